Context: an optimization exercise on an open-source flow, tuned for small area. The choices shown serve that exercise and are no tape-out recipe. RTL that was checked went through simulation tests only; none was proved equivalent to the original. Runs are listed by start time; runs that overlapped did not see each other's results, and the first one shown may already differ from the original design. The series may have gaps, and a smaller design here may also do less where the tests do not look. For runs 3 to 5 and 7, only the layout was checked, not whether the RTL still works.

<file path="flow/config.mk">
export PLATFORM = sky130hd
export DESIGN_NAME = stepper_sequencer
export DESIGN_NICKNAME = stepper_sequencer
export VERILOG_FILES = /design/flow/design.v
export SDC_FILE = /design/flow/constraint.sdc
export NUM_CORES = 4
export LEC_CHECK = 0
export CAP_MARGIN = 20
export CORE_MARGIN = 2
export CORE_UTILIZATION = 40
export SLEW_MARGIN = 20
</file>
<file path="flow/run.sh">
#!/bin/bash
# synth_recipe.tcl (not shown) runs the flow's synth.tcl, then flattens the netlist and writes it again
# the make line also repeats each setting of config.mk as NAME=value (left out here)
make -C /OpenROAD-flow-scripts/flow DESIGN_CONFIG=/design/flow/config.mk WORK_HOME=/design/flow/orfs CLKGATE_MAP_FILE= SYNTH_SCRIPT=/design/flow/synth_recipe.tcl finish
</file>
<file path="flow/constraint.sdc">
create_clock -name core_clock -period 22.0 [get_ports {clk}]
set_input_delay 4.4000 -clock core_clock [delete_from_list [all_inputs] [get_ports {clk}]]
set_output_delay 4.4000 -clock core_clock [all_outputs]
set_load 0.01 [all_outputs]
</file>
<file path="flow/design.v">
module stepper_sequencer (
    input  wire        clk,
    input  wire        rst,           
    input  wire        cmd_valid,
    output wire        cmd_ready,
    input  wire [47:0] cmd,
    output wire        rsp_valid,
    output reg  [39:0] rsp,
    output reg         ser_latch,
    output reg         ser_data,
    output reg         ser_clk,
    output wire [7:0]  duty_a1,
    output wire [7:0]  duty_b1,
    output wire [7:0]  duty_a2,
    output wire [7:0]  duty_b2,
    output wire        delay_req,
    output wire [31:0] delay_ms,
    input  wire        delay_ack
);
    localparam [3:0] OP_NEW      = 4'd1;
    localparam [3:0] OP_SETSPEED = 4'd2;
    localparam [3:0] OP_ONESTEP  = 4'd3;
    localparam [3:0] OP_STEP     = 4'd4;
    localparam [3:0] OP_RELEASE  = 4'd5;
    localparam [3:0] OP_LATCHW   = 4'd6;
    localparam [2:0] ST_SINGLE     = 3'd1;
    localparam [2:0] ST_DOUBLE     = 3'd2;
    localparam [2:0] ST_INTERLEAVE = 3'd3;
    localparam [2:0] ST_MICROSTEP  = 3'd4;
    localparam [2:0] DIR_FWD = 3'd1;
    localparam [2:0] DIR_BWD = 3'd2;
    localparam [1:0] S_CONFIG = 2'd1;
    localparam [1:0] S_ARITH  = 2'd2;
    localparam [2:0] C_BAD_ENCODING    = 3'd1;
    localparam [2:0] C_BAD_PORT        = 3'd2;
    localparam [2:0] C_NOT_CONSTRUCTED = 3'd3;
    localparam [2:0] C_BAD_DIRECTION   = 3'd4;
    localparam [2:0] C_BAD_STYLE       = 3'd5;
    localparam [2:0] C_DIV_BY_ZERO     = 3'd1;
    localparam [25:0] SIXTY_MILLION = 26'd60000000;
    localparam [4:0] F_IDLE      = 5'd0;
    localparam [4:0] F_DECODE    = 5'd1;
    localparam [4:0] F_MUL       = 5'd2;
    localparam [4:0] F_DIV       = 5'd3;
    localparam [4:0] F_DIV_START = 5'd4;
    localparam [4:0] F_STEP_INIT = 5'd5;
    localparam [4:0] F_STEP_LOOP = 5'd6;
    localparam [4:0] F_CORE      = 5'd7;
    localparam [4:0] F_TX        = 5'd8;
    localparam [4:0] F_PWM_A     = 5'd9;
    localparam [4:0] F_PWM_B     = 5'd10;
    localparam [4:0] F_PACE      = 5'd11;
    localparam [4:0] F_PACE_X    = 5'd12;
    localparam [4:0] F_RESP      = 5'd13;
    reg [4:0]  state;
    reg [47:0] cmd_r;
    reg [7:0]  latch_word;
    reg        ctx_valid [1:2];
    reg [31:0] ctx_spr   [1:2];
    reg [5:0]  ctx_pos   [1:2];
    reg [25:0] ctx_usps  [1:2];
    reg [10:0] ctx_rem   [1:2];
    reg [7:0]  ctx_ocra  [1:2];
    reg [7:0]  ctx_ocrb  [1:2];
    reg [4:0]  tx_cnt;          
    reg        after_tx_pwm;    
    reg        in_step;         
    reg [7:0]  new_ocra;
    reg [7:0]  new_ocrb;
    reg [35:0] step_n;          
    reg [25:0] step_us;         
    reg [63:0] prod;            
    reg [25:0] div_rem;
    reg [25:0] div_quo;
    reg [4:0]  div_bit;
    reg [10:0] pace_rem;        
    wire [3:0]  f_op    = cmd_r[47:44];
    wire [2:0]  f_port  = cmd_r[43:41];
    wire [2:0]  f_dir   = cmd_r[40:38];
    wire [2:0]  f_style = cmd_r[37:35];
    wire [2:0]  f_rsv   = cmd_r[34:32];
    wire [31:0] f_imm   = cmd_r[31:0];
    wire        port_ok  = (f_port == 3'd1) || (f_port == 3'd2);
    wire        port_sel = (f_port == 3'd2);      
    wire [1:0]  pidx     = port_sel ? 2'd2 : 2'd1;
    wire        dir_ok   = (f_dir == DIR_FWD) || (f_dir == DIR_BWD);
    wire        style_ok = (f_style >= ST_SINGLE) && (f_style <= ST_MICROSTEP);
    reg enc_ok;
    always @(*) begin
        case (f_op)
            OP_NEW, OP_SETSPEED: enc_ok = (f_dir == 3'd0) && (f_style == 3'd0) && (f_rsv == 3'd0);
            OP_ONESTEP:          enc_ok = (f_rsv == 3'd0) && (f_imm == 32'd0);
            OP_STEP:             enc_ok = (f_rsv == 3'd0);
            OP_RELEASE:          enc_ok = (f_dir == 3'd0) && (f_style == 3'd0) && (f_rsv == 3'd0) && (f_imm == 32'd0);
            OP_LATCHW:           enc_ok = (f_port == 3'd0) && (f_dir == 3'd0) && (f_style == 3'd0) && (f_rsv == 3'd0) && (f_imm[31:16] == 16'd0);
            default:             enc_ok = 1'b0;
        endcase
    end
    reg        err;
    reg [1:0]  err_status;
    reg [2:0]  err_cause;
    always @(*) begin
        err        = 1'b1;
        err_status = S_CONFIG;
        err_cause  = 3'd0;
        if (!enc_ok)
            err_cause = C_BAD_ENCODING;
        else if (f_op == OP_LATCHW)
            err = 1'b0;
        else if (!port_ok)
            err_cause = C_BAD_PORT;
        else if (f_op != OP_NEW && !ctx_valid[pidx])
            err_cause = C_NOT_CONSTRUCTED;
        else if ((f_op == OP_ONESTEP || f_op == OP_STEP) && !dir_ok)
            err_cause = C_BAD_DIRECTION;
        else if ((f_op == OP_ONESTEP || f_op == OP_STEP) && !style_ok)
            err_cause = C_BAD_STYLE;
        else
            err = 1'b0;
    end
    function [7:0] curve;
        input [4:0] i;
        begin
            case (i)
                5'd0:  curve = 8'd0;
                5'd1:  curve = 8'd25;
                5'd2:  curve = 8'd50;
                5'd3:  curve = 8'd74;
                5'd4:  curve = 8'd98;
                5'd5:  curve = 8'd120;
                5'd6:  curve = 8'd141;
                5'd7:  curve = 8'd162;
                5'd8:  curve = 8'd180;
                5'd9:  curve = 8'd197;
                5'd10: curve = 8'd212;
                5'd11: curve = 8'd225;
                5'd12: curve = 8'd236;
                5'd13: curve = 8'd244;
                5'd14: curve = 8'd250;
                5'd15: curve = 8'd253;
                default: curve = 8'd255;
            endcase
        end
    endfunction
    function [3:0] phase8;
        input [2:0] k;
        begin
            case (k)
                3'd0: phase8 = 4'b0001;   
                3'd1: phase8 = 4'b0011;   
                3'd2: phase8 = 4'b0010;   
                3'd3: phase8 = 4'b0110;   
                3'd4: phase8 = 4'b0100;   
                3'd5: phase8 = 4'b1100;   
                3'd6: phase8 = 4'b1000;   
                default: phase8 = 4'b1001;   
            endcase
        end
    endfunction
    function [7:0] enbits;
        input       p2;
        input [3:0] s;
        begin
            if (!p2)
                enbits = {3'b000, s[3], s[2], s[0], s[1], 1'b0};         
            else
                enbits = {s[2], s[3], s[0], 4'b0000, s[1]};              
        end
    endfunction
    wire [7:0] pmask = port_sel ? 8'hE1 : 8'h1E;
    wire [5:0] cur_pos = ctx_pos[pidx];
    wire       idx_odd = cur_pos[3];
    reg [5:0] delta;
    always @(*) begin
        case (f_style)
            ST_SINGLE:     delta = idx_odd ? 6'd8  : 6'd16;
            ST_DOUBLE:     delta = idx_odd ? 6'd16 : 6'd8;
            ST_INTERLEAVE: delta = 6'd8;
            default:       delta = 6'd1;
        endcase
    end
    wire [5:0] next_pos = (f_dir == DIR_FWD) ? cur_pos + delta : cur_pos - delta;
    wire [1:0] nq   = next_pos[5:4];
    wire [3:0] noff = next_pos[3:0];
    wire [7:0] duty_lo = curve({1'b0, noff});
    wire [7:0] duty_hi = curve(5'd16 - {1'b0, noff});
    wire [7:0] next_ocra = nq[0] ? duty_lo : duty_hi;
    wire [7:0] next_ocrb = nq[0] ? duty_hi : duty_lo;
    wire [3:0] next_set = (f_style == ST_MICROSTEP) ? phase8({nq, 1'b1}) : phase8(next_pos[5:3]);
    wire [7:0] next_latch = (latch_word & ~pmask) | enbits(port_sel, next_set);
    wire [25:0] us_ms   = step_us / 26'd1000;
    wire [25:0] us_mod  = step_us % 26'd1000;
    wire [9:0]  us_frac = us_mod[9:0];
    wire tail_more = (f_style == ST_MICROSTEP) && (cur_pos != 6'd0) && (cur_pos != 6'd16);
    wire [25:0] div_shift = {div_rem[24:0], SIXTY_MILLION[div_bit]};
    wire        div_ge    = {38'd0, div_shift} >= prod;
    assign cmd_ready = (state == F_IDLE);
    assign rsp_valid = (state == F_RESP);
    assign delay_req = (state == F_PACE) || (state == F_PACE_X);
    assign delay_ms  = (state == F_PACE_X) ? 32'd1 : {6'd0, us_ms};
    assign duty_a1 = ctx_ocra[1];
    assign duty_b1 = ctx_ocrb[1];
    assign duty_a2 = ctx_ocra[2];
    assign duty_b2 = ctx_ocrb[2];
    integer i;
    always @(posedge clk) begin
        if (rst) begin
            state        <= F_IDLE;
            cmd_r        <= 48'd0;
            latch_word   <= 8'd0;
            for (i = 1; i <= 2; i = i + 1) begin
                ctx_valid[i] <= 1'b0;
                ctx_spr[i]   <= 32'd0;
                ctx_pos[i]   <= 6'd0;
                ctx_usps[i]  <= 26'd0;
                ctx_rem[i]   <= 11'd0;
                ctx_ocra[i]  <= 8'd0;
                ctx_ocrb[i]  <= 8'd0;
            end
            tx_cnt       <= 5'd0;
            after_tx_pwm <= 1'b0;
            in_step      <= 1'b0;
            new_ocra     <= 8'd0;
            new_ocrb     <= 8'd0;
            step_n       <= 36'd0;
            step_us      <= 26'd0;
            prod         <= 64'd0;
            div_rem      <= 26'd0;
            div_quo      <= 26'd0;
            div_bit      <= 5'd0;
            pace_rem     <= 11'd0;
            ser_latch    <= 1'b0;
            ser_data     <= 1'b0;
            ser_clk      <= 1'b0;
            rsp          <= 40'd0;
        end else begin
            case (state)
                F_IDLE: begin
                    if (cmd_valid) begin
                        cmd_r <= cmd;
                        state <= F_DECODE;
                    end
                end
                F_DECODE: begin
                    rsp <= 40'd0;
                    if (err) begin
                        rsp   <= {err_status, err_cause, 35'd0};
                        state <= F_RESP;
                    end else begin
                        case (f_op)
                            OP_NEW: begin
                                ctx_valid[pidx] <= 1'b1;
                                ctx_spr[pidx]   <= f_imm;
                                ctx_pos[pidx]   <= 6'd0;
                                ctx_usps[pidx]  <= 26'd0;
                                ctx_rem[pidx]   <= 11'd0;
                                state           <= F_RESP;
                            end
                            OP_SETSPEED: begin
                                state <= F_MUL;
                            end
                            OP_ONESTEP: begin
                                in_step <= 1'b0;
                                state   <= F_CORE;
                            end
                            OP_STEP: begin
                                in_step <= 1'b1;
                                state   <= F_STEP_INIT;
                            end
                            OP_RELEASE: begin
                                latch_word   <= latch_word & ~pmask;
                                new_ocra     <= 8'd0;
                                new_ocrb     <= 8'd0;
                                after_tx_pwm <= 1'b1;
                                in_step      <= 1'b0;
                                tx_cnt       <= 5'd0;
                                state        <= F_TX;
                            end
                            default: begin   
                                latch_word   <= (latch_word & ~f_imm[15:8]) | (f_imm[7:0] & f_imm[15:8]);
                                after_tx_pwm <= 1'b0;
                                in_step      <= 1'b0;
                                tx_cnt       <= 5'd0;
                                state        <= F_TX;
                            end
                        endcase
                    end
                end
                F_MUL: begin
                    prod <= ctx_spr[pidx] * f_imm;
                    state <= F_DIV_START;
                end
                F_DIV_START: begin
                    if (prod == 64'd0) begin
                        rsp   <= {S_ARITH, C_DIV_BY_ZERO, 35'd0};
                        state <= F_RESP;
                    end else begin
                        div_rem <= 26'd0;
                        div_quo <= 26'd0;
                        div_bit <= 5'd25;
                        state   <= F_DIV;
                    end
                end
                F_DIV: begin
                    if (div_ge) begin
                        div_rem <= div_shift - prod[25:0];
                        div_quo[div_bit] <= 1'b1;
                    end else begin
                        div_rem <= div_shift;
                    end
                    if (div_bit == 5'd0) begin
                        ctx_usps[pidx] <= {div_quo[25:1], div_ge};
                        ctx_rem[pidx]  <= 11'd0;
                        state          <= F_RESP;
                    end else begin
                        div_bit <= div_bit - 5'd1;
                    end
                end
                F_STEP_INIT: begin
                    case (f_style)
                        ST_INTERLEAVE: begin
                            step_us <= ctx_usps[pidx] >> 1;
                            step_n  <= {4'd0, f_imm};
                        end
                        ST_MICROSTEP: begin
                            step_us <= ctx_usps[pidx] >> 4;
                            step_n  <= {f_imm, 4'd0};
                        end
                        default: begin
                            step_us <= ctx_usps[pidx];
                            step_n  <= {4'd0, f_imm};
                        end
                    endcase
                    state <= F_STEP_LOOP;
                end
                F_STEP_LOOP: begin
                    if (step_n != 36'd0) begin
                        step_n <= step_n - 36'd1;
                        state  <= F_CORE;
                    end else if (tail_more) begin
                        state  <= F_CORE;
                    end else begin
                        state  <= F_RESP;
                    end
                end
                F_CORE: begin
                    ctx_pos[pidx] <= next_pos;
                    latch_word    <= next_latch;
                    new_ocra      <= next_ocra;
                    new_ocrb      <= next_ocrb;
                    after_tx_pwm  <= 1'b1;
                    tx_cnt        <= 5'd0;
                    if (!in_step)
                        rsp <= {34'd0, next_pos};
                    state         <= F_TX;
                end
                F_TX: begin
                    if (tx_cnt == 5'd0) begin
                        ser_latch <= 1'b0;
                    end else if (tx_cnt == 5'd1) begin
                        ser_data <= 1'b0;
                    end else if (tx_cnt == 5'd26) begin
                        ser_latch <= 1'b1;
                    end else begin
                        case ((tx_cnt - 5'd2) % 3)
                            0: ser_clk  <= 1'b0;
                            1: ser_data <= latch_word[7 - ((tx_cnt - 5'd2) / 3)];
                            default: ser_clk <= 1'b1;
                        endcase
                    end
                    if (tx_cnt == 5'd26) begin
                        if (after_tx_pwm)
                            state <= F_PWM_A;
                        else
                            state <= F_RESP;
                    end else begin
                        tx_cnt <= tx_cnt + 5'd1;
                    end
                end
                F_PWM_A: begin
                    ctx_ocra[pidx] <= new_ocra;
                    state          <= F_PWM_B;
                end
                F_PWM_B: begin
                    ctx_ocrb[pidx] <= new_ocrb;
                    if (in_step) begin
                        pace_rem <= ctx_rem[pidx] + {1'b0, us_frac};
                        state    <= F_PACE;
                    end else begin
                        state    <= F_RESP;
                    end
                end
                F_PACE: begin
                    if (delay_ack) begin
                        if (pace_rem > 11'd1000) begin
                            state <= F_PACE_X;
                        end else begin
                            ctx_rem[pidx] <= pace_rem;
                            state         <= F_STEP_LOOP;
                        end
                    end
                end
                F_PACE_X: begin
                    if (delay_ack) begin
                        ctx_rem[pidx] <= pace_rem - 11'd1000;
                        state         <= F_STEP_LOOP;
                    end
                end
                F_RESP: begin
                    state <= F_IDLE;
                end
                default: state <= F_IDLE;
            endcase
        end
    end
endmodule
</file>
==> summary.txt, run 1 <==
crit path buf inv count: 2
outcome: complete, no violations
drt initial violations: 3390
Top delay family on crit path: compound AO/OA/AOI/OAI gates
Seq/Total Area, Yosys: 17.2%
dpl hpwl: 122000 um
Clock Skews: 0.0399 ns
first-pass GRT wire length: 276000 um
total grt overflow: 0
die span in x: 393 um
cts repair resizes: 0
final hold vios: 0
Crit. Startpoint: step_us[25]$_SDFFE_PP0P_
num rows: 142
FFs w/ async S/R, synth: 0%
Crit-path slowest cell: dfxtp_1
Antenna diodes: 0
final core utilization: 43.4%
largest net degree at the start of global routing: 94
Final nets: 8454
core area: 150000 um^2
Area growth syn-to-layout: 7.70%
gr usage total: 22.2%
Pre-antenna DRT Iters: 5
Initial Utilization: 40.3%
Post-synth EDFFs: 92
Final Max Slew Viols: 0
# DRC: 0
post-synth cell types: 133
clk buf depth: 3
Routed Antenna Nets: 0
clock latency on the worst-skew pair: 0.68 ns
crit path launch type: flop
Syn Inst Count: 7337
Setup-failing EPs final: 0
via count: 48.7k
critical path arrival: 14.71 ns
Synth Register Bits: 473
Num Clock Sinks: 473
crit path kind: flop to primary output
I/O Pins: 162
worst r2r src: step_us[25]$_SDFFE_PP0P_
Synthesis Warnings: 1
RePlAce Congestion: 0.843
Wirelength per Cell: 18.1 um
setup repair bufs after CTS: 0
CTS Hold Bufs: 0
share of cells above drive strength 1: 4.74%
fin crit share: 86.9%
min Tclk post-route: 19.11 ns
Reg clk slew, reported paths: 0.06 ns
min-delay worst type: flop to flop
number of global-route vias before repair: 50.5k
die height: 393 um
CTS buffer count: 56
Synth Flop Type: dfxtp_1
port bufs: 117
Max-Cap Viols: 0
Slew headroom: 25.2%
Avg Cell Area, Syn: 8.25 um^2
Synth Cell Area: 60500 um^2
CP max stage delay: 0.85 ns
RSZ-0062 raised after global routing: false
CTS root buffer: clkbuf_16
routed vias/inst: 5.28
Hold Startpoint: prod[37]$_SDFFE_PP0P_
CTS tree: built
H-tree depth: 2
CP required: 17.60 ns
final wirelength: 167000 um
die footprint: 154000 um^2
initial antenna violation count: 2
Fin Setup TNS: 0 ns
Slew @ Worst Pin: 1.11 ns
critical path fanouts, max: 27
Fmax: 0.0523 GHz
Crit. End Element: primary output
==> logic make-up after synthesis <==
kind of cell | count (synthesis) | synth area share (%)
other | 1 | 0.00620
AND/OR/NAND/NOR | 2680 | 19.7
buffers and inverters | 1558 | 10.1
AO/OA/AOI/OAI | 1164 | 12.8
flip-flops | 473 | 17.2
XOR/XNOR | 147 | 2.23
adder cells (fa/ha/maj) | 1236 | 36.7
multiplexers | 78 | 1.36
==> cells in the final DEF (no fill, tap or decap), types with 116 or more instances in the layout <==
| cell | instances |
|---|---|
| a21oi_1 | 410 |
| and2_1 | 315 |
| clkdlybuf4s50_1 | 116 |
| dfxtp_1 | 369 |
| fa_1 | 899 |
| ha_1 | 332 |
| inv_1 | 1063 |
| nand2_1 | 1509 |
| nor2_1 | 390 |
| o21ai_0 | 176 |
==> flip-flops by register name (all words and copies together), names as in the netlist, 5 cells and up, named ones only <==
register,cells
ctx_ocra,16
ctx_rem,22
div_bit,5
rsp,11
ctx_pos,12
ctx_spr,64
div_rem,25
step_n,36
div_quo,25
prod,64
tx_cnt,5
new_ocrb,8
ctx_usps,52
step_us,26
new_ocra,8
cmd_r,48
pace_rem,11
ctx_ocrb,16
==> cell usage after synthesis (38+ instances only) <==
library cell	count	area share (%)
nand2_1	1518	9.4
inv_1	1063	6.6
fa_1	899	30
a21oi_1	410	3.4
clkbuf_1	408	2.5
nor2_1	393	2.4
dfxtp_1	381	13
ha_1	332	6.9
and2_1	316	3.3
o21ai_0	177	1.5
nor3_1	104	0.86
xnor2_1	99	1.4
edfxtp_1	92	4.6
nand3_1	82	0.68
a22oi_1	80	0.99
a21o_1	69	0.86
mux2i_1	65	1.1
buf_4	50	0.62
nor4_1	44	0.45
xor2_1	41	0.59
a211oi_1	40	0.50
a31oi_1	40	0.41
or3_1	38	0.39
==> tightest hold or removal path: cells and delay by family (launching register included) <==
family             cells  cell delay (ns)
DFF                    1             0.30
and+or+nand+nor        1             0.05
AOI/OAI and AO/OA      1             0.05
==> per-stage QoR <==
step	hold WS [ns]	area [um^2]	instances	setup WS (ns)
floorplan	0.427	60700	7380	6.92
global placement	0.439	63200	9129	3.47
detailed placement	0.447	63200	9129	3.67
CTS	0.454	65200	9235	2.94
global route	0.473	65200	9235	1.74
finish	0.450	65200	9235	2.89
==> per-layer routing <==
layer	GRT usage, %	part of all wire (%)	up-vias
met4	5.87	2.5	0
met3	2.51	4.9	224
met5	0	0	-
li1	-	-	22940
met1	29.9	44	24440
met2	37.7	48	1113
==> layout make-up <==
type | instances | area, um^2
Inverter | 1066 | 4000
Fill cell | 14972 | 84900
Multi-Input combinational cell | 5349 | 44300
Tap cell | 2016 | 2520
Clock inverter | 28 | 334
Timing Repair Buffer | 225 | 1990
Clock buffer | 78 | 1610
Sequential cell | 473 | 10400
==> path summary, 6_finish.rpt <==
kind              depth (start not counted)  slack (ns)                   endpoint
setup / recovery                         39        2.89                delay_ms[0]
setup reg to reg                         50        6.47  pace_rem[10]$_SDFFE_PP0P_
hold reg to reg                           2        0.45      prod[37]$_SDFFE_PP0P_
hold / removal                            2        0.45      prod[37]$_SDFFE_PP0P_
Power of run 1 is not shown: the default activity estimate is doubtful for this run.
==> inputs of run 2 (changes only) <==
==> flow/design.v (replaced) <==
module stepper_sequencer (
    input  wire        clk,
    input  wire        rst,           
    input  wire        cmd_valid,
    output wire        cmd_ready,
    input  wire [47:0] cmd,
    output wire        rsp_valid,
    output wire [39:0] rsp,
    output reg         ser_latch,
    output reg         ser_data,
    output reg         ser_clk,
    output wire [7:0]  duty_a1,
    output wire [7:0]  duty_b1,
    output wire [7:0]  duty_a2,
    output wire [7:0]  duty_b2,
    output wire        delay_req,
    output wire [31:0] delay_ms,
    input  wire        delay_ack
);
    localparam [3:0] S_IDLE = 4'd0;
    localparam [3:0] S_DIV  = 4'd1;    
    localparam [3:0] S_LOAD = 4'd2;    
    localparam [3:0] S_LOOP = 4'd3;
    localparam [3:0] S_CORE = 4'd4;
    localparam [3:0] S_TX   = 4'd5;
    localparam [3:0] S_PWA  = 4'd6;
    localparam [3:0] S_PWB  = 4'd7;
    localparam [3:0] S_P1   = 4'd8;    
    localparam [3:0] S_P3   = 4'd9;    
    localparam [3:0] S_RESP = 4'd10;
    localparam [2:0] O_NEW  = 3'd0;
    localparam [2:0] O_SET  = 3'd1;
    localparam [2:0] O_ONE  = 3'd2;
    localparam [2:0] O_STEP = 3'd3;
    localparam [2:0] O_REL  = 3'd4;
    localparam [2:0] O_LW   = 3'd5;
    localparam [25:0] SIXTY_MILLION = 26'd60000000;
    reg [3:0]  st;
    reg [2:0]  op;
    reg [2:0]  rc;       
    reg        ps;       
    reg        dirb;     
    reg [1:0]  sty;      
    reg [31:0] imm;
    reg [3:0]  mcnt;     
    reg [4:0]  cnt;
    reg [25:0] sc;       
    reg [7:0]  lw;       
    reg        valid0, valid1;
    reg        nz0, nz1;
    reg [25:0] sq0, sq1;
    reg [25:0] us0, us1;
    reg [9:0]  rem0, rem1;
    reg [5:0]  pos0, pos1;
    reg [7:0]  da1, db1, da2, db2;
    wire [3:0] c_op   = cmd[47:44];
    wire [2:0] c_port = cmd[43:41];
    wire [2:0] c_dir  = cmd[40:38];
    wire [2:0] c_sty  = cmd[37:35];
    wire [2:0] c_rsv  = cmd[34:32];
    wire       z_hi   = ~|cmd[31:16];
    wire       z_imm  = z_hi & ~|cmd[15:0];
    wire       z_dsr  = ~|cmd[40:32];
    reg c_legal;
    always @(*) begin
        case (c_op)
            4'd1, 4'd2: c_legal = z_dsr;
            4'd3:       c_legal = (c_rsv == 3'd0) && z_imm;
            4'd4:       c_legal = (c_rsv == 3'd0);
            4'd5:       c_legal = z_dsr && z_imm;
            4'd6:       c_legal = (c_port == 3'd0) && z_dsr && z_hi;
            default:    c_legal = 1'b0;
        endcase
    end
    wire c_port_ok = (c_port == 3'd1) || (c_port == 3'd2);
    wire c_ps      = c_port[1];
    wire c_valid   = c_ps ? valid1 : valid0;
    wire c_nz      = c_ps ? nz1 : nz0;
    wire c_dir_ok  = (c_dir == 3'd1) || (c_dir == 3'd2);
    wire c_sty_ok  = (c_sty != 3'd0) && (c_sty <= 3'd4);
    wire c_motion  = (c_op == 4'd3) || (c_op == 4'd4);
    reg [2:0] c_rc;
    always @(*) begin
        if (!c_legal)                          c_rc = 3'd1;
        else if (c_op == 4'd6)                 c_rc = 3'd0;
        else if (!c_port_ok)                   c_rc = 3'd2;
        else if (c_op != 4'd1 && !c_valid)     c_rc = 3'd3;
        else if (c_motion && !c_dir_ok)        c_rc = 3'd4;
        else if (c_motion && !c_sty_ok)        c_rc = 3'd5;
        else if (c_op == 4'd2 && (!c_nz || z_imm)) c_rc = 3'd6;
        else                                   c_rc = 3'd0;
    end
    wire [5:0] curpos = ps ? pos1 : pos0;
    wire [9:0] currem = ps ? rem1 : rem0;
    wire       micro  = (sty == 2'd3);
    wire m1k   = (st == S_LOAD);
    wire k60   = SIXTY_MILLION[5'd25 - cnt];
    wire sqmsb = ps ? sq1[25] : sq0[25];
    wire usmsb = ps ? us1[25] : us0[25];
    wire dbit  = m1k ? usmsb : ((op == O_NEW) ? k60 : sqmsb);
    wire [26:0] opnd  = {sc[25:16], (m1k ? dbit : sc[15]), sc[14:0], dbit};
    wire [26:0] dv    = m1k ? (27'd1000 << 16) : imm[26:0];
    wire        dv_hi = ~m1k & (|imm[31:27]);
    wire [27:0] df    = {1'b0, opnd} - {1'b0, dv};
    wire        ge    = ~df[27] & ~dv_hi;
    wire [25:0] sc_n  = ge ? df[25:0] : opnd[25:0];
    reg [4:0] ld_last;
    always @(*) begin
        case (sty)
            2'd2:    ld_last = 5'd24;
            2'd3:    ld_last = 5'd21;
            default: ld_last = 5'd25;
        endcase
    end
    wire ld_step = (cnt <= ld_last);
    wire       odd = curpos[3];
    wire       d1  = micro;
    wire       d8  = (sty == 2'd0 && odd) || (sty == 2'd1 && !odd) || (sty == 2'd2);
    wire       d16 = (sty == 2'd0 && !odd) || (sty == 2'd1 && odd);
    wire [5:0] delta = {1'b0, d16, d8, 2'b00, d1};
    wire [5:0] np = dirb ? curpos - delta : curpos + delta;
    function [3:0] phase8;    
        input [2:0] k;
        begin
            case (k)
                3'd0: phase8 = 4'b0001;
                3'd1: phase8 = 4'b0011;
                3'd2: phase8 = 4'b0010;
                3'd3: phase8 = 4'b0110;
                3'd4: phase8 = 4'b0100;
                3'd5: phase8 = 4'b1100;
                3'd6: phase8 = 4'b1000;
                default: phase8 = 4'b1001;
            endcase
        end
    endfunction
    wire [3:0] set = (op == O_REL) ? 4'b0000 : phase8({np[5:4], micro | np[3]});
    wire [7:0] en_bits = ps ? {set[2], set[3], set[0], 4'b0000, set[1]}
                            : {3'b000, set[3], set[2], set[0], set[1], 1'b0};
    wire [7:0] pmask   = ps ? 8'hE1 : 8'h1E;
    wire [7:0] l_m     = (op == O_LW) ? imm[15:8] : pmask;
    wire [7:0] l_v     = (op == O_LW) ? imm[7:0]  : en_bits;
    function [7:0] curve2;
        input [4:0] i;
        begin
            case (i)
                5'd0:  curve2 = 8'd0;
                5'd1:  curve2 = 8'd25;
                5'd2:  curve2 = 8'd50;
                5'd3:  curve2 = 8'd74;
                5'd4:  curve2 = 8'd98;
                5'd5:  curve2 = 8'd120;
                5'd6:  curve2 = 8'd141;
                5'd7:  curve2 = 8'd162;
                5'd8:  curve2 = 8'd180;
                5'd9:  curve2 = 8'd197;
                5'd10: curve2 = 8'd212;
                5'd11: curve2 = 8'd225;
                5'd12: curve2 = 8'd236;
                5'd13: curve2 = 8'd244;
                5'd14: curve2 = 8'd250;
                5'd15: curve2 = 8'd253;
                5'd16: curve2 = 8'd255;
                5'd17: curve2 = 8'd253;
                5'd18: curve2 = 8'd250;
                5'd19: curve2 = 8'd244;
                5'd20: curve2 = 8'd236;
                5'd21: curve2 = 8'd225;
                5'd22: curve2 = 8'd212;
                5'd23: curve2 = 8'd197;
                5'd24: curve2 = 8'd180;
                5'd25: curve2 = 8'd162;
                5'd26: curve2 = 8'd141;
                5'd27: curve2 = 8'd120;
                5'd28: curve2 = 8'd98;
                5'd29: curve2 = 8'd74;
                5'd30: curve2 = 8'd50;
                default: curve2 = 8'd25;
            endcase
        end
    endfunction
    wire       flip = curpos[4] ^ (st == S_PWA);
    wire [7:0] dval = (op == O_REL) ? 8'd0 : curve2({flip, curpos[3:0]});
    wire [9:0]  addend = (st == S_P3) ? 10'd24 : sc[25:16];
    wire [10:0] rsum   = {1'b0, currem} + {1'b0, addend};
    wire        over   = (rsum > 11'd1000);
    wire iz     = ~|imm;
    wire mz     = (mcnt == 4'd0);
    wire n_nz   = ~iz | ~mz;
    wire i_dec  = ~micro | mz;           
    wire home   = (curpos == 6'd0) || (curpos == 6'd16);
    reg [1:0] tx_act;    
    reg       tx_val;
    always @(*) begin
        tx_act = 2'd1;
        tx_val = 1'b0;
        case (cnt)
            5'd0:  begin tx_act = 2'd0; tx_val = 1'b0; end
            5'd1:  begin tx_act = 2'd1; tx_val = 1'b0; end
            5'd26: begin tx_act = 2'd0; tx_val = 1'b1; end
            5'd2, 5'd5, 5'd8, 5'd11, 5'd14, 5'd17, 5'd20, 5'd23:
                   begin tx_act = 2'd2; tx_val = 1'b0; end
            5'd4, 5'd7, 5'd10, 5'd13, 5'd16, 5'd19, 5'd22, 5'd25:
                   begin tx_act = 2'd2; tx_val = 1'b1; end
            5'd3:  begin tx_act = 2'd1; tx_val = lw[7]; end
            5'd6:  begin tx_act = 2'd1; tx_val = lw[6]; end
            5'd9:  begin tx_act = 2'd1; tx_val = lw[5]; end
            5'd12: begin tx_act = 2'd1; tx_val = lw[4]; end
            5'd15: begin tx_act = 2'd1; tx_val = lw[3]; end
            5'd18: begin tx_act = 2'd1; tx_val = lw[2]; end
            5'd21: begin tx_act = 2'd1; tx_val = lw[1]; end
            default: begin tx_act = 2'd1; tx_val = lw[0]; end
        endcase
    end
    assign cmd_ready = (st == S_IDLE);
    assign rsp_valid = (st == S_RESP);
    assign delay_req = (st == S_P1) || (st == S_P3);
    assign delay_ms  = (st == S_P3) ? 32'd1 : {16'd0, sc[15:0]};
    wire [1:0] r_status = (rc == 3'd0) ? 2'd0 : (rc == 3'd6) ? 2'd2 : 2'd1;
    wire [2:0] r_cause  = (rc == 3'd6) ? 3'd1 : rc;
    wire       r_pos    = (op == O_ONE) && (rc == 3'd0);
    assign rsp = {r_status, r_cause, 29'd0, r_pos ? curpos : 6'd0};
    assign duty_a1 = da1;
    assign duty_b1 = db1;
    assign duty_a2 = da2;
    assign duty_b2 = db2;
    always @(posedge clk) begin
        if (rst) begin
            st        <= S_IDLE;
            lw        <= 8'd0;
            valid0    <= 1'b0;
            valid1    <= 1'b0;
            da1       <= 8'd0;
            db1       <= 8'd0;
            da2       <= 8'd0;
            db2       <= 8'd0;
            ser_latch <= 1'b0;
            ser_data  <= 1'b0;
            ser_clk   <= 1'b0;
        end else begin
            case (st)
                S_IDLE: if (cmd_valid) begin
                    if (c_rc != 3'd0)
                        st <= S_RESP;
                    else case (c_op)
                        4'd1, 4'd2: st <= S_DIV;
                        4'd4:       st <= S_LOAD;
                        default:    st <= S_CORE;
                    endcase
                end
                S_DIV: begin
                    if (op == O_NEW) begin
                        if (ps) valid1 <= 1'b1; else valid0 <= 1'b1;
                    end
                    if (cnt == 5'd25) st <= S_RESP;
                end
                S_LOAD: if (cnt == 5'd25) st <= S_LOOP;
                S_LOOP: begin
                    if (n_nz || (micro && !home)) st <= S_CORE;
                    else st <= S_RESP;
                end
                S_CORE: begin
                    lw <= (lw & ~l_m) | (l_v & l_m);
                    st <= S_TX;
                end
                S_TX: begin
                    case (tx_act)
                        2'd0:    ser_latch <= tx_val;
                        2'd1:    ser_data  <= tx_val;
                        default: ser_clk   <= tx_val;
                    endcase
                    if (cnt == 5'd26) st <= (op == O_LW) ? S_RESP : S_PWA;
                end
                S_PWA: begin
                    if (ps) da2 <= dval; else da1 <= dval;
                    st <= S_PWB;
                end
                S_PWB: begin
                    if (ps) db2 <= dval; else db1 <= dval;
                    st <= (op == O_STEP) ? S_P1 : S_RESP;
                end
                S_P1: if (delay_ack) st <= over ? S_P3 : S_LOOP;
                S_P3: if (delay_ack) st <= S_LOOP;
                default: st <= S_IDLE;    
            endcase
        end
    end
    always @(posedge clk) begin
        if (st == S_DIV || st == S_LOAD || st == S_TX)
            cnt <= cnt + 5'd1;
        else
            cnt <= 5'd0;
        if (st == S_IDLE)
            sc <= 26'd0;
        else if (st == S_DIV)
            sc <= sc_n;
        else if (st == S_LOAD && ld_step)
            sc <= {sc_n[25:1], ge};
        if (st == S_IDLE) begin
            op   <= c_op[2:0] - 3'd1;
            rc   <= c_rc;
            ps   <= c_ps;
            dirb <= c_dir[1];
            sty  <= c_sty[1:0] - 2'd1;
            imm  <= cmd[31:0];
            mcnt <= 4'd0;
        end else if (st == S_LOOP && n_nz) begin
            if (micro) mcnt <= mcnt - 4'd1;
            if (i_dec) imm  <= imm - 32'd1;
        end
        if (st == S_DIV) begin
            if (op == O_NEW) begin
                if (ps) begin
                    sq1  <= {sq1[24:0], ge};
                    us1  <= {us1[24:0], 1'b0};
                    nz1  <= ~iz;
                    pos1 <= 6'd0;
                end else begin
                    sq0  <= {sq0[24:0], ge};
                    us0  <= {us0[24:0], 1'b0};
                    nz0  <= ~iz;
                    pos0 <= 6'd0;
                end
            end else begin
                if (ps) begin
                    sq1 <= {sq1[24:0], sq1[25]};
                    us1 <= {us1[24:0], ge};
                end else begin
                    sq0 <= {sq0[24:0], sq0[25]};
                    us0 <= {us0[24:0], ge};
                end
            end
            if (ps) rem1 <= 10'd0; else rem0 <= 10'd0;
        end
        if (st == S_LOAD) begin
            if (ps) us1 <= {us1[24:0], us1[25]};
            else    us0 <= {us0[24:0], us0[25]};
        end
        if (st == S_CORE && (op == O_ONE || op == O_STEP)) begin
            if (ps) pos1 <= np; else pos0 <= np;
        end
        if ((st == S_P1 || st == S_P3) && delay_ack) begin
            if (ps) rem1 <= rsum[9:0]; else rem0 <= rsum[9:0];
        end
    end
endmodule
==> run 2 against run 1 <==
- still clean on timing, DRC and antenna
- non-clock buffer count decreased by 93
- cell count decreased by 76%
- count of clock-buffer cells in the layout down 36
- via count is 76% lower
- hold slack got worse by 0.032 ns
- sequential cell count decreased by 209
- synthesized cell count shrank 78%
- first-iteration DRC count fell by 72%
- worst setup slack improved by 12 ns
- critical endpoint is now delay_ms[1]
- largest cell class unchanged
- highest routed layer unchanged
==> summary.txt, run 2 <==
outcome: complete, no violations
Hold Startpoint: sq0[2]$_DFFE_PP_
post-synth cell types: 74
RePlAce Congestion: 0.880
commonest non-fill, non-tap cells in the layout: 201 x nor2_1, 146 x edfxtp_1, 128 x o21ai_0
Routed Antenna Nets: 0
CTS tree: built
min-delay worst type: flop to flop
number of global-route vias before repair: 11.1k
Cell Area, Placed: 16700 um^2
Synth top cells by count: 201 x nor2_1, 146 x edfxtp_1, 129 x o21ai_0
Synthesis Warnings: 1
Synth Flop Type: edfxtp_1
routed vias/inst: 5.29
dpl hpwl: 27000 um
CTS Hold Bufs: 0
num rows: 71
Final Max Slew Viols: 0
total grt overflow: 0
clock latency on the worst-skew pair: 0.55 ns
cts repair resizes: 0
Final nets: 1836
Design Area, Final: 17800 um^2
clk buf depth: 3
critical path fanouts, max: 26
Slew headroom: 32.9%
largest cells by area after synthesis: edfxtp_1 29%, dfxtp_1 15%, mux2i_1 7.7%, ha_1 5.6%, nor2_1 4.9%
min Tclk post-route: 7.54 ns
CTS buffer count: 30
first-pass GRT wire length: 59600 um
port bufs: 116
FFs w/ async S/R, synth: 0%
Pre-antenna DRT Iters: 5
Layout fillers: 3651
critical path arrival: 3.14 ns
commonest non-fill, non-tap cell in the layout: nor2_1
final hold vios: 0
Synth Cell Area: 15300 um^2
H-tree depth: 1
crit path launch type: flop
die span in x: 199 um
Synth Register Bits: 264
Crit. Startpoint: st[1]$_SDFFE_PP0P_
Reg clk slew, reported paths: 0.06 ns
gr usage total: 18.6%
CP required: 17.60 ns
Slew @ Worst Pin: 1.01 ns
Syn Inst Count: 1631
crit path kind: flop to primary output
Crit. End Element: primary output
Num Clock Sinks: 264
Post-synth EDFFs: 146
dominant cell type by area after synthesis: edfxtp_1
# DRC: 0
final core utilization: 47.2%
Initial Utilization: 40.6%
die height: 199 um
initial antenna violation count: 0
share of cells above drive strength 1: 6.11%
Clock Skews: 0.00585 ns
Area growth syn-to-layout: 16.3%
Avg Cell Area, Syn: 9.37 um^2
count leader, synth: nor2_1
final wirelength: 37600 um
CTS root buffer: clkbuf_16
die footprint: 39800 um^2
RSZ-0062 raised after global routing: false
core area: 37700 um^2
Sequential Area: 6750 um^2
area share of the leading cell type in the synthesized netlist: 28.7%
Antenna diodes: 0
Seq/Total Area, Yosys: 44.1%
multi-input logic area: 7860 um^2
via count: 11.9k
Max-Cap Viols: 0
fin crit share: 34.3%
largest net degree at the start of global routing: 72
setup repair bufs after CTS: 0
I/O Pins: 162
Setup-failing EPs final: 0
Wirelength per Cell: 16.7 um
Fin Setup TNS: 0 ns
worst r2r src: st[1]$_SDFFE_PP0P_
drt initial violations: 935
Fmax: 0.133 GHz
## run 2: cell type report
type / count / share of cell area, %
timing repair buffer: 132 / 7.30
clock buffer: 42 / 4.82
sequential: 264 / 38.0
tap: 511 / 3.60
clock inverter: 13 / 0.803
multi-input combinational: 1226 / 44.2
inverter: 59 / 1.25
## run 2: final timing paths
path	end	slack [ns]	cells after the start
hold / removal	sq0[3]$_DFFE_PP_	0.42	0
setup / recovery	delay_ms[1]	14.46	4
setup reg to reg	st[1]$_SDFFE_PP0P_	16.71	14
hold reg to reg	sq0[3]$_DFFE_PP_	0.42	0
## run 2: metrics by stage
stage	cells	worst slack, ns	hold WS [ns]
after floorplan	1675	15.60	0.400
after global placement	2191	14.63	0.405
after detailed placement	2191	14.67	0.405
after CTS	2246	14.45	0.419
after global routing	2247	14.24	0.424
final	2247	14.46	0.417
## run 2: logic make-up (layout without fill, tap and decap cells)
kind of cell	Yosys count	after routing	share of synthesized area, %
compound gates	340	340	13.4
xor+xnor	80	80	4.59
fa+ha+maj	71	71	5.96
buf+inv	185	246	5.67
flops	264	264	44.1
mux	129	129	8.55
other cells	1	45	0.0245
simple gates	561	561	17.6
## run 2: worst max-delay path, cell delays in order (launching register included)
cell and delay (ns):
dfxtp_1 0.42, nor2_1 0.50, and3_1 0.88, nor2b_1 0.23, clkdlybuf4s50_1 0.54
## run 2: metal layers
metal	track usage [%]	vias up	part of all wire, %
met3	2.41	48	4.6
met2	29.7	258	45
met5	0	-	0
met4	4.50	0	2.1
li1	-	5920	-
met1	26.7	5656	48
Power of run 2 is not shown: the default activity estimate is doubtful for this run.
==> inputs of run 3 (changes only) <==
--- a/flow/design.v
+++ b/flow/design.v
@@ -45,6 +45,8 @@
     reg [3:0]  mcnt;     
     reg [4:0]  cnt;
     reg [25:0] sc;       
+    reg        bw;       
+    reg        mdone;    
     reg [7:0]  lw;       
     reg        valid0, valid1;
     reg        nz0, nz1;
@@ -184,10 +186,11 @@
     wire [9:0]  addend = (st == S_P3) ? 10'd24 : sc[25:16];
     wire [10:0] rsum   = {1'b0, currem} + {1'b0, addend};
     wire        over   = (rsum > 11'd1000);
-    wire iz     = ~|imm;
     wire mz     = (mcnt == 4'd0);
-    wire n_nz   = ~iz | ~mz;
     wire i_dec  = ~micro | mz;           
+    wire b_cur  = (cnt == 5'd0) ? i_dec : bw;
+    wire n_zero = b_cur & ~imm[0];       
+    wire main_more = ~mdone & ~n_zero;
     wire home   = (curpos == 6'd0) || (curpos == 6'd16);
     reg [1:0] tx_act;    
     reg       tx_val;
@@ -255,8 +258,8 @@
                     if (cnt == 5'd25) st <= S_RESP;
                 end
                 S_LOAD: if (cnt == 5'd25) st <= S_LOOP;
-                S_LOOP: begin
-                    if (n_nz || (micro && !home)) st <= S_CORE;
+                S_LOOP: if (cnt == 5'd31) begin
+                    if (main_more || (micro && !home)) st <= S_CORE;
                     else st <= S_RESP;
                 end
                 S_CORE: begin
@@ -285,62 +288,56 @@
             endcase
         end
     end
+    wire acc_ok = (st == S_IDLE) && cmd_valid && (c_rc == 3'd0);
+    wire new_op = (op == O_NEW);
+    wire us_en  = (st == S_DIV) || (st == S_LOAD);
+    wire us_in  = (st == S_LOAD) ? usmsb : (~new_op & ge);
+    wire sq_en  = (st == S_DIV);
+    wire sq_in  = new_op ? ge : sqmsb;
+    wire pace_w = ((st == S_P1) || (st == S_P3)) && delay_ack;
+    wire rem_en = (st == S_DIV) || pace_w;
+    wire [9:0] rem_d = (st == S_DIV) ? 10'd0 : rsum[9:0];
+    wire pos_en = ((st == S_DIV) && new_op) || ((st == S_CORE) && (op == O_ONE || op == O_STEP));
+    wire [5:0] pos_d = (st == S_DIV) ? 6'd0 : np;
+    wire nz_en  = acc_ok && (c_op == 4'd1);
+    wire sc_en  = (st == S_IDLE) || (st == S_DIV) || (m1k && ld_step);
+    wire [25:0] sc_d = (st == S_IDLE) ? 26'd0 : {sc_n[25:1], m1k ? ge : sc_n[0]};
+    wire imm_en = (st == S_IDLE) || (st == S_LOOP);
+    wire [31:0] imm_d = (st == S_IDLE) ? cmd[31:0] : {imm[0] ^ b_cur, imm[31:1]};
     always @(posedge clk) begin
-        if (st == S_DIV || st == S_LOAD || st == S_TX)
+        if ((st == S_DIV || st == S_LOAD || st == S_TX || st == S_LOOP) && !(st == S_LOAD && cnt == 5'd25))
             cnt <= cnt + 5'd1;
         else
             cnt <= 5'd0;
-        if (st == S_IDLE)
-            sc <= 26'd0;
-        else if (st == S_DIV)
-            sc <= sc_n;
-        else if (st == S_LOAD && ld_step)
-            sc <= {sc_n[25:1], ge};
+        if (sc_en) sc <= sc_d;
+        if (imm_en) imm <= imm_d;
+        bw <= b_cur & ~imm[0];
         if (st == S_IDLE) begin
-            op   <= c_op[2:0] - 3'd1;
-            rc   <= c_rc;
-            ps   <= c_ps;
-            dirb <= c_dir[1];
-            sty  <= c_sty[1:0] - 2'd1;
-            imm  <= cmd[31:0];
-            mcnt <= 4'd0;
-        end else if (st == S_LOOP && n_nz) begin
-            if (micro) mcnt <= mcnt - 4'd1;
-            if (i_dec) imm  <= imm - 32'd1;
+            op    <= c_op[2:0] - 3'd1;
+            rc    <= c_rc;
+            ps    <= c_ps;
+            dirb  <= c_dir[1];
+            sty   <= c_sty[1:0] - 2'd1;
+            mcnt  <= 4'd0;
+            mdone <= 1'b0;
+        end else if (st == S_LOOP && cnt == 5'd31) begin
+            if (micro && main_more) mcnt <= mcnt - 4'd1;
+            if (!main_more) mdone <= 1'b1;
         end
-        if (st == S_DIV) begin
-            if (op == O_NEW) begin
-                if (ps) begin
-                    sq1  <= {sq1[24:0], ge};
-                    us1  <= {us1[24:0], 1'b0};
-                    nz1  <= ~iz;
-                    pos1 <= 6'd0;
-                end else begin
-                    sq0  <= {sq0[24:0], ge};
-                    us0  <= {us0[24:0], 1'b0};
-                    nz0  <= ~iz;
-                    pos0 <= 6'd0;
-                end
-            end else begin
-                if (ps) begin
-                    sq1 <= {sq1[24:0], sq1[25]};
-                    us1 <= {us1[24:0], ge};
-                end else begin
-                    sq0 <= {sq0[24:0], sq0[25]};
-                    us0 <= {us0[24:0], ge};
-                end
-            end
-            if (ps) rem1 <= 10'd0; else rem0 <= 10'd0;
+        if (nz_en) begin
+            if (c_ps) nz1 <= ~z_imm; else nz0 <= ~z_imm;
+        end
+        if (us_en) begin
+            if (ps) us1 <= {us1[24:0], us_in}; else us0 <= {us0[24:0], us_in};
         end
-        if (st == S_LOAD) begin
-            if (ps) us1 <= {us1[24:0], us1[25]};
-            else    us0 <= {us0[24:0], us0[25]};
+        if (sq_en) begin
+            if (ps) sq1 <= {sq1[24:0], sq_in}; else sq0 <= {sq0[24:0], sq_in};
         end
-        if (st == S_CORE && (op == O_ONE || op == O_STEP)) begin
-            if (ps) pos1 <= np; else pos0 <= np;
+        if (rem_en) begin
+            if (ps) rem1 <= rem_d; else rem0 <= rem_d;
         end
-        if ((st == S_P1 || st == S_P3) && delay_ack) begin
-            if (ps) rem1 <= rsum[9:0]; else rem0 <= rsum[9:0];
+        if (pos_en) begin
+            if (ps) pos1 <= pos_d; else pos0 <= pos_d;
         end
     end
 endmodule
--- a/flow/config.mk
+++ b/flow/config.mk
@@ -7,5 +7,8 @@
 export LEC_CHECK = 0
 export CAP_MARGIN = 20
 export CORE_MARGIN = 2
-export CORE_UTILIZATION = 40
+export CORE_UTILIZATION = 70
+export CTS_BUF_LIST = sky130_fd_sc_hd__clkbuf_4
+export CTS_CLUSTER_SIZE = 20
+export PLACE_DENSITY = 0.8
 export SLEW_MARGIN = 20
==> run 3 against run 2 <==
- critical path depth stayed put
- non-clock buffer count did not move
- hold slack got worse by 0.0094 ns
- worst setup slack got worse by 0.014 ns
- clock skew is 0.046 ns higher
- fmax decreased by 0.18%
- global-route usage increased by 13 points
- cell count is 15% lower
- design area down 7.2%
- critical endpoint is now rsp[0]
- sequential cell count up 2
- area after synthesis decreased by 6.2%
==> summary.txt, run 3 <==
Cell Area, Placed: 15600 um^2
worst r2r src: cnt[2]$_SDFF_PN0_
CTS tree: built
clock latency on the worst-skew pair: 0.70 ns
crit path launch type: flop
hold depth: 0
cell chain of the critical path: buf_4 -> mux2i_1 -> nor2_1 -> clkdlybuf4s50_1
Synth top cells by count: 225 x nand2_1, 206 x edfxtp_1, 145 x nor2_1
Crit. End Element: primary output
CTS buffer count: 67
Initial Utilization: 71.1%
core area: 20200 um^2
gr usage total: 31.8%
outcome: complete, no violations
via count: 11.5k
Avg Cell Area, Syn: 9.95 um^2
Clock Skews: 0.0520 ns
worst reg2reg path endpoint: sc[22]$_SDFFCE_PP0P_
Synth Cell Area: 14300 um^2
Synth Flop Type: edfxtp_1
drt initial violations: 1010
number of global-route vias before repair: 10.7k
H-tree depth: 3
I/O Pins: 162
RePlAce Congestion: 0.920
Placed Cells: 1787
commonest non-fill, non-tap cells in the layout: 225 x nand2_1, 206 x edfxtp_1, 142 x nor2_1
dominant cell type by area after synthesis: edfxtp_1
count leader, synth: nand2_1
final core utilization: 81.7%
dpl hpwl: 23700 um
routed vias/inst: 6.00
final hold vios: 0
critical path fanouts, max: 31
CP max stage delay: 0.66 ns
min Tclk post-route: 7.56 ns
RSZ-0062 raised after global routing: false
Fin Setup TNS: 0 ns
worst r2r path cells: 19
Post-synth EDFFs: 206
port bufs: 116
Routed Antenna Nets: 0
CTS Hold Bufs: 0
Fmax: 0.132 GHz
crit path buf inv count: 2
largest cells by area after synthesis: edfxtp_1 43%, dfxtp_1 8.4%, nand2_1 5.9%, ha_1 5.8%, nor2_1 3.8%
Setup-failing EPs final: 0
crit path kind: flop to primary output
num rows: 52
FFs w/ async S/R, synth: 0%
commonest non-fill, non-tap cell in the layout: nand2_1
min-delay worst type: flop to flop
Slew headroom: 34.0%
Reg clk slew, reported paths: 0.07 ns
Max-Cap Viols: 0
clk buf depth: 3
post-synth cell types: 75
largest net degree at the start of global routing: 71
final wirelength: 34500 um
cts repair resizes: 0
CP required: 17.60 ns
setup repair bufs after CTS: 0
max FFs per register: 32
Syn Inst Count: 1441
die span in x: 147 um
die footprint: 21600 um^2
fin crit share: 34.3%
# DRC: 0
Pre-antenna DRT Iters: 6
r2r setup slk: 16.61 ns
Synth Register Bits: 266
critical path arrival: 3.16 ns
first-pass GRT wire length: 54600 um
Crit-path slowest cell: edfxtp_1
Design Area, Final: 16500 um^2
area share of the leading cell type in the synthesized netlist: 43.1%
Hold Path Sink: us0[25]$_DFFE_PP_
Area growth syn-to-layout: 15.0%
Slew @ Worst Pin: 0.991 ns
Seq/Total Area, Yosys: 51.5%
total grt overflow: 0
Top delay family on crit path: buffers and inverters
Finished Layout Cells: 1908
Final Max Slew Viols: 0
Most flops, register: imm
Final nets: 1708
Wirelength per Cell: 18.1 um
initial antenna violation count: 1
die height: 147 um
share of cells above drive strength 1: 10.4%
Hold Startpoint: us0[24]$_DFFE_PP_
CTS root buffer: clkbuf_4
Synthesis Warnings: 1
Num Clock Sinks: 266
## run 3: changes by cell type after synthesis, moves of 56 or more
| cell | previous run | this run |
|---|---|---|
| mux2i_1 | 117 | 29 |
| dfxtp_1 | 118 | 60 |
| o21ai_0 | 129 | 42 |
| nand2_1 | 111 | 225 |
| nor2_1 | 201 | 145 |
| edfxtp_1 | 146 | 206 |
## run 3: worst max path at each step
stage                            start       endpoint  depth (start not counted)
after floorplan                cmd[36]  nz0$_DFFE_PP_                          7
after global placement         cmd[44]  nz0$_DFFE_PP_                         10
after detailed placement       cmd[44]  nz0$_DFFE_PP_                         10
after CTS                 ps$_DFFE_PP_         rsp[0]                          4
after global routing      ps$_DFFE_PP_         rsp[1]                          4
final                     ps$_DFFE_PP_         rsp[0]                          4
## run 3: metal layers
metal	routed length, um	vias up	GRT usage [%]	share of wire (%)
met1	14400	5357	44.7	42
li1	-	5411	-	-
met4	1030	0	12.8	3.0
met3	3350	95	7.17	9.7
met5	0	-	0	0
met2	15600	587	48.6	45
## run 3: logic make-up (layout without fill, tap and decap cells)
group / count (synthesis) / in the layout / share of synthesized area [%]
other: 1 / 46 / 0.0262
XOR/XNOR: 50 / 50 / 3.05
multiplexers: 41 / 41 / 2.97
AND/OR/NAND/NOR: 556 / 556 / 17.5
AO/OA/AOI/OAI: 299 / 299 / 13.3
flip-flops: 266 / 266 / 51.5
buffers and inverters: 158 / 310 / 5.37
adder cells (fa/ha/maj): 70 / 70 / 6.27
## run 3: metrics by stage
stage          setup slack (ns)  hold slack (ns)
6_report                  14.44            0.408
2_1_floorplan             15.36            0.400
3_5_place_dp              14.62            0.405
5_1_grt                   14.32            0.404
3_3_place_gp              14.74            0.401
4_1_cts                   14.41            0.391
## run 3: cell type report
type	instances	area [um^2]
antenna	1	2.50
clock buffer	100	751
clock inverter	20	126
fill	1291	3680
inverter	58	218
multi-input combinational	1061	6390
sequential	266	7390
tap	270	338
timing repair buffer	132	1280
## run 3: worst register-to-register path, cell delays in order (launching register included)
cell and delay, ns:
dfxtp_1 0.82, inv_1 0.18, ha_1 0.32, mux2_2 0.34
o22ai_1 0.15, a21oi_1 0.09, nor3_1 0.17, o21ai_0 0.17
nor2b_1 0.18, ha_1 0.24, fa_1 0.41, nor2b_1 0.20
o211ai_1 0.15, a21oi_1 0.31, o41ai_1 0.12, buf_4 0.16
or4_1 0.59, a311oi_1 0.30, xnor2_1 0.16, o21ai_1 0.07
Power of run 3 is not shown: the default activity estimate is doubtful for this run.
==> inputs of run 4 (changes only) <==
--- a/flow/design.v
+++ b/flow/design.v
@@ -28,6 +28,7 @@
     localparam [3:0] S_P1   = 4'd8;    
     localparam [3:0] S_P3   = 4'd9;    
     localparam [3:0] S_RESP = 4'd10;
+    localparam [3:0] S_LCOR = 4'd11;   
     localparam [2:0] O_NEW  = 3'd0;
     localparam [2:0] O_SET  = 3'd1;
     localparam [2:0] O_ONE  = 3'd2;
@@ -35,6 +36,7 @@
     localparam [2:0] O_REL  = 3'd4;
     localparam [2:0] O_LW   = 3'd5;
     localparam [25:0] SIXTY_MILLION = 26'd60000000;
+    localparam [10:0] THOUSAND      = 11'd1000;
     reg [3:0]  st;
     reg [2:0]  op;
     reg [2:0]  rc;       
@@ -43,8 +45,14 @@
     reg [1:0]  sty;      
     reg [31:0] imm;
     reg [3:0]  mcnt;     
-    reg [4:0]  cnt;
-    reg [25:0] sc;       
+    reg [4:0]  cnt;      
+    reg [4:0]  ph;       
+    reg        run;      
+    reg        fp;       
+    reg [26:0] sc;       
+    reg        prev;     
+    reg        cy;       
+    reg        sub;      
     reg        bw;       
     reg        mdone;    
     reg [7:0]  lw;       
@@ -95,26 +103,36 @@
     wire [5:0] curpos = ps ? pos1 : pos0;
     wire [9:0] currem = ps ? rem1 : rem0;
     wire       micro  = (sty == 2'd3);
-    wire m1k   = (st == S_LOAD);
-    wire k60   = SIXTY_MILLION[5'd25 - cnt];
-    wire sqmsb = ps ? sq1[25] : sq0[25];
-    wire usmsb = ps ? us1[25] : us0[25];
-    wire dbit  = m1k ? usmsb : ((op == O_NEW) ? k60 : sqmsb);
-    wire [26:0] opnd  = {sc[25:16], (m1k ? dbit : sc[15]), sc[14:0], dbit};
-    wire [26:0] dv    = m1k ? (27'd1000 << 16) : imm[26:0];
-    wire        dv_hi = ~m1k & (|imm[31:27]);
-    wire [27:0] df    = {1'b0, opnd} - {1'b0, dv};
-    wire        ge    = ~df[27] & ~dv_hi;
-    wire [25:0] sc_n  = ge ? df[25:0] : opnd[25:0];
-    reg [4:0] ld_last;
+    wire       new_op = (op == O_NEW);
+    wire s_div  = (st == S_DIV);
+    wire s_load = (st == S_LOAD);
+    wire s_cor  = (st == S_LCOR);
+    wire m1k    = s_load | s_cor;                     
+    wire act    = run | (ph == 5'd25) | s_cor;        
+    wire first  = (cnt == 5'd0);
+    wire a_end  = (cnt == 5'd10);                     
+    wire p_end  = (cnt == 5'd26);                     
+    wire sqtap  = ps ? sq1[0] : sq0[0];
+    wire ustap  = ps ? us1[0] : us0[0];
+    wire k60    = SIXTY_MILLION[ph];
+    wire dbit   = s_load ? ustap : (new_op ? k60 : sqtap);
+    wire ring0  = m1k ? sc[16] : sc[0];               
+    wire a_bit  = s_cor ? sc[16] : (first ? dbit : (prev & ~fp));
+    wire dv_bit = m1k ? THOUSAND[cnt[3:0]] : imm[0];
+    wire b_bit  = s_cor ? (dv_bit & ~sub) : (dv_bit ^ sub);
+    wire c_in   = first ? (sub & ~s_cor) : cy;
+    wire s_bit  = a_bit ^ b_bit ^ c_in;
+    wire c_out  = (a_bit & b_bit) | (a_bit & c_in) | (b_bit & c_in);
+    wire q_bit  = ~s_bit & (m1k | ~(imm[0] | (|imm[31:27])));
+    reg [4:0] ld_k;
     always @(*) begin
         case (sty)
-            2'd2:    ld_last = 5'd24;
-            2'd3:    ld_last = 5'd21;
-            default: ld_last = 5'd25;
+            2'd2:    ld_k = 5'd1;
+            2'd3:    ld_k = 5'd4;
+            default: ld_k = 5'd0;
         endcase
     end
-    wire ld_step = (cnt <= ld_last);
+    wire rd_ok  = s_div | (s_load & (cnt <= 5'd10));   
     wire       odd = curpos[3];
     wire       d1  = micro;
     wire       d8  = (sty == 2'd0 && odd) || (sty == 2'd1 && !odd) || (sty == 2'd2);
@@ -140,8 +158,8 @@
     wire [7:0] en_bits = ps ? {set[2], set[3], set[0], 4'b0000, set[1]}
                             : {3'b000, set[3], set[2], set[0], set[1], 1'b0};
     wire [7:0] pmask   = ps ? 8'hE1 : 8'h1E;
-    wire [7:0] l_m     = (op == O_LW) ? imm[15:8] : pmask;
-    wire [7:0] l_v     = (op == O_LW) ? imm[7:0]  : en_bits;
+    wire [7:0] l_m     = rst ? 8'hFF : (op == O_LW) ? imm[15:8] : pmask;
+    wire [7:0] l_v     = rst ? 8'h00 : (op == O_LW) ? imm[7:0]  : en_bits;
     function [7:0] curve2;
         input [4:0] i;
         begin
@@ -182,13 +200,14 @@
         end
     endfunction
     wire       flip = curpos[4] ^ (st == S_PWA);
-    wire [7:0] dval = (op == O_REL) ? 8'd0 : curve2({flip, curpos[3:0]});
-    wire [9:0]  addend = (st == S_P3) ? 10'd24 : sc[25:16];
+    wire [7:0] dval = (rst || op == O_REL) ? 8'd0 : curve2({flip, curpos[3:0]});
+    wire [9:0]  frac   = sc[25:16];
+    wire [9:0]  addend = (st == S_P3) ? 10'd24 : frac;
     wire [10:0] rsum   = {1'b0, currem} + {1'b0, addend};
     wire        over   = (rsum > 11'd1000);
     wire mz     = (mcnt == 4'd0);
     wire i_dec  = ~micro | mz;           
-    wire b_cur  = (cnt == 5'd0) ? i_dec : bw;
+    wire b_cur  = first ? i_dec : bw;
     wire n_zero = b_cur & ~imm[0];       
     wire main_more = ~mdone & ~n_zero;
     wire home   = (curpos == 6'd0) || (curpos == 6'd16);
@@ -218,7 +237,9 @@
     assign cmd_ready = (st == S_IDLE);
     assign rsp_valid = (st == S_RESP);
     assign delay_req = (st == S_P1) || (st == S_P3);
-    assign delay_ms  = (st == S_P3) ? 32'd1 : {16'd0, sc[15:0]};
+    wire [15:0] ms = {sc[0], sc[1], sc[2], sc[3], sc[4], sc[5], sc[6], sc[7],
+                      sc[8], sc[9], sc[10], sc[11], sc[12], sc[13], sc[14], sc[15]};
+    assign delay_ms  = (st == S_P3) ? 32'd1 : {16'd0, ms};
     wire [1:0] r_status = (rc == 3'd0) ? 2'd0 : (rc == 3'd6) ? 2'd2 : 2'd1;
     wire [2:0] r_cause  = (rc == 3'd6) ? 3'd1 : rc;
     wire       r_pos    = (op == O_ONE) && (rc == 3'd0);
@@ -230,16 +251,6 @@
     always @(posedge clk) begin
         if (rst) begin
             st        <= S_IDLE;
-            lw        <= 8'd0;
-            valid0    <= 1'b0;
-            valid1    <= 1'b0;
-            da1       <= 8'd0;
-            db1       <= 8'd0;
-            da2       <= 8'd0;
-            db2       <= 8'd0;
-            ser_latch <= 1'b0;
-            ser_data  <= 1'b0;
-            ser_clk   <= 1'b0;
         end else begin
             case (st)
                 S_IDLE: if (cmd_valid) begin
@@ -251,66 +262,85 @@
                         default:    st <= S_CORE;
                     endcase
                 end
-                S_DIV: begin
-                    if (op == O_NEW) begin
-                        if (ps) valid1 <= 1'b1; else valid0 <= 1'b1;
-                    end
-                    if (cnt == 5'd25) st <= S_RESP;
-                end
-                S_LOAD: if (cnt == 5'd25) st <= S_LOOP;
+                S_DIV: if (p_end && ph == 5'd0) st <= S_RESP;
+                S_LOAD: if (p_end && ph == ld_k) st <= S_LCOR;
+                S_LCOR: if (a_end) st <= S_LOOP;
                 S_LOOP: if (cnt == 5'd31) begin
                     if (main_more || (micro && !home)) st <= S_CORE;
                     else st <= S_RESP;
                 end
-                S_CORE: begin
-                    lw <= (lw & ~l_m) | (l_v & l_m);
-                    st <= S_TX;
-                end
-                S_TX: begin
-                    case (tx_act)
-                        2'd0:    ser_latch <= tx_val;
-                        2'd1:    ser_data  <= tx_val;
-                        default: ser_clk   <= tx_val;
-                    endcase
-                    if (cnt == 5'd26) st <= (op == O_LW) ? S_RESP : S_PWA;
-                end
-                S_PWA: begin
-                    if (ps) da2 <= dval; else da1 <= dval;
-                    st <= S_PWB;
-                end
-                S_PWB: begin
-                    if (ps) db2 <= dval; else db1 <= dval;
-                    st <= (op == O_STEP) ? S_P1 : S_RESP;
-                end
+                S_CORE: st <= S_TX;
+                S_TX:   if (cnt == 5'd26) st <= (op == O_LW) ? S_RESP : S_PWA;
+                S_PWA:  st <= S_PWB;
+                S_PWB:  st <= (op == O_STEP) ? S_P1 : S_RESP;
                 S_P1: if (delay_ack) st <= over ? S_P3 : S_LOOP;
                 S_P3: if (delay_ack) st <= S_LOOP;
                 default: st <= S_IDLE;    
             endcase
         end
     end
+    wire s_tx = (st == S_TX);
+    wire pv   = ~rst & tx_val;
+    always @(posedge clk) begin
+        if (rst | (st == S_CORE)) lw <= (lw & ~l_m) | (l_v & l_m);
+        if (rst | (s_tx & (tx_act == 2'd0))) ser_latch <= pv;
+        if (rst | (s_tx & (tx_act == 2'd1))) ser_data  <= pv;
+        if (rst | (s_tx & (tx_act == 2'd2))) ser_clk   <= pv;
+        if (rst | ((st == S_PWA) & ~ps)) da1 <= dval;
+        if (rst | ((st == S_PWA) &  ps)) da2 <= dval;
+        if (rst | ((st == S_PWB) & ~ps)) db1 <= dval;
+        if (rst | ((st == S_PWB) &  ps)) db2 <= dval;
+        if (rst | (s_div & new_op & ~ps)) valid0 <= ~rst;
+        if (rst | (s_div & new_op &  ps)) valid1 <= ~rst;
+    end
     wire acc_ok = (st == S_IDLE) && cmd_valid && (c_rc == 3'd0);
-    wire new_op = (op == O_NEW);
-    wire us_en  = (st == S_DIV) || (st == S_LOAD);
-    wire us_in  = (st == S_LOAD) ? usmsb : (~new_op & ge);
-    wire sq_en  = (st == S_DIV);
-    wire sq_in  = new_op ? ge : sqmsb;
+    wire sq_w   = s_div & new_op & p_end;
+    wire us_w   = s_div & (new_op | p_end);
     wire pace_w = ((st == S_P1) || (st == S_P3)) && delay_ack;
-    wire rem_en = (st == S_DIV) || pace_w;
-    wire [9:0] rem_d = (st == S_DIV) ? 10'd0 : rsum[9:0];
-    wire pos_en = ((st == S_DIV) && new_op) || ((st == S_CORE) && (op == O_ONE || op == O_STEP));
-    wire [5:0] pos_d = (st == S_DIV) ? 6'd0 : np;
+    wire rem_en = s_div || pace_w;
+    wire [9:0] rem_d = s_div ? 10'd0 : rsum[9:0];
+    wire pos_en = (s_div && new_op) || ((st == S_CORE) && (op == O_ONE || op == O_STEP));
+    wire [5:0] pos_d = s_div ? 6'd0 : np;
     wire nz_en  = acc_ok && (c_op == 4'd1);
-    wire sc_en  = (st == S_IDLE) || (st == S_DIV) || (m1k && ld_step);
-    wire [25:0] sc_d = (st == S_IDLE) ? 26'd0 : {sc_n[25:1], m1k ? ge : sc_n[0]};
-    wire imm_en = (st == S_IDLE) || (st == S_LOOP);
-    wire [31:0] imm_d = (st == S_IDLE) ? cmd[31:0] : {imm[0] ^ b_cur, imm[31:1]};
+    wire us_bit = ~new_op & q_bit;
+    wire sc_hi_en = act & (s_div | (m1k & (cnt <= 5'd10)));
+    wire sc_lo_en = act & (s_div | (s_load & a_end));
+    wire imm_lo_en = (st == S_IDLE) || (st == S_LOOP) || (s_div & act);
+    wire imm_hi_en = (st == S_IDLE) || (st == S_LOOP);
+    always @(posedge clk) begin
+        ph  <= (ph == 5'd0) ? 5'd25 : ph - 5'd1;
+        sq0 <= {(sq_w & ~ps) ? q_bit : sq0[0], sq0[25:1]};
+        sq1 <= {(sq_w &  ps) ? q_bit : sq1[0], sq1[25:1]};
+        us0 <= {(us_w & ~ps) ? us_bit : us0[0], us0[25:1]};
+        us1 <= {(us_w &  ps) ? us_bit : us1[0], us1[25:1]};
+    end
     always @(posedge clk) begin
-        if ((st == S_DIV || st == S_LOAD || st == S_TX || st == S_LOOP) && !(st == S_LOAD && cnt == 5'd25))
+        if ((s_div | s_load | s_cor) ? (act & ~p_end & ~(s_cor & a_end))
+                                     : (st == S_TX || st == S_LOOP))
             cnt <= cnt + 5'd1;
         else
             cnt <= 5'd0;
-        if (sc_en) sc <= sc_d;
-        if (imm_en) imm <= imm_d;
+        if (st == S_IDLE) begin
+            run <= 1'b0;
+            fp  <= 1'b1;
+        end else if (s_div | s_load) begin
+            if (ph == 5'd25) run <= 1'b1;
+            if (p_end) fp <= 1'b0;
+        end
+        prev <= ring0;
+        cy   <= c_out;
+        if ((s_div & p_end) | (s_load & a_end))
+            sub <= ~s_bit;
+        else if (st == S_IDLE)
+            sub <= 1'b1;
+        if (sc_hi_en) sc[26:16] <= {s_bit, sc[26:17]};
+        if (sc_lo_en) sc[15:0]  <= {s_div ? sc[16] : q_bit, sc[15:1]};
+        if (imm_lo_en)
+            imm[26:0] <= (st == S_IDLE) ? cmd[26:0]
+                       : {(s_div ? imm[0] : imm[27]), imm[26:1]};
+        if (imm_hi_en)
+            imm[31:27] <= (st == S_IDLE) ? cmd[31:27]
+                        : {imm[0] ^ b_cur, imm[31:28]};
         bw <= b_cur & ~imm[0];
         if (st == S_IDLE) begin
             op    <= c_op[2:0] - 3'd1;
@@ -327,12 +357,6 @@
         if (nz_en) begin
             if (c_ps) nz1 <= ~z_imm; else nz0 <= ~z_imm;
         end
-        if (us_en) begin
-            if (ps) us1 <= {us1[24:0], us_in}; else us0 <= {us0[24:0], us_in};
-        end
-        if (sq_en) begin
-            if (ps) sq1 <= {sq1[24:0], sq_in}; else sq0 <= {sq0[24:0], sq_in};
-        end
         if (rem_en) begin
             if (ps) rem1 <= rem_d; else rem0 <= rem_d;
         end
==> flow/flow/run.sh (new file) <==
#!/bin/bash
# Own layout flow: the standard ORFS flow, with
#  - port buffers of the smallest buffer cell (every port still gets its buffer),
#  - a clock tree without dummy loads, built from clkbuf_16 clusters of at most 24 sinks.
# The full make output goes to run_make.log in the work folder; ORFS's own
# per-step logs stay under orfs/logs.
set -euo pipefail
CTS="-sink_clustering_enable -repair_clock_nets -dont_use_dummy_load -buf_list sky130_fd_sc_hd__clkbuf_16 -sink_clustering_size 24 -sink_clustering_max_diameter 80"
bash standard.sh \
  "BUFFER_PORTS_ARGS=-buffer_cell sky130_fd_sc_hd__buf_1" \
  "CTS_ARGS=$CTS" \
  finish > run_make.log 2>&1
==> flow/standard.sh (new file) <==
#!/bin/bash
# synth_recipe.tcl (not shown) runs the flow's synth.tcl, then flattens the netlist and writes it again
# the make line also repeats each setting of config.mk as NAME=value (left out here)
make -C /OpenROAD-flow-scripts/flow DESIGN_CONFIG=/design/flow/config.mk WORK_HOME=/design/flow/orfs CLKGATE_MAP_FILE= SYNTH_SCRIPT=/design/flow/synth_recipe.tcl "${@:-finish}"
--- a/flow/config.mk
+++ b/flow/config.mk
@@ -7,8 +7,6 @@
 export LEC_CHECK = 0
 export CAP_MARGIN = 20
 export CORE_MARGIN = 2
-export CORE_UTILIZATION = 70
-export CTS_BUF_LIST = sky130_fd_sc_hd__clkbuf_4
-export CTS_CLUSTER_SIZE = 20
-export PLACE_DENSITY = 0.8
+export CORE_UTILIZATION = 65
+export PLACE_DENSITY = 0.75
 export SLEW_MARGIN = 20
removed: flow/run.sh
==> run 4 against run 3 <==
- still clean
- synthesized cell count shrank 24%
- cell count decreased by 25%
- area after synthesis decreased by 17%
- utilization is 11 points lower
- count of clock-buffer cells in the layout is 85 lower
- sequential cell count up 11
- register-to-register slack improved by 0.92 ns
- global-route usage fell by 6.3 points
- first-iteration DRC count is 24% lower
- hold slack worse by 0.095 ns
- critical endpoint is now delay_ms[0]
==> summary.txt, run 4 <==
drt initial violations: 771
min-delay worst type: flop to flop
Most flops, register: imm
share of cells above drive strength 1: 5.50%
H-tree depth: 1
xor/xnor cell area share of the yosys netlist: 1.92%
CP max stage delay: 0.63 ns
Antenna diodes: 0
Slew @ Worst Pin: 0.994 ns
setup repair bufs after CTS: 0
Final Max Slew Viols: 0
Crit. End Element: primary output
gr usage total: 25.5%
cell chain of the critical path: nor2_1 -> nand2_1 -> nor2_1 -> buf_4 -> or2_2 -> buf_1
via count: 8184
post-synth cell types: 66
mux share of post-synthesis cell area: 2.62%
crit path kind: flop to primary output
CTS root buffer: clkbuf_16
main combinational cell family by area after synthesis: simple AND/OR/NAND/NOR gates
final hold vios: 0
outcome: complete, no violations
Area growth syn-to-layout: 7.36%
first-pass GRT wire length: 40400 um
Final nets: 1297
Simple-Gate Fraction of Synth Area: 15.4%
largest net degree at the start of global routing: 48
clk buf depth: 3
CTS tree: built
Synth Flop Type: edfxtp_1
die footprint: 19400 um^2
port bufs: 116
Seq/Total Area, Yosys: 59.2%
critical path arrival: 2.23 ns
Clock Skews: 0.0423 ns
Reg clk slew, reported paths: 0.10 ns
Synth top cells by count: 154 x nand2_1, 149 x edfxtp_1, 128 x dfxtp_1
routed vias/inst: 5.73
clock latency on the worst-skew pair: 0.49 ns
commonest non-fill, non-tap cells in the layout: 154 x nand2_1, 149 x edfxtp_1, 128 x dfxtp_1
final wirelength: 24600 um
# DRC: 0
Num Clock Sinks: 277
Slew headroom: 32.0%
CP required: 17.60 ns
Crit-path slowest cell: dfxtp_1
max FFs per register: 32
final worst setup slack: 15.37 ns
CP most frequent cell: nor2_1
Synth Cell Area: 11900 um^2
Setup-failing EPs final: 0
fin crit share: 30.2%
commonest non-fill, non-tap cell in the layout: nand2_1
CTS Hold Bufs: 0
Cell Area, Placed: 12400 um^2
Post-synth EDFFs: 149
FFs w/ async S/R, synth: 0%
die height: 139 um
min Tclk post-route: 6.63 ns
Wirelength per Cell: 17.2 um
Pre-antenna DRT Iters: 5
Design Area, Final: 12800 um^2
CTS buffer count: 15
RePlAce Congestion: 0.891
initial antenna violation count: 0
Synth Register Bits: 277
Fmax: 0.151 GHz
critical path fanouts, max: 25
total grt overflow: 0
Syn Inst Count: 1100
Fin Setup TNS: 0 ns
Routed Antenna Nets: 0
Largest regs: imm: 32 flops, sc: 27 flops
fraction of the mapped netlist area in adder cells: 4.72%
crit path launch type: flop
Synthesis Warnings: 1
I/O Pins: 162
Initial Utilization: 66.2%
Max-Cap Viols: 0
dpl hpwl: 17400 um
cts repair resizes: 0
post-synthesis compound-gate area fraction: 10.4%
largest cells by area after synthesis: edfxtp_1 38%, dfxtp_1 22%, nand2_1 4.9%, ha_1 4.2%, nor2_1 3.0%
core area: 18000 um^2
RSZ-0062 raised after global routing: false
num rows: 49
dominant cell type by area after synthesis: edfxtp_1
area share of the leading cell type in the synthesized netlist: 37.6%
number of global-route vias before repair: 7989
Avg Cell Area, Syn: 10.8 um^2
count leader, synth: nand2_1
die span in x: 139 um
pre-CTS WS: 15.03 ns
-- run 4: cell count changes in the layout (fill, tap and decap cells not counted), moves of 49 or more --
cell             before  now
clkbuf_4            100    0
edfxtp_1            206  149
a21oi_1             104   55
nand2_1             225  154
dfxtp_1              60  128
clkdlybuf4s50_1     115    0
buf_1                 0  116
-- run 4: final timing paths --
| check | to | slack (ns) | cells past startpoint | start |
|---|---|---|---|---|
| setup reg to reg | flop | 17.53 | 15 | ps$_DFFE_PP_ |
| setup / recovery | delay_ms[0] | 15.37 | 6 | st[1]$_SDFFE_PP0P_ |
| hold reg to reg | sq0[2]$_DFF_P_ | 0.31 | 0 | sq0[3]$_DFF_P_ |
| hold / removal | sq0[2]$_DFF_P_ | 0.31 | 0 | sq0[3]$_DFF_P_ |
-- run 4: final cells by class --
cell class	count	area, um^2
Tap cell	229	287
Multi-Input combinational cell	732	4340
Fill cell	1363	5200
Clock buffer	15	375
Timing Repair Buffer	132	556
Inverter	44	165
Sequential cell	277	7040
-- run 4: kinds of logic (layout without fill, tap and decap cells) --
kind of cell,count (synthesis),in the layout
AND/OR/NAND/NOR,393,393
multiplexers,29,29
buffers and inverters,135,191
AO/OA/AOI/OAI,196,196
other,1,45
flip-flops,277,277
XOR/XNOR,26,26
adder cells (fa/ha/maj),43,43
-- run 4: layer usage --
layer  share of wire (%)  wire, um  global-route usage, %
met5                   0         0                      0
met3                 5.5      1360                   3.13
met2                  48     11900                   43.8
met1                  43     10700                   35.2
met4                 2.5       626                   5.90
-- run 4: worst max-delay path, delay by kind of cell, from the launching register on --
| family | cells | cell delay, ns |
|---|---|---|
| buffers and inverters | 2 | 0.34 |
| flip-flops | 1 | 0.63 |
| AND/OR/NAND/NOR | 4 | 0.77 |
-- run 4: per-stage QoR --
stage / cells / hold slack (ns) / util [%]
finish: 1429 / 0.312 / 71.0
global route: 1429 / 0.324 / 71.0
CTS: 1429 / 0.313 / 71.0
detailed placement: 1414 / 0.312 / 68.9
global placement: 1414 / 0.311 / 68.9
floorplan: 1144 / 0.310 / -
Power of run 4 is not shown: the default activity estimate is doubtful for this run.
==> inputs of run 5 (changes only) <==
==> flow/flow/run.sh (replaced) <==
#!/bin/bash
# Own layout flow: the standard ORFS flow, with
#  - port buffers of the smallest buffer cell (every port still gets its buffer),
#  - a clock tree without dummy loads, built from clkbuf_8 clusters of at most 14 sinks.
# The full make output goes to run_make.log in the work folder; ORFS's own
# per-step logs stay under orfs/logs.
set -euo pipefail
CTS="-sink_clustering_enable -repair_clock_nets -dont_use_dummy_load -buf_list sky130_fd_sc_hd__clkbuf_8 -sink_clustering_size 14 -sink_clustering_max_diameter 60"
bash standard.sh \
  "BUFFER_PORTS_ARGS=-buffer_cell sky130_fd_sc_hd__buf_1" \
  "CTS_ARGS=$CTS" \
  finish > run_make.log 2>&1
==> run 5 against run 4 <==
- sequential cell count stayed put
- fmax shrank 0.41%
- still clean on timing, DRC and antenna
- critical path depth is the same
- utilization fell by 0.25 points
- via count about the same
- critical path type unchanged
- critical endpoint unchanged
==> summary.txt, run 5 <==
outcome: complete, no violations
RSZ-0062 raised after global routing: false
number of global-route vias before repair: 8039
Area growth syn-to-layout: 6.98%
Setup-failing EPs final: 0
Max-Cap Viols: 0
die height: 139 um
commonest non-fill, non-tap cell in the layout: nand2_1
Num Clock Sinks: 277
critical path fanouts, max: 25
setup repair bufs after CTS: 0
fin crit share: 30.3%
first-pass GRT wire length: 40100 um
clk buf depth: 3
Synthesis Warnings: 1
CTS tree: built
largest cells by area after synthesis: edfxtp_1 38%, dfxtp_1 22%, nand2_1 4.9%, ha_1 4.2%, nor2_1 3.0%
Hold Path Sink: sq1[15]$_DFF_P_
die span in x: 139 um
Avg Cell Area, Syn: 10.8 um^2
core area: 18000 um^2
min-delay worst type: flop to flop
Final nets: 1306
max FFs per register: 32
Seq/Total Area, Yosys: 59.2%
Crit. End Element: primary output
drt initial violations: 769
Post-synth EDFFs: 149
Synth Cell Area: 11900 um^2
gr usage total: 25.4%
CP required: 17.60 ns
FFs w/ async S/R, synth: 0%
RePlAce Congestion: 0.891
Fin Setup TNS: 0 ns
post-synth cell types: 66
r2r setup slk: 17.51 ns
final hold vios: 0
Slew headroom: 31.4%
worst r2r src: ps$_DFFE_PP_
I/O Pins: 162
critical path arrival: 2.26 ns
CTS buffer count: 24
die footprint: 19400 um^2
commonest non-fill, non-tap cells in the layout: 154 x nand2_1, 149 x edfxtp_1, 128 x dfxtp_1
Reg clk slew, reported paths: 0.09 ns
initial antenna violation count: 0
Wirelength per Cell: 17.0 um
Routed Antenna Nets: 0
worst r2r path cells: 15
Final Max Slew Viols: 0
crit path launch type: flop
share of cells above drive strength 1: 6.20%
Synth top cells by count: 154 x nand2_1, 149 x edfxtp_1, 128 x dfxtp_1
Largest regs: imm: 32 flops, sc: 27 flops
Syn Inst Count: 1100
clock latency on the worst-skew pair: 0.54 ns
Synth Flop Type: edfxtp_1
dpl hpwl: 17400 um
Most flops, register: imm
CTS root buffer: clkbuf_8
dominant cell type by area after synthesis: edfxtp_1
num rows: 49
count leader, synth: nand2_1
H-tree depth: 1
cts repair resizes: 0
Hold Startpoint: sq1[16]$_DFF_P_
largest net degree at the start of global routing: 48
Slew @ Worst Pin: 1.00 ns
final core utilization: 70.8%
area share of the leading cell type in the synthesized netlist: 37.6%
hold depth: 0
CTS Hold Bufs: 0
crit path kind: flop to primary output
via count: 8179
final wirelength: 24500 um
Clock Skews: 0.0246 ns
final hold slack: 0.309 ns
Pre-antenna DRT Iters: 5
total grt overflow: 0
Initial Utilization: 66.2%
port bufs: 116
Synth Register Bits: 277
min Tclk post-route: 6.66 ns
Antenna diodes: 0
# DRC: 0
Fmax: 0.150 GHz
routed vias/inst: 5.69
## run 5: cell families (layout without fill, tap and decap cells)
group                    Yosys count  in the layout  synth area share (%)
AO/OA/AOI/OAI                    196            196                  10.4
XOR/XNOR                          26             26                  1.92
adder cells (fa/ha/maj)           43             43                  4.72
buffers and inverters            135            200                  5.74
flip-flops                       277            277                  59.2
multiplexers                      29             29                  2.62
other                              1             45                0.0316
AND/OR/NAND/NOR                  393            393                  15.4
## run 5: cell type report
type | count | area (um^2)
Timing Repair Buffer | 132 | 556
Inverter | 44 | 165
Sequential cell | 277 | 7040
Tap cell | 229 | 287
Clock buffer | 24 | 330
Fill cell | 1389 | 5250
Multi-Input combinational cell | 732 | 4340
## run 5: worst max path at each step
stage / from / endpoint / slack (ns) / depth (start not counted)
2_1_floorplan: cmd[44] / st[1]$_SDFFE_PP0P_ / 15.37 / 10
3_3_place_gp: cmd[16] / st[1]$_SDFFE_PP0P_ / 15.09 / 9
3_5_place_dp: cmd[16] / st[1]$_SDFFE_PP0P_ / 15.03 / 9
4_1_cts: st[1]$_SDFFE_PP0P_ / delay_ms[0] / 15.35 / 6
5_1_grt: st[1]$_SDFFE_PP0P_ / delay_ms[0] / 15.15 / 6
6_report: st[1]$_SDFFE_PP0P_ / delay_ms[0] / 15.34 / 6
## run 5: routing by layer
metal  global-route usage [%]  part of all wire, %  vias to the layer above
li1                         -                    -                     3979
met1                     34.5                   43                     3851
met2                     43.0                   48                      296
met3                     3.44                  6.6                       53
met4                     7.55                  2.5                        0
met5                        0                    0                        -
## run 5: through the flow
stage,setup slack [ns],instances,instance area [um^2]
finish,15.34,1438,12700
global route,15.15,1438,12700
CTS,15.35,1438,12700
detailed placement,15.03,1414,12400
global placement,15.09,1414,12400
floorplan,15.37,1144,12100
## run 5: worst max-delay path, stage by stage (launching register included)
cell and delay (ns):
dfxtp_1 0.62, nor2_1 0.18, nand2_1 0.22, nor2_1 0.06
buf_4 0.21, or2_2 0.30, buf_1 0.13
Power of run 5 is not shown: the default activity estimate is doubtful for this run.
==> inputs of run 6 (changes only) <==
--- a/flow/design.v
+++ b/flow/design.v
@@ -60,7 +60,8 @@
     reg        nz0, nz1;
     reg [25:0] sq0, sq1;
     reg [25:0] us0, us1;
-    reg [9:0]  rem0, rem1;
+    reg [10:0] rem0, rem1;
+    reg        ovr;      
     reg [5:0]  pos0, pos1;
     reg [7:0]  da1, db1, da2, db2;
     wire [3:0] c_op   = cmd[47:44];
@@ -101,7 +102,7 @@
         else                                   c_rc = 3'd0;
     end
     wire [5:0] curpos = ps ? pos1 : pos0;
-    wire [9:0] currem = ps ? rem1 : rem0;
+    wire       remtap = ps ? rem1[0] : rem0[0];
     wire       micro  = (sty == 2'd3);
     wire       new_op = (op == O_NEW);
     wire s_div  = (st == S_DIV);
@@ -116,11 +117,15 @@
     wire ustap  = ps ? us1[0] : us0[0];
     wire k60    = SIXTY_MILLION[ph];
     wire dbit   = s_load ? ustap : (new_op ? k60 : sqtap);
+    wire radd   = (st == S_TX) & (op == O_STEP) & (cnt <= 5'd10);
+    wire rsub   = (st == S_LOOP) & ovr & (cnt <= 5'd10);
+    wire remop  = radd | rsub;
+    wire kbit   = THOUSAND[cnt[3:0]];
     wire ring0  = m1k ? sc[16] : sc[0];               
-    wire a_bit  = s_cor ? sc[16] : (first ? dbit : (prev & ~fp));
-    wire dv_bit = m1k ? THOUSAND[cnt[3:0]] : imm[0];
-    wire b_bit  = s_cor ? (dv_bit & ~sub) : (dv_bit ^ sub);
-    wire c_in   = first ? (sub & ~s_cor) : cy;
+    wire a_bit  = remop ? remtap : s_cor ? sc[16] : (first ? dbit : (prev & ~fp));
+    wire dv_bit = m1k ? kbit : imm[0];
+    wire b_bit  = radd ? sc[16] : rsub ? ~kbit : s_cor ? (dv_bit & ~sub) : (dv_bit ^ sub);
+    wire c_in   = first ? (rsub | (sub & ~s_cor & ~radd)) : cy;
     wire s_bit  = a_bit ^ b_bit ^ c_in;
     wire c_out  = (a_bit & b_bit) | (a_bit & c_in) | (b_bit & c_in);
     wire q_bit  = ~s_bit & (m1k | ~(imm[0] | (|imm[31:27])));
@@ -132,7 +137,6 @@
             default: ld_k = 5'd0;
         endcase
     end
-    wire rd_ok  = s_div | (s_load & (cnt <= 5'd10));   
     wire       odd = curpos[3];
     wire       d1  = micro;
     wire       d8  = (sty == 2'd0 && odd) || (sty == 2'd1 && !odd) || (sty == 2'd2);
@@ -201,10 +205,8 @@
     endfunction
     wire       flip = curpos[4] ^ (st == S_PWA);
     wire [7:0] dval = (rst || op == O_REL) ? 8'd0 : curve2({flip, curpos[3:0]});
-    wire [9:0]  frac   = sc[25:16];
-    wire [9:0]  addend = (st == S_P3) ? 10'd24 : frac;
-    wire [10:0] rsum   = {1'b0, currem} + {1'b0, addend};
-    wire        over   = (rsum > 11'd1000);
+    wire ovr_c  = ~first & ovr;
+    wire ovr_n  = kbit ? (s_bit & ovr_c) : (s_bit | ovr_c);
     wire mz     = (mcnt == 4'd0);
     wire i_dec  = ~micro | mz;           
     wire b_cur  = first ? i_dec : bw;
@@ -273,7 +275,7 @@
                 S_TX:   if (cnt == 5'd26) st <= (op == O_LW) ? S_RESP : S_PWA;
                 S_PWA:  st <= S_PWB;
                 S_PWB:  st <= (op == O_STEP) ? S_P1 : S_RESP;
-                S_P1: if (delay_ack) st <= over ? S_P3 : S_LOOP;
+                S_P1: if (delay_ack) st <= ovr ? S_P3 : S_LOOP;
                 S_P3: if (delay_ack) st <= S_LOOP;
                 default: st <= S_IDLE;    
             endcase
@@ -296,14 +298,13 @@
     wire acc_ok = (st == S_IDLE) && cmd_valid && (c_rc == 3'd0);
     wire sq_w   = s_div & new_op & p_end;
     wire us_w   = s_div & (new_op | p_end);
-    wire pace_w = ((st == S_P1) || (st == S_P3)) && delay_ack;
-    wire rem_en = s_div || pace_w;
-    wire [9:0] rem_d = s_div ? 10'd0 : rsum[9:0];
+    wire rem_en = s_div | remop;
+    wire rem_in = ~s_div & s_bit;
     wire pos_en = (s_div && new_op) || ((st == S_CORE) && (op == O_ONE || op == O_STEP));
     wire [5:0] pos_d = s_div ? 6'd0 : np;
     wire nz_en  = acc_ok && (c_op == 4'd1);
     wire us_bit = ~new_op & q_bit;
-    wire sc_hi_en = act & (s_div | (m1k & (cnt <= 5'd10)));
+    wire sc_hi_en = (act & (s_div | (m1k & (cnt <= 5'd10)))) | radd;
     wire sc_lo_en = act & (s_div | (s_load & a_end));
     wire imm_lo_en = (st == S_IDLE) || (st == S_LOOP) || (s_div & act);
     wire imm_hi_en = (st == S_IDLE) || (st == S_LOOP);
@@ -333,7 +334,13 @@
             sub <= ~s_bit;
         else if (st == S_IDLE)
             sub <= 1'b1;
-        if (sc_hi_en) sc[26:16] <= {s_bit, sc[26:17]};
+        if (sc_hi_en) sc[26:16] <= {radd ? sc[16] : s_bit, sc[26:17]};
+        if (st == S_IDLE)
+            ovr <= 1'b0;
+        else if (radd)
+            ovr <= ovr_n;
+        else if (rsub & (cnt == 5'd10))
+            ovr <= 1'b0;
         if (sc_lo_en) sc[15:0]  <= {s_div ? sc[16] : q_bit, sc[15:1]};
         if (imm_lo_en)
             imm[26:0] <= (st == S_IDLE) ? cmd[26:0]
@@ -358,7 +365,7 @@
             if (c_ps) nz1 <= ~z_imm; else nz0 <= ~z_imm;
         end
         if (rem_en) begin
-            if (ps) rem1 <= rem_d; else rem0 <= rem_d;
+            if (ps) rem1 <= {rem_in, rem1[10:1]}; else rem0 <= {rem_in, rem0[10:1]};
         end
         if (pos_en) begin
             if (ps) pos1 <= pos_d; else pos0 <= pos_d;
==> flow/flow/run.sh (replaced) <==
#!/bin/bash
# Own layout flow: the standard ORFS flow, with
#  - port buffers of the smallest buffer cell (every port still gets its buffer),
#  - a clock tree without dummy loads, built from clkbuf_16 clusters of at most 24 sinks.
# The full make output goes to run_make.log in the work folder; ORFS's own
# per-step logs stay under orfs/logs.
set -euo pipefail
CTS="-sink_clustering_enable -repair_clock_nets -dont_use_dummy_load -buf_list sky130_fd_sc_hd__clkbuf_16 -sink_clustering_size 24 -sink_clustering_max_diameter 80"
bash standard.sh \
  "BUFFER_PORTS_ARGS=-buffer_cell sky130_fd_sc_hd__buf_1" \
  "CTS_ARGS=$CTS" \
  finish > run_make.log 2>&1
==> run 6 against run 5 <==
- still clean on timing, DRC and antenna
- non-clock buffer count is the same
- design area shrank 2.2%
- cell count shrank 5.0%
- sequential share of layout area grew 1.9 points
- utilization grew 0.83 points
- routed wire length shrank 8.3%
- fmax shrank 0.11%
- via count shrank 5.8%
- area after synthesis shrank 2.8%
- die area shrank 2.7%
- count of clock-buffer cells in the layout shrank 9
- worst setup slack lost 0.0073 ns
- critical path type unchanged
- critical endpoint unchanged
- largest cell class unchanged
- highest routed layer unchanged
==> summary.txt, run 6 <==
Synth Register Bits: 280
Largest regs: imm: 32 flops, sc: 27 flops
final hold slack: 0.311 ns
Max-Cap Viols: 0
Initial Utilization: 66.6%
min Tclk post-route: 6.67 ns
drt initial violations: 787
CP required: 17.60 ns
Design Area, Final: 12400 um^2
dominant cell type by area after synthesis: edfxtp_1
Pre-antenna DRT Iters: 7
final core utilization: 71.6%
num rows: 48
port bufs: 116
Final nets: 1228
cts repair resizes: 0
area share of the leading cell type in the synthesized netlist: 39.2%
Setup-failing EPs final: 0
Wirelength per Cell: 16.4 um
dpl hpwl: 15900 um
fin crit share: 30.3%
# DRC: 0
Area growth syn-to-layout: 7.57%
commonest non-fill, non-tap cells in the layout: 151 x edfxtp_1, 144 x nand2_1, 129 x dfxtp_1
core area: 17400 um^2
final wirelength: 22400 um
CTS root buffer: clkbuf_16
crit path kind: flop to primary output
Synth Flop Type: edfxtp_1
Avg Cell Area, Syn: 11.1 um^2
share of cells above drive strength 1: 4.47%
Slew @ Worst Pin: 1.03 ns
Antenna diodes: 0
commonest non-fill, non-tap cell in the layout: edfxtp_1
final hold vios: 0
Crit. End Element: primary output
I/O Pins: 162
outcome: complete, no violations
Synthesis Warnings: 1
Synth top cells by count: 151 x edfxtp_1, 144 x nand2_1, 129 x dfxtp_1
H-tree depth: 1
CTS Hold Bufs: 0
Routed Antenna Nets: 0
die footprint: 18900 um^2
Post-synth EDFFs: 151
largest cells by area after synthesis: edfxtp_1 39%, dfxtp_1 22%, nand2_1 4.7%, ha_1 3.4%, nor2_1 3.2%
Clock Skews: 0.0211 ns
routed vias/inst: 5.64
Most flops, register: imm
first-pass GRT wire length: 35200 um
die height: 137 um
Layout fillers: 1266
min-delay worst type: flop to flop
count leader, synth: edfxtp_1
Final Max Slew Viols: 0
max FFs per register: 32
largest net degree at the start of global routing: 51
crit path launch type: flop
via count: 7702
CTS tree: built
number of global-route vias before repair: 6805
post-synth cell types: 77
Slew headroom: 31.1%
initial antenna violation count: 0
RePlAce Congestion: 0.988
setup repair bufs after CTS: 0
die span in x: 137 um
Fmax: 0.150 GHz
Syn Inst Count: 1040
RSZ-0062 raised after global routing: false
CTS buffer count: 15
FFs w/ async S/R, synth: 0%
clock latency on the worst-skew pair: 0.48 ns
Cell Area, Placed: 12100 um^2
Num Clock Sinks: 280
clk buf depth: 3
critical path arrival: 2.27 ns
critical path fanouts, max: 24
total grt overflow: 0
Seq/Total Area, Yosys: 61.6%
gr usage total: 23.8%
Reg clk slew, reported paths: 0.09 ns
Synth Cell Area: 11600 um^2
Fin Setup TNS: 0 ns
## run 6: per-layer routing
| metal | track usage (%) | vias to the layer above | share of wire [%] |
|---|---|---|---|
| met1 | 35.3 | 3599 | 46 |
| met2 | 36.7 | 286 | 45 |
| li1 | - | 3772 | - |
| met3 | 3.16 | 45 | 6.0 |
| met4 | 7.67 | 0 | 2.7 |
| met5 | 0 | - | 0 |
## run 6: kinds of logic (layout without fill, tap and decap cells)
logic type / Yosys count / after routing / share of synthesized area, %
compound gates: 178 / 178 / 9.86
mux: 20 / 20 / 1.93
fa+ha+maj: 34 / 34 / 3.79
buf+inv: 126 / 183 / 5.55
other cells: 1 / 45 / 0.0325
simple gates: 380 / 380 / 15.6
xor+xnor: 21 / 21 / 1.59
flops: 280 / 280 / 61.6
## run 6: final timing paths
check	from	depth (start not counted)	endpoint	slack [ns]
worst max-delay path	st[1]$_SDFFE_PP0P_	5	delay_ms[0]	15.33
worst min-delay path	sq0[18]$_DFF_P_	0	sq0[17]$_DFF_P_	0.31
worst max register to register	ps$_DFFE_PP_	17	flop	17.40
worst min register to register	sq0[18]$_DFF_P_	0	sq0[17]$_DFF_P_	0.31
## run 6: layout make-up
| class | count | area, um^2 | area share (%) |
|---|---|---|---|
| sequential | 280 | 7120 | 57.3 |
| multi-input combinational | 678 | 3970 | 31.9 |
| timing repair buffer | 132 | 556 | 4.47 |
| clock buffer | 15 | 375 | 3.02 |
| tap | 225 | 282 | 2.26 |
| inverter | 36 | 135 | 1.09 |
## run 6: through the flow
| step | setup slack (ns) | cells |
|---|---|---|
| floorplan | 15.23 | 1084 |
| global placement | 15.06 | 1351 |
| detailed placement | 15.00 | 1351 |
| CTS | 15.36 | 1366 |
| global route | 15.20 | 1366 |
| finish | 15.33 | 1366 |
## run 6: worst max-delay path, cell delays in order, from the launching register on
cell,delay [ns]
dfxtp_1,0.53
or2_1,0.41
nor3_1,0.26
buf_4,0.26
or2_1,0.16
buf_1,0.16
Power of run 6 is not shown: the default activity estimate is doubtful for this run.
==> inputs of run 7 (changes only) <==
--- a/flow/design.v
+++ b/flow/design.v
@@ -29,12 +29,12 @@
     localparam [3:0] S_P3   = 4'd9;    
     localparam [3:0] S_RESP = 4'd10;
     localparam [3:0] S_LCOR = 4'd11;   
-    localparam [2:0] O_NEW  = 3'd0;
-    localparam [2:0] O_SET  = 3'd1;
-    localparam [2:0] O_ONE  = 3'd2;
-    localparam [2:0] O_STEP = 3'd3;
-    localparam [2:0] O_REL  = 3'd4;
-    localparam [2:0] O_LW   = 3'd5;
+    localparam [2:0] O_NEW  = 3'd1;
+    localparam [2:0] O_SET  = 3'd2;
+    localparam [2:0] O_ONE  = 3'd3;
+    localparam [2:0] O_STEP = 3'd4;
+    localparam [2:0] O_REL  = 3'd5;
+    localparam [2:0] O_LW   = 3'd6;
     localparam [25:0] SIXTY_MILLION = 26'd60000000;
     localparam [10:0] THOUSAND      = 11'd1000;
     reg [3:0]  st;
@@ -88,7 +88,7 @@
     wire c_valid   = c_ps ? valid1 : valid0;
     wire c_nz      = c_ps ? nz1 : nz0;
     wire c_dir_ok  = (c_dir == 3'd1) || (c_dir == 3'd2);
-    wire c_sty_ok  = (c_sty != 3'd0) && (c_sty <= 3'd4);
+    wire c_sty_ok  = c_sty[2] ? (c_sty[1:0] == 2'd0) : (c_sty[1:0] != 2'd0);
     wire c_motion  = (c_op == 4'd3) || (c_op == 4'd4);
     reg [2:0] c_rc;
     always @(*) begin
@@ -103,7 +103,7 @@
     end
     wire [5:0] curpos = ps ? pos1 : pos0;
     wire       remtap = ps ? rem1[0] : rem0[0];
-    wire       micro  = (sty == 2'd3);
+    wire       micro  = (sty == 2'd0);
     wire       new_op = (op == O_NEW);
     wire s_div  = (st == S_DIV);
     wire s_load = (st == S_LOAD);
@@ -117,8 +117,9 @@
     wire ustap  = ps ? us1[0] : us0[0];
     wire k60    = SIXTY_MILLION[ph];
     wire dbit   = s_load ? ustap : (new_op ? k60 : sqtap);
-    wire radd   = (st == S_TX) & (op == O_STEP) & (cnt <= 5'd10);
-    wire rsub   = (st == S_LOOP) & ovr & (cnt <= 5'd10);
+    wire c_le10 = ~cnt[4] & (~cnt[3] | (~cnt[2] & ~(cnt[1] & cnt[0])));    
+    wire radd   = (st == S_TX) & (op == O_STEP) & c_le10;
+    wire rsub   = (st == S_LOOP) & ovr & c_le10;
     wire remop  = radd | rsub;
     wire kbit   = THOUSAND[cnt[3:0]];
     wire ring0  = m1k ? sc[16] : sc[0];               
@@ -132,17 +133,17 @@
     reg [4:0] ld_k;
     always @(*) begin
         case (sty)
-            2'd2:    ld_k = 5'd1;
-            2'd3:    ld_k = 5'd4;
+            2'd3:    ld_k = 5'd1;
+            2'd0:    ld_k = 5'd4;
             default: ld_k = 5'd0;
         endcase
     end
     wire       odd = curpos[3];
     wire       d1  = micro;
-    wire       d8  = (sty == 2'd0 && odd) || (sty == 2'd1 && !odd) || (sty == 2'd2);
-    wire       d16 = (sty == 2'd0 && !odd) || (sty == 2'd1 && odd);
+    wire       d8  = (sty == 2'd1 && odd) || (sty == 2'd2 && !odd) || (sty == 2'd3);
+    wire       d16 = (sty == 2'd1 && !odd) || (sty == 2'd2 && odd);
     wire [5:0] delta = {1'b0, d16, d8, 2'b00, d1};
-    wire [5:0] np = dirb ? curpos - delta : curpos + delta;
+    wire [5:0] np = curpos + (delta ^ {6{dirb}}) + {5'd0, dirb};
     function [3:0] phase8;    
         input [2:0] k;
         begin
@@ -304,7 +305,7 @@
     wire [5:0] pos_d = s_div ? 6'd0 : np;
     wire nz_en  = acc_ok && (c_op == 4'd1);
     wire us_bit = ~new_op & q_bit;
-    wire sc_hi_en = (act & (s_div | (m1k & (cnt <= 5'd10)))) | radd;
+    wire sc_hi_en = (act & (s_div | (m1k & c_le10))) | radd;
     wire sc_lo_en = act & (s_div | (s_load & a_end));
     wire imm_lo_en = (st == S_IDLE) || (st == S_LOOP) || (s_div & act);
     wire imm_hi_en = (st == S_IDLE) || (st == S_LOOP);
@@ -350,11 +351,11 @@
                         : {imm[0] ^ b_cur, imm[31:28]};
         bw <= b_cur & ~imm[0];
         if (st == S_IDLE) begin
-            op    <= c_op[2:0] - 3'd1;
+            op    <= c_op[2:0];
             rc    <= c_rc;
             ps    <= c_ps;
             dirb  <= c_dir[1];
-            sty   <= c_sty[1:0] - 2'd1;
+            sty   <= c_sty[1:0];
             mcnt  <= 4'd0;
             mdone <= 1'b0;
         end else if (st == S_LOOP && cnt == 5'd31) begin
==> flow/flow/run.sh (replaced) <==
#!/bin/bash
# Own layout flow: the standard ORFS flow, with
#  - port buffers of the smallest buffer cell (every port still gets its buffer),
#  - a clock tree without dummy loads, built from clkbuf_8 clusters of at most 14 sinks.
# The full make output goes to run_make.log in the work folder; ORFS's own
# per-step logs stay under orfs/logs.
set -euo pipefail
CTS="-sink_clustering_enable -repair_clock_nets -dont_use_dummy_load -buf_list sky130_fd_sc_hd__clkbuf_8 -sink_clustering_size 14 -sink_clustering_max_diameter 60"
bash standard.sh \
  "BUFFER_PORTS_ARGS=-buffer_cell sky130_fd_sc_hd__buf_1" \
  "CTS_ARGS=$CTS" \
  finish > run_make.log 2>&1
--- a/flow/config.mk
+++ b/flow/config.mk
@@ -5,6 +5,7 @@
 export SDC_FILE = /design/flow/constraint.sdc
 export NUM_CORES = 4
 export LEC_CHECK = 0
+export ABC_AREA = 1
 export CAP_MARGIN = 20
 export CORE_MARGIN = 2
 export CORE_UTILIZATION = 65
==> run 7 against run 6 <==
- still clean on timing, DRC and antenna
- non-clock buffer count is 6 lower
- first-iteration DRC count shrank 20%
- via count up 4.8%
- worst setup slack lost 0.36 ns
- critical path depth up 1
- highest routed layer unchanged
==> summary.txt, run 7 <==
min-delay worst type: flop to flop
Synth Flop Type: edfxtp_1
die height: 137 um
Pre-antenna DRT Iters: 5
RePlAce Congestion: 0.923
cell chain of the critical path: inv_6 -> nand2_1 -> nand2_2 -> clkinv_1 -> nor2_1 -> buf_1
outcome: complete, no violations
CP max stage delay: 0.76 ns
# DRC: 0
Synthesis Warnings: 1
gr usage total: 24.8%
crit path launch type: flop
fin crit share: 32.0%
crit path buf inv count: 3
Reg clk slew, reported paths: 0.09 ns
CTS buffer count: 24
largest net degree at the start of global routing: 59
area share of the leading cell type in the synthesized netlist: 39.3%
Routed Antenna Nets: 0
Syn Inst Count: 1161
count leader, synth: nand2_1
Wirelength per Cell: 15.4 um
share of cells above drive strength 1: 5.59%
dominant cell type by area after synthesis: edfxtp_1
drt initial violations: 626
num rows: 48
RSZ-0062 raised after global routing: false
max FFs per register: 32
via count: 8073
routed vias/inst: 5.34
crit path kind: flop to primary output
Antenna diodes: 0
initial antenna violation count: 0
final wirelength: 23200 um
Final Max Slew Viols: 0
Slew headroom: 41.2%
Initial Utilization: 66.7%
Num Clock Sinks: 280
FFs w/ async S/R, synth: 0%
Layout fillers: 1324
CP required: 17.60 ns
min Tclk post-route: 7.03 ns
commonest non-fill, non-tap cells in the layout: 200 x nand2_1, 151 x edfxtp_1, 146 x nor2_1
critical path fanouts, max: 19
final hold vios: 0
Post-synth EDFFs: 151
cts repair resizes: 0
Area growth syn-to-layout: 7.42%
dpl hpwl: 17000 um
Final nets: 1369
Crit-path slowest cell: edfxtp_1
Fin Setup TNS: 0 ns
largest cells by area after synthesis: edfxtp_1 39%, dfxtp_1 22%, nand2_1 6.5%, nor2_1 4.8%, inv_1 4.7%
die span in x: 137 um
core area: 17300 um^2
Fmax: 0.142 GHz
I/O Pins: 162
Largest regs: imm: 32 flops, sc: 27 flops
Seq/Total Area, Yosys: 61.7%
Synth Register Bits: 280
setup repair bufs after CTS: 0
CTS root buffer: clkbuf_8
Synth Cell Area: 11500 um^2
CTS Hold Bufs: 0
Slew @ Worst Pin: 0.882 ns
number of global-route vias before repair: 7416
Most flops, register: imm
Setup-failing EPs final: 0
clock latency on the worst-skew pair: 0.57 ns
final core utilization: 71.6%
clk buf depth: 3
critical path arrival: 2.63 ns
H-tree depth: 1
die footprint: 18800 um^2
Clock Skews: 0.0570 ns
commonest non-fill, non-tap cell in the layout: nand2_1
Top delay family on crit path: buffers and inverters
post-synth cell types: 61
Crit. End Element: primary output
Max-Cap Viols: 0
first-pass GRT wire length: 36200 um
Synth top cells by count: 200 x nand2_1, 151 x edfxtp_1, 147 x nor2_1
Avg Cell Area, Syn: 9.93 um^2
port bufs: 116
CTS tree: built
total grt overflow: 0
## run 7: area by class of cell
class / count / area (um^2) / share of cell area, %
tap: 225 / 282 / 2.27
timing repair buffer: 126 / 510 / 4.12
sequential: 280 / 7120 / 57.5
clock buffer: 24 / 330 / 2.67
multi-input combinational: 702 / 3560 / 28.7
inverter: 155 / 587 / 4.74
## run 7: per-layer routing
metal | GRT usage, % | wire length, um | vias to the layer above
li1 | - | - | 3974
met1 | 33.8 | 9950 | 3683
met2 | 41.0 | 10700 | 361
met3 | 3.64 | 1810 | 55
met4 | 8.48 | 768 | 0
met5 | 0 | 0 | -
## run 7: per-stage QoR
stage               instance area, um^2  hold slack [ns]  worst slack, ns  cells
CTS                               12400            0.308            14.99   1511
global route                      12400            0.318            14.82   1512
floorplan                         11700            0.310            16.06   1205
finish                            12400            0.304            14.97   1512
detailed placement                12000            0.312            15.63   1487
global placement                  12000            0.310            15.69   1487
## run 7: cells by family (layout without fill, tap and decap cells)
| kind of cell | after synthesis | after routing | synth area share [%] |
|---|---|---|---|
| simple gates | 455 | 455 | 16.9 |
| flops | 280 | 280 | 61.7 |
| compound gates | 166 | 166 | 8.53 |
| xor+xnor | 6 | 6 | 0.619 |
| buf+inv | 223 | 305 | 8.90 |
| other cells | 1 | 45 | 0.0325 |
| mux | 2 | 2 | 0.174 |
| fa+ha+maj | 28 | 28 | 3.17 |
## run 7: path summary, 6_finish.rpt
check	start	endpoint	slack, ns	cells past startpoint
worst max-delay path	ps$_DFFE_PP_	rsp[2]	14.97	6
worst min-delay path	sq0[6]$_DFF_P_	sq0[5]$_DFF_P_	0.30	0
worst max register to register	ps$_DFFE_PP_	flop	17.75	19
worst min register to register	sq0[6]$_DFF_P_	sq0[5]$_DFF_P_	0.30	0
Power of run 7 is not shown: the default activity estimate is doubtful for this run.
==> inputs of run 8 (changes only) <==
--- a/flow/design.v
+++ b/flow/design.v
@@ -310,7 +310,7 @@
     wire imm_lo_en = (st == S_IDLE) || (st == S_LOOP) || (s_div & act);
     wire imm_hi_en = (st == S_IDLE) || (st == S_LOOP);
     always @(posedge clk) begin
-        ph  <= (ph == 5'd0) ? 5'd25 : ph - 5'd1;
+        ph  <= (rst | (ph == 5'd0)) ? 5'd25 : ph - 5'd1;
         sq0 <= {(sq_w & ~ps) ? q_bit : sq0[0], sq0[25:1]};
         sq1 <= {(sq_w &  ps) ? q_bit : sq1[0], sq1[25:1]};
         us0 <= {(us_w & ~ps) ? us_bit : us0[0], us0[25:1]};
--- a/flow/flow/run.sh
+++ b/flow/flow/run.sh
@@ -1,6 +1,7 @@
 #!/bin/bash
 # Own layout flow: the standard ORFS flow, with
 #  - port buffers of the smallest buffer cell (every port still gets its buffer),
+#  - one tie cell per constant instead of one per constant load,
 #  - a clock tree without dummy loads, built from clkbuf_8 clusters of at most 14 sinks.
 # The full make output goes to run_make.log in the work folder; ORFS's own
 # per-step logs stay under orfs/logs.
@@ -9,4 +10,5 @@
 bash standard.sh \
   "BUFFER_PORTS_ARGS=-buffer_cell sky130_fd_sc_hd__buf_1" \
   "CTS_ARGS=$CTS" \
+  SKIP_REPAIR_TIE_FANOUT=1 \
   finish > run_make.log 2>&1
--- a/flow/config.mk
+++ b/flow/config.mk
@@ -5,7 +5,6 @@
 export SDC_FILE = /design/flow/constraint.sdc
 export NUM_CORES = 4
 export LEC_CHECK = 0
-export ABC_AREA = 1
 export CAP_MARGIN = 20
 export CORE_MARGIN = 2
 export CORE_UTILIZATION = 65
==> run 8 against run 7 <==
- area after synthesis rose by 0.91%
- count of clock-buffer cells in the layout did not move
- first-iteration DRC count fell by 4.2%
- sequential cell count did not move
- global-route usage rose by 0.11 points
- via count fell by 3.5%
- cell count fell by 11%
- sequential share of layout area rose by 0.64 points
- non-clock buffer count rose by 3
==> summary.txt, run 8 <==
largest cells by area after synthesis: edfxtp_1 39%, dfxtp_1 22%, nand2_1 4.7%, buf_4 3.0%, nor2_1 2.8%
Antenna diodes: 0
Clock Skews: 0.0195 ns
num rows: 48
drt initial violations: 600
count leader, synth: edfxtp_1
clock latency on the worst-skew pair: 0.53 ns
Crit-path slowest cell: dfxtp_1
FFs w/ async S/R, synth: 0%
RSZ-0062 raised after global routing: false
gr usage total: 24.9%
critical path fanouts, max: 18
Final nets: 1197
Most flops, register: imm
final hold vios: 0
initial antenna violation count: 0
die height: 138 um
H-tree depth: 1
Slew headroom: 46.0%
Placed Cells: 1316
CP required: 17.60 ns
Area growth syn-to-layout: 5.28%
dominant cell type by area after synthesis: edfxtp_1
Pre-antenna DRT Iters: 7
outcome: complete, no violations
r2r setup slk: 18.30 ns
Synthesis Warnings: 1
Largest regs: imm: 32 flops, sc: 27 flops
commonest non-fill, non-tap cell in the layout: edfxtp_1
post-synth cell types: 80
Fmax: 0.149 GHz
crit path kind: flop to primary output
Setup-failing EPs final: 0
Top delay family on crit path: flip-flops
Num Clock Sinks: 280
area share of the leading cell type in the synthesized netlist: 39.0%
Syn Inst Count: 1052
CTS buffer count: 24
Synth Flop Type: edfxtp_1
Avg Cell Area, Syn: 11.1 um^2
cts repair resizes: 0
CTS tree: built
Wirelength per Cell: 17.3 um
Synth Cell Area: 11600 um^2
port bufs: 116
largest net degree at the start of global routing: 50
cell chain of the critical path: inv_1 -> nor3_1 -> buf_4 -> or2_2 -> buf_1
Finished Layout Cells: 1340
Post-synth EDFFs: 151
dpl hpwl: 16400 um
crit path buf inv count: 3
Seq/Total Area, Yosys: 61.2%
final wirelength: 23200 um
total grt overflow: 0
Synth Register Bits: 280
routed vias/inst: 5.82
RePlAce Congestion: 0.915
Final Max Slew Viols: 0
CP max stage delay: 0.70 ns
die footprint: 19000 um^2
min Tclk post-route: 6.71 ns
setup repair bufs after CTS: 0
Initial Utilization: 66.8%
share of cells above drive strength 1: 5.29%
max FFs per register: 32
CTS root buffer: clkbuf_8
Critical Path End: delay_ms[0]
Reg clk slew, reported paths: 0.08 ns
via count: 7794
clk buf depth: 3
die span in x: 138 um
commonest non-fill, non-tap cells in the layout: 151 x edfxtp_1, 147 x nand2_1, 129 x dfxtp_1
CP Depth: 5
Max-Cap Viols: 0
fin crit share: 30.5%
# DRC: 0
worst r2r path cells: 11
Slew @ Worst Pin: 0.800 ns
Crit. End Element: primary output
CTS Hold Bufs: 0
I/O Pins: 162
min-delay worst type: flop to flop
Crit. Startpoint: st[0]$_SDFFE_PP0P_
Synth top cells by count: 151 x edfxtp_1, 147 x nand2_1, 129 x dfxtp_1
Fin Setup TNS: 0 ns
crit path launch type: flop
number of global-route vias before repair: 7113
first-pass GRT wire length: 37100 um
Layout fillers: 1278
Routed Antenna Nets: 0
critical path arrival: 2.31 ns
core area: 17400 um^2
worst r2r src: ps$_DFFE_PP_
==> run 8: through the flow <==
step                      area (um^2)  util, %  hold slack [ns]  setup WS [ns]
after detailed placement        11900     68.4            0.312          15.44
after global routing            12300     70.3            0.329          15.15
final                           12300     70.3            0.326          15.29
after global placement          11900     68.4            0.310          15.47
after floorplan                 11600        -            0.310          15.82
after CTS                       12200     70.3            0.323          15.27
==> run 8: cell type report <==
class	instances	area, um^2	area share (%)
sequential	280	7120	58.1
clock buffer	24	330	2.70
inverter	31	116	0.950
tap	225	282	2.30
multi-input combinational	651	3870	31.6
timing repair buffer	129	533	4.35
==> run 8: logic make-up (layout without fill, tap and decap cells) <==
logic type                 after synthesis  in the layout  share of synthesized area (%)
and+or+nand+nor                        388            388                           16.1
buffers and inverters                  121            184                           5.67
adders and majority gates               29             29                           3.23
xor gates and xnor gates                22             22                           1.66
DFF                                    280            280                           61.2
other                                    1              1                         0.0322
muxes                                   17             17                           1.59
AOI/OAI and AO/OA                      194            194                           10.6
==> run 8: worst min path at each step <==
stage	from	to	slack [ns]	cells past startpoint
floorplan	sq0[1]$_DFF_P_	sq0[0]$_DFF_P_	0.31	0
global placement	sq0[12]$_DFF_P_	sq0[11]$_DFF_P_	0.31	0
detailed placement	sq1[12]$_DFF_P_	sq1[11]$_DFF_P_	0.31	0
CTS	sq1[5]$_DFF_P_	sq1[4]$_DFF_P_	0.32	0
global route	sq1[22]$_DFF_P_	sq1[21]$_DFF_P_	0.33	0
finish	sq1[5]$_DFF_P_	sq1[4]$_DFF_P_	0.33	0
==> run 8: worst register-to-register path, stage by stage (launching register included) <==
cell and delay (ns):
edfxtp_1 0.32, buf_4 0.28, mux2i_1 0.23, buf_4 0.26, clkinv_1 0.47, mux2i_1 0.33
xnor2_1 0.17, ha_1 0.28, or3_1 0.40, a21o_1 0.25, and4_4 0.20, a221o_1 0.26
==> run 8: routing by layer <==
metal / GRT usage [%] / up-vias / wire (um)
li1: - / 3823 / -
met1: 37.8 / 3640 / 10900
met2: 38.5 / 299 / 10300
met3: 3.50 / 32 / 1660
met4: 5.27 / 0 / 375
met5: 0 / - / 0
Power of run 8 is not shown: the default activity estimate is doubtful for this run.
==> inputs of run 9 (changes only) <==
--- a/flow/config.mk
+++ b/flow/config.mk
@@ -5,6 +5,7 @@
 export SDC_FILE = /design/flow/constraint.sdc
 export NUM_CORES = 4
 export LEC_CHECK = 0
+export ABC_AREA = 1
 export CAP_MARGIN = 20
 export CORE_MARGIN = 2
 export CORE_UTILIZATION = 65
==> run 9 against run 8 <==
- first-iteration DRC count is 6.8% lower
- routed wire length is 3.4% lower
- area after synthesis is 0.85% lower
- via count is 0.10% lower
- critical path type unchanged
- highest routed layer unchanged
==> summary.txt, run 9 <==
# DRC: 0
drt initial violations: 559
Avg Cell Area, Syn: 9.97 um^2
DRT met1 WL: 9990 um
FFs w/ async S/R, synth: 0%
worst r2r path cells: 18
Pre-antenna DRT Iters: 5
Final Max Slew Viols: 0
min Tclk post-route: 7.04 ns
Synth Flop Type: edfxtp_1
crit path launch type: flop
Most flops, register: imm
Cell Area, Placed: 11900 um^2
via count: 7786
final hold slack: 0.325 ns
Clock Skews: 0.0285 ns
max FFs per register: 32
count leader, synth: nand2_1
area share of the leading cell type in the synthesized netlist: 39.3%
dpl hpwl: 16400 um
Synth Register Bits: 280
met2 wire length: 10100 um
Setup-failing EPs final: 0
die height: 137 um
outcome: complete, no violations
Synthesis Warnings: 1
share of cells above drive strength 1: 6.23%
Layout fillers: 1347
die span in x: 137 um
Critical Path End: rsp[3]
port bufs: 116
Largest regs: imm: 32 flops, sc: 27 flops
core area: 17300 um^2
commonest non-fill, non-tap cells in the layout: 202 x nand2_1, 151 x edfxtp_1, 140 x nor2_1
Design Area, Final: 12200 um^2
CTS root buffer: clkbuf_8
met3 routed WL: 1500 um
RSZ-0062 raised after global routing: false
Slew @ Worst Pin: 1.09 ns
top layer in use: met4
Synth top cells by count: 202 x nand2_1, 151 x edfxtp_1, 141 x nor2_1
final hold vios: 0
Routed Antenna Nets: 0
Area growth syn-to-layout: 5.68%
CTS Hold Bufs: 0
critical path fanouts, max: 19
Num Clock Sinks: 280
Max-Cap Viols: 0
Syn Inst Count: 1157
Wirelength per Cell: 15.3 um
clk buf depth: 3
largest cells by area after synthesis: edfxtp_1 39%, dfxtp_1 22%, nand2_1 6.6%, nor2_1 4.6%, inv_1 4.5%
multi-input logic area: 3410 um^2
clock latency on the worst-skew pair: 0.53 ns
worst r2r src: ps$_DFFE_PP_
Fmax: 0.142 GHz
Synth Cell Area: 11500 um^2
I/O Pins: 162
Seq/Total Area, Yosys: 61.7%
num rows: 48
fin crit share: 32.0%
gr usage total: 24.0%
cts repair resizes: 0
final wirelength: 22400 um
Final nets: 1318
setup repair bufs after CTS: 0
CTS tree: built
Slew headroom: 27.3%
Initial Utilization: 66.7%
RePlAce Congestion: 0.978
Crit. Startpoint: ps$_DFFE_PP_
hold depth: 0
Antenna diodes: 0
crit path kind: flop to primary output
commonest non-fill, non-tap cell in the layout: nand2_1
routed vias/inst: 5.33
CTS buffer count: 23
Fin Setup TNS: 0 ns
initial antenna violation count: 0
total grt overflow: 0
post-synth cell types: 59
Crit. End Element: primary output
CP required: 17.60 ns
die footprint: 18800 um^2
Sequential Area: 7120 um^2
number of global-route vias before repair: 7186
Post-synth EDFFs: 151
H-tree depth: 1
largest net degree at the start of global routing: 59
first-pass GRT wire length: 35300 um
dominant cell type by area after synthesis: edfxtp_1
r2r setup slk: 17.65 ns
critical path arrival: 2.64 ns
Reg clk slew, reported paths: 0.09 ns
min-delay worst type: flop to flop
run 9: changes by cell type after synthesis, moves of 26 or more:
cell,before,now
nor2_1,88,141
o21ai_0,53,81
nand3_1,15,45
nand2_1,147,202
inv_1,30,139
nor2b_1,26,0
run 9: per-layer routing:
layer	GRT usage [%]	up-vias
met1	33.4	3504
met3	3.50	58
li1	-	3921
met2	38.9	303
met5	0	-
met4	8.30	0
run 9: cell families after synthesis:
kind of cell               Yosys count  synth area share [%]
DFF                                280                  61.7
and+or+nand+nor                    456                  17.2
AOI/OAI and AO/OA                  164                  8.33
buffers and inverters              220                  8.81
adders and majority gates           28                  3.17
muxes                                2                 0.174
xor gates and xnor gates             6                 0.618
other                                1                0.0325
run 9: area by class of cell:
| cell class | count | area share, % |
|---|---|---|
| clock buffer | 23 | 2.60 |
| tap | 225 | 2.31 |
| sequential | 280 | 58.4 |
| inverter | 154 | 4.80 |
| multi-input combinational | 657 | 28.0 |
| timing repair buffer | 122 | 3.94 |
run 9: through the flow:
step,util [%],std cells,setup slack (ns)
6_report,70.5,1461,14.96
5_1_grt,70.5,1461,14.81
4_1_cts,70.5,1461,14.98
3_5_place_dp,68.7,1438,15.58
3_3_place_gp,68.7,1438,15.65
2_1_floorplan,-,1157,16.10
run 9: worst max-delay path, stage by stage, from the launching register on:
cell,delay [ns]
edfxtp_1,0.91
inv_6,0.17
nand2_1,0.10
and2_0,0.62
nor2_1,0.13
buf_1,0.16
run 9: worst min path at each step:
stage	start	endpoint	slack, ns
4_1_cts	sq0[5]$_DFF_P_	sq0[4]$_DFF_P_	0.33
5_1_grt	sq0[5]$_DFF_P_	sq0[4]$_DFF_P_	0.33
3_3_place_gp	sq0[10]$_DFF_P_	sq0[9]$_DFF_P_	0.31
6_report	sq0[15]$_DFF_P_	sq0[14]$_DFF_P_	0.33
2_1_floorplan	sq0[1]$_DFF_P_	sq0[0]$_DFF_P_	0.31
3_5_place_dp	us0[3]$_DFF_P_	us0[2]$_DFF_P_	0.31
Power of run 9 is not shown: the default activity estimate is doubtful for this run.
==> inputs of run 10 (changes only) <==
==> flow/flow/run.sh (replaced) <==
#!/bin/bash
# Own layout flow: the standard ORFS flow, with
#  - port buffers of the smallest buffer cell (every port still gets its buffer),
#  - one tie cell per constant instead of one per constant load,
#  - a clock tree without dummy loads, built from clkbuf_8 clusters of at most 18 sinks.
# The full make output goes to run_make.log in the work folder; ORFS's own
# per-step logs stay under orfs/logs.
set -euo pipefail
CTS="-sink_clustering_enable -repair_clock_nets -dont_use_dummy_load -buf_list sky130_fd_sc_hd__clkbuf_8 -sink_clustering_size 18 -sink_clustering_max_diameter 60"
bash standard.sh \
  "BUFFER_PORTS_ARGS=-buffer_cell sky130_fd_sc_hd__buf_1" \
  "CTS_ARGS=$CTS" \
  SKIP_REPAIR_TIE_FANOUT=1 \
  finish > run_make.log 2>&1
--- a/flow/config.mk
+++ b/flow/config.mk
@@ -8,6 +8,6 @@
 export ABC_AREA = 1
 export CAP_MARGIN = 20
 export CORE_MARGIN = 2
-export CORE_UTILIZATION = 65
-export PLACE_DENSITY = 0.75
+export CORE_UTILIZATION = 75
+export PLACE_DENSITY = 0.85
 export SLEW_MARGIN = 20
==> run 10 against run 9 <==
- still clean
- synthesized cell count stayed put
- area after synthesis stayed put
- sequential share of layout area is 0.34 points higher
- count of clock-buffer cells in the layout is 3 lower
- critical endpoint unchanged
==> summary.txt, run 10 <==
outcome: complete, no violations
r2r setup slk: 17.57 ns
critical path arrival: 2.70 ns
# DRC: 0
Crit-path slowest cell: edfxtp_1
H-tree depth: 1
CTS tree: built
CTS Hold Bufs: 0
number of global-route vias before repair: 7795
CTS root buffer: clkbuf_8
drt initial violations: 861
crit path kind: flop to primary output
Synth Cell Area: 11500 um^2
clock latency on the worst-skew pair: 0.55 ns
crit path launch type: flop
Cell Area, Placed: 11800 um^2
dominant cell type by area after synthesis: edfxtp_1
Avg Cell Area, Syn: 9.97 um^2
Area growth syn-to-layout: 5.08%
commonest non-fill, non-tap cell in the layout: nand2_1
I/O Pins: 162
Final Max Slew Viols: 0
first-pass GRT wire length: 38900 um
fin crit share: 32.3%
core area: 15100 um^2
Max-Cap Viols: 0
largest net degree at the start of global routing: 59
final wirelength: 25000 um
area share of the leading cell type in the synthesized netlist: 39.3%
Clock Skews: 0.0602 ns
Initial Utilization: 76.5%
num rows: 45
commonest non-fill, non-tap cells in the layout: 202 x nand2_1, 151 x edfxtp_1, 139 x inv_1, 139 x nor2_1, 129 x dfxtp_1
Sequential Area: 7120 um^2
min Tclk post-route: 7.10 ns
Synth Flop Type: edfxtp_1
share of cells above drive strength 1: 6.23%
clk buf depth: 3
Num Clock Sinks: 280
largest cells by area after synthesis: edfxtp_1 39%, dfxtp_1 22%, nand2_1 6.6%, nor2_1 4.6%, inv_1 4.5%
Layout fillers: 947
Largest regs: imm: 32 flops, sc: 27 flops
Wirelength per Cell: 17.5 um
Synthesis Warnings: 1
met2 wire length: 12400 um
Synth Register Bits: 280
FFs w/ async S/R, synth: 0%
Finished Layout Cells: 1423
DRT met1 WL: 9880 um
Top delay family on crit path: flip-flops
Fmax: 0.141 GHz
Placed Cells: 1403
Pre-antenna DRT Iters: 5
top layer in use: met4
Antenna diodes: 0
Slew @ Worst Pin: 0.866 ns
count leader, synth: nand2_1
total grt overflow: 0
final hold slack: 0.332 ns
die span in x: 128 um
min-delay worst type: flop to flop
Setup-failing EPs final: 0
Synth top cells by count: 202 x nand2_1, 151 x edfxtp_1, 141 x nor2_1
CTS buffer count: 20
Design Area, Final: 12100 um^2
initial antenna violation count: 0
max FFs per register: 32
crit path buf inv count: 2
critical path fanouts, max: 19
Final nets: 1317
Syn Inst Count: 1157
cts repair resizes: 0
via count: 8119
multi-input logic area: 3410 um^2
CP max stage delay: 0.92 ns
dpl hpwl: 18200 um
RSZ-0062 raised after global routing: false
Fin Setup TNS: 0 ns
post-synth cell types: 59
gr usage total: 30.6%
Most flops, register: imm
Routed Antenna Nets: 0
RePlAce Congestion: 0.979
Reg clk slew, reported paths: 0.10 ns
Seq/Total Area, Yosys: 61.7%
cell chain of the critical path: inv_6 -> nand2_1 -> and2_0 -> nor2_1 -> buf_1
met3 routed WL: 1760 um
die height: 128 um
port bufs: 116
die footprint: 16400 um^2
Crit. End Element: primary output
setup repair bufs after CTS: 0
CP required: 17.60 ns
routed vias/inst: 5.71
Post-synth EDFFs: 151
Slew headroom: 41.9%
final hold vios: 0
-- run 10: cells by family after synthesis --
group,count (synthesis),synth area share (%)
xor+xnor,6,0.618
simple gates,456,17.2
flops,280,61.7
fa+ha+maj,28,3.17
mux,2,0.174
buf+inv,220,8.81
other cells,1,0.0325
compound gates,164,8.33
-- run 10: final cells by class --
cell class | count | share of cell area, %
Clock buffer | 20 | 2.27
Inverter | 154 | 4.83
Multi-Input combinational cell | 657 | 28.2
Sequential cell | 280 | 58.7
Tap cell | 188 | 1.94
Timing Repair Buffer | 124 | 4.09
-- run 10: layer usage --
layer  vias up  track usage [%]
met5         -                0
met4         0             10.7
met1      3733             39.6
li1       3913                -
met3        71             4.51
met2       402             53.2
-- run 10: worst paths after layout --
kind / to / startpoint / depth (start not counted)
worst max-delay path: rsp[3] / ps$_DFFE_PP_ / 5
worst min-delay path: sq0[22]$_DFF_P_ / sq0[23]$_DFF_P_ / 0
worst min register to register: sq0[22]$_DFF_P_ / sq0[23]$_DFF_P_ / 0
worst max register to register: flop / ps$_DFFE_PP_ / 19
-- run 10: stage by stage --
step	setup WS, ns	utilization (%)
after floorplan	16.10	-
after global placement	15.57	78.5
after detailed placement	15.51	78.5
after CTS	14.92	80.3
after global routing	14.75	80.3
final	14.90	80.3
Power of run 10 is not shown: the default activity estimate is doubtful for this run.
==> inputs of run 11 (changes only) <==
--- a/flow/design.v
+++ b/flow/design.v
@@ -21,7 +21,6 @@
     localparam [3:0] S_DIV  = 4'd1;    
     localparam [3:0] S_LOAD = 4'd2;    
     localparam [3:0] S_LOOP = 4'd3;
-    localparam [3:0] S_CORE = 4'd4;
     localparam [3:0] S_TX   = 4'd5;
     localparam [3:0] S_PWA  = 4'd6;
     localparam [3:0] S_PWB  = 4'd7;
@@ -60,7 +59,7 @@
     reg        nz0, nz1;
     reg [25:0] sq0, sq1;
     reg [25:0] us0, us1;
-    reg [10:0] rem0, rem1;
+    reg [9:0]  rem0, rem1;
     reg        ovr;      
     reg [5:0]  pos0, pos1;
     reg [7:0]  da1, db1, da2, db2;
@@ -118,12 +117,13 @@
     wire k60    = SIXTY_MILLION[ph];
     wire dbit   = s_load ? ustap : (new_op ? k60 : sqtap);
     wire c_le10 = ~cnt[4] & (~cnt[3] | (~cnt[2] & ~(cnt[1] & cnt[0])));    
+    wire c_le9  = c_le10 & ~(cnt[3] & cnt[1]);                              
     wire radd   = (st == S_TX) & (op == O_STEP) & c_le10;
     wire rsub   = (st == S_LOOP) & ovr & c_le10;
     wire remop  = radd | rsub;
     wire kbit   = THOUSAND[cnt[3:0]];
     wire ring0  = m1k ? sc[16] : sc[0];               
-    wire a_bit  = remop ? remtap : s_cor ? sc[16] : (first ? dbit : (prev & ~fp));
+    wire a_bit  = remop ? (remtap & c_le9) : s_cor ? sc[16] : (first ? dbit : (prev & ~fp));
     wire dv_bit = m1k ? kbit : imm[0];
     wire b_bit  = radd ? sc[16] : rsub ? ~kbit : s_cor ? (dv_bit & ~sub) : (dv_bit ^ sub);
     wire c_in   = first ? (rsub | (sub & ~s_cor & ~radd)) : cy;
@@ -262,17 +262,16 @@
                     else case (c_op)
                         4'd1, 4'd2: st <= S_DIV;
                         4'd4:       st <= S_LOAD;
-                        default:    st <= S_CORE;
+                        default:    st <= S_TX;
                     endcase
                 end
                 S_DIV: if (p_end && ph == 5'd0) st <= S_RESP;
                 S_LOAD: if (p_end && ph == ld_k) st <= S_LCOR;
                 S_LCOR: if (a_end) st <= S_LOOP;
                 S_LOOP: if (cnt == 5'd31) begin
-                    if (main_more || (micro && !home)) st <= S_CORE;
+                    if (main_more || (micro && !home)) st <= S_TX;
                     else st <= S_RESP;
                 end
-                S_CORE: st <= S_TX;
                 S_TX:   if (cnt == 5'd26) st <= (op == O_LW) ? S_RESP : S_PWA;
                 S_PWA:  st <= S_PWB;
                 S_PWB:  st <= (op == O_STEP) ? S_P1 : S_RESP;
@@ -285,7 +284,7 @@
     wire s_tx = (st == S_TX);
     wire pv   = ~rst & tx_val;
     always @(posedge clk) begin
-        if (rst | (st == S_CORE)) lw <= (lw & ~l_m) | (l_v & l_m);
+        if (rst | (s_tx & first)) lw <= (lw & ~l_m) | (l_v & l_m);
         if (rst | (s_tx & (tx_act == 2'd0))) ser_latch <= pv;
         if (rst | (s_tx & (tx_act == 2'd1))) ser_data  <= pv;
         if (rst | (s_tx & (tx_act == 2'd2))) ser_clk   <= pv;
@@ -299,9 +298,9 @@
     wire acc_ok = (st == S_IDLE) && cmd_valid && (c_rc == 3'd0);
     wire sq_w   = s_div & new_op & p_end;
     wire us_w   = s_div & (new_op | p_end);
-    wire rem_en = s_div | remop;
+    wire rem_en = s_div | (remop & c_le9);
     wire rem_in = ~s_div & s_bit;
-    wire pos_en = (s_div && new_op) || ((st == S_CORE) && (op == O_ONE || op == O_STEP));
+    wire pos_en = (s_div && new_op) || ((st == S_TX) && first && (op == O_ONE || op == O_STEP));
     wire [5:0] pos_d = s_div ? 6'd0 : np;
     wire nz_en  = acc_ok && (c_op == 4'd1);
     wire us_bit = ~new_op & q_bit;
@@ -366,7 +365,7 @@
             if (c_ps) nz1 <= ~z_imm; else nz0 <= ~z_imm;
         end
         if (rem_en) begin
-            if (ps) rem1 <= {rem_in, rem1[10:1]}; else rem0 <= {rem_in, rem0[10:1]};
+            if (ps) rem1 <= {rem_in, rem1[9:1]}; else rem0 <= {rem_in, rem0[9:1]};
         end
         if (pos_en) begin
             if (ps) pos1 <= pos_d; else pos0 <= pos_d;
==> flow/flow/run.sh (replaced) <==
#!/bin/bash
# Own layout flow: the standard ORFS flow, with
#  - port buffers of the smallest buffer cell (every port still gets its buffer),
#  - one tie cell per constant instead of one per constant load,
#  - a clock tree without dummy loads, built from clkbuf_8 clusters of at most 14 sinks.
# The full make output goes to run_make.log in the work folder; ORFS's own
# per-step logs stay under orfs/logs.
set -euo pipefail
CTS="-sink_clustering_enable -repair_clock_nets -dont_use_dummy_load -buf_list sky130_fd_sc_hd__clkbuf_8 -sink_clustering_size 14 -sink_clustering_max_diameter 60"
bash standard.sh \
  "BUFFER_PORTS_ARGS=-buffer_cell sky130_fd_sc_hd__buf_1" \
  "CTS_ARGS=$CTS" \
  SKIP_REPAIR_TIE_FANOUT=1 \
  finish > run_make.log 2>&1
--- a/flow/config.mk
+++ b/flow/config.mk
@@ -8,6 +8,6 @@
 export ABC_AREA = 1
 export CAP_MARGIN = 20
 export CORE_MARGIN = 2
-export CORE_UTILIZATION = 75
-export PLACE_DENSITY = 0.85
+export CORE_UTILIZATION = 65
+export PLACE_DENSITY = 0.75
 export SLEW_MARGIN = 20
==> run 11 against run 10 <==
- die area up 16%
- utilization decreased by 9.5 points
- sequential cell count down 2
- clock skew is 0.026 ns lower
- first-iteration DRC count fell by 18%
- global-route usage is 6.2 points lower
- routed wire length shrank 9.0%
- critical path type unchanged
==> summary.txt, run 11 <==
RePlAce Congestion: 0.973
crit path kind: flop to primary output
clock latency on the worst-skew pair: 0.54 ns
share of cells above drive strength 1: 7.02%
critical path arrival: 2.75 ns
Setup-failing EPs final: 0
final wirelength: 22700 um
Synthesis Warnings: 1
Syn Inst Count: 1187
Synth Register Bits: 278
via count: 8040
first-pass GRT wire length: 36100 um
Pre-antenna DRT Iters: 6
mux share of post-synthesis cell area: 0.172%
setup repair bufs after CTS: 0
Crit-path slowest cell: edfxtp_1
CTS buffer count: 24
commonest non-fill, non-tap cell in the layout: nand2_1
cts repair resizes: 0
Most flops, register: imm
multi-input logic area: 3590 um^2
post-synthesis compound-gate area fraction: 8.89%
crit path buf inv count: 3
Seq/Total Area, Yosys: 60.5%
Crit. End Element: primary output
Sequential Area: 7060 um^2
critical path fanouts, max: 20
Routed Antenna Nets: 0
Reg clk slew, reported paths: 0.09 ns
max FFs per register: 32
Fin Setup TNS: 0 ns
die height: 138 um
Post-synth EDFFs: 149
count leader, synth: nand2_1
largest net degree at the start of global routing: 63
CTS Hold Bufs: 0
Top delay family on crit path: buffers and inverters
Num Clock Sinks: 278
xor/xnor cell area share of the yosys netlist: 0.590%
total grt overflow: 0
Layout fillers: 1353
# DRC: 0
die footprint: 19000 um^2
Slew headroom: 32.6%
gr usage total: 24.3%
Synth Flop Type: edfxtp_1
Final nets: 1351
CP required: 17.60 ns
min Tclk post-route: 7.15 ns
Finished Layout Cells: 1493
final hold vios: 0
CTS tree: built
area share of the leading cell type in the synthesized netlist: 38.4%
largest cells by area after synthesis: edfxtp_1 38%, dfxtp_1 22%, nand2_1 6.8%, nor2_1 4.6%, inv_1 4.5%
Synth top cells by count: 212 x nand2_1, 149 x edfxtp_1, 142 x nor2_1
Fmax: 0.140 GHz
port bufs: 116
Synth Cell Area: 11700 um^2
drt initial violations: 706
CP max stage delay: 0.75 ns
Simple-Gate Fraction of Synth Area: 17.8%
core area: 17400 um^2
FFs w/ async S/R, synth: 0%
main combinational cell family by area after synthesis: simple AND/OR/NAND/NOR gates
min-delay worst type: flop to flop
num rows: 48
initial antenna violation count: 0
clk buf depth: 3
commonest non-fill, non-tap cells in the layout: 212 x nand2_1, 149 x edfxtp_1, 141 x inv_1, 141 x nor2_1, 129 x dfxtp_1
crit path launch type: flop
Final Max Slew Viols: 0
Max-Cap Viols: 0
CTS root buffer: clkbuf_8
number of global-route vias before repair: 7304
fin crit share: 32.5%
I/O Pins: 162
outcome: complete, no violations
post-synth cell types: 63
routed vias/inst: 5.39
Placed Cells: 1469
Avg Cell Area, Syn: 9.83 um^2
Clock Skews: 0.0339 ns
die span in x: 138 um
fraction of the mapped netlist area in adder cells: 3.24%
H-tree depth: 1
Wirelength per Cell: 15.2 um
Initial Utilization: 67.0%
Largest regs: imm: 32 flops, sc: 27 flops
Area growth syn-to-layout: 5.77%
dpl hpwl: 16500 um
RSZ-0062 raised after global routing: false
dominant cell type by area after synthesis: edfxtp_1
Slew @ Worst Pin: 1.01 ns
Antenna diodes: 0
cell chain of the critical path: inv_4 -> or2_1 -> o21a_1 -> inv_1 -> nor2_1 -> buf_1
run 11: logic make-up after synthesis:
group                      Yosys count
other                                1
adders and majority gates           29
AOI/OAI and AO/OA                  173
buffers and inverters              221
xor gates and xnor gates             7
muxes                                2
and+or+nand+nor                    476
DFF                                278
run 11: through the flow:
stage                     area [um^2]  setup WS, ns  hold slack [ns]  util, %
after detailed placement        12000         15.45            0.313     69.0
after global placement          12000         15.53            0.310     69.0
final                           12300         14.85            0.317     70.8
after floorplan                 11700         16.18            0.310        -
after CTS                       12300         14.88            0.303     70.8
after global routing            12300         14.63            0.315     70.8
run 11: final timing paths:
check,cells past startpoint,slack [ns],startpoint,to
worst max register to register,16,17.82,ps$_DFFE_PP_,flop
worst min-delay path,0,0.32,us0[25]$_DFF_P_,us0[24]$_DFF_P_
worst max-delay path,6,14.85,ps$_DFFE_PP_,rsp[3]
worst min register to register,0,0.32,us0[25]$_DFF_P_,us0[24]$_DFF_P_
run 11: metal layers:
layer	up-vias	routed length, um	GRT usage [%]
met4	0	444	5.95
li1	4005	-	-
met1	3675	10200	35.1
met5	-	0	0
met2	324	10200	38.8
met3	36	1850	4.13
run 11: final cells by class:
cell class | count | area share (%)
Inverter | 154 | 4.70
Multi-Input combinational cell | 688 | 29.1
Timing Repair Buffer | 124 | 4.02
Tap cell | 225 | 2.28
Sequential cell | 278 | 57.2
Clock buffer | 24 | 2.68
Power of run 11 is not shown: the default activity estimate is doubtful for this run.
==> inputs of run 12 (changes only) <==
--- a/flow/design.v
+++ b/flow/design.v
@@ -17,17 +17,14 @@
     output wire [31:0] delay_ms,
     input  wire        delay_ack
 );
-    localparam [3:0] S_IDLE = 4'd0;
-    localparam [3:0] S_DIV  = 4'd1;    
-    localparam [3:0] S_LOAD = 4'd2;    
-    localparam [3:0] S_LOOP = 4'd3;
-    localparam [3:0] S_TX   = 4'd5;
-    localparam [3:0] S_PWA  = 4'd6;
-    localparam [3:0] S_PWB  = 4'd7;
-    localparam [3:0] S_P1   = 4'd8;    
-    localparam [3:0] S_P3   = 4'd9;    
-    localparam [3:0] S_RESP = 4'd10;
-    localparam [3:0] S_LCOR = 4'd11;   
+    localparam [2:0] S_IDLE = 3'd0;
+    localparam [2:0] S_DIV  = 3'd1;    
+    localparam [2:0] S_LOAD = 3'd2;    
+    localparam [2:0] S_LOOP = 3'd3;    
+    localparam [2:0] S_TX   = 3'd4;    
+    localparam [2:0] S_RESP = 3'd5;
+    localparam [2:0] S_P1   = 3'd6;    
+    localparam [2:0] S_P3   = 3'd7;    
     localparam [2:0] O_NEW  = 3'd1;
     localparam [2:0] O_SET  = 3'd2;
     localparam [2:0] O_ONE  = 3'd3;
@@ -36,7 +33,7 @@
     localparam [2:0] O_LW   = 3'd6;
     localparam [25:0] SIXTY_MILLION = 26'd60000000;
     localparam [10:0] THOUSAND      = 11'd1000;
-    reg [3:0]  st;
+    reg [2:0]  st;
     reg [2:0]  op;
     reg [2:0]  rc;       
     reg        ps;       
@@ -106,17 +103,17 @@
     wire       new_op = (op == O_NEW);
     wire s_div  = (st == S_DIV);
     wire s_load = (st == S_LOAD);
-    wire s_cor  = (st == S_LCOR);
-    wire m1k    = s_load | s_cor;                     
-    wire act    = run | (ph == 5'd25) | s_cor;        
     wire first  = (cnt == 5'd0);
+    wire c_le10 = ~cnt[4] & (~cnt[3] | (~cnt[2] & ~(cnt[1] & cnt[0])));    
+    wire s_cor  = (st == S_LOOP) & run & c_le10;      
+    wire m1k    = s_load | s_cor;                     
+    wire act    = run | (ph == 5'd25);                
     wire a_end  = (cnt == 5'd10);                     
     wire p_end  = (cnt == 5'd26);                     
     wire sqtap  = ps ? sq1[0] : sq0[0];
     wire ustap  = ps ? us1[0] : us0[0];
     wire k60    = SIXTY_MILLION[ph];
     wire dbit   = s_load ? ustap : (new_op ? k60 : sqtap);
-    wire c_le10 = ~cnt[4] & (~cnt[3] | (~cnt[2] & ~(cnt[1] & cnt[0])));    
     wire c_le9  = c_le10 & ~(cnt[3] & cnt[1]);                              
     wire radd   = (st == S_TX) & (op == O_STEP) & c_le10;
     wire rsub   = (st == S_LOOP) & ovr & c_le10;
@@ -204,7 +201,9 @@
             endcase
         end
     endfunction
-    wire       flip = curpos[4] ^ (st == S_PWA);
+    wire       pwa  = (st == S_TX) & (cnt == 5'd27);
+    wire       pwb  = (st == S_TX) & (cnt == 5'd28);
+    wire       flip = curpos[4] ^ pwa;
     wire [7:0] dval = (rst || op == O_REL) ? 8'd0 : curve2({flip, curpos[3:0]});
     wire ovr_c  = ~first & ovr;
     wire ovr_n  = kbit ? (s_bit & ovr_c) : (s_bit | ovr_c);
@@ -217,7 +216,7 @@
     reg [1:0] tx_act;    
     reg       tx_val;
     always @(*) begin
-        tx_act = 2'd1;
+        tx_act = 2'd3;
         tx_val = 1'b0;
         case (cnt)
             5'd0:  begin tx_act = 2'd0; tx_val = 1'b0; end
@@ -234,7 +233,8 @@
             5'd15: begin tx_act = 2'd1; tx_val = lw[3]; end
             5'd18: begin tx_act = 2'd1; tx_val = lw[2]; end
             5'd21: begin tx_act = 2'd1; tx_val = lw[1]; end
-            default: begin tx_act = 2'd1; tx_val = lw[0]; end
+            5'd24: begin tx_act = 2'd1; tx_val = lw[0]; end
+            default: begin tx_act = 2'd3; tx_val = 1'b0; end
         endcase
     end
     assign cmd_ready = (st == S_IDLE);
@@ -266,15 +266,15 @@
                     endcase
                 end
                 S_DIV: if (p_end && ph == 5'd0) st <= S_RESP;
-                S_LOAD: if (p_end && ph == ld_k) st <= S_LCOR;
-                S_LCOR: if (a_end) st <= S_LOOP;
+                S_LOAD: if (p_end && ph == ld_k) st <= S_LOOP;
                 S_LOOP: if (cnt == 5'd31) begin
                     if (main_more || (micro && !home)) st <= S_TX;
                     else st <= S_RESP;
                 end
-                S_TX:   if (cnt == 5'd26) st <= (op == O_LW) ? S_RESP : S_PWA;
-                S_PWA:  st <= S_PWB;
-                S_PWB:  st <= (op == O_STEP) ? S_P1 : S_RESP;
+                S_TX: begin
+                    if (cnt == 5'd26 && op == O_LW) st <= S_RESP;
+                    if (cnt == 5'd28) st <= (op == O_STEP) ? S_P1 : S_RESP;
+                end
                 S_P1: if (delay_ack) st <= ovr ? S_P3 : S_LOOP;
                 S_P3: if (delay_ack) st <= S_LOOP;
                 default: st <= S_IDLE;    
@@ -288,10 +288,10 @@
         if (rst | (s_tx & (tx_act == 2'd0))) ser_latch <= pv;
         if (rst | (s_tx & (tx_act == 2'd1))) ser_data  <= pv;
         if (rst | (s_tx & (tx_act == 2'd2))) ser_clk   <= pv;
-        if (rst | ((st == S_PWA) & ~ps)) da1 <= dval;
-        if (rst | ((st == S_PWA) &  ps)) da2 <= dval;
-        if (rst | ((st == S_PWB) & ~ps)) db1 <= dval;
-        if (rst | ((st == S_PWB) &  ps)) db2 <= dval;
+        if (rst | (pwa & ~ps)) da1 <= dval;
+        if (rst | (pwa &  ps)) da2 <= dval;
+        if (rst | (pwb & ~ps)) db1 <= dval;
+        if (rst | (pwb &  ps)) db2 <= dval;
         if (rst | (s_div & new_op & ~ps)) valid0 <= ~rst;
         if (rst | (s_div & new_op &  ps)) valid1 <= ~rst;
     end
@@ -316,8 +316,7 @@
         us1 <= {(us_w &  ps) ? us_bit : us1[0], us1[25:1]};
     end
     always @(posedge clk) begin
-        if ((s_div | s_load | s_cor) ? (act & ~p_end & ~(s_cor & a_end))
-                                     : (st == S_TX || st == S_LOOP))
+        if ((s_div | s_load) ? (act & ~p_end) : (st == S_TX || st == S_LOOP))
             cnt <= cnt + 5'd1;
         else
             cnt <= 5'd0;
@@ -327,7 +326,8 @@
         end else if (s_div | s_load) begin
             if (ph == 5'd25) run <= 1'b1;
             if (p_end) fp <= 1'b0;
-        end
+        end else if ((st == S_LOOP) & a_end)
+            run <= 1'b0;
         prev <= ring0;
         cy   <= c_out;
         if ((s_div & p_end) | (s_load & a_end))
==> run 12 against run 11 <==
- die area fell by 2.8%
- non-clock buffer count unchanged
- sequential cell count fell by 1
- fmax about the same
- first-iteration DRC count fell by 3.4%
- utilization shrank 1.1 points
- clock skew fell by 0.0042 ns
- routed wire length is 0.92% lower
- area after synthesis shrank 2.9%
==> summary.txt, run 12 <==
critical path arrival: 2.75 ns
xor/xnor cell area share of the yosys netlist: 0.762%
die height: 136 um
Synth Cell Area: 11300 um^2
Synth Register Bits: 277
fraction of the mapped netlist area in adder cells: 3.22%
fin crit share: 32.5%
main combinational cell family by area after synthesis: simple AND/OR/NAND/NOR gates
Routed Antenna Nets: 0
Wirelength per Cell: 15.5 um
CP max stage delay: 0.68 ns
total grt overflow: 0
drt initial violations: 682
critical path fanouts, max: 21
Area growth syn-to-layout: 5.66%
Clock Skews: 0.0296 ns
Layout fillers: 1360
final hold vios: 0
Synthesis Warnings: 1
Fmax: 0.140 GHz
Setup-failing EPs final: 0
Final Max Slew Viols: 0
Pre-antenna DRT Iters: 7
CTS Hold Bufs: 0
crit path launch type: flop
largest cells by area after synthesis: edfxtp_1 39%, dfxtp_1 23%, nand2_1 8.8%, inv_1 4.3%, nor2_1 3.7%
cts repair resizes: 0
CTS root buffer: clkbuf_8
num rows: 48
initial antenna violation count: 0
H-tree depth: 1
post-synth cell types: 54
die footprint: 18500 um^2
Fin Setup TNS: 0 ns
Synth Flop Type: edfxtp_1
number of global-route vias before repair: 7140
Reg clk slew, reported paths: 0.09 ns
multi-input logic area: 3310 um^2
largest net degree at the start of global routing: 52
RePlAce Congestion: 0.924
Crit. End Element: primary output
Final nets: 1304
post-synthesis compound-gate area fraction: 7.84%
routed vias/inst: 5.40
Avg Cell Area, Syn: 9.90 um^2
Slew @ Worst Pin: 0.914 ns
port bufs: 116
core area: 17200 um^2
setup repair bufs after CTS: 0
clock latency on the worst-skew pair: 0.55 ns
commonest non-fill, non-tap cells in the layout: 265 x nand2_1, 149 x edfxtp_1, 131 x inv_1
cell chain of the critical path: inv_1 -> nand2_1 -> nand2_1 -> inv_1 -> nor2_1 -> buf_1
Post-synth EDFFs: 149
Initial Utilization: 66.0%
dpl hpwl: 16400 um
crit path kind: flop to primary output
Syn Inst Count: 1145
Antenna diodes: 0
CP required: 17.60 ns
clk buf depth: 3
Num Clock Sinks: 277
gr usage total: 24.4%
mux share of post-synthesis cell area: 0.265%
FFs w/ async S/R, synth: 0%
Synth top cells by count: 265 x nand2_1, 149 x edfxtp_1, 131 x inv_1
final wirelength: 22500 um
Slew headroom: 39.0%
Simple-Gate Fraction of Synth Area: 17.1%
# DRC: 0
Largest regs: imm: 32 flops, sc: 27 flops
Most flops, register: imm
area share of the leading cell type in the synthesized netlist: 39.5%
outcome: complete, no violations
Max-Cap Viols: 0
Seq/Total Area, Yosys: 62.1%
min-delay worst type: flop to flop
dominant cell type by area after synthesis: edfxtp_1
RSZ-0062 raised after global routing: false
CTS tree: built
share of cells above drive strength 1: 4.50%
CTS buffer count: 24
I/O Pins: 162
max FFs per register: 32
commonest non-fill, non-tap cell in the layout: nand2_1
die span in x: 136 um
Sequential Area: 7040 um^2
count leader, synth: nand2_1
Crit-path slowest cell: edfxtp_1
via count: 7808
first-pass GRT wire length: 35500 um
min Tclk post-route: 7.15 ns
[run 12: cell families (layout without fill, tap and decap cells)]
group,count (synthesis),count (layout)
simple gates,466,466
flops,277,277
buf+inv,208,285
compound gates,153,153
fa+ha+maj,28,28
xor+xnor,9,9
mux,3,3
other cells,1,1
[run 12: worst max-delay path, delay by kind of cell, from the launching register on]
family,cells,cell delay (ns)
buf+inv,3,0.87
flops,1,0.68
simple gates,3,0.64
[run 12: layer usage]
| layer | GRT usage, % | share of wire (%) | up-vias |
|---|---|---|---|
| met1 | 35.1 | 45 | 3563 |
| met3 | 3.21 | 6.4 | 67 |
| li1 | - | - | 3870 |
| met5 | 0 | 0 | - |
| met4 | 7.81 | 3.5 | 0 |
| met2 | 38.9 | 45 | 308 |
[run 12: cell type report]
cell class | instances | area share, %
repair buffers | 124 | 4.14
multi-input cells | 660 | 27.7
flip-flops and latches | 277 | 58.8
well taps | 225 | 2.35
clock buffers | 24 | 2.76
inverters | 137 | 4.30
[run 12: final timing paths]
check                   from               to  slack [ns]  cells past startpoint
min          us0[20]$_DFF_P_  us0[19]$_DFF_P_        0.33                      0
min reg2reg  us0[20]$_DFF_P_  us0[19]$_DFF_P_        0.33                      0
max reg2reg     ps$_DFFE_PP_             flop       17.33                     18
max             ps$_DFFE_PP_           rsp[3]       14.85                      6
[run 12: stage by stage]
stage / setup slack (ns) / hold WS [ns] / instance area [um^2] / util [%] / instances
finish: 14.85 / 0.326 / 12000 / 69.7 / 1447
global route: 14.66 / 0.333 / 12000 / 69.7 / 1447
CTS: 14.85 / 0.329 / 12000 / 69.7 / 1447
detailed placement: 15.44 / 0.312 / 11600 / 67.8 / 1423
global placement: 15.52 / 0.310 / 11600 / 67.8 / 1423
floorplan: 16.18 / 0.310 / 11300 / - / 1145
Power of run 12 is not shown: the default activity estimate is doubtful for this run.
==> inputs of run 13 (changes only) <==
--- a/flow/flow/run.sh
+++ b/flow/flow/run.sh
@@ -2,6 +2,7 @@
 # Own layout flow: the standard ORFS flow, with
 #  - port buffers of the smallest buffer cell (every port still gets its buffer),
 #  - one tie cell per constant instead of one per constant load,
+#  - synthesis buffers removed at floorplan (repair_design re-buffers as needed),
 #  - a clock tree without dummy loads, built from clkbuf_8 clusters of at most 14 sinks.
 # The full make output goes to run_make.log in the work folder; ORFS's own
 # per-step logs stay under orfs/logs.
@@ -11,4 +12,5 @@
   "BUFFER_PORTS_ARGS=-buffer_cell sky130_fd_sc_hd__buf_1" \
   "CTS_ARGS=$CTS" \
   SKIP_REPAIR_TIE_FANOUT=1 \
+  REMOVE_ABC_BUFFERS=1 \
   finish > run_make.log 2>&1
--- a/flow/config.mk
+++ b/flow/config.mk
@@ -9,5 +9,7 @@
 export CAP_MARGIN = 20
 export CORE_MARGIN = 2
 export CORE_UTILIZATION = 65
+export GPL_ROUTABILITY_DRIVEN = 0
+export GPL_TIMING_DRIVEN = 0
 export PLACE_DENSITY = 0.75
 export SLEW_MARGIN = 20
==> run 13 against run 12 <==
- critical path depth did not move
- critical path type unchanged
- routed wire length down 2.0%
- worst setup slack got worse by 0.36 ns
- area after synthesis unchanged
- global-route usage shrank 0.20 points
- still clean on timing, DRC and antenna
==> summary.txt, run 13 <==
Crit-path slowest cell: edfxtp_1
final hold vios: 0
Layout fillers: 1342
Fin Setup TNS: 0 ns
port bufs: 116
r2r setup slk: 17.29 ns
Pre-antenna DRT Iters: 5
hold depth: 0
worst r2r src: ps$_DFFE_PP_
Area growth syn-to-layout: 5.51%
Crit. Startpoint: ps$_DFFE_PP_
share of cells above drive strength 1: 4.36%
commonest non-fill, non-tap cell in the layout: nand2_1
Initial Utilization: 66.0%
Synth Register Bits: 277
Clock Skews: 0.0845 ns
Slew @ Worst Pin: 0.988 ns
Synth Flop Type: edfxtp_1
Sequential Area: 7040 um^2
CTS Hold Bufs: 0
Synth top cells by count: 265 x nand2_1, 149 x edfxtp_1, 131 x inv_1
outcome: complete, no violations
Synthesis Warnings: 1
CTS buffer count: 24
initial antenna violation count: 0
Largest regs: imm: 32 flops, sc: 27 flops
RSZ-0062 raised after global routing: false
critical path fanouts, max: 21
commonest non-fill, non-tap cells in the layout: 264 x nand2_1, 149 x edfxtp_1, 130 x inv_1
Max-Cap Viols: 0
worst r2r path cells: 18
routed vias/inst: 5.38
Final nets: 1298
dominant cell type by area after synthesis: edfxtp_1
Crit. End Element: primary output
cell chain of the critical path: inv_1 -> nand2_1 -> nand2_1 -> inv_1 -> nor2_1 -> buf_1
Avg Cell Area, Syn: 9.90 um^2
final wirelength: 22100 um
CTS tree: built
number of global-route vias before repair: 7204
Routed Antenna Nets: 0
die footprint: 18500 um^2
Post-synth EDFFs: 149
CP max stage delay: 0.94 ns
setup repair bufs after CTS: 0
Seq/Total Area, Yosys: 62.1%
multi-input logic area: 3330 um^2
Synth Cell Area: 11300 um^2
fin crit share: 34.1%
clk buf depth: 3
drt initial violations: 835
H-tree depth: 1
Fmax: 0.133 GHz
min Tclk post-route: 7.51 ns
total grt overflow: 0
Slew headroom: 34.1%
cts repair resizes: 0
I/O Pins: 162
CP required: 17.60 ns
core area: 17200 um^2
largest net degree at the start of global routing: 46
gr usage total: 24.2%
via count: 7755
crit path kind: flop to primary output
post-synth cell types: 54
clock latency on the worst-skew pair: 0.55 ns
first-pass GRT wire length: 35500 um
Setup-failing EPs final: 0
Critical Path End: rsp[3]
FFs w/ async S/R, synth: 0%
crit path launch type: flop
Reg clk slew, reported paths: 0.08 ns
critical path arrival: 3.11 ns
Wirelength per Cell: 15.3 um
Antenna diodes: 0
largest cells by area after synthesis: edfxtp_1 39%, dfxtp_1 23%, nand2_1 8.8%, inv_1 4.3%, nor2_1 3.7%
Num Clock Sinks: 277
die height: 136 um
max FFs per register: 32
CTS root buffer: clkbuf_8
die span in x: 136 um
min-delay worst type: flop to flop
count leader, synth: nand2_1
area share of the leading cell type in the synthesized netlist: 39.5%
Syn Inst Count: 1145
# DRC: 0
num rows: 48
Most flops, register: imm
dpl hpwl: 16000 um
Final Max Slew Viols: 0
==> run 13: cell counts after synthesis <==
No cell type changed its count.
==> run 13: per-layer routing <==
metal,track usage (%),routed length (um)
met4,7.06,510
met1,33.7,9830
met3,3.73,1510
met5,0,0
met2,39.8,10200
==> run 13: cell type report <==
cell class,count,share of cell area (%)
Clock buffer,24,2.76
Inverter,137,4.30
Multi-Input combinational cell,660,27.8
Sequential cell,277,58.9
Tap cell,225,2.35
Timing Repair Buffer,118,3.87
==> run 13: worst max-delay path, delay by kind of cell, from the launching register on <==
family,cells,cell delay (ns)
buf+inv,3,1.02
flops,1,0.94
simple gates,3,0.60
==> run 13: worst min path at each step <==
stage	start	end	slack (ns)
3_3_place_gp	sq1[14]$_DFF_P_	sq1[13]$_DFF_P_	0.31
6_report	us0[24]$_DFF_P_	us0[23]$_DFF_P_	0.31
5_1_grt	us0[24]$_DFF_P_	us0[23]$_DFF_P_	0.31
2_1_floorplan	sq0[1]$_DFF_P_	sq0[0]$_DFF_P_	0.31
3_5_place_dp	us0[4]$_DFF_P_	us0[3]$_DFF_P_	0.31
4_1_cts	us0[24]$_DFF_P_	us0[23]$_DFF_P_	0.29
==> run 13: kinds of logic after synthesis <==
group / after synthesis / synth area share (%)
buffers and inverters: 208 / 8.65
and+or+nand+nor: 466 / 17.1
other: 1 / 0.0331
AOI/OAI and AO/OA: 153 / 7.84
DFF: 277 / 62.1
adders and majority gates: 28 / 3.22
xor gates and xnor gates: 9 / 0.762
muxes: 3 / 0.265
==> run 13: metrics by stage <==
stage               std cells  worst slack (ns)  hold slack (ns)  instance area [um^2]  utilization, %
global placement         1415             14.48            0.310                 11600            67.4
finish                   1441             14.49            0.308                 12000            69.6
global route             1441             14.35            0.305                 12000            69.6
detailed placement       1417             15.08            0.312                 11600            67.7
CTS                      1441             14.53            0.290                 12000            69.6
floorplan                1074             15.60            0.310                 10900               -
Power of run 13 is not shown: the default activity estimate is doubtful for this run.
==> inputs of run 14 (changes only) <==
==> flow/flow/run.sh (replaced) <==
#!/bin/bash
# Own layout flow: the standard ORFS flow, with
#  - port buffers of the smallest buffer cell (every port still gets its buffer),
#  - one tie cell per constant instead of one per constant load,
#  - a clock tree without dummy loads, built from clkbuf_8 clusters of at most 16 sinks.
# The full make output goes to run_make.log in the work folder; ORFS's own
# per-step logs stay under orfs/logs.
set -euo pipefail
CTS="-sink_clustering_enable -repair_clock_nets -dont_use_dummy_load -buf_list sky130_fd_sc_hd__clkbuf_8 -sink_clustering_size 16 -sink_clustering_max_diameter 50"
bash standard.sh \
  "BUFFER_PORTS_ARGS=-buffer_cell sky130_fd_sc_hd__buf_1" \
  "CTS_ARGS=$CTS" \
  SKIP_REPAIR_TIE_FANOUT=1 \
  finish > run_make.log 2>&1
--- a/flow/config.mk
+++ b/flow/config.mk
@@ -8,8 +8,6 @@
 export ABC_AREA = 1
 export CAP_MARGIN = 20
 export CORE_MARGIN = 2
-export CORE_UTILIZATION = 65
-export GPL_ROUTABILITY_DRIVEN = 0
-export GPL_TIMING_DRIVEN = 0
-export PLACE_DENSITY = 0.75
+export CORE_UTILIZATION = 75
+export PLACE_DENSITY = 0.85
 export SLEW_MARGIN = 20
==> run 14 against run 13 <==
- via count rose by 4.8%
- global-route usage rose by 5.9 points
- critical path type unchanged
- register-to-register slack improved by 0.17 ns
- still clean
- die area fell by 13%
==> summary.txt, run 14 <==
CTS Hold Bufs: 0
gr busiest metal: met2
Fmax: 0.140 GHz
die footprint: 16100 um^2
Crit. End Element: primary output
CP max stage delay: 0.68 ns
Slew @ Worst Pin: 0.940 ns
dpl hpwl: 17400 um
Fin Setup TNS: 0 ns
die height: 127 um
Pre-antenna DRT Iters: 7
area share of the leading cell type in the synthesized netlist: 39.5%
Synth Register Bits: 277
Seq/Total Area, Yosys: 62.1%
Largest regs: imm: 32 flops, sc: 27 flops
dominant cell type by area after synthesis: edfxtp_1
Clock Skews: 0.0360 ns
setup repair bufs after CTS: 0
core area: 14600 um^2
min-delay worst type: flop to flop
Final nets: 1303
Synthesis Warnings: 1
critical path fanouts, max: 21
multi-input logic area: 3320 um^2
cts repair resizes: 0
routing usage on met1: 41.7%
port bufs: 116
largest cells by area after synthesis: edfxtp_1 39%, dfxtp_1 23%, nand2_1 8.8%, inv_1 4.3%, nor2_1 3.7%
total grt overflow: 0
Routed Antenna Nets: 0
outcome: complete, no violations
clock latency on the worst-skew pair: 0.54 ns
post-synth cell types: 54
Sequential Area: 7040 um^2
RePlAce Congestion: 0.956
first-pass GRT wire length: 38100 um
die span in x: 127 um
min Tclk post-route: 7.15 ns
H-tree depth: 1
CTS tree: built
commonest non-fill, non-tap cell in the layout: nand2_1
Synth top cells by count: 265 x nand2_1, 149 x edfxtp_1, 131 x inv_1
share of cells above drive strength 1: 4.50%
Syn Inst Count: 1145
commonest non-fill, non-tap cells in the layout: 265 x nand2_1, 149 x edfxtp_1, 131 x inv_1
largest net degree at the start of global routing: 52
cell chain of the critical path: inv_1 -> nand2_1 -> nand2_1 -> inv_1 -> nor2_1 -> buf_1
Num Clock Sinks: 277
num rows: 44
Wirelength per Cell: 17.3 um
I/O Pins: 162
CTS buffer count: 23
Antenna diodes: 0
clk buf depth: 3
routed vias/inst: 5.79
final wirelength: 24300 um
FFs w/ async S/R, synth: 0%
M2 GR Usage: 50.2%
Final Max Slew Viols: 0
GR met3 Demand/Resource: 4.05%
number of global-route vias before repair: 7447
Crit-path slowest cell: edfxtp_1
fin crit share: 32.5%
CTS root buffer: clkbuf_8
max FFs per register: 32
Synth Cell Area: 11300 um^2
crit path launch type: flop
final hold vios: 0
Initial Utilization: 77.4%
Most flops, register: imm
drt initial violations: 752
via count: 8131
crit path kind: flop to primary output
Slew headroom: 37.4%
Reg clk slew, reported paths: 0.09 ns
Max-Cap Viols: 0
initial antenna violation count: 0
RSZ-0062 raised after global routing: false
CP required: 17.60 ns
Avg Cell Area, Syn: 9.90 um^2
Synth Flop Type: edfxtp_1
gr usage total: 30.1%
# DRC: 0
count leader, synth: nand2_1
Layout fillers: 920
Post-synth EDFFs: 149
Setup-failing EPs final: 0
critical path arrival: 2.75 ns
Area growth syn-to-layout: 5.12%
run 14: changes by cell type in the layout (fill, tap and decap cells not counted), sizes merged:
cell	before	now
buf	118	124
clkbuf	24	23
run 14: layer usage:
layer | vias up | share of wire [%]
met5 | - | 0
li1 | 3874 | -
met1 | 3764 | 42
met2 | 435 | 47
met3 | 58 | 8.2
met4 | 0 | 3.1
run 14: final cells by class:
class                   count  area share, %
repair buffers            124           4.16
multi-input cells         660           27.9
flip-flops and latches    277           59.1
clock buffers              23           2.66
inverters                 137           4.32
well taps                 184           1.93
run 14: final timing paths:
path | cells past startpoint | slack, ns | endpoint | start
worst max-delay path | 6 | 14.85 | rsp[3] | ps$_DFFE_PP_
worst min-delay path | 0 | 0.30 | us0[20]$_DFF_P_ | us0[21]$_DFF_P_
worst max register to register | 18 | 17.46 | flop | ps$_DFFE_PP_
worst min register to register | 0 | 0.30 | us0[20]$_DFF_P_ | us0[21]$_DFF_P_
run 14: per-stage QoR:
step	util, %	hold slack (ns)	std cells	cell area [um^2]	worst slack (ns)
after detailed placement	79.2	0.312	1382	11600	15.45
final	81.3	0.301	1405	11900	14.85
after floorplan	-	0.310	1145	11300	16.18
after global routing	81.3	0.302	1405	11900	14.63
after CTS	81.3	0.301	1405	11900	14.90
after global placement	79.2	0.310	1382	11600	15.59
run 14: worst max-delay path, delay by kind of cell, from the launching register on:
kind | cells | cell delay [ns]
buffers and inverters | 3 | 0.88
flip-flops | 1 | 0.68
AND/OR/NAND/NOR | 3 | 0.68
run 14: cells by family after synthesis:
logic type / synth area share [%]
DFF: 62.1
other: 0.0331
xor gates and xnor gates: 0.762
muxes: 0.265
AOI/OAI and AO/OA: 7.84
buffers and inverters: 8.65
and+or+nand+nor: 17.1
adders and majority gates: 3.22
Power of run 14 is not shown: the default activity estimate is doubtful for this run.
==> inputs of run 15 (changes only) <==
--- a/flow/design.v
+++ b/flow/design.v
@@ -51,7 +51,8 @@
     reg        sub;      
     reg        bw;       
     reg        mdone;    
-    reg [7:0]  lw;       
+    reg        lw0, lw1, lw2, lw3, lw4, lw5, lw6, lw7;
+    wire [7:0] lw = {lw7, lw6, lw5, lw4, lw3, lw2, lw1, lw0};
     reg        valid0, valid1;
     reg        nz0, nz1;
     reg [25:0] sq0, sq1;
@@ -281,10 +282,18 @@
             endcase
         end
     end
-    wire s_tx = (st == S_TX);
+    wire s_tx  = (st == S_TX);
+    wire lw_en = rst | (s_tx & first);
     wire pv   = ~rst & tx_val;
     always @(posedge clk) begin
-        if (rst | (s_tx & first)) lw <= (lw & ~l_m) | (l_v & l_m);
+        if (lw_en & l_m[0]) lw0 <= l_v[0];
+        if (lw_en & l_m[1]) lw1 <= l_v[1];
+        if (lw_en & l_m[2]) lw2 <= l_v[2];
+        if (lw_en & l_m[3]) lw3 <= l_v[3];
+        if (lw_en & l_m[4]) lw4 <= l_v[4];
+        if (lw_en & l_m[5]) lw5 <= l_v[5];
+        if (lw_en & l_m[6]) lw6 <= l_v[6];
+        if (lw_en & l_m[7]) lw7 <= l_v[7];
         if (rst | (s_tx & (tx_act == 2'd0))) ser_latch <= pv;
         if (rst | (s_tx & (tx_act == 2'd1))) ser_data  <= pv;
         if (rst | (s_tx & (tx_act == 2'd2))) ser_clk   <= pv;
==> flow/flow/run.sh (replaced) <==
#!/bin/bash
# Own layout flow: the standard ORFS flow, with
#  - synthesis by the standard flow's own script (synth_recipe.tcl, unchanged), except that
#    ABC maps the logic with an area-oriented script (flow/area.abc); ABC runs
#    after the flip-flops are mapped, so the registers are those of the
#    standard synthesis,
#  - port buffers of the smallest buffer cell (every port still gets its buffer),
#  - one tie cell per constant instead of one per constant load,
#  - a clock tree without dummy loads, built from clkbuf_8 clusters of at most 14 sinks.
# The full make output goes to run_make.log in the work folder; ORFS's own
# per-step logs stay under orfs/logs.
set -euo pipefail
W=$(pwd)
{
  cat <<EOF
proc abc {args} {
  set i [lsearch -exact \$args -script]
  if { \$i >= 0 } { lset args [expr {\$i + 1}] $W/flow/area.abc }
  yosys abc {*}\$args
}
EOF
  cat "$W/synth_recipe.tcl"
} > "$W/own_synth.tcl"
CTS="-sink_clustering_enable -repair_clock_nets -dont_use_dummy_load -buf_list sky130_fd_sc_hd__clkbuf_8 -sink_clustering_size 14 -sink_clustering_max_diameter 60"
bash standard.sh \
  "SYNTH_SCRIPT=$W/own_synth.tcl" \
  "BUFFER_PORTS_ARGS=-buffer_cell sky130_fd_sc_hd__buf_1" \
  "CTS_ARGS=$CTS" \
  SKIP_REPAIR_TIE_FANOUT=1 \
  finish > run_make.log 2>&1
==> flow/flow/area.abc (new file) <==
strash
dch -f
amap -m
topo
--- a/flow/config.mk
+++ b/flow/config.mk
@@ -5,9 +5,8 @@
 export SDC_FILE = /design/flow/constraint.sdc
 export NUM_CORES = 4
 export LEC_CHECK = 0
-export ABC_AREA = 1
 export CAP_MARGIN = 20
 export CORE_MARGIN = 2
-export CORE_UTILIZATION = 75
-export PLACE_DENSITY = 0.85
+export CORE_UTILIZATION = 65
+export PLACE_DENSITY = 0.75
 export SLEW_MARGIN = 20
==> run 15 against run 14 <==
- still clean on timing, DRC and antenna
- area after synthesis decreased by 5.2%
- first-iteration DRC count decreased by 30%
- clock skew decreased by 0.0012 ns
- register-to-register slack got worse by 0.36 ns
- die area increased by 9.1%
- global-route usage decreased by 6.7 points
- sequential cell count unchanged
- critical path type is now input port to flop
- largest cell class unchanged
==> summary.txt, run 15 <==
Antenna diodes: 0
Synthesis Warnings: 1
dpl hpwl: 14900 um
Synth Flop Type: edfxtp_1
share of cells above drive strength 1: 3.54%
CTS root buffer: clkbuf_8
worst reg2reg path endpoint: lw7$_SDFFCE_PP0P_
gr usage total: 23.4%
final hold vios: 0
Clock Skews: 0.0347 ns
commonest non-fill, non-tap cell in the layout: nor2_1
crit path kind: input port to flop
Crit-path slowest cell: or4_1
Max-Cap Viols: 0
r2r setup slk: 17.10 ns
CP max stage delay: 0.53 ns
Final nets: 1125
max FFs per register: 32
CTS Hold Bufs: 0
Crit. End Element: flop
Top delay family on crit path: simple AND/OR/NAND/NOR gates
CP required: 22.43 ns
pre-CTS WS: 14.22 ns
initial antenna violation count: 0
dominant cell type by area after synthesis: edfxtp_1
min-delay worst type: flop to flop
CTS buffer count: 23
via count: 7198
RSZ-0062 raised after global routing: false
Post-synth EDFFs: 149
first-pass GRT wire length: 33000 um
Num Clock Sinks: 277
Avg Cell Area, Syn: 11.4 um^2
Most flops, register: imm
die height: 133 um
Syn Inst Count: 939
Seq/Total Area, Yosys: 65.5%
Area growth syn-to-layout: 7.28%
final wirelength: 20700 um
critical path arrival: 7.73 ns
number of global-route vias before repair: 6663
hold depth: 0
worst r2r src: ps$_DFFE_PP_
Synth top cells by count: 161 x nor2_1, 149 x edfxtp_1, 128 x dfxtp_1
Pre-antenna DRT Iters: 5
clk buf depth: 3
die span in x: 133 um
Routed Antenna Nets: 0
H-tree depth: 1
Reg clk slew, reported paths: 0.09 ns
routed vias/inst: 5.71
port bufs: 116
setup repair bufs after CTS: 0
Hold Path Sink: us0[10]$_DFF_P_
FFs w/ async S/R, synth: 0%
die footprint: 17600 um^2
commonest non-fill, non-tap cells in the layout: 159 x nor2_1, 149 x edfxtp_1, 128 x dfxtp_1
count leader, synth: nor2_1
cts repair resizes: 0
Hold Startpoint: us0[11]$_DFF_P_
post-synth cell types: 47
Slew headroom: 30.2%
crit path buf inv count: 2
Setup-failing EPs final: 0
Largest regs: imm: 32 flops, sc: 27 flops
largest net degree at the start of global routing: 49
num rows: 46
core area: 16000 um^2
largest cells by area after synthesis: edfxtp_1 42%, dfxtp_1 24%, nor2_1 5.6%, buf_4 3.1%, ha_1 2.9%
Slew @ Worst Pin: 1.04 ns
Fmax: 0.137 GHz
crit path launch type: input port
# DRC: 0
Synth Register Bits: 277
fin crit share: 33.2%
critical path fanouts, max: 4
Fin Setup TNS: 0 ns
Wirelength per Cell: 16.5 um
min Tclk post-route: 7.30 ns
area share of the leading cell type in the synthesized netlist: 41.7%
final worst setup slack: 14.70 ns
outcome: complete, no violations
I/O Pins: 162
Synth Cell Area: 10700 um^2
Final Max Slew Viols: 0
cell chain of the critical path: buf_1 -> or4_1 -> nor4_1 -> nand4_1 -> nor4_1 -> a311oi_1 -> o32ai_1 -> o31ai_1 -> nor3_1 -> clkinv_1 -> nor2_1 -> nor2_1 -> a2111oi_0 -> nor2_1 -> a21oi_1 -> nor2_1
CTS tree: built
Initial Utilization: 67.1%
clock latency on the worst-skew pair: 0.54 ns
worst r2r path cells: 18
drt initial violations: 528
CP most frequent cell: nor2_1
RePlAce Congestion: 0.924
total grt overflow: 0
-- run 15: logic make-up after synthesis --
| family | share of synthesized area [%] |
|---|---|
| AO/OA/AOI/OAI | 12.2 |
| adder cells (fa/ha/maj) | 3.29 |
| buffers and inverters | 6.05 |
| flip-flops | 65.5 |
| other | 0.0349 |
| AND/OR/NAND/NOR | 12.9 |
-- run 15: worst register-to-register path, stage by stage, from the launching register on --
cell and delay, ns:
edfxtp_1 0.33, buf_4 0.25, clkinv_1 0.56, o22ai_1 0.82, clkinv_1 0.39, ha_1 0.37, a21oi_1 0.14, nor2_1 0.06
nor2_1 0.13, nor2_1 0.07, or2_0 0.20, a21oi_1 0.18, nand2_1 0.06, o21ai_0 0.20, clkinv_1 0.23, o21ai_0 0.42
nor2_1 0.09, a21oi_1 0.13, nor2_1 0.05
-- run 15: through the flow --
step	util, %	instance area [um^2]	hold slack, ns	instances
2_1_floorplan	-	10700	0.310	939
3_3_place_gp	70.0	11200	0.311	1237
3_5_place_dp	70.0	11200	0.312	1237
4_1_cts	72.0	11500	0.317	1260
5_1_grt	72.0	11500	0.312	1260
6_report	72.0	11500	0.313	1260
-- run 15: worst max path at each step --
stage	start	cells past startpoint	endpoint
after floorplan	cmd[21]	15	st[2]$_SDFFE_PP0P_
after global placement	cmd[16]	16	st[2]$_SDFFE_PP0P_
after detailed placement	cmd[16]	16	st[2]$_SDFFE_PP0P_
after CTS	cmd[16]	16	st[2]$_SDFFE_PP0P_
after global routing	cmd[16]	16	st[2]$_SDFFE_PP0P_
final	cmd[16]	16	st[2]$_SDFFE_PP0P_
-- run 15: per-layer routing --
metal  wire length, um  vias up  track usage [%]  share of wire, %
met5                 0        -                0                 0
met1              9360     3295             33.8                45
met2              9080      326             35.5                44
met4               663        0             8.60               3.2
met3              1640       53             4.83               7.9
li1                  -     3524                -                 -
-- run 15: layout make-up --
class                      instances  area (um^2)
clock buffer                      23          317
multi-input combinational        534         3070
sequential                       277         7040
tap                              216          270
fill                            1199         4480
inverter                          83          312
timing repair buffer             127          518
Power of run 15 is not shown: the default activity estimate is doubtful for this run.
==> inputs of run 16 (changes only) <==
--- a/flow/design.v
+++ b/flow/design.v
@@ -163,49 +163,35 @@
     wire [7:0] pmask   = ps ? 8'hE1 : 8'h1E;
     wire [7:0] l_m     = rst ? 8'hFF : (op == O_LW) ? imm[15:8] : pmask;
     wire [7:0] l_v     = rst ? 8'h00 : (op == O_LW) ? imm[7:0]  : en_bits;
-    function [7:0] curve2;
+    function [7:0] curve;
         input [4:0] i;
         begin
             case (i)
-                5'd0:  curve2 = 8'd0;
-                5'd1:  curve2 = 8'd25;
-                5'd2:  curve2 = 8'd50;
-                5'd3:  curve2 = 8'd74;
-                5'd4:  curve2 = 8'd98;
-                5'd5:  curve2 = 8'd120;
-                5'd6:  curve2 = 8'd141;
-                5'd7:  curve2 = 8'd162;
-                5'd8:  curve2 = 8'd180;
-                5'd9:  curve2 = 8'd197;
-                5'd10: curve2 = 8'd212;
-                5'd11: curve2 = 8'd225;
-                5'd12: curve2 = 8'd236;
-                5'd13: curve2 = 8'd244;
-                5'd14: curve2 = 8'd250;
-                5'd15: curve2 = 8'd253;
-                5'd16: curve2 = 8'd255;
-                5'd17: curve2 = 8'd253;
-                5'd18: curve2 = 8'd250;
-                5'd19: curve2 = 8'd244;
-                5'd20: curve2 = 8'd236;
-                5'd21: curve2 = 8'd225;
-                5'd22: curve2 = 8'd212;
-                5'd23: curve2 = 8'd197;
-                5'd24: curve2 = 8'd180;
-                5'd25: curve2 = 8'd162;
-                5'd26: curve2 = 8'd141;
-                5'd27: curve2 = 8'd120;
-                5'd28: curve2 = 8'd98;
-                5'd29: curve2 = 8'd74;
-                5'd30: curve2 = 8'd50;
-                default: curve2 = 8'd25;
+                5'd0:  curve = 8'd0;
+                5'd1:  curve = 8'd25;
+                5'd2:  curve = 8'd50;
+                5'd3:  curve = 8'd74;
+                5'd4:  curve = 8'd98;
+                5'd5:  curve = 8'd120;
+                5'd6:  curve = 8'd141;
+                5'd7:  curve = 8'd162;
+                5'd8:  curve = 8'd180;
+                5'd9:  curve = 8'd197;
+                5'd10: curve = 8'd212;
+                5'd11: curve = 8'd225;
+                5'd12: curve = 8'd236;
+                5'd13: curve = 8'd244;
+                5'd14: curve = 8'd250;
+                5'd15: curve = 8'd253;
+                default: curve = 8'd255;
             endcase
         end
     endfunction
     wire       pwa  = (st == S_TX) & (cnt == 5'd27);
     wire       pwb  = (st == S_TX) & (cnt == 5'd28);
     wire       flip = curpos[4] ^ pwa;
-    wire [7:0] dval = (rst || op == O_REL) ? 8'd0 : curve2({flip, curpos[3:0]});
+    wire [4:0] cidx = flip ? (5'd16 - {1'b0, curpos[3:0]}) : {1'b0, curpos[3:0]};
+    wire [7:0] dval = (rst || op == O_REL) ? 8'd0 : curve(cidx);
     wire ovr_c  = ~first & ovr;
     wire ovr_n  = kbit ? (s_bit & ovr_c) : (s_bit | ovr_c);
     wire mz     = (mcnt == 4'd0);
--- a/flow/flow/run.sh
+++ b/flow/flow/run.sh
@@ -3,7 +3,7 @@
 #  - synthesis by the standard flow's own script (synth_recipe.tcl, unchanged), except that
 #    ABC maps the logic with an area-oriented script (flow/area.abc); ABC runs
 #    after the flip-flops are mapped, so the registers are those of the
-#    standard synthesis,
+#    standard synthesis; the adder cells are left to ABC too (no ADDER_MAP_FILE),
 #  - port buffers of the smallest buffer cell (every port still gets its buffer),
 #  - one tie cell per constant instead of one per constant load,
 #  - a clock tree without dummy loads, built from clkbuf_8 clusters of at most 14 sinks.
@@ -27,4 +27,5 @@
   "BUFFER_PORTS_ARGS=-buffer_cell sky130_fd_sc_hd__buf_1" \
   "CTS_ARGS=$CTS" \
   SKIP_REPAIR_TIE_FANOUT=1 \
+  ADDER_MAP_FILE= \
   finish > run_make.log 2>&1
==> run 16 against run 15 <==
- routed wire length is 3.5% lower
- register-to-register slack worse by 0.07 ns
- count of clock-buffer cells in the layout stayed put
- first-iteration DRC count is 14% higher
- die area is 3.5% lower
- sequential cell count stayed put
- fmax is 0.94% higher
- critical endpoint is now rsp[0]
==> summary.txt, run 16 <==
outcome: complete, no violations
drt initial violations: 601
clock latency on the worst-skew pair: 0.55 ns
CTS buffer count: 23
Slew @ Worst Pin: 0.846 ns
die footprint: 17000 um^2
post-synth cell types: 41
dominant cell type by area after synthesis: edfxtp_1
CTS tree: built
die span in x: 130 um
Initial Utilization: 65.9%
RePlAce Congestion: 0.946
count leader, synth: nor2_1
core area: 15700 um^2
Avg Cell Area, Syn: 11.4 um^2
commonest non-fill, non-tap cells in the layout: 163 x nor2_1, 149 x edfxtp_1, 128 x dfxtp_1
Most flops, register: imm
# DRC: 0
H-tree depth: 1
Largest regs: imm: 32 flops, sc: 27 flops
min-delay worst type: flop to flop
share of cells above drive strength 1: 3.26%
Synth top cells by count: 164 x nor2_1, 149 x edfxtp_1, 128 x dfxtp_1
Synth Register Bits: 277
Synthesis Warnings: 1
Synth Flop Type: edfxtp_1
worst r2r src: ps$_DFFE_PP_
Post-synth EDFFs: 149
final hold slack: 0.316 ns
critical path fanouts, max: 18
final hold vios: 0
gr usage total: 23.9%
RSZ-0062 raised after global routing: false
CTS root buffer: clkbuf_8
Clock Skews: 0.0446 ns
total grt overflow: 0
Synth Cell Area: 10400 um^2
Seq/Total Area, Yosys: 68.0%
routed vias/inst: 5.69
largest cells by area after synthesis: edfxtp_1 43%, dfxtp_1 25%, nor2_1 5.9%, buf_4 3.3%, a21oi_1 2.8%
largest net degree at the start of global routing: 46
area share of the leading cell type in the synthesized netlist: 43.2%
Hold Startpoint: us0[3]$_DFF_P_
Fin Setup TNS: 0 ns
Syn Inst Count: 910
setup repair bufs after CTS: 0
Final Max Slew Viols: 0
FFs w/ async S/R, synth: 0%
Wirelength per Cell: 16.3 um
max FFs per register: 32
cts repair resizes: 0
Crit. End Element: primary output
Routed Antenna Nets: 0
CP max stage delay: 0.85 ns
Num Clock Sinks: 277
number of global-route vias before repair: 6263
first-pass GRT wire length: 31500 um
CTS Hold Bufs: 0
Setup-failing EPs final: 0
via count: 6999
die height: 130 um
Antenna diodes: 0
port bufs: 116
crit path kind: flop to primary output
Fmax: 0.138 GHz
min Tclk post-route: 7.24 ns
fin crit share: 32.9%
clk buf depth: 3
dpl hpwl: 14100 um
final wirelength: 20000 um
Slew headroom: 43.0%
num rows: 46
final core utilization: 70.7%
crit path launch type: flop
Crit. Startpoint: ps$_DFFE_PP_
Top delay family on crit path: buffers and inverters
CP required: 17.60 ns
Reg clk slew, reported paths: 0.10 ns
I/O Pins: 162
Pre-antenna DRT Iters: 7
Crit-path slowest cell: o22ai_1
Area growth syn-to-layout: 7.34%
critical path arrival: 2.84 ns
cell chain of the critical path: buf_4 -> clkinv_1 -> o22ai_1 -> nor2_1 -> buf_1
Final nets: 1067
commonest non-fill, non-tap cell in the layout: nor2_1
initial antenna violation count: 0
crit path buf inv count: 3
Max-Cap Viols: 0
[run 16: worst paths after layout]
kind              cells past startpoint           endpoint  slack (ns)
setup reg to reg                     16  lw7$_SDFFCE_PP0P_       17.03
hold reg to reg                       0     us0[2]$_DFF_P_        0.32
hold / removal                        0     us0[2]$_DFF_P_        0.32
setup / recovery                      5             rsp[0]       14.76
[run 16: per-stage QoR]
step / setup WS [ns] / cells / instance area (um^2)
finish: 14.76 / 1229 / 11100
global route: 14.35 / 1229 / 11100
CTS: 14.80 / 1229 / 11100
detailed placement: 14.27 / 1206 / 10800
global placement: 14.49 / 1206 / 10800
floorplan: 15.02 / 910 / 10400
[run 16: cell families after synthesis]
| kind of cell | Yosys count | share of synthesized area, % |
|---|---|---|
| other cells | 1 | 0.0362 |
| compound gates | 204 | 12.7 |
| buf+inv | 121 | 6.02 |
| flops | 277 | 68.0 |
| simple gates | 307 | 13.2 |
[run 16: area by class of cell]
type,instances,area [um^2]
Sequential cell,277,7040
Inverter,76,285
Multi-Input combinational cell,512,2700
Fill cell,1171,4600
Timing Repair Buffer,125,503
Tap cell,216,270
Clock buffer,23,317
[run 16: worst reg2reg max path: stages, from the launching register on]
cell and delay [ns]:
edfxtp_1 0.33, buf_4 0.25, clkinv_1 0.58, o22ai_1 0.86
clkinv_1 0.30, o22ai_1 0.23, nor2b_1 0.11, o21a_1 0.19
or2_0 0.24, nand2_1 0.09, o21ai_0 0.15, o21ai_0 0.56
a21oi_1 0.13, o221ai_1 0.42, nor2_1 0.08, a21oi_1 0.12
nor2_1 0.05
[run 16: routing by layer]
layer	wire [um]	GRT usage, %	vias up
met5	0	0	-
met4	580	8.92	0
met1	9020	34.6	3210
met3	1530	3.85	46
li1	-	-	3433
met2	8900	36.9	310
Power of run 16 is not shown: the default activity estimate is doubtful for this run.
==> inputs of run 17 (changes only) <==
==> flow/design.v: back to that of run 15 <==
==> run 17 against run 16 <==
- synthesized cell count increased by 1.6%
- critical path depth increased by 11
- routed wire length increased by 3.2%
- non-clock buffer count increased by 2
- hold slack improved by 0.0048 ns
==> summary.txt, run 17 <==
final hold vios: 0
commonest non-fill, non-tap cell in the layout: nor2_1
Crit. End Element: flop
outcome: complete, no violations
met2 wire length: 9150 um
Area growth syn-to-layout: 7.50%
Most flops, register: imm
Seq/Total Area, Yosys: 67.5%
dpl hpwl: 14800 um
critical path arrival: 7.77 ns
I/O Pins: 162
count leader, synth: nor2_1
setup repair bufs after CTS: 0
die footprint: 17100 um^2
Synth top cells by count: 175 x nor2_1, 149 x edfxtp_1, 128 x dfxtp_1
FFs w/ async S/R, synth: 0%
num rows: 46
Layout fillers: 1171
CTS tree: built
critical path fanouts, max: 4
final wirelength: 20700 um
cts repair resizes: 0
multi-input logic area: 2770 um^2
Synthesis Warnings: 1
via count: 7129
dominant cell type by area after synthesis: edfxtp_1
Synth Flop Type: edfxtp_1
Routed Antenna Nets: 0
routed vias/inst: 5.72
largest net degree at the start of global routing: 48
Setup-failing EPs final: 0
Wirelength per Cell: 16.6 um
Avg Cell Area, Syn: 11.3 um^2
gr usage total: 24.3%
CTS root buffer: clkbuf_8
min Tclk post-route: 7.33 ns
share of cells above drive strength 1: 3.59%
Clock Skews: 0.0298 ns
core area: 15800 um^2
Initial Utilization: 66.1%
Max-Cap Viols: 0
crit path kind: input port to flop
H-tree depth: 1
clock latency on the worst-skew pair: 0.54 ns
# DRC: 0
Slew @ Worst Pin: 0.958 ns
largest cells by area after synthesis: edfxtp_1 43%, dfxtp_1 25%, nor2_1 6.3%, buf_4 3.2%, clkinv_1 2.8%
Sequential Area: 7040 um^2
commonest non-fill, non-tap cells in the layout: 173 x nor2_1, 149 x edfxtp_1, 128 x dfxtp_1
Synth Register Bits: 277
Final Max Slew Viols: 0
die height: 131 um
total grt overflow: 0
Pre-antenna DRT Iters: 6
Reg clk slew, reported paths: 0.10 ns
max FFs per register: 32
port bufs: 116
post-synth cell types: 44
Slew headroom: 36.1%
min-delay worst type: flop to flop
CP required: 22.44 ns
Antenna diodes: 0
CTS Hold Bufs: 0
crit path launch type: input port
die span in x: 131 um
Synth Cell Area: 10400 um^2
top layer in use: met4
Syn Inst Count: 925
DRT met1 WL: 9180 um
RePlAce Congestion: 0.960
Largest regs: imm: 32 flops, sc: 27 flops
RSZ-0062 raised after global routing: false
Fin Setup TNS: 0 ns
Num Clock Sinks: 277
fin crit share: 33.3%
area share of the leading cell type in the synthesized netlist: 42.9%
initial antenna violation count: 0
Post-synth EDFFs: 149
Final nets: 1084
first-pass GRT wire length: 32400 um
number of global-route vias before repair: 6309
drt initial violations: 619
Fmax: 0.136 GHz
clk buf depth: 3
met3 routed WL: 1710 um
CTS buffer count: 23
## run 17: cells by family after synthesis
kind of cell / share of synthesized area (%)
and+or+nand+nor: 13.6
buffers and inverters: 6.05
DFF: 67.5
other: 0.0360
AOI/OAI and AO/OA: 12.9
## run 17: worst paths after layout
kind,startpoint,end,slack (ns),cells after the start
max,cmd[16],st[2]$_SDFFE_PP0P_,14.67,16
min,sq0[23]$_DFF_P_,sq0[22]$_DFF_P_,0.32,0
max reg2reg,ps$_DFFE_PP_,lw7$_SDFFCE_PP0P_,16.97,19
min reg2reg,sq0[23]$_DFF_P_,sq0[22]$_DFF_P_,0.32,0
## run 17: per-layer routing
metal	up-vias	GRT usage [%]
met2	339	38.2
li1	3497	-
met3	55	3.83
met5	-	0
met1	3238	35.3
met4	0	7.82
## run 17: cell type report
class,count,area share [%]
multi-input cells,525,24.7
inverters,78,2.61
well taps,216,2.41
flip-flops and latches,277,62.8
repair buffers,127,4.62
clock buffers,23,2.82
## run 17: worst max-delay path, stage by stage
cell       delay [ns]
buf_1            0.08
or4_1            0.54
nor4_1           0.52
nand4_1          0.28
nor4_1           0.23
a311oi_1         0.09
o32ai_1          0.23
o31ai_1          0.16
nor3_1           0.39
clkinv_1         0.16
nor2_1           0.12
nor2_1           0.04
a2111oi_0        0.29
nor2_1           0.07
a21oi_1          0.12
nor2_1           0.05
## run 17: stage by stage
stage | worst slack (ns) | area, um^2 | hold slack (ns) | utilization [%] | std cells
final | 14.67 | 11200 | 0.321 | 71.1 | 1246
after global routing | 14.30 | 11200 | 0.333 | 71.1 | 1246
after CTS | 14.56 | 11200 | 0.325 | 71.0 | 1245
after detailed placement | 14.14 | 10900 | 0.312 | 69.0 | 1222
after global placement | 14.26 | 10900 | 0.310 | 69.0 | 1222
after floorplan | 14.85 | 10400 | 0.310 | - | 925
Power of run 17 is not shown: the default activity estimate is doubtful for this run.
==> inputs of run 18 (changes only) <==
==> flow/design.v: back to that of run 16 <==
--- a/flow/config.mk
+++ b/flow/config.mk
@@ -5,8 +5,8 @@
 export SDC_FILE = /design/flow/constraint.sdc
 export NUM_CORES = 4
 export LEC_CHECK = 0
-export CAP_MARGIN = 20
+export CAP_MARGIN = 5
 export CORE_MARGIN = 2
 export CORE_UTILIZATION = 65
 export PLACE_DENSITY = 0.75
-export SLEW_MARGIN = 20
+export SLEW_MARGIN = 5
==> run 18 against run 17 <==
- via count decreased by 1.7%
- design area decreased by 0.87%
- sequential share of layout area increased by 0.55 points
- fmax increased by 1.5%
- global-route usage decreased by 0.46 points
- utilization decreased by 0.36 points
- sequential cell count unchanged
- synthesized cell count decreased by 1.6%
- non-clock buffer count decreased by 2
- first-iteration DRC count decreased by 3.1%
- worst setup slack improved by 0.11 ns
- register-to-register slack improved by 0.08 ns
==> summary.txt, run 18 <==
# DRC: 0
dominant cell type by area after synthesis: edfxtp_1
cts repair resizes: 0
Pre-antenna DRT Iters: 5
CTS root buffer: clkbuf_8
crit path kind: input port to flop
Routed Antenna Nets: 0
commonest non-fill, non-tap cells in the layout: 163 x nor2_1, 149 x edfxtp_1, 128 x dfxtp_1
count leader, synth: nor2_1
CTS tree: built
Crit. Startpoint: cmd[16]
largest net degree at the start of global routing: 46
drt initial violations: 600
CP max stage delay: 0.53 ns
core area: 15700 um^2
Slew @ Worst Pin: 1.21 ns
Wirelength per Cell: 16.3 um
via count: 7006
RePlAce Congestion: 0.946
CTS Hold Bufs: 0
gr usage total: 23.9%
Avg Cell Area, Syn: 11.4 um^2
final hold vios: 0
CP most frequent cell: nor2_1
Most flops, register: imm
Syn Inst Count: 910
RSZ-0062 raised after global routing: false
post-synth cell types: 41
Top delay family on crit path: simple AND/OR/NAND/NOR gates
setup repair bufs after CTS: 0
H-tree depth: 1
critical path fanouts, max: 4
FFs w/ async S/R, synth: 0%
Synth top cells by count: 164 x nor2_1, 149 x edfxtp_1, 128 x dfxtp_1
Largest regs: imm: 32 flops, sc: 27 flops
number of global-route vias before repair: 6263
Fin Setup TNS: 0 ns
share of cells above drive strength 1: 3.26%
I/O Pins: 162
Synth Flop Type: edfxtp_1
final wirelength: 20000 um
Max-Cap Viols: 0
CTS buffer count: 23
cell chain of the critical path: buf_1 -> or4_1 -> nor4_1 -> nand4b_1 -> nor4_1 -> a311oi_1 -> o32ai_1 -> o31ai_1 -> nor2_1 -> o21ai_0 -> nor2_1 -> nor2_1 -> a2111oi_0 -> nor2_1 -> a21oi_1 -> nor2_1
Crit. End Element: flop
r2r setup slk: 17.05 ns
Initial Utilization: 65.9%
Setup-failing EPs final: 0
total grt overflow: 0
Clock Skews: 0.0447 ns
die footprint: 17000 um^2
clock latency on the worst-skew pair: 0.55 ns
Post-synth EDFFs: 149
largest cells by area after synthesis: edfxtp_1 43%, dfxtp_1 25%, nor2_1 5.9%, buf_4 3.3%, a21oi_1 2.8%
dpl hpwl: 14100 um
fin crit share: 32.8%
Num Clock Sinks: 277
Antenna diodes: 0
Seq/Total Area, Yosys: 68.0%
first-pass GRT wire length: 31500 um
Area growth syn-to-layout: 7.34%
commonest non-fill, non-tap cell in the layout: nor2_1
port bufs: 116
worst r2r src: ps$_DFFE_PP_
Hold Startpoint: us0[3]$_DFF_P_
clk buf depth: 3
outcome: complete, no violations
die height: 130 um
crit path launch type: input port
Reg clk slew, reported paths: 0.10 ns
Fmax: 0.138 GHz
CP required: 22.39 ns
routed vias/inst: 5.70
Synthesis Warnings: 1
Final nets: 1067
die span in x: 130 um
Slew headroom: 18.2%
num rows: 46
min-delay worst type: flop to flop
final core utilization: 70.7%
max FFs per register: 32
min Tclk post-route: 7.22 ns
initial antenna violation count: 0
area share of the leading cell type in the synthesized netlist: 43.2%
Final Max Slew Viols: 0
Synth Register Bits: 277
Crit-path slowest cell: or4_1
crit path buf inv count: 1
Synth Cell Area: 10400 um^2
critical path arrival: 7.61 ns
==> run 18: through the flow <==
stage / hold slack [ns] / cells / instance area, um^2 / setup slack, ns
final: 0.316 / 1229 / 11100 / 14.78
after CTS: 0.319 / 1229 / 11100 / 14.81
after detailed placement: 0.312 / 1206 / 10800 / 14.27
after global placement: 0.310 / 1206 / 10800 / 14.49
after floorplan: 0.310 / 910 / 10400 / 15.02
after global routing: 0.331 / 1229 / 11100 / 14.35
==> run 18: area by class of cell <==
class	count	area [um^2]
flip-flops and latches	277	7040
fillers	1171	4600
multi-input cells	512	2700
repair buffers	125	503
clock buffers	23	317
inverters	76	285
well taps	216	270
==> run 18: kinds of logic (layout without fill, tap and decap cells) <==
group,after synthesis,after routing,synth area share [%]
simple gates,307,307,13.2
flops,277,277,68.0
compound gates,204,204,12.7
other cells,1,1,0.0362
buf+inv,121,224,6.02
==> run 18: worst paths after layout <==
path                        endpoint  depth (start not counted)
setup / recovery  st[2]$_SDFFE_PP0P_                         16
hold / removal        us0[2]$_DFF_P_                          0
setup reg to reg   lw7$_SDFFCE_PP0P_                         16
hold reg to reg       us0[2]$_DFF_P_                          0
==> run 18: per-layer routing <==
metal	vias to the layer above	GRT usage [%]	share of wire, %
met2	313	36.9	45
met3	48	3.85	7.7
met4	0	8.92	3.0
met1	3213	34.6	45
li1	3432	-	-
met5	-	0	0
Power of run 18 is not shown: the default activity estimate is doubtful for this run.
==> inputs of run 19 (changes only) <==
==> flow/flow/area.abc (replaced) <==
strash
&get -n
&deepsyn -J 50
&put
dch -f
amap -m
topo
--- a/flow/config.mk
+++ b/flow/config.mk
@@ -5,8 +5,8 @@
 export SDC_FILE = /design/flow/constraint.sdc
 export NUM_CORES = 4
 export LEC_CHECK = 0
-export CAP_MARGIN = 5
+export CAP_MARGIN = 20
 export CORE_MARGIN = 2
 export CORE_UTILIZATION = 65
 export PLACE_DENSITY = 0.75
-export SLEW_MARGIN = 5
+export SLEW_MARGIN = 20
==> run 19 against run 18 <==
- cell count decreased by 3.3%
- area after synthesis decreased by 1.2%
- die area decreased by 1.1%
- hold slack improved by 0.012 ns
- global-route usage increased by 0.96 points
- sequential share of layout area increased by 0.75 points
- critical path type unchanged
- highest routed layer unchanged
==> summary.txt, run 19 <==
Fin Setup TNS: 0 ns
Top delay family on crit path: simple AND/OR/NAND/NOR gates
Wirelength per Cell: 17.6 um
clk buf depth: 3
final wirelength: 21000 um
fin crit share: 33.0%
share of cells above drive strength 1: 3.37%
largest cells by area after synthesis: edfxtp_1 44%, dfxtp_1 25%, nor2_1 5.4%, buf_4 3.3%, o22a_1 2.6%
Seq/Total Area, Yosys: 68.8%
Most flops, register: imm
Syn Inst Count: 876
H-tree depth: 1
port bufs: 116
Fmax: 0.138 GHz
dpl hpwl: 15000 um
number of global-route vias before repair: 6590
Slew headroom: 30.0%
crit path buf inv count: 2
setup repair bufs after CTS: 0
min Tclk post-route: 7.26 ns
Routed Antenna Nets: 0
Design Area, Final: 11000 um^2
total grt overflow: 0
CP required: 22.24 ns
Finished Layout Cells: 1189
Max-Cap Viols: 0
dominant cell type by area after synthesis: edfxtp_1
Placed Cells: 1166
critical path arrival: 7.50 ns
Post-synth EDFFs: 149
Slew @ Worst Pin: 1.04 ns
die height: 129 um
gr usage total: 24.8%
count leader, synth: edfxtp_1
via count: 6941
hold depth: 0
clock latency on the worst-skew pair: 0.53 ns
FFs w/ async S/R, synth: 0%
CP max stage delay: 0.63 ns
largest net degree at the start of global routing: 54
min-delay worst type: flop to flop
Cell Area, Placed: 10700 um^2
cts repair resizes: 0
RePlAce Congestion: 0.978
Final Max Slew Viols: 0
Synthesis Warnings: 1
Crit. End Element: flop
Crit. Startpoint: cmd[21]
Synth Cell Area: 10200 um^2
r2r setup slk: 16.79 ns
crit path launch type: input port
area share of the leading cell type in the synthesized netlist: 43.7%
drt initial violations: 639
CP most frequent cell: or4_1
routed vias/inst: 5.84
commonest non-fill, non-tap cell in the layout: edfxtp_1
Layout fillers: 1110
num rows: 45
die footprint: 16800 um^2
Synth top cells by count: 149 x edfxtp_1, 148 x nor2_1, 128 x dfxtp_1
first-pass GRT wire length: 32700 um
I/O Pins: 162
Synth Flop Type: edfxtp_1
outcome: complete, no violations
max FFs per register: 32
Antenna diodes: 0
worst reg2reg path endpoint: db2[0]$_DFFE_PP_
post-synth cell types: 40
Setup-failing EPs final: 0
Hold Startpoint: sq1[6]$_DFF_P_
CTS tree: built
CTS Hold Bufs: 0
RSZ-0062 raised after global routing: false
Reg clk slew, reported paths: 0.09 ns
Clock Skews: 0.0282 ns
Hold Path Sink: sq1[5]$_DFF_P_
Num Clock Sinks: 277
Largest regs: imm: 32 flops, sc: 27 flops
Final nets: 1032
Pre-antenna DRT Iters: 5
initial antenna violation count: 0
crit path kind: input port to flop
critical path fanouts, max: 4
Area growth syn-to-layout: 7.34%
Initial Utilization: 66.8%
Synth Register Bits: 277
final core utilization: 71.7%
CTS root buffer: clkbuf_8
commonest non-fill, non-tap cells in the layout: 149 x edfxtp_1, 147 x nor2_1, 128 x dfxtp_1
worst r2r src: ps$_DFFE_PP_
core area: 15300 um^2
Avg Cell Area, Syn: 11.7 um^2
CTS buffer count: 23
die span in x: 129 um
Crit-path slowest cell: or4_1
worst r2r path cells: 16
cell chain of the critical path: buf_1 -> or4_1 -> or4_1 -> nor3_1 -> clkinv_1 -> o21ai_0 -> a31oi_1 -> o21bai_1 -> or3b_1 -> nand4b_1 -> nor2_1
final hold vios: 0
# DRC: 0
## run 19: cell types whose count changed in the layout (fill, tap and decap cells not counted), moves of 4 or more
cell	previous run	this run
a31oi_1	11	17
a21oi_1	57	43
a211oi_1	7	11
o221ai_1	4	0
o22ai_1	13	19
nand2_1	38	44
nor2_1	163	147
o21a_1	13	5
nor3_1	39	25
o22a_1	23	30
clkinv_1	76	64
## run 19: kinds of logic (layout without fill, tap and decap cells)
family                 after synthesis  count (layout)  synth area share (%)
AOI/OAI and AO/OA                  200             200                  12.8
buffers and inverters              109             211                  5.65
DFF                                277             277                  68.8
and+or+nand+nor                    289             289                  12.7
other                                1               1                0.0367
## run 19: worst reg2reg max path, cell delays in order, from the launching register on
cell and delay [ns]:
edfxtp_1 0.33, buf_4 0.25, clkinv_1 0.55, o22ai_1 0.84, clkinv_1 0.36, nor2_1 0.32, clkinv_1 0.14, nor2_1 0.26
nor2_1 0.09, a21oi_1 0.43, clkinv_1 0.18, nor4_1 0.32, nor4_1 0.12, nor2_1 0.16, o21ai_0 0.15, o21a_1 0.20
nor2_1 0.27
## run 19: worst max path at each step
stage                                to  cells past startpoint
after floorplan           nz0$_DFFE_PP_                     10
after global placement    nz1$_DFFE_PP_                     11
after detailed placement  nz1$_DFFE_PP_                     11
after CTS                 nz1$_DFFE_PP_                     11
after global routing      nz1$_DFFE_PP_                     11
final                     nz1$_DFFE_PP_                     11
## run 19: metal layers
layer  vias up  share of wire [%]  track usage (%)
met5         -                  0                0
met4         0                2.5             7.40
met3        44                6.5             3.39
met2       293                 48             43.0
met1      3271                 43             33.0
li1       3333                  -                -
## run 19: through the flow
step	worst slack, ns	hold WS, ns
final	14.74	0.328
after global routing	14.54	0.333
after CTS	14.80	0.331
after floorplan	14.64	0.310
after global placement	14.33	0.311
after detailed placement	14.22	0.312
## run 19: area by class of cell
cell class	count	area (um^2)	share of cell area (%)
clock buffers	23	317	2.88
repair buffers	124	495	4.51
flip-flops and latches	277	7040	64.1
inverters	64	240	2.19
multi-input cells	490	2630	23.9
well taps	211	264	2.40
Power of run 19 is not shown: the default activity estimate is doubtful for this run.
==> inputs of run 20 (changes only) <==
--- a/flow/design.v
+++ b/flow/design.v
@@ -44,6 +44,7 @@
     reg [4:0]  cnt;      
     reg [4:0]  ph;       
     reg        run;      
+    reg [4:0]  ip;       
     reg        fp;       
     reg [26:0] sc;       
     reg        prev;     
@@ -106,9 +107,9 @@
     wire s_load = (st == S_LOAD);
     wire first  = (cnt == 5'd0);
     wire c_le10 = ~cnt[4] & (~cnt[3] | (~cnt[2] & ~(cnt[1] & cnt[0])));    
-    wire s_cor  = (st == S_LOOP) & run & c_le10;      
+    wire loop_act = (cnt != 5'd0) | (ip == 5'd0);
+    wire s_cor  = (st == S_LOOP) & loop_act & run & c_le10;    
     wire m1k    = s_load | s_cor;                     
-    wire act    = run | (ph == 5'd25);                
     wire a_end  = (cnt == 5'd10);                     
     wire p_end  = (cnt == 5'd26);                     
     wire sqtap  = ps ? sq1[0] : sq0[0];
@@ -117,7 +118,7 @@
     wire dbit   = s_load ? ustap : (new_op ? k60 : sqtap);
     wire c_le9  = c_le10 & ~(cnt[3] & cnt[1]);                              
     wire radd   = (st == S_TX) & (op == O_STEP) & c_le10;
-    wire rsub   = (st == S_LOOP) & ovr & c_le10;
+    wire rsub   = (st == S_LOOP) & loop_act & ovr & c_le10;
     wire remop  = radd | rsub;
     wire kbit   = THOUSAND[cnt[3:0]];
     wire ring0  = m1k ? sc[16] : sc[0];               
@@ -224,7 +225,8 @@
             default: begin tx_act = 2'd3; tx_val = 1'b0; end
         endcase
     end
-    assign cmd_ready = (st == S_IDLE);
+    wire   acc_go    = cmd_valid & (ph == 5'd0);
+    assign cmd_ready = (st == S_IDLE) & (ph == 5'd0);
     assign rsp_valid = (st == S_RESP);
     assign delay_req = (st == S_P1) || (st == S_P3);
     wire [15:0] ms = {sc[0], sc[1], sc[2], sc[3], sc[4], sc[5], sc[6], sc[7],
@@ -243,7 +245,7 @@
             st        <= S_IDLE;
         end else begin
             case (st)
-                S_IDLE: if (cmd_valid) begin
+                S_IDLE: if (acc_go) begin
                     if (c_rc != 3'd0)
                         st <= S_RESP;
                     else case (c_op)
@@ -290,7 +292,7 @@
         if (rst | (s_div & new_op & ~ps)) valid0 <= ~rst;
         if (rst | (s_div & new_op &  ps)) valid1 <= ~rst;
     end
-    wire acc_ok = (st == S_IDLE) && cmd_valid && (c_rc == 3'd0);
+    wire acc_ok = (st == S_IDLE) && acc_go && (c_rc == 3'd0);
     wire sq_w   = s_div & new_op & p_end;
     wire us_w   = s_div & (new_op | p_end);
     wire rem_en = s_div | (remop & c_le9);
@@ -299,10 +301,11 @@
     wire [5:0] pos_d = s_div ? 6'd0 : np;
     wire nz_en  = acc_ok && (c_op == 4'd1);
     wire us_bit = ~new_op & q_bit;
-    wire sc_hi_en = (act & (s_div | (m1k & c_le10))) | radd;
-    wire sc_lo_en = act & (s_div | (s_load & a_end));
-    wire imm_lo_en = (st == S_IDLE) || (st == S_LOOP) || (s_div & act);
-    wire imm_hi_en = (st == S_IDLE) || (st == S_LOOP);
+    wire sc_hi_en = s_div | (s_load & c_le10) | s_cor | radd;
+    wire sc_lo_en = s_div | (s_load & a_end);
+    wire bdec = (st == S_LOOP) & loop_act & b_cur;
+    wire [31:0] imm_rot = {s_div ? imm[27] : (imm[0] ^ bdec), imm[31:28],
+                           s_div ? imm[0] : imm[27], imm[26:1]};
     always @(posedge clk) begin
         ph  <= (rst | (ph == 5'd0)) ? 5'd25 : ph - 5'd1;
         sq0 <= {(sq_w & ~ps) ? q_bit : sq0[0], sq0[25:1]};
@@ -311,17 +314,18 @@
         us1 <= {(us_w &  ps) ? us_bit : us1[0], us1[25:1]};
     end
     always @(posedge clk) begin
-        if ((s_div | s_load) ? (act & ~p_end) : (st == S_TX || st == S_LOOP))
+        if ((s_div | s_load) ? ~p_end : ((st == S_TX) || ((st == S_LOOP) & loop_act)))
             cnt <= cnt + 5'd1;
         else
             cnt <= 5'd0;
+        ip <= (st == S_IDLE) ? 5'd0 : ip + 5'd1;
         if (st == S_IDLE) begin
             run <= 1'b0;
             fp  <= 1'b1;
         end else if (s_div | s_load) begin
-            if (ph == 5'd25) run <= 1'b1;
+            if (s_load) run <= 1'b1;
             if (p_end) fp <= 1'b0;
-        end else if ((st == S_LOOP) & a_end)
+        end else if ((st == S_LOOP) & loop_act & a_end)
             run <= 1'b0;
         prev <= ring0;
         cy   <= c_out;
@@ -337,12 +341,7 @@
         else if (rsub & (cnt == 5'd10))
             ovr <= 1'b0;
         if (sc_lo_en) sc[15:0]  <= {s_div ? sc[16] : q_bit, sc[15:1]};
-        if (imm_lo_en)
-            imm[26:0] <= (st == S_IDLE) ? cmd[26:0]
-                       : {(s_div ? imm[0] : imm[27]), imm[26:1]};
-        if (imm_hi_en)
-            imm[31:27] <= (st == S_IDLE) ? cmd[31:27]
-                        : {imm[0] ^ b_cur, imm[31:28]};
+        imm <= (st == S_IDLE) ? cmd[31:0] : imm_rot;
         bw <= b_cur & ~imm[0];
         if (st == S_IDLE) begin
             op    <= c_op[2:0];
==> run 20 against run 19 <==
- highest routed layer unchanged
- sequential share of layout area down 1.4 points
- design area down 0.91%
- count of clock-buffer cells in the layout up 1
- first-iteration DRC count down 9.2%
- routed wire length down 4.4%
- synthesized cell count up 3.5%
- still clean on timing, DRC and antenna
- worst setup slack worse by 0.17 ns
- clock skew up 0.028 ns
- sequential cell count up 5
- global-route usage down 0.34 points
==> summary.txt, run 20 <==
outcome: complete, no violations
Num Clock Sinks: 282
final hold vios: 0
min-delay worst type: flop to flop
initial antenna violation count: 0
die span in x: 129 um
critical path fanouts, max: 18
Top delay family on crit path: buffers and inverters
crit path kind: flop to primary output
port bufs: 116
Sequential Area: 6820 um^2
CTS Hold Bufs: 0
Post-synth EDFFs: 117
Most flops, register: imm
Slew headroom: 32.0%
Crit. End Element: primary output
core area: 15200 um^2
crit path buf inv count: 2
fin crit share: 33.7%
clock latency on the worst-skew pair: 0.54 ns
CTS buffer count: 24
number of global-route vias before repair: 6419
clk buf depth: 3
drt initial violations: 580
dominant cell type by area after synthesis: edfxtp_1
Largest regs: imm: 32 flops, sc: 27 flops
Syn Inst Count: 907
Synth Flop Type: dfxtp_1
largest cells by area after synthesis: edfxtp_1 35%, dfxtp_1 33%, nor2_1 6.1%, buf_4 3.3%, o22a_1 2.9%
Synth top cells by count: 165 x dfxtp_1, 165 x nor2_1, 117 x edfxtp_1
Wirelength per Cell: 16.7 um
Setup-failing EPs final: 0
Initial Utilization: 66.6%
Avg Cell Area, Syn: 11.2 um^2
Pre-antenna DRT Iters: 5
RePlAce Congestion: 0.909
CP required: 17.60 ns
critical path arrival: 3.02 ns
Final nets: 1067
# DRC: 0
min Tclk post-route: 7.42 ns
via count: 6949
CP max stage delay: 0.78 ns
crit path launch type: flop
Max-Cap Viols: 0
num rows: 45
CTS tree: built
Synthesis Warnings: 1
die footprint: 16600 um^2
multi-input logic area: 2720 um^2
gr usage total: 24.5%
final hold slack: 0.321 ns
setup repair bufs after CTS: 0
Fmax: 0.135 GHz
commonest non-fill, non-tap cell in the layout: dfxtp_1
RSZ-0062 raised after global routing: false
FFs w/ async S/R, synth: 0%
Layout fillers: 1131
Synth Register Bits: 282
die height: 129 um
Final Max Slew Viols: 0
largest net degree at the start of global routing: 56
Fin Setup TNS: 0 ns
I/O Pins: 162
Seq/Total Area, Yosys: 67.3%
CTS root buffer: clkbuf_8
Area growth syn-to-layout: 7.46%
post-synth cell types: 46
Reg clk slew, reported paths: 0.09 ns
first-pass GRT wire length: 32100 um
dpl hpwl: 14300 um
Slew @ Worst Pin: 1.01 ns
commonest non-fill, non-tap cells in the layout: 165 x dfxtp_1, 163 x nor2_1, 117 x edfxtp_1
area share of the leading cell type in the synthesized netlist: 34.7%
H-tree depth: 1
Crit-path slowest cell: o22ai_1
total grt overflow: 0
Synth Cell Area: 10100 um^2
share of cells above drive strength 1: 3.65%
max FFs per register: 32
Routed Antenna Nets: 0
cell chain of the critical path: clkinv_1 -> o22ai_1 -> nor2_1 -> buf_1
routed vias/inst: 5.79
Clock Skews: 0.0564 ns
r2r setup slk: 16.55 ns
Antenna diodes: 0
final wirelength: 20000 um
cts repair resizes: 0
-- run 20: worst paths after layout --
kind | endpoint | depth (start not counted) | startpoint
max reg2reg | lw5$_SDFFCE_PP0P_ | 21 | ps$_DFFE_PP_
min reg2reg | us0[5]$_DFF_P_ | 0 | us0[6]$_DFF_P_
max | rsp[3] | 4 | ps$_DFFE_PP_
min | us0[5]$_DFF_P_ | 0 | us0[6]$_DFF_P_
-- run 20: area by class of cell --
type / count / area share [%]
timing repair buffer: 127 / 4.76
tap: 188 / 2.16
clock buffer: 24 / 3.04
multi-input combinational: 511 / 25.0
sequential: 282 / 62.6
inverter: 69 / 2.38
-- run 20: cell families (layout without fill, tap and decap cells) --
kind of cell / Yosys count / after routing / share of synthesized area [%]
simple gates: 315 / 315 / 14.0
flops: 282 / 282 / 67.3
compound gates: 195 / 195 / 12.8
buf+inv: 114 / 220 / 5.89
other cells: 1 / 1 / 0.0370
-- run 20: metrics by stage --
| step | utilization, % | worst slack, ns | instance area [um^2] | instances |
|---|---|---|---|---|
| final | 71.6 | 14.58 | 10900 | 1201 |
| after global routing | 71.6 | 14.33 | 10900 | 1201 |
| after CTS | 71.6 | 14.54 | 10900 | 1201 |
| after detailed placement | 69.4 | 14.06 | 10500 | 1177 |
| after global placement | 69.4 | 14.15 | 10500 | 1177 |
| after floorplan | - | 13.33 | 10100 | 907 |
-- run 20: metal layers --
layer,global-route usage (%),vias up,share of wire (%)
li1,-,3401,-
met1,35.1,3226,46
met2,39.6,299,45
met3,3.91,23,6.9
met4,6.27,0,1.5
met5,0,-,0
Power of run 20 is not shown: the default activity estimate is doubtful for this run.
==> inputs of run 21 (changes only) <==
==> flow/design.v: back to that of run 16 <==
--- a/flow/flow/run.sh
+++ b/flow/flow/run.sh
@@ -6,7 +6,7 @@
 #    standard synthesis; the adder cells are left to ABC too (no ADDER_MAP_FILE),
 #  - port buffers of the smallest buffer cell (every port still gets its buffer),
 #  - one tie cell per constant instead of one per constant load,
-#  - a clock tree without dummy loads, built from clkbuf_8 clusters of at most 14 sinks.
+#  - a clock tree without dummy loads, built from clkbuf_4 clusters of at most 8 sinks.
 # The full make output goes to run_make.log in the work folder; ORFS's own
 # per-step logs stay under orfs/logs.
 set -euo pipefail
@@ -21,7 +21,7 @@
 EOF
   cat "$W/synth_recipe.tcl"
 } > "$W/own_synth.tcl"
-CTS="-sink_clustering_enable -repair_clock_nets -dont_use_dummy_load -buf_list sky130_fd_sc_hd__clkbuf_8 -sink_clustering_size 14 -sink_clustering_max_diameter 60"
+CTS="-sink_clustering_enable -repair_clock_nets -dont_use_dummy_load -buf_list sky130_fd_sc_hd__clkbuf_4 -sink_clustering_size 8 -sink_clustering_max_diameter 40"
 bash standard.sh \
   "SYNTH_SCRIPT=$W/own_synth.tcl" \
   "BUFFER_PORTS_ARGS=-buffer_cell sky130_fd_sc_hd__buf_1" \
==> run 21 against run 20 <==
- non-clock buffer count fell by 3
- fmax is 2.8% higher
- via count up 0.69%
- register-to-register slack improved by 0.31 ns
- worst setup slack improved by 0.20 ns
- sequential share of layout area is 1.3 points higher
==> summary.txt, run 21 <==
Fin Setup TNS: 0 ns
count leader, synth: edfxtp_1
final hold slack: 0.298 ns
Reg clk slew, reported paths: 0.08 ns
Slew headroom: 29.4%
commonest non-fill, non-tap cell in the layout: edfxtp_1
Syn Inst Count: 876
final hold vios: 0
port bufs: 116
num rows: 45
share of cells above drive strength 1: 5.41%
Wirelength per Cell: 17.3 um
Final nets: 1053
Slew @ Worst Pin: 1.05 ns
I/O Pins: 162
core area: 15300 um^2
Crit. End Element: primary output
Pre-antenna DRT Iters: 5
clk buf depth: 3
dominant cell type by area after synthesis: edfxtp_1
gr usage total: 25.2%
# DRC: 0
fin crit share: 32.8%
CTS Hold Bufs: 0
crit path launch type: flop
critical path arrival: 2.82 ns
drt initial violations: 582
post-synth cell types: 40
Max-Cap Viols: 0
initial antenna violation count: 1
critical path fanouts, max: 18
area share of the leading cell type in the synthesized netlist: 43.7%
routed vias/inst: 5.78
Final Max Slew Viols: 0
crit path kind: flop to primary output
min Tclk post-route: 7.22 ns
die height: 129 um
Area growth syn-to-layout: 7.50%
Synth top cells by count: 149 x edfxtp_1, 148 x nor2_1, 128 x dfxtp_1
Fmax: 0.139 GHz
Initial Utilization: 66.8%
total grt overflow: 0
CTS tree: built
largest cells by area after synthesis: edfxtp_1 44%, dfxtp_1 25%, nor2_1 5.4%, buf_4 3.3%, o22a_1 2.6%
CTS root buffer: clkbuf_4
Synth Register Bits: 277
min-delay worst type: flop to flop
FFs w/ async S/R, synth: 0%
final wirelength: 21000 um
RSZ-0062 raised after global routing: false
r2r setup slk: 16.86 ns
Finished Layout Cells: 1211
number of global-route vias before repair: 6742
die span in x: 129 um
Post-synth EDFFs: 149
cts repair resizes: 0
RePlAce Congestion: 0.978
outcome: complete, no violations
Synth Flop Type: edfxtp_1
met2 wire length: 10100 um
top layer in use: met4
die footprint: 16800 um^2
Num Clock Sinks: 277
via count: 6997
Largest regs: imm: 32 flops, sc: 27 flops
CTS buffer count: 44
H-tree depth: 2
Clock Skews: 0.0644 ns
setup repair bufs after CTS: 0
CP required: 17.60 ns
Synthesis Warnings: 1
dpl hpwl: 15000 um
Synth Cell Area: 10200 um^2
DRT met1 WL: 9000 um
commonest non-fill, non-tap cells in the layout: 149 x edfxtp_1, 147 x nor2_1, 128 x dfxtp_1
Placed Cells: 1166
Avg Cell Area, Syn: 11.7 um^2
Routed Antenna Nets: 0
Most flops, register: imm
largest net degree at the start of global routing: 54
Seq/Total Area, Yosys: 68.8%
first-pass GRT wire length: 32900 um
met3 routed WL: 1360 um
clock latency on the worst-skew pair: 0.64 ns
Setup-failing EPs final: 0
max FFs per register: 32
-- run 21: worst max-delay path, stage by stage (launching register included) --
cell      delay (ns)
edfxtp_1        0.32
buf_4           0.25
clkinv_1        0.55
o22ai_1         0.83
nor2_1          0.11
buf_1           0.16
-- run 21: worst paths after layout --
kind / start / end / depth (start not counted)
hold reg to reg: us0[2]$_DFF_P_ / us0[1]$_DFF_P_ / 0
setup reg to reg: ps$_DFFE_PP_ / da1[0]$_DFFE_PP_ / 14
hold / removal: us0[2]$_DFF_P_ / us0[1]$_DFF_P_ / 0
setup / recovery: ps$_DFFE_PP_ / rsp[0] / 5
-- run 21: metrics by stage --
step	util [%]	setup WS, ns	area, um^2
floorplan	-	14.64	10200
global placement	69.6	14.33	10700
detailed placement	69.6	14.22	10700
CTS	71.8	14.84	11000
global route	71.8	14.62	11000
finish	71.8	14.78	11000
-- run 21: cell families (layout without fill, tap and decap cells) --
group                  Yosys count  count (layout)  share of synthesized area (%)
and+or+nand+nor                289             289                           12.7
DFF                            277             277                           68.8
AOI/OAI and AO/OA              200             200                           12.8
buffers and inverters          109             232                           5.65
other                            1               2                         0.0367
-- run 21: per-layer routing --
metal / track usage [%] / vias up
li1: - / 3377
met1: 32.6 / 3292
met5: 0 / -
met4: 8.79 / 0
met3: 4.67 / 41
met2: 43.3 / 287
-- run 21: area by class of cell --
class | instances | area (um^2)
multi-input cells | 490 | 2630
inverters | 64 | 240
repair buffers | 124 | 495
diodes | 1 | 2.50
flip-flops and latches | 277 | 7040
fillers | 1122 | 4320
clock buffers | 44 | 330
well taps | 211 | 264
Power of run 21 is not shown: the default activity estimate is doubtful for this run.
==> inputs of run 22 (changes only) <==
--- a/flow/flow/run.sh
+++ b/flow/flow/run.sh
@@ -6,7 +6,7 @@
 #    standard synthesis; the adder cells are left to ABC too (no ADDER_MAP_FILE),
 #  - port buffers of the smallest buffer cell (every port still gets its buffer),
 #  - one tie cell per constant instead of one per constant load,
-#  - a clock tree without dummy loads, built from clkbuf_4 clusters of at most 8 sinks.
+#  - a clock tree without dummy loads, built from clkbuf_16 clusters of at most 30 sinks.
 # The full make output goes to run_make.log in the work folder; ORFS's own
 # per-step logs stay under orfs/logs.
 set -euo pipefail
@@ -21,7 +21,7 @@
 EOF
   cat "$W/synth_recipe.tcl"
 } > "$W/own_synth.tcl"
-CTS="-sink_clustering_enable -repair_clock_nets -dont_use_dummy_load -buf_list sky130_fd_sc_hd__clkbuf_4 -sink_clustering_size 8 -sink_clustering_max_diameter 40"
+CTS="-sink_clustering_enable -repair_clock_nets -dont_use_dummy_load -buf_list sky130_fd_sc_hd__clkbuf_16 -sink_clustering_size 30 -sink_clustering_max_diameter 80"
 bash standard.sh \
   "SYNTH_SCRIPT=$W/own_synth.tcl" \
   "BUFFER_PORTS_ARGS=-buffer_cell sky130_fd_sc_hd__buf_1" \
==> run 22 against run 21 <==
- largest cell class unchanged
- still clean
- first-iteration DRC count increased by 6.9%
- sequential cell count unchanged
- die area unchanged
- worst setup slack got worse by 0.10 ns
- design area about the same
- highest routed layer unchanged
==> summary.txt, run 22 <==
Most flops, register: imm
Layout fillers: 1104
Synth top cells by count: 149 x edfxtp_1, 148 x nor2_1, 128 x dfxtp_1
CTS Hold Bufs: 0
setup repair bufs after CTS: 0
count leader, synth: edfxtp_1
die footprint: 16800 um^2
Wirelength per Cell: 17.9 um
Crit. End Element: flop
Simple-Gate Fraction of Synth Area: 12.7%
port bufs: 116
# DRC: 0
worst r2r path cells: 16
Slew headroom: 29.3%
CTS tree: built
Setup-failing EPs final: 0
max FFs per register: 32
die height: 129 um
num rows: 45
routed vias/inst: 5.88
Sequential Area: 7040 um^2
xor/xnor cell area share of the yosys netlist: 0%
Reg clk slew, reported paths: 0.10 ns
RSZ-0062 raised after global routing: false
gr usage total: 24.9%
area share of the leading cell type in the synthesized netlist: 43.7%
Cell Area, Placed: 10700 um^2
critical path arrival: 7.51 ns
Synthesis Warnings: 1
Synth Cell Area: 10200 um^2
Design Area, Final: 11000 um^2
Routed Antenna Nets: 0
Synth Flop Type: edfxtp_1
dpl hpwl: 15000 um
mux share of post-synthesis cell area: 0%
Max-Cap Viols: 0
commonest non-fill, non-tap cells in the layout: 149 x edfxtp_1, 147 x nor2_1, 128 x dfxtp_1
FFs w/ async S/R, synth: 0%
crit path launch type: input port
commonest non-fill, non-tap cell in the layout: edfxtp_1
outcome: complete, no violations
number of global-route vias before repair: 6570
final hold vios: 0
CTS root buffer: clkbuf_16
Pre-antenna DRT Iters: 5
final core utilization: 71.8%
hold depth: 0
Fin Setup TNS: 0 ns
Area growth syn-to-layout: 7.42%
I/O Pins: 162
drt initial violations: 622
crit path kind: input port to flop
clock latency on the worst-skew pair: 0.48 ns
via count: 6931
die span in x: 129 um
min Tclk post-route: 7.32 ns
Seq/Total Area, Yosys: 68.8%
fin crit share: 33.3%
cts repair resizes: 0
CTS buffer count: 13
clk buf depth: 3
CP required: 22.19 ns
post-synthesis compound-gate area fraction: 12.8%
initial antenna violation count: 0
Num Clock Sinks: 277
main combinational cell family by area after synthesis: compound AO/OA/AOI/OAI gates
dominant cell type by area after synthesis: edfxtp_1
Syn Inst Count: 876
total grt overflow: 0
Initial Utilization: 66.8%
core area: 15300 um^2
final wirelength: 21100 um
Largest regs: imm: 32 flops, sc: 27 flops
share of cells above drive strength 1: 2.38%
multi-input logic area: 2630 um^2
Synth Register Bits: 277
RePlAce Congestion: 0.978
largest net degree at the start of global routing: 54
Antenna diodes: 0
first-pass GRT wire length: 32700 um
Post-synth EDFFs: 149
fraction of the mapped netlist area in adder cells: 0%
critical path fanouts, max: 4
Fmax: 0.137 GHz
largest cells by area after synthesis: edfxtp_1 44%, dfxtp_1 25%, nor2_1 5.4%, buf_4 3.3%, o22a_1 2.6%
min-delay worst type: flop to flop
Slew @ Worst Pin: 1.05 ns
Final Max Slew Viols: 0
H-tree depth: 1
Final nets: 1022
post-synth cell types: 40
Avg Cell Area, Syn: 11.7 um^2
Clock Skews: 0.0312 ns
-- run 22: cell types whose count changed in the layout (fill, tap and decap cells not counted), sizes merged --
cell    before  now
diode        1    0
clkbuf      44   13
-- run 22: final cells by class --
cell class | count | share of cell area (%)
sequential | 277 | 64.0
inverter | 64 | 2.19
multi-input combinational | 490 | 23.9
clock buffer | 13 | 2.96
tap | 211 | 2.40
timing repair buffer | 124 | 4.51
-- run 22: worst max-delay path: stages --
cell and delay [ns]:
buf_1 0.08, or4_1 0.51, or4_1 0.64, nor3_1 0.36
clkinv_1 0.18, o21ai_0 0.18, a31oi_1 0.14, o21bai_1 0.20
or3b_1 0.44, nand4b_1 0.22, nor2_1 0.16
-- run 22: worst paths after layout --
kind / from / to / slack [ns]
setup / recovery: cmd[21] / nz1$_DFFE_PP_ / 14.68
hold / removal: sq0[16]$_DFF_P_ / sq0[15]$_DFF_P_ / 0.33
setup reg to reg: ps$_DFFE_PP_ / da1[0]$_DFFE_PP_ / 16.75
hold reg to reg: sq0[16]$_DFF_P_ / sq0[15]$_DFF_P_ / 0.33
-- run 22: metrics by stage --
stage               cells  hold WS, ns  worst slack [ns]
floorplan             876        0.310             14.64
finish               1179        0.325             14.68
detailed placement   1166        0.312             14.22
CTS                  1179        0.336             14.73
global route         1179        0.338             14.47
global placement     1166        0.311             14.33
-- run 22: cells by family after synthesis --
group | after synthesis
and+or+nand+nor | 289
DFF | 277
AOI/OAI and AO/OA | 200
buffers and inverters | 109
other | 1
-- run 22: layer usage --
layer | vias up | part of all wire (%) | routed length (um) | GRT usage, %
met5 | - | 0 | 0 | 0
met4 | 0 | 2.3 | 495 | 6.58
met3 | 46 | 6.3 | 1330 | 2.89
met2 | 317 | 49 | 10300 | 44.4
met1 | 3258 | 42 | 8950 | 32.7
li1 | 3310 | - | - | -
Power of run 22 is not shown: the default activity estimate is doubtful for this run.
==> inputs of run 23 (changes only) <==
--- a/flow/design.v
+++ b/flow/design.v
@@ -44,6 +44,7 @@
     reg [4:0]  cnt;      
     reg [4:0]  ph;       
     reg        run;      
+    reg        lp;       
     reg        fp;       
     reg [26:0] sc;       
     reg        prev;     
@@ -106,9 +107,9 @@
     wire s_load = (st == S_LOAD);
     wire first  = (cnt == 5'd0);
     wire c_le10 = ~cnt[4] & (~cnt[3] | (~cnt[2] & ~(cnt[1] & cnt[0])));    
-    wire s_cor  = (st == S_LOOP) & run & c_le10;      
+    wire loop_act = lp | (cnt == 5'd0);
+    wire s_cor  = (st == S_LOOP) & loop_act & run & c_le10;    
     wire m1k    = s_load | s_cor;                     
-    wire act    = run | (ph == 5'd25);                
     wire a_end  = (cnt == 5'd10);                     
     wire p_end  = (cnt == 5'd26);                     
     wire sqtap  = ps ? sq1[0] : sq0[0];
@@ -117,7 +118,7 @@
     wire dbit   = s_load ? ustap : (new_op ? k60 : sqtap);
     wire c_le9  = c_le10 & ~(cnt[3] & cnt[1]);                              
     wire radd   = (st == S_TX) & (op == O_STEP) & c_le10;
-    wire rsub   = (st == S_LOOP) & ovr & c_le10;
+    wire rsub   = (st == S_LOOP) & loop_act & ovr & c_le10;
     wire remop  = radd | rsub;
     wire kbit   = THOUSAND[cnt[3:0]];
     wire ring0  = m1k ? sc[16] : sc[0];               
@@ -129,11 +130,12 @@
     wire c_out  = (a_bit & b_bit) | (a_bit & c_in) | (b_bit & c_in);
     wire q_bit  = ~s_bit & (m1k | ~(imm[0] | (|imm[31:27])));
     reg [4:0] ld_k;
+    reg [4:0] ld_c;
     always @(*) begin
         case (sty)
-            2'd3:    ld_k = 5'd1;
-            2'd0:    ld_k = 5'd4;
-            default: ld_k = 5'd0;
+            2'd3:    begin ld_k = 5'd1; ld_c = 5'd3;  end
+            2'd0:    begin ld_k = 5'd4; ld_c = 5'd18; end
+            default: begin ld_k = 5'd0; ld_c = 5'd30; end
         endcase
     end
     wire       odd = curpos[3];
@@ -224,7 +226,8 @@
             default: begin tx_act = 2'd3; tx_val = 1'b0; end
         endcase
     end
-    assign cmd_ready = (st == S_IDLE);
+    wire   acc_go    = cmd_valid & (ph == 5'd0);
+    assign cmd_ready = (st == S_IDLE) & (ph == 5'd0);
     assign rsp_valid = (st == S_RESP);
     assign delay_req = (st == S_P1) || (st == S_P3);
     wire [15:0] ms = {sc[0], sc[1], sc[2], sc[3], sc[4], sc[5], sc[6], sc[7],
@@ -243,7 +246,7 @@
             st        <= S_IDLE;
         end else begin
             case (st)
-                S_IDLE: if (cmd_valid) begin
+                S_IDLE: if (acc_go) begin
                     if (c_rc != 3'd0)
                         st <= S_RESP;
                     else case (c_op)
@@ -254,7 +257,7 @@
                 end
                 S_DIV: if (p_end && ph == 5'd0) st <= S_RESP;
                 S_LOAD: if (p_end && ph == ld_k) st <= S_LOOP;
-                S_LOOP: if (cnt == 5'd31) begin
+                S_LOOP: if (lp && cnt == 5'd31) begin
                     if (main_more || (micro && !home)) st <= S_TX;
                     else st <= S_RESP;
                 end
@@ -290,7 +293,7 @@
         if (rst | (s_div & new_op & ~ps)) valid0 <= ~rst;
         if (rst | (s_div & new_op &  ps)) valid1 <= ~rst;
     end
-    wire acc_ok = (st == S_IDLE) && cmd_valid && (c_rc == 3'd0);
+    wire acc_ok = (st == S_IDLE) && acc_go && (c_rc == 3'd0);
     wire sq_w   = s_div & new_op & p_end;
     wire us_w   = s_div & (new_op | p_end);
     wire rem_en = s_div | (remop & c_le9);
@@ -299,10 +302,11 @@
     wire [5:0] pos_d = s_div ? 6'd0 : np;
     wire nz_en  = acc_ok && (c_op == 4'd1);
     wire us_bit = ~new_op & q_bit;
-    wire sc_hi_en = (act & (s_div | (m1k & c_le10))) | radd;
-    wire sc_lo_en = act & (s_div | (s_load & a_end));
-    wire imm_lo_en = (st == S_IDLE) || (st == S_LOOP) || (s_div & act);
-    wire imm_hi_en = (st == S_IDLE) || (st == S_LOOP);
+    wire sc_hi_en = s_div | (s_load & c_le10) | s_cor | radd;
+    wire sc_lo_en = s_div | (s_load & a_end);
+    wire bdec = (st == S_LOOP) & loop_act & b_cur;
+    wire [31:0] imm_rot = {s_div ? imm[27] : (imm[0] ^ bdec), imm[31:28],
+                           s_div ? imm[0] : imm[27], imm[26:1]};
     always @(posedge clk) begin
         ph  <= (rst | (ph == 5'd0)) ? 5'd25 : ph - 5'd1;
         sq0 <= {(sq_w & ~ps) ? q_bit : sq0[0], sq0[25:1]};
@@ -311,17 +315,20 @@
         us1 <= {(us_w &  ps) ? us_bit : us1[0], us1[25:1]};
     end
     always @(posedge clk) begin
-        if ((s_div | s_load) ? (act & ~p_end) : (st == S_TX || st == S_LOOP))
-            cnt <= cnt + 5'd1;
-        else
+        if (s_div | s_load)
+            cnt <= ~p_end ? cnt + 5'd1 : (s_load & (ph == ld_k)) ? ld_c : 5'd0;
+        else if ((st == S_IDLE) || (st == S_RESP))
             cnt <= 5'd0;
+        else
+            cnt <= cnt + 5'd1;
+        lp <= (st == S_LOOP) & loop_act & (cnt != 5'd31);
         if (st == S_IDLE) begin
             run <= 1'b0;
             fp  <= 1'b1;
         end else if (s_div | s_load) begin
-            if (ph == 5'd25) run <= 1'b1;
+            if (s_load) run <= 1'b1;
             if (p_end) fp <= 1'b0;
-        end else if ((st == S_LOOP) & a_end)
+        end else if ((st == S_LOOP) & loop_act & a_end)
             run <= 1'b0;
         prev <= ring0;
         cy   <= c_out;
@@ -337,12 +344,7 @@
         else if (rsub & (cnt == 5'd10))
             ovr <= 1'b0;
         if (sc_lo_en) sc[15:0]  <= {s_div ? sc[16] : q_bit, sc[15:1]};
-        if (imm_lo_en)
-            imm[26:0] <= (st == S_IDLE) ? cmd[26:0]
-                       : {(s_div ? imm[0] : imm[27]), imm[26:1]};
-        if (imm_hi_en)
-            imm[31:27] <= (st == S_IDLE) ? cmd[31:27]
-                        : {imm[0] ^ b_cur, imm[31:28]};
+        imm <= (st == S_IDLE) ? cmd[31:0] : imm_rot;
         bw <= b_cur & ~imm[0];
         if (st == S_IDLE) begin
             op    <= c_op[2:0];
@@ -352,7 +354,7 @@
             sty   <= c_sty[1:0];
             mcnt  <= 4'd0;
             mdone <= 1'b0;
-        end else if (st == S_LOOP && cnt == 5'd31) begin
+        end else if (st == S_LOOP && lp && cnt == 5'd31) begin
             if (micro && main_more) mcnt <= mcnt - 4'd1;
             if (!main_more) mdone <= 1'b1;
         end
--- a/flow/flow/run.sh
+++ b/flow/flow/run.sh
@@ -6,7 +6,7 @@
 #    standard synthesis; the adder cells are left to ABC too (no ADDER_MAP_FILE),
 #  - port buffers of the smallest buffer cell (every port still gets its buffer),
 #  - one tie cell per constant instead of one per constant load,
-#  - a clock tree without dummy loads, built from clkbuf_16 clusters of at most 30 sinks.
+#  - a clock tree without dummy loads, built from clkbuf_8 clusters of at most 14 sinks.
 # The full make output goes to run_make.log in the work folder; ORFS's own
 # per-step logs stay under orfs/logs.
 set -euo pipefail
@@ -21,7 +21,7 @@
 EOF
   cat "$W/synth_recipe.tcl"
 } > "$W/own_synth.tcl"
-CTS="-sink_clustering_enable -repair_clock_nets -dont_use_dummy_load -buf_list sky130_fd_sc_hd__clkbuf_16 -sink_clustering_size 30 -sink_clustering_max_diameter 80"
+CTS="-sink_clustering_enable -repair_clock_nets -dont_use_dummy_load -buf_list sky130_fd_sc_hd__clkbuf_8 -sink_clustering_size 14 -sink_clustering_max_diameter 60"
 bash standard.sh \
   "SYNTH_SCRIPT=$W/own_synth.tcl" \
   "BUFFER_PORTS_ARGS=-buffer_cell sky130_fd_sc_hd__buf_1" \
==> run 23 against run 22 <==
- register-to-register slack worse by 0.09 ns
- sequential cell count is 1 higher
- largest cell class unchanged
- via count shrank 1.0%
- cell count grew 0.93%
==> summary.txt, run 23 <==
outcome: complete, no violations
dominant cell type by area after synthesis: edfxtp_1
Final nets: 1056
share of cells above drive strength 1: 3.59%
min Tclk post-route: 7.68 ns
clock latency on the worst-skew pair: 0.54 ns
Largest regs: imm: 32 flops, sc: 27 flops
die footprint: 16400 um^2
# DRC: 0
area share of the leading cell type in the synthesized netlist: 35.2%
Slew @ Worst Pin: 0.986 ns
num rows: 45
Post-synth EDFFs: 117
met3 routed WL: 1430 um
drt initial violations: 619
routed vias/inst: 5.76
Seq/Total Area, Yosys: 67.5%
H-tree depth: 1
final hold vios: 0
number of global-route vias before repair: 6325
Fin Setup TNS: 0 ns
clk buf depth: 3
crit path kind: input port to flop
max FFs per register: 32
met2 wire length: 8930 um
Avg Cell Area, Syn: 11.1 um^2
Synth Flop Type: dfxtp_1
gr usage total: 24.6%
CTS tree: built
final wirelength: 19900 um
die height: 128 um
Clock Skews: 0.0484 ns
cts repair resizes: 0
Slew headroom: 32.5%
Max-Cap Viols: 0
total grt overflow: 0
commonest non-fill, non-tap cell in the layout: dfxtp_1
RePlAce Congestion: 0.977
critical path arrival: 7.89 ns
Wirelength per Cell: 16.7 um
dpl hpwl: 14600 um
setup repair bufs after CTS: 0
largest net degree at the start of global routing: 54
die span in x: 128 um
largest cells by area after synthesis: edfxtp_1 35%, dfxtp_1 32%, nor2_1 5.5%, clkinv_1 3.5%, buf_4 3.4%
count leader, synth: dfxtp_1
DRT met1 WL: 8940 um
Pre-antenna DRT Iters: 4
Synthesis Warnings: 1
CTS Hold Bufs: 0
Synth Cell Area: 9980 um^2
Final Max Slew Viols: 0
pre-CTS WS: 13.82 ns
CTS buffer count: 23
Crit. End Element: flop
port bufs: 116
min-delay worst type: flop to flop
Num Clock Sinks: 278
Synth top cells by count: 161 x dfxtp_1, 147 x nor2_1, 117 x edfxtp_1
Setup-failing EPs final: 0
Initial Utilization: 66.2%
post-synth cell types: 45
commonest non-fill, non-tap cells in the layout: 161 x dfxtp_1, 145 x nor2_1, 117 x edfxtp_1
via count: 6860
crit path launch type: input port
top layer in use: met4
critical path fanouts, max: 4
Syn Inst Count: 897
CTS root buffer: clkbuf_8
first-pass GRT wire length: 31800 um
final worst setup slack: 14.32 ns
RSZ-0062 raised after global routing: false
CP required: 22.21 ns
core area: 15100 um^2
Routed Antenna Nets: 0
Antenna diodes: 0
Reg clk slew, reported paths: 0.08 ns
fin crit share: 34.9%
I/O Pins: 162
FFs w/ async S/R, synth: 0%
Fmax: 0.130 GHz
Most flops, register: imm
initial antenna violation count: 0
Synth Register Bits: 278
Area growth syn-to-layout: 7.36%
-- run 23: through the flow --
stage | utilization, % | std cells | hold WS [ns] | instance area, um^2
after floorplan | - | 897 | 0.310 | 9980
after global placement | 68.9 | 1166 | 0.311 | 10400
after detailed placement | 68.9 | 1166 | 0.312 | 10400
after CTS | 71.0 | 1189 | 0.313 | 10700
after global routing | 71.0 | 1190 | 0.321 | 10700
final | 71.0 | 1190 | 0.307 | 10700
-- run 23: kinds of logic (layout without fill, tap and decap cells) --
group | after synthesis | in the layout | share of synthesized area [%]
flops | 278 | 278 | 67.5
simple gates | 277 | 277 | 12.5
buf+inv | 139 | 244 | 6.92
compound gates | 202 | 202 | 13.1
other cells | 1 | 1 | 0.0376
-- run 23: path summary, 6_finish.rpt --
kind         slack [ns]            start  cells after the start                 to
min                0.31  us0[22]$_DFF_P_                      0    us0[21]$_DFF_P_
max reg2reg       16.66     ps$_DFFE_PP_                     20  lw2$_SDFFCE_PP0P_
min reg2reg        0.31  us0[22]$_DFF_P_                      0    us0[21]$_DFF_P_
max               14.32          cmd[13]                     13      nz1$_DFFE_PP_
-- run 23: worst max-delay path: stages --
cell	delay, ns
buf_1	0.10
or4_1	0.58
or4_1	0.49
or4_1	0.45
nand2b_1	0.22
nor2_1	0.17
a311oi_1	0.06
a311o_1	0.38
o21bai_1	0.18
or3b_1	0.40
nor2_1	0.19
nand4_1	0.14
nor2_1	0.13
-- run 23: layout make-up --
class / count / area (um^2)
Clock buffer: 23 / 317
Fill cell: 1136 / 4370
Inverter: 94 / 353
Multi-Input combinational cell: 480 / 2560
Sequential cell: 278 / 6740
Tap cell: 188 / 235
Timing Repair Buffer: 127 / 515
-- run 23: per-layer routing --
metal / up-vias / track usage [%]
li1: 3349 / -
met1: 3180 / 34.6
met3: 45 / 4.09
met2: 286 / 39.8
met4: 0 / 7.82
met5: - / 0
Power of run 23 is not shown: the default activity estimate is doubtful for this run.
==> inputs of run 24 (changes only) <==
==> flow/flow/area.abc (replaced) <==
strash
&get -n
&deepsyn -J 200
&put
dch -f
amap -m
topo
==> run 24 against run 23 <==
- still clean on timing, DRC and antenna
- via count shrank 0.82%
- clock skew decreased by 0.012 ns
- fmax about the same
- utilization fell by 0.37 points
- critical path type is now flop to primary output
- highest routed layer unchanged
==> summary.txt, run 24 <==
outcome: complete, no violations
Avg Cell Area, Syn: 11.5 um^2
FFs w/ async S/R, synth: 0%
share of cells above drive strength 1: 3.42%
CTS tree: built
dominant cell type by area after synthesis: edfxtp_1
Post-synth EDFFs: 117
Antenna diodes: 0
final wirelength: 20900 um
die height: 127 um
critical path fanouts, max: 19
Synthesis Warnings: 1
Final Max Slew Viols: 0
cell chain of the critical path: clkinv_1 -> o22ai_1 -> nor2_1 -> buf_1
Pre-antenna DRT Iters: 5
Routed Antenna Nets: 0
Fmax: 0.130 GHz
total grt overflow: 0
initial antenna violation count: 0
# DRC: 0
drt initial violations: 502
die span in x: 127 um
CP max stage delay: 0.84 ns
routed vias/inst: 5.91
CTS buffer count: 23
Reg clk slew, reported paths: 0.08 ns
gr busiest metal: met2
routing usage on met1: 34.5%
Wirelength per Cell: 18.1 um
port bufs: 116
clk buf depth: 3
Synth Register Bits: 278
Area growth syn-to-layout: 7.52%
Seq/Total Area, Yosys: 68.2%
clock latency on the worst-skew pair: 0.55 ns
M2 GR Usage: 43.3%
critical path arrival: 3.29 ns
Crit-path slowest cell: edfxtp_1
gr usage total: 25.6%
Top delay family on crit path: buffers and inverters
setup repair bufs after CTS: 0
RePlAce Congestion: 1.00
fin crit share: 34.9%
crit path buf inv count: 2
Synth top cells by count: 161 x dfxtp_1, 140 x nor2_1, 117 x edfxtp_1
Slew headroom: 31.2%
Simple-Gate Fraction of Synth Area: 12.2%
post-synthesis compound-gate area fraction: 13.4%
GR met3 Demand/Resource: 3.64%
RSZ-0062 raised after global routing: false
fraction of the mapped netlist area in adder cells: 0%
count leader, synth: dfxtp_1
dpl hpwl: 15100 um
max FFs per register: 32
min-delay worst type: flop to flop
area share of the leading cell type in the synthesized netlist: 35.6%
crit path launch type: flop
Num Clock Sinks: 278
commonest non-fill, non-tap cells in the layout: 161 x dfxtp_1, 139 x nor2_1, 117 x edfxtp_1
core area: 15000 um^2
post-synth cell types: 42
Largest regs: imm: 32 flops, sc: 27 flops
via count: 6804
first-pass GRT wire length: 32800 um
largest net degree at the start of global routing: 46
Final nets: 1018
Crit. End Element: primary output
I/O Pins: 162
Most flops, register: imm
Slew @ Worst Pin: 1.02 ns
main combinational cell family by area after synthesis: compound AO/OA/AOI/OAI gates
CTS Hold Bufs: 0
H-tree depth: 1
xor/xnor cell area share of the yosys netlist: 0%
Initial Utilization: 65.7%
Synth Flop Type: dfxtp_1
num rows: 45
Synth Cell Area: 9880 um^2
Setup-failing EPs final: 0
Max-Cap Viols: 0
die footprint: 16200 um^2
Clock Skews: 0.0364 ns
commonest non-fill, non-tap cell in the layout: dfxtp_1
cts repair resizes: 0
CP required: 17.60 ns
min Tclk post-route: 7.69 ns
Fin Setup TNS: 0 ns
Syn Inst Count: 861
mux share of post-synthesis cell area: 0%
crit path kind: flop to primary output
number of global-route vias before repair: 6537
final hold vios: 0
largest cells by area after synthesis: edfxtp_1 36%, dfxtp_1 33%, nor2_1 5.3%, buf_4 3.4%, clkinv_1 2.8%
CTS root buffer: clkbuf_8
## run 24: changes by cell type after synthesis, sizes merged, moves of 5 or more
cell    previous run  this run
clkinv            94        73
o21ai             49        36
nand3              5        10
nand2             39        30
nor2             147       140
nor4              10         4
o21a               4        18
o22a              19        24
## run 24: worst paths after layout
kind         slack (ns)  cells after the start                 to       startpoint
max               14.31                      4             rsp[0]     ps$_DFFE_PP_
min                0.33                      0    sq1[17]$_DFF_P_  sq1[18]$_DFF_P_
max reg2reg       15.94                     18  lw2$_SDFFCE_PP0P_     ps$_DFFE_PP_
min reg2reg        0.33                      0    sq1[17]$_DFF_P_  sq1[18]$_DFF_P_
## run 24: cell families after synthesis
| logic type | Yosys count |
|---|---|
| DFF | 278 |
| AOI/OAI and AO/OA | 199 |
| buffers and inverters | 118 |
| other | 1 |
| and+or+nand+nor | 265 |
## run 24: layer usage
metal	up-vias	routed length [um]
li1	3257	-
met1	3188	8910
met2	305	9890
met3	54	1480
met4	0	576
met5	-	0
## run 24: cell type report
type | instances | area (um^2)
Multi-Input combinational cell | 465 | 2540
Sequential cell | 278 | 6740
Fill cell | 1074 | 4410
Clock buffer | 23 | 317
Inverter | 73 | 274
Tap cell | 188 | 235
Timing Repair Buffer | 125 | 520
## run 24: per-stage QoR
stage | setup WS (ns) | instances | cell area (um^2) | utilization, % | hold slack (ns)
2_1_floorplan | 13.80 | 861 | 9880 | - | 0.310
3_3_place_gp | 14.18 | 1127 | 10300 | 68.3 | 0.312
3_5_place_dp | 14.11 | 1128 | 10300 | 68.4 | 0.312
4_1_cts | 14.30 | 1151 | 10600 | 70.5 | 0.327
5_1_grt | 14.15 | 1152 | 10600 | 70.7 | 0.332
6_report | 14.31 | 1152 | 10600 | 70.7 | 0.327
Power of run 24 is not shown: the default activity estimate is doubtful for this run.

re-timing with driven ports:
How much do the figures lean on ideal ports? The routed layouts below were timed once more, with nothing changed but the port constraints. Step 1 assumes that a clkbuf_16 drives the clock port and a buf_2 every other input. Step 2 times the ports against the registers' clock, not the clock port: input delays grow and output delays shrink by t, the midpoint of the rising clock arrivals with the driver on. Three values: ideal, step 1, step 2; two values: the first two.
run	t (ns)	slack for setup (ns)	worst setup path after step 2	worst data-port slew with drivers (ns)
run 1	0.744	2.890 / 2.807 / 3.550	register to output	0.06
run 2	0.595	14.459 / 14.410 / 14.625	input to register	0.05
run 3	0.717	14.445 / 14.404 / 14.547	input to register	0.06
run 4	0.513	15.366 / 15.324 / 15.013	input to register	0.04
run 5	0.569	15.339 / 15.301 / 15.015	input to register	0.04
run 6	0.519	15.331 / 15.285 / 14.986	input to register	0.04
run 7	0.587	14.967 / 14.925 / 15.512	register to output	0.06
run 8	0.560	15.286 / 15.248 / 15.420	input to register	0.05
run 9	0.557	14.963 / 14.923 / 15.481	register to output	0.04
run 10	0.555	14.903 / 14.863 / 15.418	register to output	0.04
run 11	0.563	14.847 / 14.807 / 15.370	register to output	0.05
run 12	0.572	14.852 / 14.813 / 15.385	register to output	0.06
run 13	0.546	14.495 / 14.457 / 15.004	register to output	0.08
run 14	0.571	14.848 / 14.805 / 15.376	register to output	0.04
run 15	0.568	14.696 / 14.718 / 14.150	input to register	0.05
run 16	0.562	14.764 / 14.726 / 14.238	input to register	0.05
run 17	0.562	14.671 / 14.688 / 14.126	input to register	0.04
run 18	0.562	14.778 / 14.746 / 14.235	input to register	0.05
run 19	0.552	14.743 / 14.760 / 14.208	input to register	0.04
run 20	0.550	14.577 / 14.540 / 14.085	input to register	0.04
run 21	0.642	14.782 / 14.744 / 14.229	input to register	0.04
run 22	0.504	14.681 / 14.704 / 14.199	input to register	0.05
run 23	0.552	14.321 / 14.339 / 13.787	input to register	0.03
run 24	0.566	14.314 / 14.277 / 14.023	input to register	0.04
After both steps every run listed still meets setup and hold. For run 21, which loses most, drivers alone change the setup slack by -0.038 ns; drivers and shift together by -0.553 ns.
